From an optimization exercise on the open Yosys and OpenROAD flow, aimed at small area, a short achievable clock period and few clock cycles per item; shortcuts taken in it are not production practice.
In this exercise RTL edits were held to simulation tests only and were not proved equivalent to the original.
The runs stand in the order in which they began. Some may have run side by side, so a run need not build on the results above it, and the first need not be the original design.
Some runs may be left out. An edit can pass the tests and still lose a function that they never use. The clock port is modelled as an ideal driver; clocking choices that lean on that would not hold on a real chip.

$ cat run.sh
#!/bin/bash
# synth_recipe.tcl (not shown) runs the flow's synth.tcl, then flattens the netlist and writes it again
# the make line also repeats each setting of config.mk as NAME=value (left out here)
make -C /OpenROAD-flow-scripts/flow DESIGN_CONFIG=/design/flow/config.mk WORK_HOME=/design/flow/orfs CLKGATE_MAP_FILE= SYNTH_SCRIPT=/design/flow/synth_recipe.tcl finish
$ cat constraint.sdc
create_clock -name core_clock -period 6.0 [get_ports {clk}]
set_input_delay 1.2000 -clock core_clock [delete_from_list [all_inputs] [get_ports {clk}]]
set_output_delay 1.2000 -clock core_clock [all_outputs]
set_load 0.01 [all_outputs]
$ cat config.mk
export PLATFORM = sky130hd
export DESIGN_NAME = cfl_parse
export DESIGN_NICKNAME = cfl_parse
export VERILOG_FILES = /design/flow/design.v
export SDC_FILE = /design/flow/constraint.sdc
export NUM_CORES = 4
export LEC_CHECK = 0
export CAP_MARGIN = 20
export CORE_MARGIN = 2
export CORE_UTILIZATION = 40
export SLEW_MARGIN = 20
$ cat design.v
module cfl_parse (
    input  wire        clk,
    input  wire        rst,
    input  wire        in_valid,
    output wire        in_ready,
    input  wire [7:0]  in_data,
    input  wire        in_last,
    input  wire [7:0]  in_ch,
    output reg         res_valid,
    output reg  [3:0]  res_code,
    output reg         pok,
    output reg  [7:0]  pch,
    output reg  [63:0] pf1_mant,
    output reg  [63:0] pf2_mant,
    output reg  [63:0] pf3_mant,
    output reg  [63:0] pf4_mant,
    output reg  [63:0] pf5_mant,
    output reg  [7:0]  pf1_scale,
    output reg  [7:0]  pf2_scale,
    output reg  [7:0]  pf3_scale,
    output reg  [7:0]  pf4_scale,
    output reg  [7:0]  pf5_scale,
    output reg  [7:0]  pgas_off,
    output reg  [7:0]  pgas_len
);
    localparam [3:0] RC_SUCCESS      = 4'd0;
    localparam [3:0] RC_BADFORMAT    = 4'd4;
    localparam [3:0] RC_WRONGDEVICE  = 4'd5;
    localparam [3:0] RC_INVALIDDATA  = 4'd6;
    localparam [1:0] S_RUN    = 2'd0;    
    localparam [1:0] S_CLOSE  = 2'd1;    
    localparam [1:0] S_DECIDE = 2'd2;    
    localparam [4:0] MAX_DIGITS = 5'd18;
    reg [1:0]  st;
    reg [7:0]  pos;          
    reg [7:0]  ch_q;         
    reg        in_tok;       
    reg [2:0]  ntok;         
    reg [2:0]  cur;          
    reg        tok0_ok;      
    reg        numbad;       
    reg [59:0] acc;
    reg        neg;
    reg        pnt;
    reg [4:0]  ndig;         
    reg [4:0]  nscale;       
    reg        bad;          
    reg [63:0] t_mant [1:5];
    reg [4:0]  t_scale [1:5];
    reg [7:0]  t_goff;
    reg [7:0]  t_glen;
    assign in_ready = (st == S_RUN);
    wire       take     = in_valid && in_ready;
    wire       is_sp    = (in_data == 8'h20);
    wire       is_dig   = (in_data >= 8'h30) && (in_data <= 8'h39);
    wire       is_plus  = (in_data == 8'h2B);
    wire       is_minus = (in_data == 8'h2D);
    wire       is_dot   = (in_data == 8'h2E);
    wire [3:0] dval     = in_data[3:0];
    wire       close_tok = in_tok && ((take && is_sp) || (st == S_CLOSE));
    wire [63:0] acc_ext   = {4'd0, acc};
    wire [63:0] mant_val  = neg ? (64'd0 - acc_ext) : acc_ext;
    wire        num_fail  = bad || (ndig == 5'd0) || (ndig > MAX_DIGITS);
    wire        ch_legal  = (ch_q == 8'h41) || (ch_q == 8'h42) ||
                            (ch_q == 8'h43) || (ch_q == 8'h5A);
    integer i;
    always @(posedge clk) begin
        if (rst) begin
            st        <= S_RUN;
            pos       <= 8'd0;
            ch_q      <= 8'd0;
            in_tok    <= 1'b0;
            ntok      <= 3'd0;
            cur       <= 3'd0;
            tok0_ok   <= 1'b0;
            numbad    <= 1'b0;
            acc       <= 60'd0;
            neg       <= 1'b0;
            pnt       <= 1'b0;
            ndig      <= 5'd0;
            nscale    <= 5'd0;
            bad       <= 1'b0;
            for (i = 1; i <= 5; i = i + 1) begin
                t_mant[i]  <= 64'd0;
                t_scale[i] <= 5'd0;
            end
            t_goff    <= 8'd0;
            t_glen    <= 8'd0;
            res_valid <= 1'b0;
            res_code  <= 4'd0;
            pok       <= 1'b0;
            pch       <= 8'd0;
            pf1_mant  <= 64'd0;
            pf2_mant  <= 64'd0;
            pf3_mant  <= 64'd0;
            pf4_mant  <= 64'd0;
            pf5_mant  <= 64'd0;
            pf1_scale <= 8'd0;
            pf2_scale <= 8'd0;
            pf3_scale <= 8'd0;
            pf4_scale <= 8'd0;
            pf5_scale <= 8'd0;
            pgas_off  <= 8'd0;
            pgas_len  <= 8'd0;
        end else begin
            res_valid <= 1'b0;
            if (close_tok) begin
                for (i = 1; i <= 5; i = i + 1) begin
                    if (cur == i) begin
                        t_mant[i]  <= mant_val;
                        t_scale[i] <= nscale;
                        if (num_fail)
                            numbad <= 1'b1;
                    end
                end
            end
            case (st)
            S_RUN: begin
                if (take) begin
                    ch_q <= in_ch;
                    pos  <= pos + 8'd1;
                    if (is_sp) begin
                        in_tok <= 1'b0;
                    end else if (!in_tok) begin
                        in_tok <= 1'b1;
                        cur    <= ntok;
                        if (ntok != 3'd7)
                            ntok <= ntok + 3'd1;
                        if (ntok == 3'd0)
                            tok0_ok <= (in_data == in_ch);
                        if (ntok == 3'd6) begin
                            t_goff <= pos;
                            t_glen <= 8'd1;
                        end
                        neg    <= is_minus;
                        pnt    <= is_dot;
                        acc    <= is_dig ? {56'd0, dval} : 60'd0;
                        ndig   <= is_dig ? 5'd1 : 5'd0;
                        nscale <= 5'd0;
                        bad    <= !(is_dig || is_plus || is_minus || is_dot);
                    end else begin
                        if (cur == 3'd0)
                            tok0_ok <= 1'b0;
                        if (cur == 3'd6)
                            t_glen <= t_glen + 8'd1;
                        if (is_dig) begin
                            acc <= acc * 60'd10 + {56'd0, dval};
                            if (ndig != 5'd19) begin
                                ndig <= ndig + 5'd1;
                                if (pnt)
                                    nscale <= nscale + 5'd1;
                            end
                        end else if (is_dot) begin
                            if (pnt)
                                bad <= 1'b1;
                            pnt <= 1'b1;
                        end else begin
                            bad <= 1'b1;
                        end
                    end
                    if (in_last)
                        st <= S_CLOSE;
                end
            end
            S_CLOSE: begin
                in_tok <= 1'b0;
                st     <= S_DECIDE;
            end
            default: begin  
                res_valid <= 1'b1;
                if (!ch_legal) begin
                    res_code <= RC_INVALIDDATA;        
                end else if (ntok != 3'd7) begin
                    res_code <= RC_BADFORMAT;
                    pok      <= 1'b0;
                end else if (!tok0_ok) begin
                    res_code <= RC_WRONGDEVICE;
                    pok      <= 1'b0;
                end else if (numbad) begin
                    res_code <= RC_INVALIDDATA;
                    pok      <= 1'b0;
                end else begin
                    res_code  <= RC_SUCCESS;
                    pok       <= 1'b1;
                    pch       <= ch_q;
                    pf1_mant  <= t_mant[1];
                    pf2_mant  <= t_mant[2];
                    pf3_mant  <= t_mant[3];
                    pf4_mant  <= t_mant[4];
                    pf5_mant  <= t_mant[5];
                    pf1_scale <= {3'd0, t_scale[1]};
                    pf2_scale <= {3'd0, t_scale[2]};
                    pf3_scale <= {3'd0, t_scale[3]};
                    pf4_scale <= {3'd0, t_scale[4]};
                    pf5_scale <= {3'd0, t_scale[5]};
                    pgas_off  <= t_goff;
                    pgas_len  <= t_glen;
                end
                pos     <= 8'd0;
                ntok    <= 3'd0;
                tok0_ok <= 1'b0;
                numbad  <= 1'b0;
                st      <= S_RUN;
            end
            endcase
        end
    end
endmodule
==> results.cfg, run 1 <==
[yosys]
ys.flop_type = dfxtp_1
ys_seq_elements = 805
yosysUniqueCellTypes = 76
synth_edf_count = 0
synth-async-reset-ratio = 0
ys_warn_count = 3
synth_area_per_cell_sq_um = 8.15
syn_inst = 4255
syn_area_sq_um = 34700
seq_area_frac_synth = 0.465

[global_route]
gr-usage-all-layers = 0.232
grt_start_max_net_pins = 211
grt_pass1_wl_microns = 164000
grt_pass1_vias = 27300
grt_overflow = 0
antenna_found_initial = 3

[route]
drt_iter0_drc = 2459
vias = 30200
drc_errors = 0
wl_per_cell_microns = 19.0
via_per_inst = 5.31
drt.antenna.violating_nets = 0
drt-total-wl_microns = 108000
drtPass1Iterations = 6

[sta]
finalMaxSlewViolations = 0
hold_violations = 0
fin_skew_ns = 0.0415
rsz0062_at_grt = false
period_minus_slack_ns = 5.34
relSlewSlack = 0.173
finalWorstSetupSlack_ns = 0.662
finalCritPeriodShare = 0.890
fmax_mhz = 187
setup-violations-final = 0
setup-tns-final_ns = 0
worst_slew_pin_slew_ns = 1.24

[floorplanning]
die_y_microns = 298
coreArea_sq_um = 85500
start_util = 0.405
pin_count = 411
die_w_microns = 298
rows = 107
die_area_sq_um = 89100

[placed_design]
io_buffers = 394
hpwl_microns = 74700
gp_congestion = 0.910
dp_worst_setup_slack_ns = 0.719

[cts]
cts_tree = built
cts_buffers = 84
clock_sinks = 805
holdBufCountCts = 0
htreeDepth = 3
post_cts_buffers = 0
cts_root_buffer = clkbuf_16
clkLatencyLatePin_ns = 0.65
cts_resized = 0
clock_path_buffers = 3
clkTransAtPathRegs_ns = 0.06

[critical_path]
startpoint_type = flip-flop
critical_path_class = flip-flop to flip-flop
required_ns = 6.53
r2r_slack_ns = 0.66
critical_path.max_fanout = 9
reg2reg_depth = 16
reg2reg_to = acc[59]
reg2reg_from = acc[0]
endpoint_kind = flip-flop
arrival_ns = 5.87

[hold_path]
hold_depth = 2
whs_endpoint = pf1_scale[3]
hold_start = t_scale[1][3]
min_path_type = flip-flop to flip-flop

[status]
status = timing/DRC/antenna clean

[cells_and_area]
final_cell_mix = nand2_1, dfxtp_1, a21oi_1
drive_gt1_frac = 0.0538
layout_commonest_cell = nand2_1
layout.nets = 4612
area_growth_pct = 21.8

[flow_run]
drv_cap = 0
-- metal layers --
layer,global-route usage,share of wire,vias to the layer above
met5,0,0.00010,-
met4,0.0608,0.022,2
met3,0.0403,0.058,123
met2,0.349,0.43,839
met1,0.341,0.48,14200
li1,-,-,15000
-- synth_stat cells, types with 8 or more instances --
| master | n | area, sq um |
|---|---|---|
| a22oi_1 | 27 | 203 |
| nor3_1 | 49 | 245 |
| nand2b_1 | 14 | 87.6 |
| nand3_1 | 44 | 220 |
| nand4_1 | 48 | 300 |
| buf_4 | 31 | 233 |
| a211oi_1 | 283 | 2120 |
| xnor2_1 | 75 | 657 |
| and3_1 | 15 | 93.8 |
| nor2b_1 | 14 | 87.6 |
| or3_1 | 20 | 125 |
| o211ai_1 | 10 | 75.1 |
| ha_1 | 125 | 1560 |
| nand4b_1 | 8 | 70.1 |
| nand2_1 | 957 | 3590 |
| o21ai_0 | 105 | 526 |
| or4_1 | 10 | 75.1 |
| or3_4 | 8 | 90.1 |
| o21a_1 | 9 | 67.6 |
| o31ai_1 | 19 | 143 |
| nor3b_1 | 11 | 82.6 |
| mux2i_1 | 9 | 90.1 |
| xor2_1 | 104 | 911 |
| nor2_1 | 446 | 1670 |
| clkbuf_1 | 294 | 1100 |
| a21o_1 | 20 | 150 |
| nand3b_1 | 11 | 82.6 |
| a21oi_1 | 507 | 2540 |
| dfxtp_1 | 805 | 16100 |
| and2_1 | 11 | 68.8 |
| nor4_1 | 19 | 119 |
| inv_1 | 34 | 128 |
-- cell families (layout without fill, tap and decap cells) --
kind of cell,after synthesis,after routing,share of synthesized area
buffers and inverters,367,630,0.0431
muxes,10,10,0.00292
adders and majority gates,127,127,0.0463
other,1,18,0.000108
xor gates and xnor gates,183,183,0.0471
AOI/OAI and AO/OA,1056,1056,0.188
DFF,805,805,0.465
and+or+nand+nor,1706,1706,0.208
-- critical path, stage by stage (launching register included) --
cell	delay (ns)
dfxtp_1	0.60
ha_1	0.23
ha_1	0.19
inv_1	0.06
fa_1	0.40
nor2b_1	0.18
o2111ai_1	0.20
a21oi_1	0.24
o21ai_0	0.21
a2111oi_0	0.97
nor2_1	0.22
a211o_1	0.40
nor4_1	0.46
nand2_1	0.14
nor4_1	0.45
mux2i_1	0.23
nand2_1	0.06
-- registers in the layout, indices dropped and copies added (netlist names), 25 cells and up --
| signal | cells |
|---|---|
| pf4_mant | 61 |
| pf2_mant | 61 |
| pf1_mant | 61 |
| pf3_mant | 61 |
| t_scale | 25 |
| pf5_mant | 61 |
| t_mant | 305 |
| acc | 60 |
-- final cells by class --
type / count / area (sq um)
diodes: 2 / 5.00
clock buffers: 118 / 2460
inverters: 34 / 128
clock inverters: 36 / 428
flip-flops and latches: 805 / 16100
well taps: 1144 / 1430
repair buffers: 442 / 4450
multi-input cells: 3098 / 17200
fillers: 8355 / 43300
-- worst max path at each step --
stage	from	end	cells after the start
floorplan	acc[3]	acc[56]	17
global placement	in_data[2]	acc[55]	14
detailed placement	acc[0]	acc[58]	17
CTS	acc[0]	acc[58]	17
global route	acc[0]	acc[58]	17
finish	acc[0]	acc[59]	16
-- stage by stage --
stage	util	cell area (sq um)	cells	hold WS [ns]
after floorplan	-	34700	4270	0.432
after CTS	0.493	42200	5676	0.420
after detailed placement	0.459	39300	5522	0.442
final	0.494	42200	5679	0.424
after global routing	0.494	42200	5677	0.432
after global placement	0.459	39300	5522	0.438
Testbench counts, summed over its fixed seeds: cycles 74,266, lines 1,600.
Power of run 1 is not shown: the default activity estimate is doubtful for this run.
==> run 2: changes to the inputs <==
==> design.v (replaced) <==
module cfl_parse (
    input  wire        clk,
    input  wire        rst,
    input  wire        in_valid,
    output wire        in_ready,
    input  wire [7:0]  in_data,
    input  wire        in_last,
    input  wire [7:0]  in_ch,
    output reg         res_valid,
    output wire [3:0]  res_code,
    output reg         pok,
    output wire [7:0]  pch,
    output wire [63:0] pf1_mant,
    output wire [63:0] pf2_mant,
    output wire [63:0] pf3_mant,
    output wire [63:0] pf4_mant,
    output wire [63:0] pf5_mant,
    output wire [7:0]  pf1_scale,
    output wire [7:0]  pf2_scale,
    output wire [7:0]  pf3_scale,
    output wire [7:0]  pf4_scale,
    output wire [7:0]  pf5_scale,
    output reg  [7:0]  pgas_off,
    output reg  [7:0]  pgas_len
);
    localparam W = 61;
    reg  [2:0]  clr;         
    reg         rdy;
    assign in_ready = rdy;
    reg         v0;
    reg  [7:0]  b0;
    reg         l0;
    reg  [7:0]  ch_q;
    reg  [7:0]  pos;
    reg         in_tok;
    reg  [2:0]  ntok;        
    reg         tok0_ok;
    reg         numbad;
    reg  [W-1:0] acc;
    reg          neg;
    reg          pnt;
    reg  [4:0]   ndig;       
    reg  [4:0]   nscale;
    reg          bad;
    reg  [W-1:0] t1, t2, t3, t4;
    reg  [4:0]   s1, s2, s3, s4;
    reg  [7:0]   t_goff;
    reg  [7:0]   t_glen;
    reg  [W-1:0] m1, m2, m3, m4, m5;
    reg  [4:0]   c1, c2, c3, c4, c5;
    reg  [2:0]   pchq;       
    reg  [1:0]   rc;         
    assign pf1_mant = {{(64-W){m1[W-1]}}, m1};
    assign pf2_mant = {{(64-W){m2[W-1]}}, m2};
    assign pf3_mant = {{(64-W){m3[W-1]}}, m3};
    assign pf4_mant = {{(64-W){m4[W-1]}}, m4};
    assign pf5_mant = {{(64-W){m5[W-1]}}, m5};
    assign pf1_scale = {3'd0, c1};
    assign pf2_scale = {3'd0, c2};
    assign pf3_scale = {3'd0, c3};
    assign pf4_scale = {3'd0, c4};
    assign pf5_scale = {3'd0, c5};
    assign pch = {1'b0, pchq[1] | pchq[0], 1'b0, pchq[2], pchq[2], 1'b0, pchq[1], pchq[0]};
    assign res_code = {1'b0, rc != 2'd0, rc[1] & rc[0], rc[1] & ~rc[0]};
    wire        is_sp    = (b0 == 8'h20);
    wire        is_dig   = (b0[7:4] == 4'h3) && (b0[3:0] <= 4'd9);
    wire        is_plus  = (b0 == 8'h2B);
    wire        is_minus = (b0 == 8'h2D);
    wire        is_dot   = (b0 == 8'h2E);
    wire [3:0]  dval     = b0[3:0];
    wire        clearing = (clr != 3'd0);
    wire        tstart   = v0 && !is_sp && !in_tok;              
    wire        tmore    = v0 && !is_sp && in_tok;               
    wire        tclose   = v0 && is_sp && in_tok;                
    wire        st_num   = (ntok >= 3'd1) && (ntok <= 3'd5);     
    wire        cur_num  = (ntok >= 3'd2) && (ntok <= 3'd6);     
    wire        cur_14   = (ntok >= 3'd2) && (ntok <= 3'd5);     
    wire        num_fail = bad || (ndig == 5'd0) || (ndig > 5'd18);
    wire [4:0]   addend  = {1'b0, dval} + (neg ? 5'd9 : 5'd0);
    wire [W-1:0] acc10   = {acc[W-4:0], 3'b000} + {acc[W-2:0], 1'b0} + {{(W-5){1'b0}}, addend};
    wire [W-1:0] accout  = acc ^ {W{neg}};
    wire         shift   = clearing || (tclose && cur_14);
    wire [2:0]  ntok_f   = (tstart && ntok != 3'd7) ? ntok + 3'd1 : ntok;
    wire        ch_legal = (ch_q == 8'h41) || (ch_q == 8'h42) ||
                           (ch_q == 8'h43) || (ch_q == 8'h5A);
    wire        last     = v0 && l0;
    wire        success  = ch_legal && (ntok_f == 3'd7) && tok0_ok && !numbad;
    wire        commit   = (last && success) || (clr == 3'd1);
    reg         cur_gas;     
    wire        gstart   = tstart && (ntok == 3'd6);
    wire [7:0]  goff_f   = gstart ? pos : t_goff;
    wire [7:0]  glen_f   = gstart ? 8'd1 : (tmore && cur_gas) ? t_glen + 8'd1 : t_glen;
    always @(posedge clk) begin
        v0 <= in_valid && rdy && !rst;
        b0 <= in_data;
        l0 <= in_last;
        if (in_valid && rdy)
            ch_q <= in_ch;
        if (clearing) begin
            acc    <= {W{1'b0}};
            neg    <= 1'b0;
            nscale <= 5'd0;
        end else if (tstart && st_num) begin
            acc    <= is_dig ? {{(W-4){1'b0}}, dval} : {W{is_minus}};
            neg    <= is_minus;
            pnt    <= is_dot;
            ndig   <= is_dig ? 5'd1 : 5'd0;
            nscale <= 5'd0;
            bad    <= !(is_dig || is_plus || is_minus || is_dot);
        end else if (tmore && cur_num) begin
            if (is_dig) begin
                acc <= acc10;
                if (ndig != 5'd19) begin
                    ndig <= ndig + 5'd1;
                    if (pnt)
                        nscale <= nscale + 5'd1;
                end
            end else if (is_dot) begin
                if (pnt)
                    bad <= 1'b1;
                pnt <= 1'b1;
            end else begin
                bad <= 1'b1;
            end
        end
        if (shift) begin
            t1 <= t2; t2 <= t3; t3 <= t4; t4 <= accout;
            s1 <= s2; s2 <= s3; s3 <= s4; s4 <= nscale;
        end
        if (commit) begin
            m1 <= t1; m2 <= t2; m3 <= t3; m4 <= t4; m5 <= accout;
            c1 <= s1; c2 <= s2; c3 <= s3; c4 <= s4; c5 <= nscale;
            pgas_off <= goff_f;
            pgas_len <= glen_f;
        end
        if (rst) begin
            rdy       <= 1'b0;
            clr       <= 3'd6;
            pos       <= 8'd0;
            in_tok    <= 1'b0;
            ntok      <= 3'd0;
            tok0_ok   <= 1'b0;
            numbad    <= 1'b0;
            cur_gas   <= 1'b0;
            t_goff    <= 8'd0;
            t_glen    <= 8'd0;
            res_valid <= 1'b0;
            rc        <= 2'd0;
            pok       <= 1'b0;
            pchq      <= 3'd0;
        end else begin
            if (clearing) begin
                clr <= clr - 3'd1;
                if (clr == 3'd1)
                    rdy <= 1'b1;
            end
            res_valid <= last;
            if (v0) begin
                pos <= last ? 8'd0 : pos + 8'd1;
                if (last) begin
                    in_tok  <= 1'b0;
                    ntok    <= 3'd0;
                    numbad  <= 1'b0;
                    cur_gas <= 1'b0;
                end else begin
                    in_tok <= !is_sp;
                    if (tstart) begin
                        if (ntok != 3'd7)
                            ntok <= ntok + 3'd1;
                        if (ntok == 3'd0)
                            tok0_ok <= (b0 == ch_q);
                        cur_gas <= (ntok == 3'd6);
                        if (ntok == 3'd6) begin
                            t_goff <= pos;
                            t_glen <= 8'd1;
                        end
                    end
                    if (tmore) begin
                        if (ntok == 3'd1)
                            tok0_ok <= 1'b0;
                        if (cur_gas)
                            t_glen <= t_glen + 8'd1;
                    end
                    if (tclose && cur_num && num_fail)
                        numbad <= 1'b1;
                end
            end
            if (last) begin
                if (!ch_legal) begin
                    rc <= 2'd3;
                end else if (ntok_f != 3'd7) begin
                    rc  <= 2'd1;
                    pok <= 1'b0;
                end else if (!tok0_ok) begin
                    rc  <= 2'd2;
                    pok <= 1'b0;
                end else if (numbad) begin
                    rc  <= 2'd3;
                    pok <= 1'b0;
                end else begin
                    rc   <= 2'd0;
                    pok  <= 1'b1;
                    pchq <= {ch_q[3], ch_q[1], ch_q[0]};
                end
            end
        end
    end
endmodule
==> run 2 against run 1 <==
Still clean on timing, DRC and antenna. Utilization is 1.1 points higher. Clock-buffer cell count fell by 23. Area after synthesis shrank 13%. Die area fell by 13%. Critical path type unchanged. Largest cell class is now sequential cells.
==> results.cfg, run 2 <==
[status]
status = timing/DRC/antenna clean

[cells_and_area]
nFillCells = 6268
layout_commonest_cell = edfxtp_1
final_cell_mix = edfxtp_1, clkdlybuf4s50_1, ha_1
layout.nets = 2644
num_antenna_cells = 0
drive_gt1_frac = 0.0733
area_growth_pct = 25.0

[yosys]
yosys.area_share.adder = 0.0808
synth.area.top_cells = edfxtp_1, dfxtp_1, ha_1, xor2_1, a21oi_1
yosys.area_share.simple = 0.0647
seq_area_frac_synth = 0.705
syn_inst = 2029
synth_comb_area_leader = compound AO/OA/AOI/OAI gates
synthTopCellsByCount = edfxtp_1, ha_1, a21oi_1
synth_top_area_frac = 0.626
synth-async-reset-ratio = 0
synthXorXnorAreaFrac = 0.0397
ys.flop_type = edfxtp_1
syn_area_sq_um = 30000
synth.mux.area_fraction = 0.00300
synth_edf_count = 625
yosysTopAreaCell = edfxtp_1
synth_area_per_cell_sq_um = 14.8
yosys.cell_count.top_type = edfxtp_1
synth_compound_area_frac = 0.0845
ys_warn_count = 1
ys_seq_elements = 744
yosysUniqueCellTypes = 80

[sta]
relSlewSlack = 0.269
finalMaxSlewViolations = 0
period_minus_slack_ns = 4.23
fin_skew_ns = 0.0246
rsz0062_at_grt = false
fmax_mhz = 237
setup-violations-final = 0
worst_slew_pin_slew_ns = 1.10
hold_violations = 0
finalWorstSetupSlack_ns = 1.77
finalCritPeriodShare = 0.704

[cts]
clock_path_buffers = 3
cts_buffers = 78
holdBufCountCts = 0
cts_resized = 0
post_cts_buffers = 0
clock_sinks = 744
clkLatencyLatePin_ns = 0.62
htreeDepth = 3
cts_tree = built
clkTransAtPathRegs_ns = 0.06
cts_root_buffer = clkbuf_16

[floorplanning]
start_util = 0.404
rows = 100
die_area_sq_um = 77200
die_y_microns = 278
coreArea_sq_um = 74300
die_w_microns = 278
pin_count = 411

[route]
via_per_inst = 5.06
drt.antenna.violating_nets = 0
vias = 17600
drc_errors = 0
drt-total-wl_microns = 64700
drtPass1Iterations = 5
wl_per_cell_microns = 18.7
drt_iter0_drc = 1285

[global_route]
grt_start_max_net_pins = 163
antenna_found_initial = 0
grt_overflow = 0
gr-usage-all-layers = 0.165
grt_pass1_wl_microns = 100000
grt_pass1_vias = 17500

[placed_design]
hpwl_microns = 44600
gp_congestion = 0.864
io_buffers = 391
dp_worst_setup_slack_ns = 1.79

[flow_run]
drv_cap = 0

[critical_path]
reg2reg_to = acc[60]
arrival_ns = 4.73
path_cells = fa_1 > fa_1 > inv_1 > fa_1 > nor2b_4 > o31ai_1 > a211oi_2 > o2111ai_2 > a21oi_1 > o31a_1 > o2111ai_2 > a21oi_1 > nor4_1 > a311o_1
startpoint_type = flip-flop
cp_slowest_cell = fa_1
critPathMaxStageDelay_ns = 0.55
critical_path.max_fanout = 7
endpoint_kind = flip-flop
cpMostUsedCell = fa_1
required_ns = 6.51
r2r_slack_ns = 1.77
reg2reg_from = b0[3]
reg2reg_depth = 14
critical_path_class = flip-flop to flip-flop

[hold_path]
hold_start = t1[26]
min_path_type = flip-flop to flip-flop
hold_depth = 0
whs_endpoint = m1[26]
## run 2: cell types whose count changed after synthesis, moves of 246 or more
cell	change
a211oi_1	-276
clkbuf_1	-246
nor2_1	-334
edfxtp_1	+625
a21oi_1	-344
dfxtp_1	-686
nand2_1	-821
## run 2: final cells by class
| class | count | area (sq um) | area share |
|---|---|---|---|
| multi-input combinational | 1167 | 8310 | 0.222 |
| clock buffer | 95 | 2040 | 0.0543 |
| tap | 969 | 1210 | 0.0323 |
| inverter | 29 | 109 | 0.00290 |
| sequential | 744 | 21200 | 0.564 |
| timing repair buffer | 412 | 4130 | 0.110 |
| clock inverter | 49 | 537 | 0.0143 |
## run 2: stage by stage
step | setup TNS, ns | util | hold WS (ns) | cell area, sq um | instances
floorplan | -475.57 | - | 0.400 | 30100 | 2047
global placement | 0 | 0.470 | 0.400 | 34900 | 3321
detailed placement | 0 | 0.470 | 0.405 | 34900 | 3321
CTS | 0 | 0.504 | 0.394 | 37500 | 3465
global route | 0 | 0.504 | 0.395 | 37500 | 3465
finish | 0 | 0.504 | 0.399 | 37500 | 3465
## run 2: logic make-up (layout without fill, tap and decap cells)
| group | Yosys count | after routing |
|---|---|---|
| compound gates | 402 | 402 |
| simple gates | 409 | 409 |
| other cells | 1 | 19 |
| mux | 9 | 9 |
| buf+inv | 136 | 585 |
| fa+ha+maj | 192 | 192 |
| xor+xnor | 136 | 136 |
| flops | 744 | 744 |
## run 2: worst max path at each step
stage	end	startpoint	cells after the start	slack, ns
after CTS	acc[56]	b0[3]	14	1.79
final	acc[60]	b0[3]	14	1.77
after global routing	acc[56]	b0[3]	14	1.49
after floorplan	s1[0]	v0	4	-1.80
after global placement	acc[56]	b0[3]	14	1.91
after detailed placement	acc[56]	b0[3]	14	1.79
## run 2: worst max-delay path: cells and delay by family, from the launching register on
family	cells	cell delay [ns]
buffers and inverters	1	0.08
adders and majority gates	3	1.51
and+or+nand+nor	2	0.23
AOI/OAI and AO/OA	8	1.77
DFF	1	0.51
## run 2: routing by layer
layer,vias up,part of all wire,GRT usage
li1,8381,-,-
met1,8519,0.42,0.206
met2,556,0.51,0.288
met3,94,0.056,0.0317
met4,0,0.020,0.0507
met5,-,0,0
Testbench counts for the RTL of run 2, summed over its fixed seeds: cycles 71,122, lines 1,600.
Power of run 2 is not shown: the default activity estimate is doubtful for this run.
==> run 3: changes to the inputs <==
==> design.v (replaced) <==
module cfl_parse (
    input  wire        clk,
    input  wire        rst,
    input  wire        in_valid,
    output wire        in_ready,
    input  wire [7:0]  in_data,
    input  wire        in_last,
    input  wire [7:0]  in_ch,
    output reg         res_valid,
    output wire [3:0]  res_code,
    output reg         pok,
    output wire [7:0]  pch,
    output wire [63:0] pf1_mant,
    output wire [63:0] pf2_mant,
    output wire [63:0] pf3_mant,
    output wire [63:0] pf4_mant,
    output wire [63:0] pf5_mant,
    output wire [7:0]  pf1_scale,
    output wire [7:0]  pf2_scale,
    output wire [7:0]  pf3_scale,
    output wire [7:0]  pf4_scale,
    output wire [7:0]  pf5_scale,
    output reg  [7:0]  pgas_off,
    output reg  [7:0]  pgas_len
);
    localparam W = 61;      
    localparam A = 60;      
    reg  [2:0]  clr;         
    reg         rdy;
    assign in_ready = rdy;
    reg         v0;          
    reg         l0;          
    reg  [3:0]  d0;          
    reg         sp0, dig0, dot0, plus0, minus0;
    reg         chm0;        
    reg         legal0;      
    reg  [2:0]  chc0;        
    reg  [7:0]  pos;
    reg         in_tok;
    reg  [2:0]  ntok;        
    reg         tok0_ok;
    reg         numbad;
    reg         cur_gas;     
    reg  [A-1:0] acc;
    reg          neg;
    reg          pnt;
    reg  [4:0]   ndig;       
    reg  [4:0]   nscale;
    reg          bad;
    reg  [W-1:0] t1, t2, t3, t4;
    reg  [4:0]   s1, s2, s3, s4;
    reg  [7:0]   t_goff;
    reg  [7:0]   t_glen;
    reg          res_q;
    reg  [1:0]   code_q;
    reg          commit_q;
    reg  [2:0]   chc_q;
    reg          keep_q;     
    reg  [W-1:0] m1, m2, m3, m4, m5;
    reg  [4:0]   c1, c2, c3, c4, c5;
    reg  [2:0]   pchq;       
    reg  [1:0]   rc;         
    assign pf1_mant = {{(64-W){m1[W-1]}}, m1};
    assign pf2_mant = {{(64-W){m2[W-1]}}, m2};
    assign pf3_mant = {{(64-W){m3[W-1]}}, m3};
    assign pf4_mant = {{(64-W){m4[W-1]}}, m4};
    assign pf5_mant = {{(64-W){m5[W-1]}}, m5};
    assign pf1_scale = {3'd0, c1};
    assign pf2_scale = {3'd0, c2};
    assign pf3_scale = {3'd0, c3};
    assign pf4_scale = {3'd0, c4};
    assign pf5_scale = {3'd0, c5};
    assign pch = {1'b0, pchq[1] | pchq[0], 1'b0, pchq[2], pchq[2], 1'b0, pchq[1], pchq[0]};
    assign res_code = {1'b0, rc != 2'd0, rc[1] & rc[0], rc[1] & ~rc[0]};
    wire        clearing = (clr != 3'd0);
    wire        tstart   = v0 && !sp0 && !in_tok;        
    wire        tmore    = v0 && !sp0 && in_tok;         
    wire        tclose   = v0 && sp0 && in_tok;          
    wire        st_num   = (ntok >= 3'd1) && (ntok <= 3'd5);     
    wire        cur_num  = (ntok >= 3'd2) && (ntok <= 3'd6);     
    wire        cur_14   = (ntok >= 3'd2) && (ntok <= 3'd5);     
    wire        num_fail = bad || (ndig == 5'd0) || (ndig > 5'd18);
    wire [2:0]   dlo     = d0[3] ? 3'b111 : d0[2:0];
    wire [A-1:0] xa      = {acc[A-4:0], dlo};
    wire [A-1:0] xb      = {acc[A-2:0], d0[3]};
    wire         cin     = d0[3] & d0[0];
    wire [A-1:0] gp [0:6];
    wire [A-1:0] pp [0:6];
    assign gp[0] = xa & xb;
    assign pp[0] = xa ^ xb;
    wire [A-1:0] orp [0:6];
    assign orp[0] = acc;
    genvar l, i;
    generate
        for (l = 0; l < 6; l = l + 1) begin : lvl
            for (i = 0; i < A; i = i + 1) begin : bt
                if ((i >> l) & 1) begin : comb
                    localparam integer J = ((i >> l) << l) - 1;
                    assign gp[l+1][i]  = gp[l][i] | (pp[l][i] & gp[l][J]);
                    assign pp[l+1][i]  = pp[l][i] & pp[l][J];
                    assign orp[l+1][i] = orp[l][i] | orp[l][J];
                end else begin : pass
                    assign gp[l+1][i]  = gp[l][i];
                    assign pp[l+1][i]  = pp[l][i];
                    assign orp[l+1][i] = orp[l][i];
                end
            end
        end
    endgenerate
    wire [A-1:0] cy      = {gp[6][A-2:0] | (pp[6][A-2:0] & {(A-1){cin}}), cin};
    wire [A-1:0] acc10   = pp[0] ^ cy;
    wire [W-1:0] accout  = {neg & orp[6][A-1], acc ^ ({A{neg}} & {orp[6][A-2:0], 1'b0})};
    wire         shift   = clearing || (tclose && cur_14);
    wire        last     = v0 && l0;
    wire        ntok7    = (ntok == 3'd7) || (tstart && ntok == 3'd6);
    wire        gstart   = tstart && (ntok == 3'd6);
    always @(posedge clk) begin
        v0     <= in_valid && rdy && !rst;
        l0     <= in_last;
        d0     <= in_data[3:0];
        sp0    <= (in_data == 8'h20);
        dig0   <= (in_data[7:4] == 4'h3) && (in_data[3:0] <= 4'd9);
        dot0   <= (in_data == 8'h2E);
        plus0  <= (in_data == 8'h2B);
        minus0 <= (in_data == 8'h2D);
        chm0   <= (in_data == in_ch);
        legal0 <= (in_ch == 8'h41) || (in_ch == 8'h42) ||
                  (in_ch == 8'h43) || (in_ch == 8'h5A);
        chc0   <= {in_ch[3], in_ch[1], in_ch[0]};
        if (clearing) begin
            acc    <= {A{1'b0}};
            neg    <= 1'b0;
            nscale <= 5'd0;
        end else if (tstart && st_num) begin
            acc    <= dig0 ? {{(A-4){1'b0}}, d0} : {A{1'b0}};
            neg    <= minus0;
            pnt    <= dot0;
            ndig   <= dig0 ? 5'd1 : 5'd0;
            nscale <= 5'd0;
            bad    <= !(dig0 || plus0 || minus0 || dot0);
        end else if (tmore && cur_num) begin
            if (dig0) begin
                acc <= acc10;
                if (ndig != 5'd19) begin
                    ndig <= ndig + 5'd1;
                    if (pnt)
                        nscale <= nscale + 5'd1;
                end
            end else if (dot0) begin
                if (pnt)
                    bad <= 1'b1;
                pnt <= 1'b1;
            end else begin
                bad <= 1'b1;
            end
        end
        if (shift) begin
            t1 <= t2; t2 <= t3; t3 <= t4; t4 <= accout;
            s1 <= s2; s2 <= s3; s3 <= s4; s4 <= nscale;
        end
        if (commit_q) begin
            m1 <= t1; m2 <= t2; m3 <= t3; m4 <= t4; m5 <= accout;
            c1 <= s1; c2 <= s2; c3 <= s3; c4 <= s4; c5 <= nscale;
            pgas_off <= t_goff;
            pgas_len <= t_glen;
        end
        if (rst) begin
            rdy       <= 1'b0;
            clr       <= 3'd6;
            pos       <= 8'd0;
            in_tok    <= 1'b0;
            ntok      <= 3'd0;
            tok0_ok   <= 1'b0;
            numbad    <= 1'b0;
            cur_gas   <= 1'b0;
            t_goff    <= 8'd0;
            t_glen    <= 8'd0;
            res_q     <= 1'b0;
            commit_q  <= 1'b0;
            res_valid <= 1'b0;
            rc        <= 2'd0;
            pok       <= 1'b0;
            pchq      <= 3'd0;
        end else begin
            if (clearing) begin
                clr <= clr - 3'd1;
                if (clr == 3'd1)
                    rdy <= 1'b1;
            end
            if (v0) begin
                if (gstart) begin
                    t_goff <= pos;
                    t_glen <= 8'd1;
                end
                if (tmore && cur_gas)
                    t_glen <= t_glen + 8'd1;
                if (last) begin
                    pos     <= 8'd0;
                    in_tok  <= 1'b0;
                    ntok    <= 3'd0;
                    numbad  <= 1'b0;
                    cur_gas <= 1'b0;
                end else begin
                    pos    <= pos + 8'd1;
                    in_tok <= !sp0;
                    if (tstart) begin
                        if (ntok != 3'd7)
                            ntok <= ntok + 3'd1;
                        if (ntok == 3'd0)
                            tok0_ok <= chm0;
                        cur_gas <= (ntok == 3'd6);
                    end
                    if (tmore && ntok == 3'd1)
                        tok0_ok <= 1'b0;
                    if (tclose && cur_num && num_fail)
                        numbad <= 1'b1;
                end
            end
            res_q    <= last;
            commit_q <= (last && legal0 && ntok7 && tok0_ok && !numbad) || (clr == 3'd2);
            chc_q    <= chc0;
            keep_q   <= !legal0;
            if (!legal0)
                code_q <= 2'd3;
            else if (!ntok7)
                code_q <= 2'd1;
            else if (!tok0_ok)
                code_q <= 2'd2;
            else if (numbad)
                code_q <= 2'd3;
            else
                code_q <= 2'd0;
            res_valid <= res_q;
            if (res_q) begin
                rc <= code_q;
                if (commit_q) begin
                    pok  <= 1'b1;
                    pchq <= chc_q;
                end else if (!keep_q) begin
                    pok  <= 1'b0;
                end
            end
        end
    end
endmodule
==> run 3 against run 2 <==
Still clean. Critical path depth decreased by 5. Utilization up 0.90 points. Maximum frequency grew 7.0%. Area after synthesis down 7.4%. Global-route usage fell by 0.63 points. Clock-buffer cell count grew 11. Sequential share of layout area is 3.8 points higher. Critical endpoint is now acc[54]. Largest cell class unchanged.
==> results.cfg, run 3 <==
[yosys]
ys_seq_elements = 749
yosysTopAreaCell = edfxtp_1
synth_area_per_cell_sq_um = 16.0
synth_comb_area_leader = compound AO/OA/AOI/OAI gates
ys_warn_count = 1
synth_compound_area_frac = 0.0729
synthXorXnorAreaFrac = 0.0325
synthTopCellsByCount = edfxtp_1, dfxtp_1, nand2_1
synth-async-reset-ratio = 0
seq_area_frac_synth = 0.764
syn_inst = 1739
yosys.cell_count.top_type = edfxtp_1
synth.area.top_cells = edfxtp_1, dfxtp_1, ha_1, xnor2_1, o21ai_0
synth_edf_count = 623
synth.mux.area_fraction = 0.00469
yosysUniqueCellTypes = 75
syn_area_sq_um = 27800
yosys.area_share.simple = 0.0723
synth_top_area_frac = 0.674
yosys.area_share.adder = 0.0333
ys.flop_type = edfxtp_1

[sta]
worst_slew_pin_slew_ns = 1.08
fmax_mhz = 253
period_minus_slack_ns = 3.95
relSlewSlack = 0.282
hold_violations = 0
setup-violations-final = 0
finalMaxSlewViolations = 0
rsz0062_at_grt = false
fin_skew_ns = 0.0195
setup-tns-final_ns = 0
finalCritPeriodShare = 0.658

[critical_path]
arrival_ns = 4.45
critical_path.max_fanout = 7
critical_path_class = flip-flop to flip-flop
reg2reg_to = acc[54]
endpoint_kind = flip-flop
startpoint_type = flip-flop
critPathLaunch = acc[13]
reg2reg_from = acc[13]
required_ns = 6.50
reg2reg_depth = 9
r2r_slack_ns = 2.05

[global_route]
grt_pass1_vias = 15500
antenna_found_initial = 0
grt_overflow = 0
grt_pass1_wl_microns = 88300
grt_start_max_net_pins = 157
gr-usage-all-layers = 0.158

[placed_design]
hpwl_microns = 38400
gp_congestion = 0.841
io_buffers = 391

[cts]
cts_root_buffer = clkbuf_16
clkLatencyLatePin_ns = 0.62
clock_path_buffers = 3
cts_resized = 0
holdBufCountCts = 0
htreeDepth = 3
clkTransAtPathRegs_ns = 0.06
cts_buffers = 78
post_cts_buffers = 0
cts_tree = built
clock_sinks = 749

[route]
drt_iter0_drc = 1097
drt.antenna.violating_nets = 0
vias = 15600
drtPass1Iterations = 5
wl_per_cell_microns = 18.3
drc_errors = 0
via_per_inst = 4.94
drt-total-wl_microns = 57800

[floorplanning]
die_y_microns = 268
pin_count = 411
die_area_sq_um = 71600
rows = 96
start_util = 0.404
coreArea_sq_um = 68700
die_w_microns = 268

[hold_path]
hold_start = chc0[1]
whs_endpoint = chc_q[1]
hold_depth = 0
min_path_type = flip-flop to flip-flop

[flow_run]
drv_cap = 0

[status]
status = timing/DRC/antenna clean

[cells_and_area]
num_antenna_cells = 0
fin_util = 0.513
nFillCells = 5709
layout.nets = 2261
area_growth_pct = 27.0
layout_commonest_cell = edfxtp_1
drive_gt1_frac = 0.0744
final_cell_mix = edfxtp_1, clkdlybuf4s50_1, dfxtp_1
## run 3: cell count changes after synthesis, sizes merged, moves of 17 or more
cell,change
a21oi,-101
nor2,-27
buf,-21
nand4,-20
xnor2,+37
or3,+27
a32o,+17
xor2,-70
nand2,-34
ha,-115
## run 3: critical path: stages, from the launching register on
cell and delay, ns:
dfxtp_1 0.49, ha_1 0.36, and2_1 0.21, a311o_1 0.34, a221oi_2 0.49, o2bb2ai_1 0.22
o31ai_1 0.85, a21boi_0 0.24, or3_1 0.37, a32o_1 0.27
## run 3: metrics by stage
step / instance area [sq um] / instances / setup WS (ns) / hold slack (ns)
final: 35300 / 3163 / 2.05 / 0.404
after global routing: 35300 / 3163 / 1.76 / 0.414
after CTS: 35300 / 3162 / 2.07 / 0.401
after detailed placement: 32700 / 3017 / 2.11 / 0.390
after global placement: 32700 / 3017 / 2.24 / 0.392
after floorplan: 27900 / 1757 / -1.68 / 0.386
## run 3: final cells by class
type	instances	area [sq um]	area share
Clock buffer	106	2160	0.0612
Sequential cell	749	21200	0.602
Inverter	30	113	0.00319
Tap cell	931	1160	0.0330
Timing Repair Buffer	406	4070	0.115
Clock inverter	39	418	0.0118
Multi-Input combinational cell	902	6110	0.173
## run 3: worst max path at each step
stage / endpoint / slack (ns) / cells after the start
final: acc[54] / 2.05 / 9
after global routing: acc[54] / 1.76 / 9
after CTS: acc[54] / 2.07 / 9
after detailed placement: acc[54] / 2.11 / 9
after global placement: acc[57] / 2.24 / 9
after floorplan: s1[0] / -1.68 / 4
## run 3: logic make-up after synthesis
| kind of cell | count (synthesis) |
|---|---|
| XOR/XNOR | 103 |
| AND/OR/NAND/NOR | 387 |
| adder cells (fa/ha/maj) | 74 |
| multiplexers | 13 |
| flip-flops | 749 |
| buffers and inverters | 106 |
| other | 1 |
| AO/OA/AOI/OAI | 306 |
## run 3: metal layers
layer  GRT usage  part of all wire  vias to the layer above
met4      0.0584             0.026                        0
met5           0                 0                        -
met2       0.273              0.51                      390
li1            -                 -                     7463
met1       0.197              0.42                     7664
met3      0.0312             0.050                      100
Testbench counts for the RTL of run 3, summed over its fixed seeds: cycles 71,130, lines 1,600.
Power of run 3 is not shown: the default activity estimate is doubtful for this run.
==> run 4: changes to the inputs <==
==> flow/run.sh (new file) <==
#!/bin/bash
# The standard layout (standard.sh, ORFS synthesis to finish), with two
# changes to how cells are chosen:
#  - port buffers are buf_1 cells (ORFS otherwise picks clkdlybuf4s50_1);
#  - clock tree synthesis uses no dummy loads.
# Each step's full output is kept in this folder: make.log here, and ORFS's
# per-step logs under orfs/logs.
set -euo pipefail
export BUFFER_PORTS_ARGS="-buffer_cell sky130_fd_sc_hd__buf_1"
export CTS_ARGS="-sink_clustering_enable -repair_clock_nets -dont_use_dummy_load"
bash ./standard.sh finish > make.log 2>&1
==> standard.sh (new file) <==
#!/bin/bash
# synth_recipe.tcl (not shown) runs the flow's synth.tcl, then flattens the netlist and writes it again
# the make line also repeats each setting of config.mk as NAME=value (left out here)
make -C /OpenROAD-flow-scripts/flow DESIGN_CONFIG=/design/flow/config.mk WORK_HOME=/design/flow/orfs CLKGATE_MAP_FILE= SYNTH_SCRIPT=/design/flow/synth_recipe.tcl "${@:-finish}"
removed: run.sh
==> run 4 against run 3 <==
Setup slack improved by 0.071 ns. Design area shrank 8.6%. Synthesized cell count stayed put. Maximum frequency increased by 1.8%. Global-route usage decreased by 0.44 points. Via count is 0.70% lower. Worst hold slack lost 0.0067 ns. Utilization fell by 4.4 points. Highest routed layer unchanged.
==> results.cfg, run 4 <==
[critical_path]
required_ns = 6.49
critical_path_class = flip-flop to flip-flop
critical_path.max_fanout = 7
endpoint_kind = flip-flop
startpoint_type = flip-flop
arrival_ns = 4.37

[sta]
finalMaxSlewViolations = 0
rsz0062_at_grt = false
period_minus_slack_ns = 3.88
setup-violations-final = 0
hold_violations = 0
finalCritPeriodShare = 0.646
relSlewSlack = 0.297
worst_slew_pin_slew_ns = 1.06
fin_skew_ns = 0.0585
fmax_mhz = 258

[cts]
cts_buffers = 80
cts_tree = built
cts_root_buffer = clkbuf_16
clock_path_buffers = 3
cts_resized = 0
clkLatencyLatePin_ns = 0.62
htreeDepth = 3
clock_sinks = 749
clkTransAtPathRegs_ns = 0.05
holdBufCountCts = 0
post_cts_buffers = 0

[route]
drt.antenna.violating_nets = 0
via_per_inst = 5.01
drtPass1Iterations = 5
drt_iter0_drc = 1184
wl_per_cell_microns = 18.4
drc_errors = 0
wl_met3_microns = 2870
dr.max_layer_used = met4
m1WireLength_microns = 23600
met2_length_microns = 29500
drt-total-wl_microns = 57000
vias = 15500

[floorplanning]
die_area_sq_um = 71600
rows = 96
coreArea_sq_um = 68700
pin_count = 411
start_util = 0.404
die_y_microns = 268
die_w_microns = 268

[yosys]
ys_seq_elements = 749
synth.area.top_cells = edfxtp_1, dfxtp_1, ha_1, xnor2_1, o21ai_0
synthTopCellsByCount = edfxtp_1, dfxtp_1, nand2_1
yosysUniqueCellTypes = 75
yosysTopAreaCell = edfxtp_1
yosys.cell_count.top_type = edfxtp_1
synth_top_area_frac = 0.674
synth-async-reset-ratio = 0
ys.flop_type = edfxtp_1
seq_area_frac_synth = 0.764
synth_edf_count = 623
synth_area_per_cell_sq_um = 16.0
syn_inst = 1739
syn_area_sq_um = 27800
ys_warn_count = 1

[global_route]
grt_pass1_vias = 15400
antenna_found_initial = 0
grt_start_max_net_pins = 167
gr-usage-all-layers = 0.154
grt_overflow = 0
grt_pass1_wl_microns = 86000

[cells_and_area]
nFillCells = 6014
multiInputGateArea_sq_um = 6110
area_growth_pct = 16.1
drive_gt1_frac = 0.0605
layout_commonest_cell = edfxtp_1
num_antenna_cells = 0
regArea_sq_um = 21200
final_cell_mix = edfxtp_1, buf_1, dfxtp_1
fin_cells = 3097
layout.nets = 2262

[status]
status = timing/DRC/antenna clean

[hold_path]
min_path_type = flip-flop to flip-flop

[placed_design]
io_buffers = 391
gp_congestion = 0.832
hpwl_microns = 37500
dp_cells = 3016

[flow_run]
drv_cap = 0
-- run 4: cells by family (layout without fill, tap and decap cells) --
kind of cell | count (synthesis) | after routing | synth area share
AND/OR/NAND/NOR | 387 | 387 | 0.0723
other | 1 | 19 | 0.000135
buffers and inverters | 106 | 515 | 0.0197
flip-flops | 749 | 749 | 0.764
AO/OA/AOI/OAI | 306 | 306 | 0.0729
adder cells (fa/ha/maj) | 74 | 74 | 0.0333
multiplexers | 13 | 13 | 0.00469
XOR/XNOR | 103 | 103 | 0.0325
-- run 4: critical path, cell delays in order (launching register included) --
cell and delay [ns]:
dfxtp_1 0.51, ha_1 0.35, and2_1 0.19, a311o_1 0.36, a221oi_2 0.50, o2bb2ai_1 0.23
o31ai_1 0.78, a21boi_0 0.24, or3_1 0.37, a32o_1 0.27
-- run 4: final cells by class --
cell class                 count  area share
tap                          931      0.0361
inverter                      30     0.00349
timing repair buffer         405      0.0502
sequential                   749       0.659
clock buffer                  80      0.0621
multi-input combinational    902       0.189
-- run 4: worst paths after layout --
check	slack (ns)	depth (start not counted)	from	end
hold reg to reg	0.40	0	t2[6]	m2[6]
setup reg to reg	2.12	9	acc[13]	acc[54]
hold / removal	0.40	0	t2[6]	m2[6]
setup / recovery	2.12	9	acc[13]	acc[54]
-- run 4: routing by layer --
| layer | GRT usage | vias to the layer above |
|---|---|---|
| li1 | - | 7410 |
| met1 | 0.188 | 7655 |
| met2 | 0.274 | 358 |
| met3 | 0.0339 | 84 |
| met4 | 0.0432 | 0 |
| met5 | 0 | - |
-- run 4: metrics by stage --
stage | utilization | worst slack [ns] | hold slack, ns | area (sq um) | setup TNS [ns]
6_report | 0.469 | 2.12 | 0.397 | 32200 | 0
5_1_grt | 0.469 | 1.82 | 0.391 | 32200 | 0
4_1_cts | 0.469 | 2.14 | 0.396 | 32200 | 0
3_5_place_dp | 0.440 | 2.14 | 0.401 | 30200 | 0
3_3_place_gp | 0.440 | 2.28 | 0.394 | 30200 | 0
2_1_floorplan | - | -1.68 | 0.386 | 27900 | -442.78
Power of run 4 is not shown: the default activity estimate is doubtful for this run.
==> run 5: changes to the inputs <==
==> run.sh (new file) <==
#!/bin/bash
# synth_recipe.tcl (not shown) runs the flow's synth.tcl, then flattens the netlist and writes it again
# the make line also repeats each setting of config.mk as NAME=value (left out here)
make -C /OpenROAD-flow-scripts/flow DESIGN_CONFIG=/design/flow/config.mk WORK_HOME=/design/flow/orfs CLKGATE_MAP_FILE= SYNTH_SCRIPT=/design/flow/synth_recipe.tcl finish
--- a/config.mk
+++ b/config.mk
@@ -8,4 +8,5 @@
 export CAP_MARGIN = 20
 export CORE_MARGIN = 2
 export CORE_UTILIZATION = 40
+export SETUP_SLACK_MARGIN = 3.0
 export SLEW_MARGIN = 20
removed: flow/run.sh
removed: standard.sh
==> run 5 against run 4 <==
Critical path depth is 2 lower. Via count is 2.6% higher. Setup slack better by 0.45 ns. Worst hold slack better by 0.015 ns. Clock-buffer cell count is 24 higher. Wire length is 3.0% higher. Register-to-register slack better by 0.45 ns. First-iteration DRC count is 8.5% lower. Cell count is 3.2% higher. Critical path type unchanged. Highest routed layer unchanged.
==> results.cfg, run 5 <==
[sta]
relSlewSlack = 0.134
setup-violations-final = 0
hold_violations = 0
finalWorstSetupSlack_ns = 2.58
fin_skew_ns = 0.0314
finalMaxSlewViolations = 0
fmax_mhz = 292
finalCritPeriodShare = 0.570
rsz0062_at_grt = true
period_minus_slack_ns = 3.42
worst_slew_pin_slew_ns = 1.30

[hold_path]
min_path_type = flip-flop to flip-flop
hold_depth = 0

[floorplanning]
die_y_microns = 268
rows = 96
die_w_microns = 268
coreArea_sq_um = 68700
pin_count = 411
die_area_sq_um = 71600
start_util = 0.404

[cells_and_area]
nFillCells = 5664
area_growth_pct = 30.3
layout_commonest_cell = edfxtp_1
final_cell_mix = edfxtp_1, clkdlybuf4s50_1, nand2_1
num_antenna_cells = 0
drive_gt1_frac = 0.126
layout.nets = 2294

[placed_design]
dp_worst_setup_slack_ns = 2.36
hpwl_microns = 38100
io_buffers = 391
gp_congestion = 0.855

[yosys]
synth_edf_count = 623
yosysUniqueCellTypes = 75
ys_warn_count = 1
synth-async-reset-ratio = 0
synthTopCellsByCount = edfxtp_1, dfxtp_1, nand2_1
yosys.cell_count.top_type = edfxtp_1
synth.area.top_cells = edfxtp_1, dfxtp_1, ha_1, xnor2_1, o21ai_0
ys_seq_elements = 749
synth_area_per_cell_sq_um = 16.0
ys.flop_type = edfxtp_1
seq_area_frac_synth = 0.764
synth_top_area_frac = 0.674
syn_inst = 1739
syn_area_sq_um = 27800
yosysTopAreaCell = edfxtp_1

[global_route]
grt_pass1_wl_microns = 88800
grt_pass1_vias = 15700
grt_start_max_net_pins = 170
grt_overflow = 0
gr-usage-all-layers = 0.158
antenna_found_initial = 0

[critical_path]
required_ns = 6.34
cp_slowest_cell = or4_4
critical_path.max_fanout = 3
path_cells = or4_4 > nor4b_4 > nand4b_4 > or4_4 > or4_4 > or4_4 > o31a_1
startpoint_type = flip-flop
reg2reg_depth = 7
endpoint_kind = flip-flop
arrival_ns = 3.76
cpMostUsedCell = or4_4
critical_path_class = flip-flop to flip-flop
critPathMaxStageDelay_ns = 0.53

[cts]
cts_tree = built
clkTransAtPathRegs_ns = 0.07
clkLatencyLatePin_ns = 0.62
cts_root_buffer = clkbuf_16
htreeDepth = 3
holdBufCountCts = 0
clock_sinks = 749
clock_path_buffers = 3
cts_buffers = 79

[route]
drc_errors = 0
wl_per_cell_microns = 18.4
drt_iter0_drc = 1083
drt-total-wl_microns = 58700
vias = 15900
drtPass1Iterations = 5
drt.antenna.violating_nets = 0
via_per_inst = 4.98

[flow_run]
drv_cap = 0

[status]
status = timing/DRC/antenna clean
## run 5: cell counts after synthesis
Identical to the previous run, type by type.
## run 5: stage by stage
stage	hold slack [ns]	setup TNS [ns]	cells	instance area (sq um)	util
3_5_place_dp	0.397	0	3017	32700	0.476
4_1_cts	0.412	0	3184	35800	0.521
6_report	0.413	0	3196	36200	0.527
2_1_floorplan	0.386	-442.78	1757	27900	-
5_1_grt	0.412	0	3196	36200	0.527
3_3_place_gp	0.393	0	3017	32700	0.476
## run 5: worst paths after layout
| kind | from | to | slack, ns |
|---|---|---|---|
| worst max-delay path | acc[11] | m5[60] | 2.58 |
| worst min-delay path | chc0[1] | chc_q[1] | 0.41 |
| worst max register to register | acc[11] | m5[60] | 2.58 |
| worst min register to register | chc0[1] | chc_q[1] | 0.41 |
## run 5: cell type report
type,count,area (sq um),area share
clock inverter,42,443,0.0122
clock buffer,104,2220,0.0613
multi-input combinational,902,6630,0.183
tap,931,1160,0.0322
timing repair buffer,438,4330,0.120
sequential,749,21300,0.588
inverter,30,113,0.00311
## run 5: cell families (layout without fill, tap and decap cells)
| logic type | after synthesis | after routing | share of synthesized area |
|---|---|---|---|
| xor+xnor | 103 | 103 | 0.0325 |
| mux | 13 | 13 | 0.00469 |
| other cells | 1 | 19 | 0.000135 |
| buf+inv | 106 | 614 | 0.0197 |
| simple gates | 387 | 387 | 0.0723 |
| flops | 749 | 749 | 0.764 |
| fa+ha+maj | 74 | 74 | 0.0333 |
| compound gates | 306 | 306 | 0.0729 |
## run 5: critical path: cells and delay by family (launching register included)
family	cells	cell delay, ns
AND/OR/NAND/NOR	6	2.52
flip-flops	1	0.35
AO/OA/AOI/OAI	1	0.28
## run 5: repair_timing
item | CTS | global route
resized for setup | 67 | 49
pin swaps | 19 | 16
setup buffers | 21 | 12
endpoints found under the hold margin | 0 | 0
endpoints found under the setup margin | 58 | 89
## run 5: layer usage
layer	share of wire	global-route usage	vias to the layer above
li1	-	-	7535
met3	0.063	0.0417	104
met1	0.42	0.203	7837
met4	0.021	0.0477	0
met2	0.49	0.263	429
met5	0	0	-
Power of run 5 is not shown: the default activity estimate is doubtful for this run.
==> run 6: changes to the inputs <==
--- a/design.v
+++ b/design.v
@@ -25,7 +25,7 @@
 );
     localparam W = 61;      
     localparam A = 60;      
-    reg  [2:0]  clr;         
+    reg  [3:0]  clr;         
     reg         rdy;
     assign in_ready = rdy;
     reg         v0;          
@@ -51,28 +51,31 @@
     reg  [4:0]   s1, s2, s3, s4;
     reg  [7:0]   t_goff;
     reg  [7:0]   t_glen;
-    reg          res_q;
-    reg  [1:0]   code_q;
-    reg          commit_q;
-    reg  [2:0]   chc_q;
-    reg          keep_q;     
-    reg  [W-1:0] m1, m2, m3, m4, m5;
-    reg  [4:0]   c1, c2, c3, c4, c5;
+    reg          commit_q;   
+    reg  [2:0]   dr;         
+    reg  [2:0]   ph;         
+    reg  [1:0]   qn;         
+    reg          q0s, q1s;   
+    reg  [1:0]   q0c, q1c;   
+    reg          q0k, q1k;   
+    reg  [2:0]   q0h, q1h;   
+    reg  [W-1:0] m0, m1, m2, m3, m4;     
+    reg  [4:0]   c0, c1, c2, c3, c4;
     reg  [2:0]   pchq;       
     reg  [1:0]   rc;         
-    assign pf1_mant = {{(64-W){m1[W-1]}}, m1};
-    assign pf2_mant = {{(64-W){m2[W-1]}}, m2};
-    assign pf3_mant = {{(64-W){m3[W-1]}}, m3};
-    assign pf4_mant = {{(64-W){m4[W-1]}}, m4};
-    assign pf5_mant = {{(64-W){m5[W-1]}}, m5};
-    assign pf1_scale = {3'd0, c1};
-    assign pf2_scale = {3'd0, c2};
-    assign pf3_scale = {3'd0, c3};
-    assign pf4_scale = {3'd0, c4};
-    assign pf5_scale = {3'd0, c5};
+    assign pf1_mant = {{(64-W){m0[W-1]}}, m0};
+    assign pf2_mant = {{(64-W){m1[W-1]}}, m1};
+    assign pf3_mant = {{(64-W){m2[W-1]}}, m2};
+    assign pf4_mant = {{(64-W){m3[W-1]}}, m3};
+    assign pf5_mant = {{(64-W){m4[W-1]}}, m4};
+    assign pf1_scale = {3'd0, c0};
+    assign pf2_scale = {3'd0, c1};
+    assign pf3_scale = {3'd0, c2};
+    assign pf4_scale = {3'd0, c3};
+    assign pf5_scale = {3'd0, c4};
     assign pch = {1'b0, pchq[1] | pchq[0], 1'b0, pchq[2], pchq[2], 1'b0, pchq[1], pchq[0]};
     assign res_code = {1'b0, rc != 2'd0, rc[1] & rc[0], rc[1] & ~rc[0]};
-    wire        clearing = (clr != 3'd0);
+    wire        clearing = (clr != 4'd0);
     wire        tstart   = v0 && !sp0 && !in_tok;        
     wire        tmore    = v0 && !sp0 && in_tok;         
     wire        tclose   = v0 && sp0 && in_tok;          
@@ -110,10 +113,22 @@
     wire [A-1:0] cy      = {gp[6][A-2:0] | (pp[6][A-2:0] & {(A-1){cin}}), cin};
     wire [A-1:0] acc10   = pp[0] ^ cy;
     wire [W-1:0] accout  = {neg & orp[6][A-1], acc ^ ({A{neg}} & {orp[6][A-2:0], 1'b0})};
-    wire         shift   = clearing || (tclose && cur_14);
+    wire         ins     = commit_q || (dr != 3'd0) || (clearing && clr <= 4'd5);
+    wire         shift   = clearing || (tclose && cur_14) || commit_q ||
+                           (dr == 3'd2) || (dr == 3'd3) || (dr == 3'd4);
     wire        last     = v0 && l0;
     wire        ntok7    = (ntok == 3'd7) || (tstart && ntok == 3'd6);
     wire        gstart   = tstart && (ntok == 3'd6);
+    wire        succ     = legal0 && ntok7 && tok0_ok && !numbad;
+    wire [1:0]  code     = !legal0  ? 2'd3 :
+                           !ntok7   ? 2'd1 :
+                           !tok0_ok ? 2'd2 :
+                           numbad   ? 2'd3 : 2'd0;
+    wire        push     = last;
+    wire        pop      = (dr == 3'd5) ||
+                           (qn != 2'd0 && !q0s && ph == 3'd4 && dr == 3'd0 && !commit_q);
+    wire [1:0]  qn_next  = qn + {1'b0, push} - {1'b0, pop};
+    wire        take_last = in_valid && rdy && in_last;
     always @(posedge clk) begin
         v0     <= in_valid && rdy && !rst;
         l0     <= in_last;
@@ -158,15 +173,15 @@
             t1 <= t2; t2 <= t3; t3 <= t4; t4 <= accout;
             s1 <= s2; s2 <= s3; s3 <= s4; s4 <= nscale;
         end
-        if (commit_q) begin
-            m1 <= t1; m2 <= t2; m3 <= t3; m4 <= t4; m5 <= accout;
-            c1 <= s1; c2 <= s2; c3 <= s3; c4 <= s4; c5 <= nscale;
+        m0 <= m1; m1 <= m2; m2 <= m3; m3 <= m4; m4 <= ins ? t1 : m0;
+        c0 <= c1; c1 <= c2; c2 <= c3; c3 <= c4; c4 <= ins ? s1 : c0;
+        if (commit_q || clr == 4'd1) begin
             pgas_off <= t_goff;
             pgas_len <= t_glen;
         end
         if (rst) begin
             rdy       <= 1'b0;
-            clr       <= 3'd6;
+            clr       <= 4'd10;
             pos       <= 8'd0;
             in_tok    <= 1'b0;
             ntok      <= 3'd0;
@@ -175,18 +190,18 @@
             cur_gas   <= 1'b0;
             t_goff    <= 8'd0;
             t_glen    <= 8'd0;
-            res_q     <= 1'b0;
             commit_q  <= 1'b0;
+            dr        <= 3'd0;
+            ph        <= 3'd0;
+            qn        <= 2'd0;
             res_valid <= 1'b0;
             rc        <= 2'd0;
             pok       <= 1'b0;
             pchq      <= 3'd0;
         end else begin
-            if (clearing) begin
-                clr <= clr - 3'd1;
-                if (clr == 3'd1)
-                    rdy <= 1'b1;
-            end
+            if (clearing)
+                clr <= clr - 4'd1;
+            rdy <= (clr <= 4'd1) && ({1'b0, qn_next} + {2'b00, take_last} < 3'd2);
             if (v0) begin
                 if (gstart) begin
                     t_goff <= pos;
@@ -216,27 +231,31 @@
                         numbad <= 1'b1;
                 end
             end
-            res_q    <= last;
-            commit_q <= (last && legal0 && ntok7 && tok0_ok && !numbad) || (clr == 3'd2);
-            chc_q    <= chc0;
-            keep_q   <= !legal0;
-            if (!legal0)
-                code_q <= 2'd3;
-            else if (!ntok7)
-                code_q <= 2'd1;
-            else if (!tok0_ok)
-                code_q <= 2'd2;
-            else if (numbad)
-                code_q <= 2'd3;
-            else
-                code_q <= 2'd0;
-            res_valid <= res_q;
-            if (res_q) begin
-                rc <= code_q;
-                if (commit_q) begin
+            commit_q <= last && succ;
+            if (commit_q)
+                dr <= 3'd2;
+            else if (dr == 3'd5)
+                dr <= 3'd0;
+            else if (dr != 3'd0)
+                dr <= dr + 3'd1;
+            ph <= (dr == 3'd5 || ph == 3'd4) ? 3'd0 : ph + 3'd1;
+            qn <= qn_next;
+            if (pop) begin
+                q0s <= q1s; q0c <= q1c; q0k <= q1k; q0h <= q1h;
+            end
+            if (push && qn_next == 2'd1) begin
+                q0s <= succ; q0c <= code; q0k <= !legal0; q0h <= chc0;
+            end
+            if (push && qn_next == 2'd2) begin
+                q1s <= succ; q1c <= code; q1k <= !legal0; q1h <= chc0;
+            end
+            res_valid <= pop;
+            if (pop) begin
+                rc <= q0c;
+                if (q0s) begin
                     pok  <= 1'b1;
-                    pchq <= chc_q;
-                end else if (!keep_q) begin
+                    pchq <= q0h;
+                end else if (!q0k) begin
                     pok  <= 1'b0;
                 end
             end
==> flow/run.sh (new file) <==
#!/bin/bash
# The standard layout (standard.sh, ORFS synthesis to finish), with two
# changes to how cells are chosen:
#  - port buffers are buf_1 cells (ORFS otherwise picks clkdlybuf4s50_1);
#  - clock tree synthesis uses no dummy loads.
# Each step's full output is kept in this folder: make.log here, and ORFS's
# per-step logs under orfs/logs.
set -euo pipefail
export BUFFER_PORTS_ARGS="-buffer_cell sky130_fd_sc_hd__buf_1"
export CTS_ARGS="-sink_clustering_enable -repair_clock_nets -dont_use_dummy_load"
bash ./standard.sh finish > make.log 2>&1
==> standard.sh (new file) <==
#!/bin/bash
# synth_recipe.tcl (not shown) runs the flow's synth.tcl, then flattens the netlist and writes it again
# the make line also repeats each setting of config.mk as NAME=value (left out here)
make -C /OpenROAD-flow-scripts/flow DESIGN_CONFIG=/design/flow/config.mk WORK_HOME=/design/flow/orfs CLKGATE_MAP_FILE= SYNTH_SCRIPT=/design/flow/synth_recipe.tcl "${@:-finish}"
--- a/config.mk
+++ b/config.mk
@@ -8,5 +8,4 @@
 export CAP_MARGIN = 20
 export CORE_MARGIN = 2
 export CORE_UTILIZATION = 40
-export SETUP_SLACK_MARGIN = 3.0
 export SLEW_MARGIN = 20
removed: run.sh
==> run 6 against run 5 <==
Highest routed layer unchanged. Die area decreased by 7.3%. Clock-buffer cell count down 25. Still clean on timing, DRC and antenna. Non-clock buffer count fell by 35. First-iteration DRC count fell by 34%.
==> results.cfg, run 6 <==
[cts]
cts_root_buffer = clkbuf_16
clkLatencyLatePin_ns = 0.60
clkTransAtPathRegs_ns = 0.06
cts_resized = 0
htreeDepth = 3
post_cts_buffers = 0
cts_buffers = 79
clock_path_buffers = 3
clock_sinks = 765
holdBufCountCts = 0
cts_tree = built

[critical_path]
crit_family = simple AND/OR/NAND/NOR gates
critPathMaxStageDelay_ns = 0.65
r2r_slack_ns = 2.05
cp_slowest_cell = or4b_1
critPathBufInv = 0
path_cells = or4_4 > nor4_4 > or4b_1 > nand4b_1 > nor3_1 > nand3_1 > or3_1 > or3_4 > o31a_1
reg2reg_to = t4[60]
startpoint_type = flip-flop
reg2reg_depth = 9
required_ns = 6.35
cp_num_cells = 9
critPathLaunch = acc[0]
arrival_ns = 4.30
endpoint_kind = flip-flop
reg2reg_from = acc[0]
critical_path.max_fanout = 9
critical_path_class = flip-flop to flip-flop
crit_end = t4[60]

[floorplanning]
coreArea_sq_um = 63300
die_y_microns = 258
die_w_microns = 258
start_util = 0.406
rows = 92
die_area_sq_um = 66300
pin_count = 411

[sta]
finalMaxSlewViolations = 0
setup-tns-final_ns = 0
finalCritPeriodShare = 0.659
hold_violations = 0
worst_slew_pin_slew_ns = 1.02
relSlewSlack = 0.312
setup-violations-final = 0
fin_skew_ns = 0.0760
period_minus_slack_ns = 3.95
finalWorstSetupSlack_ns = 2.05
rsz0062_at_grt = false
fmax_mhz = 253

[yosys]
synth.area.top_cells = dfxtp_1, edfxtp_1, ha_1, xnor2_1, mux2_2
seq_area_frac_synth = 0.713
yosysTopAreaCell = dfxtp_1
synth_edf_count = 301
ys_seq_elements = 765
ys.flop_type = dfxtp_1
yosysUniqueCellTypes = 75
syn_area_sq_um = 25700
yosys.cell_count.top_type = dfxtp_1
synth-async-reset-ratio = 0
synth_area_per_cell_sq_um = 13.8
synth_top_area_frac = 0.361
synthTopCellsByCount = dfxtp_1, edfxtp_1, nand2_1
ys_warn_count = 1
syn_inst = 1866

[placed_design]
gp_congestion = 0.855
hpwl_microns = 33600
dp_worst_setup_slack_ns = 2.06
io_buffers = 391

[global_route]
grt_pass1_wl_microns = 78600
grt_overflow = 0
gr-usage-all-layers = 0.144
antenna_found_initial = 0
grt_pass1_vias = 15200
grt_start_max_net_pins = 137

[route]
drc_errors = 0
wl_per_cell_microns = 15.6
via_per_inst = 4.82
drt.antenna.violating_nets = 0
drtPass1Iterations = 5
vias = 15100
drt-total-wl_microns = 48900
drt_iter0_drc = 712

[flow_run]
drv_cap = 0

[cells_and_area]
final_cell_mix = dfxtp_1, buf_1, edfxtp_1
area_growth_pct = 16.6
drive_gt1_frac = 0.0791
layout.nets = 2390
layout_commonest_cell = dfxtp_1
num_antenna_cells = 0

[hold_path]
min_path_type = flip-flop to flip-flop
hold_start = m1[3]

[status]
status = timing/DRC/antenna clean
run 6: worst min path at each step:
stage             end  slack (ns)  cells after the start
2_1_floorplan   c0[0]        0.38                      0
3_3_place_gp   m0[39]        0.33                      0
3_5_place_dp   m0[12]        0.33                      0
4_1_cts         m0[3]        0.31                      0
5_1_grt         m0[3]        0.31                      0
6_report        m0[3]        0.31                      0
run 6: layer usage:
| layer | vias to the layer above | track usage | routed length (microns) |
|---|---|---|---|
| met3 | 90 | 0.0308 | 2130 |
| li1 | 7401 | - | - |
| met4 | 0 | 0.0472 | 1230 |
| met1 | 7270 | 0.174 | 21200 |
| met5 | - | 0 | 0 |
| met2 | 341 | 0.255 | 24400 |
run 6: worst reg2reg max path: stages (launching register included):
cell and delay [ns]:
dfxtp_1 0.38, or4_4 0.61, nor4_4 0.20, or4b_1 0.65
nand4b_1 0.36, nor3_1 0.39, nand3_1 0.16, or3_1 0.37
or3_4 0.36, o31a_1 0.24
run 6: logic make-up after synthesis:
kind of cell | Yosys count | synth area share
mux | 76 | 0.0328
xor+xnor | 140 | 0.0477
fa+ha+maj | 81 | 0.0394
simple gates | 438 | 0.0829
flops | 765 | 0.713
buf+inv | 105 | 0.0205
compound gates | 260 | 0.0638
other cells | 1 | 0.000146
run 6: stage by stage:
step	instances	area (sq um)	hold slack, ns	utilization
6_report	3133	30000	0.310	0.474
5_1_grt	3133	30000	0.313	0.474
4_1_cts	3133	30000	0.308	0.473
3_5_place_dp	3054	28000	0.333	0.442
3_3_place_gp	3053	28000	0.332	0.442
2_1_floorplan	1884	25800	0.382	-
run 6: area by class of cell:
type,count,area [sq um]
inverter,26,97.6
tap,846,1060
fill,5597,33300
sequential,765,18300
clock buffer,79,1980
timing repair buffer,403,1570
multi-input combinational,1014,6950
Testbench counts for the RTL of run 6, summed over its fixed seeds: cycles 71,194, lines 1,600.
Power of run 6 is not shown: the default activity estimate is doubtful for this run.
==> run 7: changes to the inputs <==
--- a/design.v
+++ b/design.v
@@ -49,6 +49,7 @@
     reg          bad;
     reg  [W-1:0] t1, t2, t3, t4;
     reg  [4:0]   s1, s2, s3, s4;
+    reg          ci1, ci2, ci3, ci4;     
     reg  [7:0]   t_goff;
     reg  [7:0]   t_glen;
     reg          commit_q;   
@@ -61,8 +62,8 @@
     reg  [2:0]   q0h, q1h;   
     reg  [W-1:0] m0, m1, m2, m3, m4;     
     reg  [4:0]   c0, c1, c2, c3, c4;
-    reg  [2:0]   pchq;       
-    reg  [1:0]   rc;         
+    reg  [3:0]   pchq;       
+    reg  [2:0]   rc;         
     assign pf1_mant = {{(64-W){m0[W-1]}}, m0};
     assign pf2_mant = {{(64-W){m1[W-1]}}, m1};
     assign pf3_mant = {{(64-W){m2[W-1]}}, m2};
@@ -73,8 +74,8 @@
     assign pf3_scale = {3'd0, c2};
     assign pf4_scale = {3'd0, c3};
     assign pf5_scale = {3'd0, c4};
-    assign pch = {1'b0, pchq[1] | pchq[0], 1'b0, pchq[2], pchq[2], 1'b0, pchq[1], pchq[0]};
-    assign res_code = {1'b0, rc != 2'd0, rc[1] & rc[0], rc[1] & ~rc[0]};
+    assign pch = {1'b0, pchq[3], 1'b0, pchq[2], pchq[2], 1'b0, pchq[1], pchq[0]};
+    assign res_code = {1'b0, rc};
     wire        clearing = (clr != 4'd0);
     wire        tstart   = v0 && !sp0 && !in_tok;        
     wire        tmore    = v0 && !sp0 && in_tok;         
@@ -91,8 +92,6 @@
     wire [A-1:0] pp [0:6];
     assign gp[0] = xa & xb;
     assign pp[0] = xa ^ xb;
-    wire [A-1:0] orp [0:6];
-    assign orp[0] = acc;
     genvar l, i;
     generate
         for (l = 0; l < 6; l = l + 1) begin : lvl
@@ -101,18 +100,29 @@
                     localparam integer J = ((i >> l) << l) - 1;
                     assign gp[l+1][i]  = gp[l][i] | (pp[l][i] & gp[l][J]);
                     assign pp[l+1][i]  = pp[l][i] & pp[l][J];
-                    assign orp[l+1][i] = orp[l][i] | orp[l][J];
                 end else begin : pass
                     assign gp[l+1][i]  = gp[l][i];
                     assign pp[l+1][i]  = pp[l][i];
-                    assign orp[l+1][i] = orp[l][i];
                 end
             end
         end
     endgenerate
     wire [A-1:0] cy      = {gp[6][A-2:0] | (pp[6][A-2:0] & {(A-1){cin}}), cin};
     wire [A-1:0] acc10   = pp[0] ^ cy;
-    wire [W-1:0] accout  = {neg & orp[6][A-1], acc ^ ({A{neg}} & {orp[6][A-2:0], 1'b0})};
+    wire [W-1:0] accout  = {neg, acc ^ {A{neg}}};
+    wire [14:0]  inc3    = t4[14:0]  ^ ({15{ci4}} & {&t4[13:0],  &t4[12:0],  &t4[11:0],  &t4[10:0],  &t4[9:0],
+                                                     &t4[8:0],  &t4[7:0],   &t4[6:0],   &t4[5:0],   &t4[4:0],
+                                                     &t4[3:0],  &t4[2:0],   &t4[1:0],   t4[0],      1'b1});
+    wire [14:0]  inc2    = t3[29:15] ^ ({15{ci3}} & {&t3[28:15], &t3[27:15], &t3[26:15], &t3[25:15], &t3[24:15],
+                                                     &t3[23:15], &t3[22:15], &t3[21:15], &t3[20:15], &t3[19:15],
+                                                     &t3[18:15], &t3[17:15], &t3[16:15], t3[15],     1'b1});
+    wire [14:0]  inc1    = t2[44:30] ^ ({15{ci2}} & {&t2[43:30], &t2[42:30], &t2[41:30], &t2[40:30], &t2[39:30],
+                                                     &t2[38:30], &t2[37:30], &t2[36:30], &t2[35:30], &t2[34:30],
+                                                     &t2[33:30], &t2[32:30], &t2[31:30], t2[30],     1'b1});
+    wire [15:0]  inc0    = t1[60:45] ^ ({16{ci1}} & {&t1[59:45], &t1[58:45], &t1[57:45], &t1[56:45], &t1[55:45],
+                                                     &t1[54:45], &t1[53:45], &t1[52:45], &t1[51:45], &t1[50:45],
+                                                     &t1[49:45], &t1[48:45], &t1[47:45], &t1[46:45], t1[45], 1'b1});
+    wire [W-1:0] t1out   = {inc0, t1[44:0]};
     wire         ins     = commit_q || (dr != 3'd0) || (clearing && clr <= 4'd5);
     wire         shift   = clearing || (tclose && cur_14) || commit_q ||
                            (dr == 3'd2) || (dr == 3'd3) || (dr == 3'd4);
@@ -170,10 +180,17 @@
             end
         end
         if (shift) begin
-            t1 <= t2; t2 <= t3; t3 <= t4; t4 <= accout;
+            t1 <= {t2[60:45], inc1, t2[29:0]};
+            t2 <= {t3[60:30], inc2, t3[14:0]};
+            t3 <= {t4[60:15], inc3};
+            t4 <= accout;
+            ci1 <= ci2 & (&t2[44:30]);
+            ci2 <= ci3 & (&t3[29:15]);
+            ci3 <= ci4 & (&t4[14:0]);
+            ci4 <= neg;
             s1 <= s2; s2 <= s3; s3 <= s4; s4 <= nscale;
         end
-        m0 <= m1; m1 <= m2; m2 <= m3; m3 <= m4; m4 <= ins ? t1 : m0;
+        m0 <= m1; m1 <= m2; m2 <= m3; m3 <= m4; m4 <= ins ? t1out : m0;
         c0 <= c1; c1 <= c2; c2 <= c3; c3 <= c4; c4 <= ins ? s1 : c0;
         if (commit_q || clr == 4'd1) begin
             pgas_off <= t_goff;
@@ -195,9 +212,9 @@
             ph        <= 3'd0;
             qn        <= 2'd0;
             res_valid <= 1'b0;
-            rc        <= 2'd0;
+            rc        <= 3'd0;
             pok       <= 1'b0;
-            pchq      <= 3'd0;
+            pchq      <= 4'd0;
         end else begin
             if (clearing)
                 clr <= clr - 4'd1;
@@ -251,10 +268,10 @@
             end
             res_valid <= pop;
             if (pop) begin
-                rc <= q0c;
+                rc <= {q0c != 2'd0, q0c == 2'd3, q0c == 2'd2};
                 if (q0s) begin
                     pok  <= 1'b1;
-                    pchq <= q0h;
+                    pchq <= {1'b1, q0h};
                 end else if (!q0k) begin
                     pok  <= 1'b0;
                 end
--- a/config.mk
+++ b/config.mk
@@ -8,4 +8,5 @@
 export CAP_MARGIN = 20
 export CORE_MARGIN = 2
 export CORE_UTILIZATION = 40
+export SETUP_SLACK_MARGIN = 3.0
 export SLEW_MARGIN = 20
==> run 7 against run 6 <==
Sequential share of layout area shrank 1.3 points. Critical path depth grew 2. Worst hold slack gained 0.031 ns. Critical endpoint is now acc[59]. Utilization grew 0.48 points. Non-clock buffer count grew 16. Still clean. Synthesized cell count grew 2.8%. Global-route usage shrank 0.17 points.
==> results.cfg, run 7 <==
[cts]
htreeDepth = 3
clkLatencyLatePin_ns = 0.61
cts_tree = built
clkTransAtPathRegs_ns = 0.05
clock_path_buffers = 3
cts_root_buffer = clkbuf_16
cts_buffers = 80
clock_sinks = 770

[cells_and_area]
layout.nets = 2461
num_antenna_cells = 0
final_cell_mix = dfxtp_1, buf_1, edfxtp_1
nFillCells = 5668
drive_gt1_frac = 0.0952
area_growth_pct = 18.1
layout_commonest_cell = dfxtp_1
fin_util = 0.478

[sta]
relSlewSlack = 0.314
worst_slew_pin_slew_ns = 1.03
period_minus_slack_ns = 2.91
rsz0062_at_grt = true
setup-tns-final_ns = 0
fmax_mhz = 344
finalCritPeriodShare = 0.484
finalMaxSlewViolations = 0
hold_violations = 0
setup-violations-final = 0
finalWorstSetupSlack_ns = 3.09
fin_skew_ns = 0.0573

[global_route]
grt_pass1_vias = 15200
grt_start_max_net_pins = 169
grt_overflow = 0
antenna_found_initial = 0
gr-usage-all-layers = 0.142
grt_pass1_wl_microns = 78200

[yosys]
synth_edf_count = 304
synth_area_per_cell_sq_um = 13.6
ys.flop_type = dfxtp_1
ys_seq_elements = 770
syn_inst = 1918
yosys.cell_count.top_type = dfxtp_1
synth_top_area_frac = 0.357
yosysTopAreaCell = dfxtp_1
ys_warn_count = 1
synth.area.top_cells = dfxtp_1, edfxtp_1, xor2_1, ha_1, xnor2_1
yosysUniqueCellTypes = 69
seq_area_frac_synth = 0.706
syn_area_sq_um = 26100
synthTopCellsByCount = dfxtp_1, edfxtp_1, nand2_1
synth-async-reset-ratio = 0

[critical_path]
endpoint_kind = flip-flop
startpoint_type = flip-flop
critical_path.max_fanout = 7
arrival_ns = 3.43
required_ns = 6.53
critical_path_class = flip-flop to flip-flop

[route]
drt-total-wl_microns = 49300
dr.max_layer_used = met4
via_per_inst = 4.74
wl_met3_microns = 2620
drt.antenna.violating_nets = 0
wl_per_cell_microns = 15.4
drt_iter0_drc = 991
vias = 15200
m1WireLength_microns = 21100
drc_errors = 0
drtPass1Iterations = 5
met2_length_microns = 24200

[floorplanning]
start_util = 0.405
coreArea_sq_um = 64600
pin_count = 411
die_y_microns = 260
rows = 93
die_area_sq_um = 67400
die_w_microns = 260

[placed_design]
hpwl_microns = 34000
dp_worst_setup_slack_ns = 2.58
io_buffers = 391
gp_congestion = 0.856

[flow_run]
drv_cap = 0

[status]
status = timing/DRC/antenna clean

[hold_path]
min_path_type = flip-flop to flip-flop
[run 7: cell count changes after synthesis, moves of 7 or more]
| cell | delta |
|---|---|
| mux2_2 | -15 |
| a31oi_1 | +8 |
| o31ai_1 | -7 |
| nor2_1 | +18 |
| buf_1 | +7 |
| o21ai_0 | -21 |
| nor4_1 | -8 |
| a21oi_1 | +12 |
| inv_1 | +16 |
| xor2_1 | +71 |
| nand4_1 | +9 |
| xnor2_1 | -15 |
[run 7: area by class of cell]
| type | instances | area, sq um | share of cell area |
|---|---|---|---|
| Clock buffer | 80 | 2000 | 0.0648 |
| Timing Repair Buffer | 419 | 1720 | 0.0557 |
| Sequential cell | 770 | 18500 | 0.598 |
| Inverter | 42 | 163 | 0.00527 |
| Tap cell | 855 | 1070 | 0.0346 |
| Multi-Input combinational cell | 1043 | 7460 | 0.242 |
[run 7: worst paths after layout]
check	startpoint	endpoint	slack (ns)	depth (start not counted)
max	d0[3]	acc[59]	3.09	11
min	m2[5]	m1[5]	0.34	0
max reg2reg	d0[3]	acc[59]	3.09	11
min reg2reg	m2[5]	m1[5]	0.34	0
[run 7: what timing repair did]
item | CTS | global route
cloned | 0 | 1
endpoints found under the hold margin | 0 | 0
endpoints found under the setup margin | 27 | 191
gates resized for setup | 6 | 39
hold buffers | 0 | 0
pin swaps | 3 | 17
setup buffers | 4 | 12
[run 7: worst max-delay path, cell delays in order (launching register included)]
cell       delay [ns]
dfxtp_2          0.34
or2_2            0.29
ha_1             0.25
o2111ai_4        0.25
a2111o_1         0.27
buf_4            0.15
a31oi_4          0.11
or2_4            0.29
a22oi_4          0.17
a31oi_2          0.15
or4_1            0.49
nand3_1          0.08
[run 7: kinds of logic (layout without fill, tap and decap cells)]
family | after synthesis | in the layout | share of synthesized area
flip-flops | 770 | 770 | 0.706
AND/OR/NAND/NOR | 435 | 435 | 0.0780
AO/OA/AOI/OAI | 247 | 247 | 0.0611
XOR/XNOR | 196 | 196 | 0.0657
buffers and inverters | 123 | 541 | 0.0227
adder cells (fa/ha/maj) | 85 | 85 | 0.0407
multiplexers | 61 | 61 | 0.0258
other | 1 | 19 | 0.000143
[run 7: through the flow]
step,hold slack [ns],area [sq um],std cells
floorplan,0.382,26300,1936
global placement,0.333,28500,3112
detailed placement,0.333,28500,3112
global route,0.352,30900,3209
CTS,0.342,30600,3196
finish,0.341,30900,3209
[run 7: routing by layer]
layer / GRT usage / vias up
met1: 0.175 / 7205
met3: 0.0282 / 94
met4: 0.0607 / 0
met5: 0 / -
li1: - / 7533
met2: 0.244 / 378
Testbench counts for the RTL of run 7, summed over its fixed seeds: cycles 71,194, lines 1,600.
Power of run 7 is not shown: the default activity estimate is doubtful for this run.
==> run 8: changes to the inputs <==
--- a/config.mk
+++ b/config.mk
@@ -8,5 +8,5 @@
 export CAP_MARGIN = 20
 export CORE_MARGIN = 2
 export CORE_UTILIZATION = 40
-export SETUP_SLACK_MARGIN = 3.0
+export SETUP_SLACK_MARGIN = 3.5
 export SLEW_MARGIN = 20
==> run 8 against run 7 <==
Still clean. Design area increased by 3.2%. Non-clock buffer count increased by 41. Global-route usage about the same. Largest cell class unchanged.
==> results.cfg, run 8 <==
[critical_path]
startpoint_type = flip-flop
crit_family = compound AO/OA/AOI/OAI gates
critical_path.max_fanout = 4
critPathBufInv = 0
critical_path_class = flip-flop to flip-flop
cpMostUsedCell = a31oi_4
critPathMaxStageDelay_ns = 0.49
required_ns = 6.55
arrival_ns = 3.30
path_cells = ha_4 > a211oi_2 > o21bai_2 > a2111o_1 > a31oi_4 > o221ai_4 > a22oi_4 > a31oi_4 > or4_1 > nand3_1
cp_slowest_cell = or4_1
endpoint_kind = flip-flop

[sta]
setup-tns-final_ns = 0
finalMaxSlewViolations = 0
rsz0062_at_grt = true
fin_skew_ns = 0.0529
hold_violations = 0
worst_slew_pin_slew_ns = 0.951
period_minus_slack_ns = 2.75
fmax_mhz = 363
finalCritPeriodShare = 0.459
setup-violations-final = 0
finalWorstSetupSlack_ns = 3.25
relSlewSlack = 0.366

[route]
vias = 15500
via_per_inst = 4.76
met2_length_microns = 25000
drt-total-wl_microns = 50500
m1WireLength_microns = 21200
drc_errors = 0
wl_per_cell_microns = 15.5
drt.antenna.violating_nets = 0
wl_met3_microns = 2360
drt_iter0_drc = 696
drtPass1Iterations = 5
dr.max_layer_used = met4

[floorplanning]
rows = 93
coreArea_sq_um = 64600
start_util = 0.405
die_area_sq_um = 67400
die_y_microns = 260
die_w_microns = 260
pin_count = 411

[cts]
holdBufCountCts = 0
cts_tree = built
htreeDepth = 3
clock_path_buffers = 3
cts_buffers = 80
clkLatencyLatePin_ns = 0.61
clkTransAtPathRegs_ns = 0.06
cts_root_buffer = clkbuf_16
clock_sinks = 770

[global_route]
grt_pass1_wl_microns = 78400
antenna_found_initial = 0
grt_start_max_net_pins = 155
grt_overflow = 0
grt_pass1_vias = 15300
gr-usage-all-layers = 0.143

[status]
status = timing/DRC/antenna clean

[yosys]
synth_top_area_frac = 0.357
seq_area_frac_synth = 0.706
ys.flop_type = dfxtp_1
synthTopCellsByCount = dfxtp_1, edfxtp_1, nand2_1
ys_warn_count = 1
yosys.cell_count.top_type = dfxtp_1
syn_inst = 1918
ys_seq_elements = 770
synth-async-reset-ratio = 0
synth_area_per_cell_sq_um = 13.6
yosysUniqueCellTypes = 69
syn_area_sq_um = 26100
yosysTopAreaCell = dfxtp_1
synth.area.top_cells = dfxtp_1, edfxtp_1, xor2_1, ha_1, xnor2_1
synth_edf_count = 304

[placed_design]
gp_congestion = 0.798
hpwl_microns = 33300
io_buffers = 391
dp_worst_setup_slack_ns = 2.62

[cells_and_area]
final_cell_mix = dfxtp_1, buf_1, edfxtp_1
num_antenna_cells = 0
layout.nets = 2507
layout_commonest_cell = dfxtp_1
drive_gt1_frac = 0.154
area_growth_pct = 21.9

[flow_run]
drv_cap = 0

[hold_path]
min_path_type = flip-flop to flip-flop
run 8: cell counts after synthesis:
Identical to the previous run, type by type.
run 8: repair_timing:
item,4_1_cts,5_1_grt
cloned,2,3
gates resized for setup,96,85
endpoints found under the setup margin,110,185
setup buffers,34,27
pin swaps,63,48
run 8: cells by family after synthesis:
group,Yosys count,share of synthesized area
AOI/OAI and AO/OA,247,0.0611
other,1,0.000143
adders and majority gates,85,0.0407
and+or+nand+nor,435,0.0780
xor gates and xnor gates,196,0.0657
buffers and inverters,123,0.0227
DFF,770,0.706
muxes,61,0.0258
run 8: worst paths after layout:
| path | from | cells after the start | endpoint | slack, ns |
|---|---|---|---|---|
| worst max-delay path | acc[37] | 10 | acc[59] | 3.25 |
| worst min-delay path | m2[19] | 0 | m1[19] | 0.30 |
| worst max register to register | acc[37] | 10 | acc[59] | 3.25 |
| worst min register to register | m2[19] | 0 | m1[19] | 0.30 |
run 8: stage by stage:
stage / utilization / cell area [sq um] / hold slack, ns / std cells
after global routing: 0.494 / 31900 / 0.313 / 3255
after floorplan: - / 26500 / 0.382 / 1936
after detailed placement: 0.444 / 28700 / 0.334 / 3109
final: 0.494 / 31900 / 0.304 / 3255
after CTS: 0.484 / 31300 / 0.299 / 3225
after global placement: 0.444 / 28700 / 0.332 / 3109
run 8: routing by layer:
layer	vias to the layer above	global-route usage
met4	0	0.0603
met1	7431	0.171
met3	118	0.0311
li1	7627	-
met5	-	0
met2	329	0.247
run 8: cell type report:
class                      instances  area (sq um)
multi-input combinational       1048          8020
sequential                       770         18500
clock buffer                      80          2000
tap                              855          1070
timing repair buffer             460          2090
fill                            5665         32700
inverter                          42           165
Power of run 8 is not shown: the default activity estimate is doubtful for this run.
==> run 9: changes to the inputs <==
--- a/design.v
+++ b/design.v
@@ -53,6 +53,10 @@
     reg  [7:0]   t_goff;
     reg  [7:0]   t_glen;
     reg          commit_q;   
+    reg          lq;         
+    reg          sq, kq;     
+    reg  [1:0]   cq;         
+    reg  [2:0]   hq;         
     reg  [2:0]   dr;         
     reg  [2:0]   ph;         
     reg  [1:0]   qn;         
@@ -124,6 +128,8 @@
                                                      &t1[49:45], &t1[48:45], &t1[47:45], &t1[46:45], t1[45], 1'b1});
     wire [W-1:0] t1out   = {inc0, t1[44:0]};
     wire         ins     = commit_q || (dr != 3'd0) || (clearing && clr <= 4'd5);
+    wire         num_byte = (tstart && st_num) || (tmore && cur_num);
+    wire         acc_clr = clearing || (tclose && cur_14) || lq;
     wire         shift   = clearing || (tclose && cur_14) || commit_q ||
                            (dr == 3'd2) || (dr == 3'd3) || (dr == 3'd4);
     wire        last     = v0 && l0;
@@ -134,7 +140,7 @@
                            !ntok7   ? 2'd1 :
                            !tok0_ok ? 2'd2 :
                            numbad   ? 2'd3 : 2'd0;
-    wire        push     = last;
+    wire        push     = lq;
     wire        pop      = (dr == 3'd5) ||
                            (qn != 2'd0 && !q0s && ph == 3'd4 && dr == 3'd0 && !commit_q);
     wire [1:0]  qn_next  = qn + {1'b0, push} - {1'b0, pop};
@@ -152,12 +158,14 @@
         legal0 <= (in_ch == 8'h41) || (in_ch == 8'h42) ||
                   (in_ch == 8'h43) || (in_ch == 8'h5A);
         chc0   <= {in_ch[3], in_ch[1], in_ch[0]};
+        if (acc_clr)
+            acc <= {A{1'b0}};
+        else if (num_byte && dig0)
+            acc <= acc10;
         if (clearing) begin
-            acc    <= {A{1'b0}};
             neg    <= 1'b0;
             nscale <= 5'd0;
         end else if (tstart && st_num) begin
-            acc    <= dig0 ? {{(A-4){1'b0}}, d0} : {A{1'b0}};
             neg    <= minus0;
             pnt    <= dot0;
             ndig   <= dig0 ? 5'd1 : 5'd0;
@@ -165,7 +173,6 @@
             bad    <= !(dig0 || plus0 || minus0 || dot0);
         end else if (tmore && cur_num) begin
             if (dig0) begin
-                acc <= acc10;
                 if (ndig != 5'd19) begin
                     ndig <= ndig + 5'd1;
                     if (pnt)
@@ -208,6 +215,7 @@
             t_goff    <= 8'd0;
             t_glen    <= 8'd0;
             commit_q  <= 1'b0;
+            lq        <= 1'b0;
             dr        <= 3'd0;
             ph        <= 3'd0;
             qn        <= 2'd0;
@@ -218,7 +226,7 @@
         end else begin
             if (clearing)
                 clr <= clr - 4'd1;
-            rdy <= (clr <= 4'd1) && ({1'b0, qn_next} + {2'b00, take_last} < 3'd2);
+            rdy <= (clr <= 4'd1) && ({1'b0, qn_next} + {2'b00, last} + {2'b00, take_last} < 3'd2);
             if (v0) begin
                 if (gstart) begin
                     t_goff <= pos;
@@ -249,6 +257,11 @@
                 end
             end
             commit_q <= last && succ;
+            lq       <= last;
+            sq       <= succ;
+            cq       <= code;
+            kq       <= !legal0;
+            hq       <= chc0;
             if (commit_q)
                 dr <= 3'd2;
             else if (dr == 3'd5)
@@ -261,10 +274,10 @@
                 q0s <= q1s; q0c <= q1c; q0k <= q1k; q0h <= q1h;
             end
             if (push && qn_next == 2'd1) begin
-                q0s <= succ; q0c <= code; q0k <= !legal0; q0h <= chc0;
+                q0s <= sq; q0c <= cq; q0k <= kq; q0h <= hq;
             end
             if (push && qn_next == 2'd2) begin
-                q1s <= succ; q1c <= code; q1k <= !legal0; q1h <= chc0;
+                q1s <= sq; q1c <= cq; q1k <= kq; q1h <= hq;
             end
             res_valid <= pop;
             if (pop) begin
==> run 9 against run 8 <==
Design area is 2.5% higher. Die area is 1.8% higher. Maximum frequency is 1.7% lower. Wire length is 3.4% higher. Synthesized cell count is 1.7% higher. Worst hold slack better by 0.023 ns. First-iteration DRC count is 4.2% lower. Global-route usage is 0.074 points higher. Register-to-register slack worse by 0.05 ns.
==> results.cfg, run 9 <==
[status]
status = timing/DRC/antenna clean

[critical_path]
critical_path_class = flip-flop to flip-flop
crit_family = compound AO/OA/AOI/OAI gates
cp_slowest_cell = or4_1
endpoint_kind = flip-flop
critPathMaxStageDelay_ns = 0.51
critical_path.max_fanout = 4
startpoint_type = flip-flop
required_ns = 6.50
critPathBufInv = 3
cpMostUsedCell = buf_6
path_cells = or2_4 > ha_4 > o2111a_2 > buf_6 > buf_6 > o31ai_4 > a21o_1 > a21oi_2 > o311a_4 > buf_4 > o21ai_2 > or4_1 > nand3_1
arrival_ns = 3.30

[floorplanning]
pin_count = 411
start_util = 0.404
rows = 94
die_y_microns = 262
die_area_sq_um = 68700
coreArea_sq_um = 65900
die_w_microns = 262

[placed_design]
io_buffers = 391
gp_congestion = 0.824
hpwl_microns = 34100
placed_cell_area_sq_um = 29200

[route]
via_per_inst = 4.81
drc_errors = 0
vias = 15900
drt_iter0_drc = 667
drt.antenna.violating_nets = 0
wl_per_cell_microns = 15.8
drtPass1Iterations = 5
drt-total-wl_microns = 52200

[yosys]
seq_area_frac_synth = 0.702
ys_warn_count = 1
synth-async-reset-ratio = 0
synthTopCellsByCount = dfxtp_1, edfxtp_1, nand2_1
synth_edf_count = 311
yosysTopAreaCell = dfxtp_1
yosys.cell_count.top_type = dfxtp_1
synth.area.top_cells = dfxtp_1, edfxtp_1, ha_1, xor2_1, mux2_2
synth_top_area_frac = 0.351
syn_area_sq_um = 26600
ys.flop_type = dfxtp_1
ys_seq_elements = 778
yosysUniqueCellTypes = 80
synth_area_per_cell_sq_um = 13.7
syn_inst = 1950

[sta]
setup-tns-final_ns = 0
finalCritPeriodShare = 0.467
finalMaxSlewViolations = 0
worst_slew_pin_slew_ns = 1.03
fin_skew_ns = 0.0772
whs_ns = 0.327
period_minus_slack_ns = 2.80
fmax_mhz = 357
rsz0062_at_grt = true
hold_violations = 0
relSlewSlack = 0.314
setup-violations-final = 0

[cells_and_area]
layout.nets = 2545
drive_gt1_frac = 0.176
final_cell_mix = dfxtp_1, buf_1, edfxtp_1
area_growth_pct = 22.7
fin_area_sq_um = 32700
layout_commonest_cell = dfxtp_1

[global_route]
grt_pass1_wl_microns = 79700
grt_pass1_vias = 15700
antenna_found_initial = 1
grt_overflow = 0
gr-usage-all-layers = 0.143
grt_start_max_net_pins = 86

[hold_path]
min_path_type = flip-flop to flip-flop

[cts]
clock_sinks = 778
clkLatencyLatePin_ns = 0.62
holdBufCountCts = 0
htreeDepth = 3
clock_path_buffers = 3
clkTransAtPathRegs_ns = 0.05
cts_root_buffer = clkbuf_16
cts_buffers = 80
cts_tree = built

[flow_run]
drv_cap = 0
[run 9: cell types whose count changed after synthesis, moves of 6 or more]
cell / before / now
o21ai_0: 66 / 39
nor2_1: 117 / 101
a21oi_1: 82 / 97
xnor2_1: 73 / 58
and3_1: 12 / 26
a22oi_1: 10 / 1
nand3_1: 39 / 48
inv_1: 42 / 50
mux2_2: 51 / 59
edfxtp_1: 304 / 311
nand3b_1: 3 / 9
[run 9: cell type report]
| cell class | count | area (sq um) |
|---|---|---|
| Tap cell | 864 | 1080 |
| Clock buffer | 80 | 2000 |
| Antenna cell | 1 | 2.50 |
| Multi-Input combinational cell | 1062 | 8490 |
| Timing Repair Buffer | 465 | 2130 |
| Inverter | 50 | 194 |
| Fill cell | 5684 | 33200 |
| Sequential cell | 778 | 18800 |
[run 9: routing by layer]
metal / global-route usage / vias up / routed length, microns
met5: 0 / - / 0
met4: 0.0562 / 0 / 1280
met3: 0.0278 / 104 / 2550
met2: 0.247 / 353 / 25700
met1: 0.178 / 7622 / 22700
li1: - / 7783 / -
[run 9: through the flow]
step / setup slack [ns] / std cells / utilization
after global placement: 2.21 / 3152 / 0.444
after CTS: 3.17 / 3272 / 0.485
after floorplan: 2.84 / 1968 / -
after detailed placement: 2.09 / 3152 / 0.444
final: 3.20 / 3300 / 0.496
after global routing: 3.09 / 3299 / 0.496
[run 9: cells by family (layout without fill, tap and decap cells)]
group / count (synthesis) / in the layout / synth area share
flops: 778 / 778 / 0.702
simple gates: 458 / 462 / 0.0841
mux: 73 / 73 / 0.0304
xor+xnor: 179 / 179 / 0.0589
fa+ha+maj: 88 / 88 / 0.0413
other cells: 1 / 20 / 0.000141
compound gates: 241 / 241 / 0.0599
buf+inv: 132 / 595 / 0.0236
[run 9: final timing paths]
kind	startpoint	end	slack, ns	depth (start not counted)
hold reg to reg	m4[48]	m3[48]	0.33	0
setup reg to reg	d0[3]	acc[14]	3.20	13
hold / removal	m4[48]	m3[48]	0.33	0
setup / recovery	d0[3]	acc[14]	3.20	13
[run 9: repair_timing]
item                                    4_1_cts  5_1_grt
endpoints found under the setup margin      316      225
cloned                                        3        1
setup buffers                                37       26
pin swaps                                    40       61
gates resized for setup                      79      118
Testbench counts for the RTL of run 9, summed over its fixed seeds: cycles 71,194, lines 1,600.
Power of run 9 is not shown: the default activity estimate is doubtful for this run.
==> run 10: changes to the inputs <==
==> flow/run.sh (replaced) <==
#!/bin/bash
# The standard layout (standard.sh, ORFS synthesis to finish), with two
# changes to how cells are chosen:
#  - port buffers are buf_1 cells (ORFS otherwise picks clkdlybuf4s50_1);
#  - clock tree synthesis uses no dummy loads, and clkbuf_4 and clkbuf_8 cells.
# Each step's full output is kept in this folder: make.log here, and ORFS's
# per-step logs under orfs/logs.
set -euo pipefail
export BUFFER_PORTS_ARGS="-buffer_cell sky130_fd_sc_hd__buf_1"
export CTS_ARGS="-sink_clustering_enable -repair_clock_nets -dont_use_dummy_load -buf_list {sky130_fd_sc_hd__clkbuf_4 sky130_fd_sc_hd__clkbuf_8}"
bash ./standard.sh finish > make.log 2>&1
==> run 10 against run 9 <==
Clock skew grew 0.0058 ns. Utilization grew 1.2 points. Critical path depth fell by 4. Sequential cell count unchanged. Via count rose by 2.5%. Worst hold slack lost 0.052 ns. First-iteration DRC count grew 0.45%. Largest cell class unchanged.
==> results.cfg, run 10 <==
[status]
status = timing/DRC/antenna clean

[critical_path]
cp_slowest_cell = or3_4
critical_path_class = flip-flop to flip-flop
arrival_ns = 3.46
crit_family = simple AND/OR/NAND/NOR gates
critPathMaxStageDelay_ns = 0.44
startpoint_type = flip-flop
path_cells = ha_4 > nand4_1 > or3_4 > o21bai_4 > a2bb2oi_4 > o311a_1 > nor3_4 > mux2_4 > a2111oi_4
required_ns = 6.60
endpoint_kind = flip-flop
critPathBufInv = 0
critical_path.max_fanout = 5

[global_route]
grt_overflow = 0
grt_pass1_vias = 16400
grt_start_max_net_pins = 86
antenna_found_initial = 2
grt_pass1_wl_microns = 82100
gr-usage-all-layers = 0.149

[route]
met2_length_microns = 27200
dr.max_layer_used = met4
via_per_inst = 4.84
drt_iter0_drc = 670
m1WireLength_microns = 23000
drt.antenna.violating_nets = 0
drtPass1Iterations = 5
drt-total-wl_microns = 54400
wl_per_cell_microns = 16.2
vias = 16300
wl_met3_microns = 2840
drc_errors = 0

[yosys]
yosys.cell_count.top_type = dfxtp_1
yosys.area_share.simple = 0.0841
synthTopCellsByCount = dfxtp_1, edfxtp_1, nand2_1
ys_seq_elements = 778
yosysUniqueCellTypes = 80
yosysTopAreaCell = dfxtp_1
synth.area.top_cells = dfxtp_1, edfxtp_1, ha_1, xor2_1, mux2_2
synth-async-reset-ratio = 0
seq_area_frac_synth = 0.702
synth_compound_area_frac = 0.0599
synth_edf_count = 311
synth_comb_area_leader = simple AND/OR/NAND/NOR gates
ys.flop_type = dfxtp_1
synth_area_per_cell_sq_um = 13.7
synthXorXnorAreaFrac = 0.0589
yosys.area_share.adder = 0.0413
synth_top_area_frac = 0.351
syn_inst = 1950
synth.mux.area_fraction = 0.0304
syn_area_sq_um = 26600
ys_warn_count = 1

[floorplanning]
start_util = 0.404
die_y_microns = 262
coreArea_sq_um = 65900
die_w_microns = 262
die_area_sq_um = 68700
pin_count = 411
rows = 94

[sta]
fmax_mhz = 350
finalMaxSlewViolations = 0
whs_ns = 0.275
fin_skew_ns = 0.0830
worst_slew_pin_slew_ns = 1.02
relSlewSlack = 0.323
hold_violations = 0
setup-tns-final_ns = 0
period_minus_slack_ns = 2.86
setup-violations-final = 0
finalCritPeriodShare = 0.477
rsz0062_at_grt = true

[cts]
clock_path_buffers = 3
holdBufCountCts = 0
clkTransAtPathRegs_ns = 0.06
clock_sinks = 778
cts_buffers = 130
htreeDepth = 4
cts_root_buffer = clkbuf_8
clkLatencyLatePin_ns = 0.77
cts_tree = built

[placed_design]
gp_congestion = 0.824
hpwl_microns = 34100
io_buffers = 391

[cells_and_area]
area_growth_pct = 25.7
final_cell_mix = edfxtp_1, dfxtp_1, buf_2
nFillCells = 5621
drive_gt1_frac = 0.363
layout_commonest_cell = edfxtp_1
layout.nets = 2601

[flow_run]
drv_cap = 0

[hold_path]
min_path_type = flip-flop to flip-flop
[run 10: repair_timing]
action / 4_1_cts / 5_1_grt
endpoints found under the setup margin: 580 / 512
setup buffers: 49 / 18
pin swaps: 60 / 58
resized for setup: 470 / 243
hold endpoints to repair: 0 / 0
cloned: 2 / 4
[run 10: logic make-up (layout without fill, tap and decap cells)]
group                      Yosys count  count (layout)
muxes                               73              73
other                                1              23
DFF                                778             778
buffers and inverters              132             649
and+or+nand+nor                    458             464
adders and majority gates           88              88
xor gates and xnor gates           179             179
AOI/OAI and AO/OA                  241             241
[run 10: final cells by class]
class                   instances  area, sq um  area share
diodes                          4         10.0    0.000299
clock buffers                 130         1790      0.0534
inverters                      50          190     0.00568
multi-input cells            1064         8530       0.255
flip-flops and latches        778        19000       0.566
well taps                     864         1080      0.0323
repair buffers                469         2930      0.0876
[run 10: stage by stage]
stage	std cells	area, sq um	worst slack, ns	util
final	3359	33500	3.14	0.508
after global routing	3358	33500	3.08	0.508
after CTS	3333	32600	3.16	0.495
after detailed placement	3152	29200	2.09	0.444
after global placement	3152	29200	2.21	0.444
after floorplan	1968	27000	2.84	-
[run 10: path summary, 6_finish.rpt]
path	slack, ns	startpoint	endpoint	depth (start not counted)
setup reg to reg	3.14	acc[30]	acc[59]	9
setup / recovery	3.14	acc[30]	acc[59]	9
hold / removal	0.28	m1[26]	m0[26]	0
hold reg to reg	0.28	m1[26]	m0[26]	0
[run 10: worst register-to-register path, stage by stage (launching register included)]
cell and delay, ns:
dfxtp_2 0.37, ha_4 0.32, nand4_1 0.27, or3_4 0.44, o21bai_4 0.19, a2bb2oi_4 0.09, o311a_1 0.34, nor3_4 0.23
mux2_4 0.34, a2111oi_4 0.17
[run 10: metal layers]
metal | vias up | global-route usage
met5 | - | 0
met4 | 0 | 0.0698
met3 | 115 | 0.0402
met2 | 409 | 0.253
met1 | 7856 | 0.176
li1 | 7884 | -
Power of run 10 is not shown: the default activity estimate is doubtful for this run.
==> run 11: changes to the inputs <==
--- a/design.v
+++ b/design.v
@@ -57,9 +57,9 @@
     reg          sq, kq;     
     reg  [1:0]   cq;         
     reg  [2:0]   hq;         
-    reg  [2:0]   dr;         
-    reg  [2:0]   ph;         
-    reg  [1:0]   qn;         
+    reg  [5:2]   st;         
+    reg  [4:0]   ph;         
+    reg          q0v, q1v;   
     reg          q0s, q1s;   
     reg  [1:0]   q0c, q1c;   
     reg          q0k, q1k;   
@@ -88,10 +88,11 @@
     wire        cur_num  = (ntok >= 3'd2) && (ntok <= 3'd6);     
     wire        cur_14   = (ntok >= 3'd2) && (ntok <= 3'd5);     
     wire        num_fail = bad || (ndig == 5'd0) || (ndig > 5'd18);
-    wire [2:0]   dlo     = d0[3] ? 3'b111 : d0[2:0];
+    wire [3:0]   e       = neg ? 4'd9 - d0 : d0;
+    wire [2:0]   dlo     = e[3] ? 3'b111 : e[2:0];
     wire [A-1:0] xa      = {acc[A-4:0], dlo};
-    wire [A-1:0] xb      = {acc[A-2:0], d0[3]};
-    wire         cin     = d0[3] & d0[0];
+    wire [A-1:0] xb      = {acc[A-2:0], e[3]};
+    wire         cin     = e[3] & e[0];
     wire [A-1:0] gp [0:6];
     wire [A-1:0] pp [0:6];
     assign gp[0] = xa & xb;
@@ -113,7 +114,7 @@
     endgenerate
     wire [A-1:0] cy      = {gp[6][A-2:0] | (pp[6][A-2:0] & {(A-1){cin}}), cin};
     wire [A-1:0] acc10   = pp[0] ^ cy;
-    wire [W-1:0] accout  = {neg, acc ^ {A{neg}}};
+    wire [W-1:0] accout  = {neg, acc};
     wire [14:0]  inc3    = t4[14:0]  ^ ({15{ci4}} & {&t4[13:0],  &t4[12:0],  &t4[11:0],  &t4[10:0],  &t4[9:0],
                                                      &t4[8:0],  &t4[7:0],   &t4[6:0],   &t4[5:0],   &t4[4:0],
                                                      &t4[3:0],  &t4[2:0],   &t4[1:0],   t4[0],      1'b1});
@@ -127,11 +128,12 @@
                                                      &t1[54:45], &t1[53:45], &t1[52:45], &t1[51:45], &t1[50:45],
                                                      &t1[49:45], &t1[48:45], &t1[47:45], &t1[46:45], t1[45], 1'b1});
     wire [W-1:0] t1out   = {inc0, t1[44:0]};
-    wire         ins     = commit_q || (dr != 3'd0) || (clearing && clr <= 4'd5);
+    wire         feeding = commit_q || (st != 4'd0);
+    wire         ins     = feeding || (clearing && clr <= 4'd5);
     wire         num_byte = (tstart && st_num) || (tmore && cur_num);
     wire         acc_clr = clearing || (tclose && cur_14) || lq;
     wire         shift   = clearing || (tclose && cur_14) || commit_q ||
-                           (dr == 3'd2) || (dr == 3'd3) || (dr == 3'd4);
+                           st[2] || st[3] || st[4];
     wire        last     = v0 && l0;
     wire        ntok7    = (ntok == 3'd7) || (tstart && ntok == 3'd6);
     wire        gstart   = tstart && (ntok == 3'd6);
@@ -141,9 +143,9 @@
                            !tok0_ok ? 2'd2 :
                            numbad   ? 2'd3 : 2'd0;
     wire        push     = lq;
-    wire        pop      = (dr == 3'd5) ||
-                           (qn != 2'd0 && !q0s && ph == 3'd4 && dr == 3'd0 && !commit_q);
-    wire [1:0]  qn_next  = qn + {1'b0, push} - {1'b0, pop};
+    wire        pop      = st[5] || (q0v && !q0s && ph[4] && !feeding);
+    wire        q0v_next = push || q1v || (q0v && !pop);
+    wire        q1v_next = push ? (q0v && !(pop && !q1v)) || q1v : (q1v && !pop);
     wire        take_last = in_valid && rdy && in_last;
     always @(posedge clk) begin
         v0     <= in_valid && rdy && !rst;
@@ -160,13 +162,17 @@
         chc0   <= {in_ch[3], in_ch[1], in_ch[0]};
         if (acc_clr)
             acc <= {A{1'b0}};
+        else if (tstart && st_num && minus0)
+            acc <= {A{1'b1}};
         else if (num_byte && dig0)
             acc <= acc10;
+        if (acc_clr)
+            neg <= 1'b0;
+        else if (tstart && st_num)
+            neg <= minus0;
         if (clearing) begin
-            neg    <= 1'b0;
             nscale <= 5'd0;
         end else if (tstart && st_num) begin
-            neg    <= minus0;
             pnt    <= dot0;
             ndig   <= dig0 ? 5'd1 : 5'd0;
             nscale <= 5'd0;
@@ -216,9 +222,10 @@
             t_glen    <= 8'd0;
             commit_q  <= 1'b0;
             lq        <= 1'b0;
-            dr        <= 3'd0;
-            ph        <= 3'd0;
-            qn        <= 2'd0;
+            st        <= 4'd0;
+            ph        <= 5'd1;
+            q0v       <= 1'b0;
+            q1v       <= 1'b0;
             res_valid <= 1'b0;
             rc        <= 3'd0;
             pok       <= 1'b0;
@@ -226,7 +233,7 @@
         end else begin
             if (clearing)
                 clr <= clr - 4'd1;
-            rdy <= (clr <= 4'd1) && ({1'b0, qn_next} + {2'b00, last} + {2'b00, take_last} < 3'd2);
+            rdy <= (clr <= 4'd1) && !(q1v_next || (q0v_next && (last || take_last)) || (last && take_last));
             if (v0) begin
                 if (gstart) begin
                     t_goff <= pos;
@@ -262,21 +269,17 @@
             cq       <= code;
             kq       <= !legal0;
             hq       <= chc0;
-            if (commit_q)
-                dr <= 3'd2;
-            else if (dr == 3'd5)
-                dr <= 3'd0;
-            else if (dr != 3'd0)
-                dr <= dr + 3'd1;
-            ph <= (dr == 3'd5 || ph == 3'd4) ? 3'd0 : ph + 3'd1;
-            qn <= qn_next;
+            st <= {st[4:2], commit_q};
+            ph <= st[5] ? 5'd1 : {ph[3:0], ph[4]};
+            q0v <= q0v_next;
+            q1v <= q1v_next;
             if (pop) begin
                 q0s <= q1s; q0c <= q1c; q0k <= q1k; q0h <= q1h;
             end
-            if (push && qn_next == 2'd1) begin
+            if (push && !(q0v && !(pop && !q1v))) begin
                 q0s <= sq; q0c <= cq; q0k <= kq; q0h <= hq;
             end
-            if (push && qn_next == 2'd2) begin
+            if (push && q0v && !(pop && !q1v)) begin
                 q1s <= sq; q1c <= cq; q1k <= kq; q1h <= hq;
             end
             res_valid <= pop;
==> flow/run.sh (replaced) <==
#!/bin/bash
# The standard layout (standard.sh, ORFS synthesis to finish), with two
# changes to how cells are chosen:
#  - port buffers are buf_1 cells (ORFS otherwise picks clkdlybuf4s50_1);
#  - clock tree synthesis uses no dummy loads, and clusters of up to 28 sinks.
# Each step's full output is kept in this folder: make.log here, and ORFS's
# per-step logs under orfs/logs.
set -euo pipefail
export BUFFER_PORTS_ARGS="-buffer_cell sky130_fd_sc_hd__buf_1"
export CTS_ARGS="-sink_clustering_enable -repair_clock_nets -dont_use_dummy_load -sink_clustering_size 28 -sink_clustering_max_diameter 90"
bash ./standard.sh finish > make.log 2>&1
==> run 11 against run 10 <==
Critical path type unchanged. Maximum frequency shrank 12%. Still clean on timing, DRC and antenna. Design area shrank 10%. Cell count shrank 7.9%. Sequential share of layout area grew 5.8 points. Register-to-register slack lost 0.39 ns. Die area shrank 3.4%. Via count shrank 9.1%. Setup slack lost 0.39 ns. Global-route usage shrank 0.83 points.
==> results.cfg, run 11 <==
[status]
status = timing/DRC/antenna clean

[critical_path]
endpoint_kind = flip-flop
required_ns = 6.46
reg2reg_to = acc[27]
arrival_ns = 3.71
startpoint_type = flip-flop
r2r_slack_ns = 2.75
critical_path_class = flip-flop to flip-flop
reg2reg_from = d0[1]
critical_path.max_fanout = 5
reg2reg_depth = 16
critPathLaunch = d0[1]
crit_end = acc[27]

[placed_design]
hpwl_microns = 32100
io_buffers = 391
gp_congestion = 0.813
placed_cell_area_sq_um = 28200
dp_worst_setup_slack_ns = 2.49

[sta]
setup-tns-final_ns = 0
fin_skew_ns = 0.0491
finalCritPeriodShare = 0.542
worst_slew_pin_slew_ns = 0.777
fmax_mhz = 308
period_minus_slack_ns = 3.25
rsz0062_at_grt = true
whs_ns = 0.307
hold_violations = 0
finalWorstSetupSlack_ns = 2.75
setup-violations-final = 0
relSlewSlack = 0.481
finalMaxSlewViolations = 0

[cts]
holdBufCountCts = 0
cts_tree = built
cts_buffers = 38
cts_root_buffer = clkbuf_16
htreeDepth = 2
clkLatencyLatePin_ns = 0.58
clkTransAtPathRegs_ns = 0.10
clock_path_buffers = 3
clock_sinks = 781

[yosys]
syn_inst = 1819
seq_area_frac_synth = 0.729
synth_edf_count = 311
synth_area_per_cell_sq_um = 14.1
yosysTopAreaCell = dfxtp_1
synthTopCellsByCount = dfxtp_1, edfxtp_1, a21oi_1
syn_area_sq_um = 25700
ys_seq_elements = 781
ys.flop_type = dfxtp_1
synth.area.top_cells = dfxtp_1, edfxtp_1, ha_1, mux2_2, xnor2_1
synth_top_area_frac = 0.366
yosys.cell_count.top_type = dfxtp_1
yosysUniqueCellTypes = 71
ys_warn_count = 1
synth-async-reset-ratio = 0

[route]
drc_errors = 0
drt.antenna.violating_nets = 0
wl_per_cell_microns = 15.7
drt-total-wl_microns = 48600
drtPass1Iterations = 5
drt_iter0_drc = 698
vias = 14800
via_per_inst = 4.78

[floorplanning]
die_area_sq_um = 66300
pin_count = 411
rows = 92
die_y_microns = 258
start_util = 0.406
coreArea_sq_um = 63300
die_w_microns = 258

[cells_and_area]
area_growth_pct = 16.8
num_antenna_cells = 0
final_cell_mix = dfxtp_1, buf_1, edfxtp_1
layout_commonest_cell = dfxtp_1
fin_area_sq_um = 30000
drive_gt1_frac = 0.120
layout.nets = 2345

[global_route]
gr-usage-all-layers = 0.141
grt_pass1_wl_microns = 77100
grt_overflow = 0
grt_pass1_vias = 14700
antenna_found_initial = 0
grt_start_max_net_pins = 62

[hold_path]
hold_depth = 0
min_path_type = flip-flop to flip-flop

[flow_run]
drv_cap = 0
[run 11: changes by cell type after synthesis, sizes merged, moves of 6 or more]
cell and delta:
a21o +6, a21oi +17, and3 -13, buf -8
ha -12, inv -19, mux2i -7, nand2 -55
nand3 -7, nor3b -8, o21ai +37, or3 -7
xnor2 +16, xor2 -60
[run 11: per-stage QoR]
| stage | std cells | util |
|---|---|---|
| floorplan | 1837 | - |
| global placement | 3006 | 0.444 |
| detailed placement | 3007 | 0.445 |
| CTS | 3076 | 0.469 |
| global route | 3093 | 0.474 |
| finish | 3093 | 0.474 |
[run 11: critical path, cell delays in order (launching register included)]
cell and delay (ns):
dfxtp_2 0.34, inv_2 0.05, ha_4 0.16, nand2_4 0.09, xor2_4 0.19, o211ai_1 0.12
ha_2 0.20, or3_1 0.33, a211o_1 0.27, and4_4 0.19, o21ai_4 0.14, nand2_2 0.11
a22o_4 0.31, a211oi_4 0.26, o21bai_1 0.13, xnor2_1 0.16, a21oi_1 0.07
[run 11: routing by layer]
| layer | routed length [microns] | vias to the layer above | GRT usage |
|---|---|---|---|
| li1 | - | 7251 | - |
| met1 | 21400 | 7163 | 0.182 |
| met2 | 24100 | 319 | 0.245 |
| met3 | 2140 | 58 | 0.0227 |
| met4 | 870 | 0 | 0.0395 |
| met5 | 0 | - | 0 |
[run 11: logic make-up (layout without fill, tap and decap cells)]
kind of cell             after synthesis  after routing  synth area share
XOR/XNOR                             135            135            0.0460
other                                  1             19          0.000146
AND/OR/NAND/NOR                      363            365            0.0684
buffers and inverters                108            516            0.0212
flip-flops                           781            781             0.729
adder cells (fa/ha/maj)               77             77            0.0374
multiplexers                          63             63            0.0273
AO/OA/AOI/OAI                        291            291            0.0705
[run 11: worst min-delay path by stage]
stage                       from      to  slack, ns
after floorplan            c1[0]   c0[0]       0.38
after global placement     m3[2]   m2[2]       0.33
after detailed placement  m2[54]  m1[54]       0.33
after CTS                 m3[14]  m2[14]       0.31
after global routing      m3[14]  m2[14]       0.32
final                     m3[14]  m2[14]       0.31
[run 11: what timing repair did]
action,4_1_cts,5_1_grt
gates cloned,1,1
setup buffers,30,16
setup endpoints to repair,239,252
hold endpoints to repair,0,0
pin swaps,66,64
gates resized for setup,60,53
[run 11: cell type report]
cell class	count	area, sq um
sequential	781	18800
tap	846	1060
multi-input combinational	950	7150
timing repair buffer	447	2000
clock buffer	38	951
fill	5664	33300
inverter	31	116
Testbench counts for the RTL of run 11, summed over its fixed seeds: cycles 71,194, lines 1,600.
Power of run 11 is not shown: the default activity estimate is doubtful for this run.
==> run 12: changes to the inputs <==
==> flow/run.sh (replaced) <==
#!/bin/bash
# The standard layout (standard.sh, ORFS synthesis to finish), with two
# changes to how cells are chosen:
#  - port buffers are buf_1 cells (ORFS otherwise picks clkdlybuf4s50_1);
#  - clock tree synthesis uses no dummy loads, and clusters of up to 24 sinks.
# Each step's full output is kept in this folder: make.log here, and ORFS's
# per-step logs under orfs/logs.
set -euo pipefail
export BUFFER_PORTS_ARGS="-buffer_cell sky130_fd_sc_hd__buf_1"
export CTS_ARGS="-sink_clustering_enable -repair_clock_nets -dont_use_dummy_load -sink_clustering_size 24 -sink_clustering_max_diameter 80"
bash ./standard.sh finish > make.log 2>&1
==> run 12 against run 11 <==
Area after synthesis is the same. First-iteration DRC count grew 3.6%. Setup slack improved by 0.068 ns. Still clean. Non-clock buffer count fell by 3. Via count decreased by 0.53%. Sequential share of layout area about the same. Wire length increased by 0.26%. Cell count about the same. Highest routed layer unchanged. Critical endpoint is now acc[15].
==> results.cfg, run 12 <==
[cts]
clock_path_buffers = 3
clkLatencyLatePin_ns = 0.59
cts_tree = built
htreeDepth = 2
holdBufCountCts = 0
cts_root_buffer = clkbuf_16
clkTransAtPathRegs_ns = 0.09
cts_buffers = 43
clock_sinks = 781

[yosys]
yosysTopAreaCell = dfxtp_1
synth-async-reset-ratio = 0
yosys.cell_count.top_type = dfxtp_1
synth_edf_count = 311
syn_inst = 1819
synth_top_area_frac = 0.366
synthTopCellsByCount = dfxtp_1, edfxtp_1, a21oi_1
ys_warn_count = 1
synth.area.top_cells = dfxtp_1, edfxtp_1, ha_1, mux2_2, xnor2_1
ys.flop_type = dfxtp_1
ys_seq_elements = 781
seq_area_frac_synth = 0.729
yosysUniqueCellTypes = 71
synth_area_per_cell_sq_um = 14.1
syn_area_sq_um = 25700

[sta]
rsz0062_at_grt = true
fin_skew_ns = 0.0393
setup-violations-final = 0
finalCritPeriodShare = 0.530
finalMaxSlewViolations = 0
period_minus_slack_ns = 3.18
hold_violations = 0
setup-tns-final_ns = 0
worst_slew_pin_slew_ns = 0.817
finalWorstSetupSlack_ns = 2.82
whs_ns = 0.331
fmax_mhz = 314
relSlewSlack = 0.455

[route]
drt_iter0_drc = 723
wl_met3_microns = 2040
via_per_inst = 4.75
dr.max_layer_used = met4
m1WireLength_microns = 21700
drc_errors = 0
drt.antenna.violating_nets = 0
met2_length_microns = 23800
wl_per_cell_microns = 15.7
drt-total-wl_microns = 48700
drtPass1Iterations = 4
vias = 14700

[placed_design]
gp_congestion = 0.813
hpwl_microns = 32100
io_buffers = 391
placed_cell_area_sq_um = 28200
dp_worst_setup_slack_ns = 2.49

[critical_path]
critical_path.max_fanout = 4
r2r_slack_ns = 2.82
reg2reg_from = d0[1]
startpoint_type = flip-flop
reg2reg_to = acc[15]
arrival_ns = 3.65
reg2reg_depth = 16
required_ns = 6.47
endpoint_kind = flip-flop
critical_path_class = flip-flop to flip-flop

[global_route]
antenna_found_initial = 0
grt_pass1_vias = 14900
gr-usage-all-layers = 0.141
grt_start_max_net_pins = 62
grt_overflow = 0
grt_pass1_wl_microns = 77400

[cells_and_area]
area_growth_pct = 16.9
layout_commonest_cell = dfxtp_1
final_cell_mix = dfxtp_1, buf_1, edfxtp_1
num_antenna_cells = 0
fin_area_sq_um = 30100
layout.nets = 2347
nFillCells = 5669
drive_gt1_frac = 0.119

[floorplanning]
die_area_sq_um = 66300
die_w_microns = 258
coreArea_sq_um = 63300
die_y_microns = 258
pin_count = 411
rows = 92
start_util = 0.406

[hold_path]
hold_depth = 0
min_path_type = flip-flop to flip-flop
hold_start = m3[35]
whs_endpoint = m2[35]

[flow_run]
drv_cap = 0

[status]
status = timing/DRC/antenna clean
## run 12: cell counts after synthesis
No cell type changed its count.
## run 12: cell families after synthesis
kind of cell               share of synthesized area
AOI/OAI and AO/OA                             0.0705
xor gates and xnor gates                      0.0460
adders and majority gates                     0.0374
buffers and inverters                         0.0212
DFF                                            0.729
muxes                                         0.0273
other                                       0.000146
and+or+nand+nor                               0.0684
## run 12: layout make-up
type | instances | area, sq um | area share
clock buffers | 43 | 1080 | 0.0358
flip-flops and latches | 781 | 18800 | 0.624
repair buffers | 444 | 1950 | 0.0650
well taps | 846 | 1060 | 0.0352
multi-input cells | 950 | 7100 | 0.236
inverters | 31 | 116 | 0.00387
## run 12: per-stage QoR
stage	util	cells
after floorplan	-	1837
after global placement	0.444	3006
after detailed placement	0.445	3007
after CTS	0.469	3076
after global routing	0.475	3095
final	0.475	3095
## run 12: metal layers
| metal | track usage | vias up |
|---|---|---|
| met5 | 0 | - |
| met4 | 0.0493 | 0 |
| met3 | 0.0232 | 73 |
| met2 | 0.242 | 281 |
| met1 | 0.181 | 7096 |
| li1 | - | 7263 |
## run 12: critical path, stage by stage (launching register included)
cell and delay [ns]:
dfxtp_2 0.33, inv_2 0.04, ha_4 0.16, nand2_4 0.09, xor2_4 0.18, o211ai_1 0.11
ha_2 0.20, or3_1 0.33, a211o_1 0.27, and4_4 0.19, or2_4 0.24, o21a_1 0.18
o21a_1 0.20, o21a_1 0.20, nor2_2 0.10, xor2_1 0.16, a21oi_1 0.08
## run 12: worst max path at each step
stage,cells after the start,start,end,slack (ns)
after detailed placement,16,d0[2],acc[42],2.49
after global placement,16,d0[1],acc[42],2.64
after floorplan,16,d0[2],acc[15],2.87
after global routing,16,d0[1],acc[15],2.68
after CTS,15,d0[1],acc[26],2.87
final,16,d0[1],acc[15],2.82
## run 12: repair_timing
item | 4_1_cts | 5_1_grt
endpoints found under the setup margin | 238 | 254
gates resized for setup | 58 | 42
pin swaps | 50 | 38
cloned | 1 | 1
setup buffers | 25 | 18
Power of run 12 is not shown: the default activity estimate is doubtful for this run.
==> run 13: changes to the inputs <==
--- a/design.v
+++ b/design.v
@@ -30,7 +30,7 @@
     assign in_ready = rdy;
     reg         v0;          
     reg         l0;          
-    reg  [3:0]  d0;          
+    reg  [4:0]  e0;          
     reg         sp0, dig0, dot0, plus0, minus0;
     reg         chm0;        
     reg         legal0;      
@@ -88,11 +88,9 @@
     wire        cur_num  = (ntok >= 3'd2) && (ntok <= 3'd6);     
     wire        cur_14   = (ntok >= 3'd2) && (ntok <= 3'd5);     
     wire        num_fail = bad || (ndig == 5'd0) || (ndig > 5'd18);
-    wire [3:0]   e       = neg ? 4'd9 - d0 : d0;
-    wire [2:0]   dlo     = e[3] ? 3'b111 : e[2:0];
-    wire [A-1:0] xa      = {acc[A-4:0], dlo};
-    wire [A-1:0] xb      = {acc[A-2:0], e[3]};
-    wire         cin     = e[3] & e[0];
+    wire [A-1:0] xa      = {acc[A-4:0], e0[4:2]};
+    wire [A-1:0] xb      = {acc[A-2:0], e0[1]};
+    wire         cin     = e0[0];
     wire [A-1:0] gp [0:6];
     wire [A-1:0] pp [0:6];
     assign gp[0] = xa & xb;
@@ -132,6 +130,8 @@
     wire         ins     = feeding || (clearing && clr <= 4'd5);
     wire         num_byte = (tstart && st_num) || (tmore && cur_num);
     wire         acc_clr = clearing || (tclose && cur_14) || lq;
+    wire [3:0]   ein      = neg_next ? 4'd9 - in_data[3:0] : in_data[3:0];
+    wire         neg_next = acc_clr ? 1'b0 : (tstart && st_num) ? minus0 : neg;
     wire         shift   = clearing || (tclose && cur_14) || commit_q ||
                            st[2] || st[3] || st[4];
     wire        last     = v0 && l0;
@@ -150,7 +150,7 @@
     always @(posedge clk) begin
         v0     <= in_valid && rdy && !rst;
         l0     <= in_last;
-        d0     <= in_data[3:0];
+        e0     <= {ein[3] ? 3'b111 : ein[2:0], ein[3], ein[3] & ein[0]};
         sp0    <= (in_data == 8'h20);
         dig0   <= (in_data[7:4] == 4'h3) && (in_data[3:0] <= 4'd9);
         dot0   <= (in_data == 8'h2E);
@@ -166,10 +166,7 @@
             acc <= {A{1'b1}};
         else if (num_byte && dig0)
             acc <= acc10;
-        if (acc_clr)
-            neg <= 1'b0;
-        else if (tstart && st_num)
-            neg <= minus0;
+        neg <= neg_next;
         if (clearing) begin
             nscale <= 5'd0;
         end else if (tstart && st_num) begin
==> flow/run.sh (replaced) <==
#!/bin/bash
# The standard layout (standard.sh, ORFS synthesis to finish), with two
# changes to how cells are chosen:
#  - port buffers are buf_1 cells (ORFS otherwise picks clkdlybuf4s50_1);
#  - clock tree synthesis uses no dummy loads, and clusters of up to 28 sinks.
# Each step's full output is kept in this folder: make.log here, and ORFS's
# per-step logs under orfs/logs.
set -euo pipefail
export BUFFER_PORTS_ARGS="-buffer_cell sky130_fd_sc_hd__buf_1"
export CTS_ARGS="-sink_clustering_enable -repair_clock_nets -dont_use_dummy_load -sink_clustering_size 28 -sink_clustering_max_diameter 90"
bash ./standard.sh finish > make.log 2>&1
==> run 13 against run 12 <==
Cell count is 0.84% higher. Sequential share of layout area is 0.63 points lower. Utilization rose by 0.21 points. Largest cell class unchanged. Design area up 1.5%. Wire length increased by 0.31%. Die area increased by 0.11%. Clock-buffer cell count is 5 lower. Non-clock buffer count increased by 6.
==> results.cfg, run 13 <==
[flow_run]
drv_cap = 0

[floorplanning]
die_y_microns = 258
die_w_microns = 258
rows = 93
coreArea_sq_um = 64000
pin_count = 411
start_util = 0.402
die_area_sq_um = 66400

[placed_design]
dp_worst_setup_slack_ns = 2.91
io_buffers = 391
gp_congestion = 0.819
hpwl_microns = 31200

[cells_and_area]
num_antenna_cells = 0
fin_util = 0.477
area_growth_pct = 18.5
final_cell_mix = dfxtp_1, buf_1, edfxtp_1
drive_gt1_frac = 0.156
nFillCells = 5625
layout_commonest_cell = dfxtp_1
layout.nets = 2366

[route]
drt_iter0_drc = 788
drc_errors = 0
vias = 14800
via_per_inst = 4.73
drtPass1Iterations = 4
drt-total-wl_microns = 48800
wl_per_cell_microns = 15.7
drt.antenna.violating_nets = 0

[cts]
clock_sinks = 782
cts_buffers = 38
htreeDepth = 2
cts_tree = built
cts_root_buffer = clkbuf_16
clkTransAtPathRegs_ns = 0.11
clkLatencyLatePin_ns = 0.59
clock_path_buffers = 3

[yosys]
ys_warn_count = 1
synth.area.top_cells = dfxtp_1, edfxtp_1, ha_1, xnor2_1, mux2_2
ys_seq_elements = 782
synth-async-reset-ratio = 0
yosys.area_share.adder = 0.0386
yosys.area_share.simple = 0.0673
yosys.cell_count.top_type = dfxtp_1
synth_comb_area_leader = compound AO/OA/AOI/OAI gates
yosysTopAreaCell = dfxtp_1
yosysUniqueCellTypes = 70
synth_area_per_cell_sq_um = 14.0
synth_edf_count = 311
ys.flop_type = dfxtp_1
synthXorXnorAreaFrac = 0.0466
seq_area_frac_synth = 0.729
synth_top_area_frac = 0.366
synth_compound_area_frac = 0.0696
synthTopCellsByCount = dfxtp_1, edfxtp_1, a21oi_1
synth.mux.area_fraction = 0.0269
syn_inst = 1835
syn_area_sq_um = 25700

[sta]
rsz0062_at_grt = true
period_minus_slack_ns = 2.73
setup-violations-final = 0
finalCritPeriodShare = 0.455
relSlewSlack = 0.546
finalMaxSlewViolations = 0
fin_skew_ns = 0.0626
hold_violations = 0
setup-tns-final_ns = 0
fmax_mhz = 366
finalWorstSetupSlack_ns = 3.27
worst_slew_pin_slew_ns = 0.682

[global_route]
grt_start_max_net_pins = 75
grt_pass1_wl_microns = 75300
antenna_found_initial = 0
grt_pass1_vias = 14300
grt_overflow = 0
gr-usage-all-layers = 0.137

[hold_path]
min_path_type = flip-flop to flip-flop

[critical_path]
critical_path_class = flip-flop to flip-flop
endpoint_kind = flip-flop
r2r_slack_ns = 3.27
reg2reg_to = acc[52]
reg2reg_depth = 12
required_ns = 6.45
startpoint_type = flip-flop
critical_path.max_fanout = 4
critPathLaunch = e0[2]
crit_end = acc[52]
arrival_ns = 3.18
reg2reg_from = e0[2]

[status]
status = timing/DRC/antenna clean
run 13: repair_timing:
action | CTS | global route
setup buffers | 25 | 26
hold buffers | 0 | 0
resized for setup | 111 | 83
endpoints found under the setup margin | 223 | 282
cloned | 1 | 4
pin swaps | 23 | 53
run 13: worst min path at each step:
stage / to / from / cells after the start
6_report: m3[4] / m4[4] / 0
3_3_place_gp: m0[2] / m1[2] / 0
2_1_floorplan: c0[0] / c1[0] / 0
4_1_cts: m0[52] / m1[52] / 0
5_1_grt: m3[4] / m4[4] / 0
3_5_place_dp: m0[51] / m1[51] / 0
run 13: area by class of cell:
type	instances	area (sq um)	area share
Sequential cell	782	18800	0.618
Tap cell	855	1070	0.0351
Timing Repair Buffer	450	2010	0.0659
Inverter	35	131	0.00431
Multi-Input combinational cell	961	7510	0.246
Clock buffer	38	951	0.0312
run 13: logic make-up after synthesis:
kind of cell / count (synthesis)
fa+ha+maj: 79
flops: 782
simple gates: 363
other cells: 1
compound gates: 297
xor+xnor: 137
buf+inv: 114
mux: 62
run 13: stage by stage:
| step | cells | cell area, sq um | hold slack [ns] |
|---|---|---|---|
| finish | 3121 | 30500 | 0.343 |
| global route | 3121 | 30500 | 0.344 |
| CTS | 3091 | 29900 | 0.334 |
| detailed placement | 3027 | 28200 | 0.334 |
| global placement | 3026 | 28200 | 0.331 |
| floorplan | 1853 | 26000 | 0.382 |
run 13: critical path, cell delays in order, from the launching register on:
cell	delay (ns)
dfxtp_2	0.35
ha_4	0.23
a21oi_2	0.14
nand4b_1	0.23
a21oi_4	0.13
o21ai_4	0.20
a2111oi_4	0.09
buf_4	0.16
or3_4	0.43
a41o_1	0.23
a21oi_2	0.16
xor2_1	0.15
a21oi_1	0.08
run 13: layer usage:
| metal | wire (microns) | share of wire | vias to the layer above | GRT usage |
|---|---|---|---|---|
| met5 | 0 | 0 | - | 0 |
| met3 | 2300 | 0.047 | 66 | 0.0221 |
| li1 | - | - | 7259 | - |
| met4 | 1410 | 0.029 | 0 | 0.0450 |
| met1 | 21600 | 0.44 | 7128 | 0.177 |
| met2 | 23500 | 0.48 | 316 | 0.235 |
Testbench counts for the RTL of run 13, summed over its fixed seeds: cycles 71,194, lines 1,600.
Power of run 13 is not shown: the default activity estimate is doubtful for this run.
==> run 14: changes to the inputs <==
==> flow/run.sh (replaced) <==
#!/bin/bash
# The standard layout (standard.sh, ORFS synthesis to finish), with two
# changes to how cells are chosen:
#  - port buffers are buf_1 cells (ORFS otherwise picks clkdlybuf4s50_1);
#  - clock tree synthesis uses no dummy loads, and clusters of up to 32 sinks.
# Each step's full output is kept in this folder: make.log here, and ORFS's
# per-step logs under orfs/logs.
set -euo pipefail
export BUFFER_PORTS_ARGS="-buffer_cell sky130_fd_sc_hd__buf_1"
export CTS_ARGS="-sink_clustering_enable -repair_clock_nets -dont_use_dummy_load -sink_clustering_size 32 -sink_clustering_max_diameter 100"
bash ./standard.sh finish > make.log 2>&1
==> run 14 against run 13 <==
Still clean on timing, DRC and antenna. Critical path depth fell by 2. Design area fell by 0.29%. Setup slack improved by 0.033 ns. Clock-buffer cell count fell by 4. Clock skew fell by 0.0020 ns. Worst hold slack got worse by 0.030 ns. Die area did not move. Global-route usage barely moved. Sequential share of layout area rose by 0.22 points. Utilization fell by 0.14 points. Synthesized cell count did not move. Critical path type unchanged.
==> results.cfg, run 14 <==
[global_route]
use_met3 = 0.0229
grt_start_max_net_pins = 75
grt_use_met2 = 0.234
antenna_found_initial = 0
grtUsageMet1 = 0.176
grt_pass1_vias = 14400
grt_overflow = 0
grt_pass1_wl_microns = 75300
gr-usage-all-layers = 0.137
top_usage_layer = met2

[yosys]
syn_inst = 1835
yosys.cell_count.top_type = dfxtp_1
syn_area_sq_um = 25700
synth_edf_count = 311
synth.area.top_cells = dfxtp_1, edfxtp_1, ha_1, xnor2_1, mux2_2
synthTopCellsByCount = dfxtp_1, edfxtp_1, a21oi_1
ys.flop_type = dfxtp_1
synth-async-reset-ratio = 0
synthXorXnorAreaFrac = 0.0466
ys_seq_elements = 782
yosys.area_share.adder = 0.0386
yosysUniqueCellTypes = 70
synth_compound_area_frac = 0.0696
yosysTopAreaCell = dfxtp_1
synth.mux.area_fraction = 0.0269
ys_warn_count = 1
seq_area_frac_synth = 0.729
synth_area_per_cell_sq_um = 14.0
synth_top_area_frac = 0.366
synth_comb_area_leader = compound AO/OA/AOI/OAI gates
yosys.area_share.simple = 0.0673

[placed_design]
gp_congestion = 0.819
io_buffers = 391
hpwl_microns = 31200
placed_cell_area_sq_um = 28200

[hold_path]
min_path_type = flip-flop to flip-flop

[sta]
hold_violations = 0
whs_ns = 0.313
setup-tns-final_ns = 0
fin_skew_ns = 0.0605
finalMaxSlewViolations = 0
fmax_mhz = 370
worst_slew_pin_slew_ns = 0.694
rsz0062_at_grt = true
finalCritPeriodShare = 0.450
period_minus_slack_ns = 2.70
setup-violations-final = 0
relSlewSlack = 0.537

[cts]
clock_path_buffers = 3
cts_tree = built
htreeDepth = 2
cts_buffers = 34
cts_root_buffer = clkbuf_16
clkTransAtPathRegs_ns = 0.11
clock_sinks = 782
clkLatencyLatePin_ns = 0.58

[status]
status = timing/DRC/antenna clean

[critical_path]
critPathLaunch = acc[26]
critical_path_class = flip-flop to flip-flop
reg2reg_to = acc[43]
endpoint_kind = flip-flop
required_ns = 6.44
crit_end = acc[43]
reg2reg_from = acc[26]
arrival_ns = 3.14
critical_path.max_fanout = 4
reg2reg_depth = 10
startpoint_type = flip-flop
r2r_slack_ns = 3.30

[cells_and_area]
layout_commonest_cell = dfxtp_1
fin_util = 0.475
area_growth_pct = 18.2
layout.nets = 2366
nFillCells = 5661
multiInputGateArea_sq_um = 7470
drive_gt1_frac = 0.154
regArea_sq_um = 18900
fin_area_sq_um = 30400
num_antenna_cells = 0
final_cell_mix = dfxtp_1, buf_1, edfxtp_1

[route]
drt-total-wl_microns = 48200
drt.antenna.violating_nets = 0
drc_errors = 0
wl_per_cell_microns = 15.4
drt_iter0_drc = 855
drtPass1Iterations = 7
via_per_inst = 4.75
vias = 14800

[floorplanning]
rows = 93
coreArea_sq_um = 64000
die_area_sq_um = 66400
pin_count = 411
die_w_microns = 258
start_util = 0.402
die_y_microns = 258

[flow_run]
drv_cap = 0
==> run 14: worst min path at each step <==
| stage | start | end | slack, ns | cells after the start |
|---|---|---|---|---|
| finish | m4[4] | m3[4] | 0.31 | 0 |
| floorplan | c1[0] | c0[0] | 0.38 | 0 |
| global route | m4[4] | m3[4] | 0.31 | 0 |
| CTS | m4[4] | m3[4] | 0.30 | 0 |
| global placement | m1[2] | m0[2] | 0.33 | 0 |
| detailed placement | m1[51] | m0[51] | 0.33 | 0 |
==> run 14: final cells by class <==
cell class / count / share of cell area
Sequential cell: 782 / 0.620
Multi-Input combinational cell: 960 / 0.245
Timing Repair Buffer: 455 / 0.0674
Tap cell: 855 / 0.0352
Clock buffer: 34 / 0.0280
Inverter: 35 / 0.00432
==> run 14: through the flow <==
stage / worst slack (ns) / cells
floorplan: 3.45 / 1853
global placement: 2.99 / 3026
detailed placement: 2.91 / 3027
CTS: 3.31 / 3090
global route: 3.17 / 3121
finish: 3.30 / 3121
==> run 14: logic make-up (layout without fill, tap and decap cells) <==
group                    Yosys count  count (layout)
other                              1              19
flip-flops                       782             782
AND/OR/NAND/NOR                  363             366
adder cells (fa/ha/maj)           79              79
XOR/XNOR                         137             137
multiplexers                      62              62
buffers and inverters            114             524
AO/OA/AOI/OAI                    297             297
==> run 14: critical path, cell delays in order, from the launching register on <==
cell,delay (ns)
dfxtp_4,0.39
ha_4,0.29
and4_4,0.25
nand2_4,0.06
or4_4,0.57
a31oi_4,0.22
a21bo_1,0.17
a21o_1,0.13
a21o_2,0.16
mux2i_1,0.23
a21oi_1,0.09
==> run 14: timing repair <==
action | in CTS | in global routing
hold buffers | 0 | 0
gates cloned | 1 | 2
hold endpoints to repair | 0 | 0
setup buffers | 28 | 29
endpoints found under the setup margin | 222 | 282
pin swaps | 36 | 55
resized for setup | 102 | 87
==> run 14: routing by layer <==
layer,wire [microns],up-vias
li1,-,7272
met1,21300,7177
met2,23600,306
met3,2040,59
met4,1160,0
met5,0,-
Power of run 14 is not shown: the default activity estimate is doubtful for this run.
==> run 15: changes to the inputs <==
--- a/config.mk
+++ b/config.mk
@@ -7,6 +7,7 @@
 export LEC_CHECK = 0
 export CAP_MARGIN = 20
 export CORE_MARGIN = 2
-export CORE_UTILIZATION = 40
+export CORE_UTILIZATION = 60
+export PLACE_DENSITY = 0.75
 export SETUP_SLACK_MARGIN = 3.5
 export SLEW_MARGIN = 20
==> run 15 against run 14 <==
Still clean. Critical path depth grew 2. Sequential share of layout area grew 0.63 points. Via count grew 2.0%. Die area shrank 33%. Utilization grew 24 points. Critical path type unchanged. Critical endpoint is now acc[45].
==> results.cfg, run 15 <==
[status]
status = timing/DRC/antenna clean

[floorplanning]
start_util = 0.611
die_y_microns = 211
pin_count = 411
die_w_microns = 211
die_area_sq_um = 44600
coreArea_sq_um = 42100
rows = 75

[yosys]
ys_warn_count = 1
synth_edf_count = 311
syn_area_sq_um = 25700
synth_compound_area_frac = 0.0696
yosys.cell_count.top_type = dfxtp_1
syn_inst = 1835
synth_area_per_cell_sq_um = 14.0
synthTopCellsByCount = dfxtp_1, edfxtp_1, a21oi_1
yosysUniqueCellTypes = 70
synth_top_area_frac = 0.366
synth-async-reset-ratio = 0
synth_comb_area_leader = compound AO/OA/AOI/OAI gates
synth.area.top_cells = dfxtp_1, edfxtp_1, ha_1, xnor2_1, mux2_2
synth.mux.area_fraction = 0.0269
synthXorXnorAreaFrac = 0.0466
ys_seq_elements = 782
ys.flop_type = dfxtp_1
yosys.area_share.adder = 0.0386
yosysTopAreaCell = dfxtp_1
seq_area_frac_synth = 0.729
yosys.area_share.simple = 0.0673

[global_route]
grt_start_max_net_pins = 71
grt_overflow = 0
grt_pass1_vias = 14400
gr-usage-all-layers = 0.202
antenna_found_initial = 0
grt_pass1_wl_microns = 72900

[cells_and_area]
num_antenna_cells = 0
nFillCells = 2766
layout_commonest_cell = dfxtp_1
layout.nets = 2368
drive_gt1_frac = 0.162
area_growth_pct = 17.1
final_cell_mix = dfxtp_1, buf_1, edfxtp_1

[route]
wl_per_cell_microns = 17.2
drt-total-wl_microns = 48400
vias = 15100
drt_iter0_drc = 852
drtPass1Iterations = 5
drc_errors = 0
via_per_inst = 5.38
drt.antenna.violating_nets = 0

[cts]
clkTransAtPathRegs_ns = 0.12
cts_root_buffer = clkbuf_16
clkLatencyLatePin_ns = 0.59
holdBufCountCts = 0
clock_sinks = 782
cts_tree = built
htreeDepth = 1
cts_buffers = 28
clock_path_buffers = 3

[placed_design]
hpwl_microns = 31000
gp_congestion = 0.818
io_buffers = 391

[critical_path]
required_ns = 6.48
r2r_slack_ns = 3.22
reg2reg_depth = 12
reg2reg_from = acc[18]
critical_path_class = flip-flop to flip-flop
critical_path.max_fanout = 5
critPathLaunch = acc[18]
reg2reg_to = acc[45]
startpoint_type = flip-flop
arrival_ns = 3.26
endpoint_kind = flip-flop

[sta]
rsz0062_at_grt = true
fin_skew_ns = 0.0446
hold_violations = 0
fmax_mhz = 359
period_minus_slack_ns = 2.78
finalCritPeriodShare = 0.464
setup-tns-final_ns = 0
setup-violations-final = 0
worst_slew_pin_slew_ns = 0.742
relSlewSlack = 0.505
finalMaxSlewViolations = 0

[hold_path]
hold_start = m3[24]
hold_depth = 0
min_path_type = flip-flop to flip-flop
whs_endpoint = m2[24]

[flow_run]
drv_cap = 0
[run 15: repair_timing]
item / 4_1_cts / 5_1_grt
pin swaps: 43 / 69
gates cloned: 4 / 1
setup buffers: 38 / 25
resized for setup: 124 / 105
endpoints found under the setup margin: 246 / 175
[run 15: final cells by class]
type                       count  area [sq um]  area share
sequential                   782         18900       0.626
multi-input combinational    961          7680       0.255
timing repair buffer         462          2090      0.0693
clock buffer                  28           701      0.0232
tap                          539           674      0.0224
inverter                      35           131     0.00436
[run 15: critical path, stage by stage (launching register included)]
cell and delay (ns):
dfxtp_1 0.50, ha_4 0.28, a211oi_2 0.24, o21bai_2 0.12
nor2_1 0.16, o31a_4 0.19, a31oi_4 0.13, buf_6 0.16
a211oi_4 0.28, nor2b_1 0.10, nor2_1 0.18, xor2_1 0.22
a21oi_1 0.11
[run 15: routing by layer]
| layer | part of all wire | routed length, microns | global-route usage |
|---|---|---|---|
| met2 | 0.50 | 24100 | 0.351 |
| met1 | 0.42 | 20500 | 0.267 |
| met4 | 0.027 | 1290 | 0.0522 |
| met3 | 0.051 | 2470 | 0.0288 |
| met5 | 0 | 0 | 0 |
[run 15: cells by family (layout without fill, tap and decap cells)]
group / count (synthesis) / after routing
other: 1 / 19
flip-flops: 782 / 782
multiplexers: 62 / 62
XOR/XNOR: 137 / 137
buffers and inverters: 114 / 525
AO/OA/AOI/OAI: 297 / 297
adder cells (fa/ha/maj): 79 / 79
AND/OR/NAND/NOR: 363 / 367
[run 15: stage by stage]
| stage | cell area, sq um | hold WS (ns) | utilization | cells | setup slack [ns] |
|---|---|---|---|---|---|
| 2_1_floorplan | 26000 | 0.382 | - | 1853 | 3.45 |
| 3_3_place_gp | 27800 | 0.333 | 0.661 | 2711 | 3.14 |
| 3_5_place_dp | 27800 | 0.334 | 0.661 | 2711 | 3.04 |
| 4_1_cts | 29500 | 0.351 | 0.700 | 2781 | 3.35 |
| 5_1_grt | 30200 | 0.352 | 0.716 | 2807 | 3.05 |
| 6_report | 30200 | 0.350 | 0.716 | 2807 | 3.22 |
[run 15: worst max path at each step]
stage                   end  slack, ns  cells past startpoint
finish              acc[45]       3.22                     12
detailed placement   q0h[2]       3.04                      5
floorplan           acc[52]       3.45                     12
global placement     q0h[0]       3.14                      5
global route        acc[45]       3.05                     12
CTS                 acc[43]       3.35                     10
Power of run 15 is not shown: the default activity estimate is doubtful for this run.
==> run 16: changes to the inputs <==
--- a/config.mk
+++ b/config.mk
@@ -7,7 +7,6 @@
 export LEC_CHECK = 0
 export CAP_MARGIN = 20
 export CORE_MARGIN = 2
-export CORE_UTILIZATION = 60
-export PLACE_DENSITY = 0.75
-export SETUP_SLACK_MARGIN = 3.5
+export CORE_UTILIZATION = 40
+export SETUP_SLACK_MARGIN = 3.8
 export SLEW_MARGIN = 20
==> run 16 against run 15 <==
Sequential share of layout area fell by 8.0 points. Design area increased by 17%. Still clean. Area after synthesis unchanged. Setup slack better by 0.17 ns. Wire length up 19%. First-iteration DRC count is 12% higher.
==> results.cfg, run 16 <==
[status]
status = timing/DRC/antenna clean

[yosys]
synthTopCellsByCount = dfxtp_1, edfxtp_1, a21oi_1
syn_inst = 1835
syn_area_sq_um = 25700
ys_warn_count = 1
synth-async-reset-ratio = 0
ys.flop_type = dfxtp_1
seq_area_frac_synth = 0.729
ys_seq_elements = 782
synth_top_area_frac = 0.366
synth.area.top_cells = dfxtp_1, edfxtp_1, ha_1, xnor2_1, mux2_2
yosysUniqueCellTypes = 70
yosys.cell_count.top_type = dfxtp_1
synth_area_per_cell_sq_um = 14.0
synth_edf_count = 311
yosysTopAreaCell = dfxtp_1

[cells_and_area]
final_cell_mix = buf_6, dfxtp_2, edfxtp_1
area_growth_pct = 37.3
num_antenna_cells = 0
drive_gt1_frac = 0.525
layout.nets = 2531
layout_commonest_cell = buf_6

[route]
drc_errors = 0
wl_per_cell_microns = 17.5
drt-total-wl_microns = 57600
drtPass1Iterations = 5
vias = 15700
drt.antenna.violating_nets = 0
via_per_inst = 4.78
drt_iter0_drc = 951

[hold_path]
min_path_type = flip-flop to flip-flop

[placed_design]
hpwl_microns = 33100
io_buffers = 391
gp_congestion = 0.822

[cts]
cts_buffers = 35
clkLatencyLatePin_ns = 0.58
clock_sinks = 782
htreeDepth = 2
clock_path_buffers = 3
holdBufCountCts = 0
cts_root_buffer = clkbuf_16
cts_tree = built
clkTransAtPathRegs_ns = 0.12

[floorplanning]
die_area_sq_um = 66400
rows = 93
pin_count = 411
start_util = 0.402
die_w_microns = 258
die_y_microns = 258
coreArea_sq_um = 64000

[sta]
fin_skew_ns = 0.0769
period_minus_slack_ns = 2.62
setup-tns-final_ns = 0
finalMaxSlewViolations = 0
hold_violations = 0
worst_slew_pin_slew_ns = 0.666
rsz0062_at_grt = true
finalCritPeriodShare = 0.436
setup-violations-final = 0
fmax_mhz = 382
relSlewSlack = 0.556

[global_route]
grt_start_max_net_pins = 63
gr-usage-all-layers = 0.162
grt_pass1_vias = 15600
grt_overflow = 0
antenna_found_initial = 0
grt_pass1_wl_microns = 86300

[critical_path]
cp_slowest_cell = or3_4
critical_path.max_fanout = 6
endpoint_kind = flip-flop
critPathMaxStageDelay_ns = 0.43
startpoint_type = flip-flop
arrival_ns = 3.09
path_cells = ha_4 > a211oi_4 > o21ai_2 > o211ai_2 > a21boi_2 > or2_1 > or3_4 > a41o_1 > a21oi_2 > xor2_1 > a21oi_1
required_ns = 6.48
critical_path_class = flip-flop to flip-flop

[flow_run]
drv_cap = 0
-- run 16: per-stage QoR --
stage               std cells  hold WS, ns  instance area (sq um)  worst slack (ns)   util
global placement         3026        0.334                  28400              3.18  0.444
global route             3286        0.332                  35400              3.23  0.552
CTS                      3190        0.328                  34000              3.36  0.532
floorplan                1853        0.382                  26300              3.45      -
finish                   3286        0.328                  35400              3.38  0.552
detailed placement       3027        0.334                  28400              3.12  0.444
-- run 16: cell families (layout without fill, tap and decap cells) --
family	Yosys count	count (layout)	share of synthesized area
multiplexers	62	62	0.0269
XOR/XNOR	137	137	0.0466
AO/OA/AOI/OAI	297	297	0.0696
adder cells (fa/ha/maj)	79	79	0.0386
flip-flops	782	782	0.729
AND/OR/NAND/NOR	363	369	0.0673
buffers and inverters	114	686	0.0218
other	1	19	0.000146
-- run 16: area by class of cell --
type,count,area (sq um)
fillers,4932,28600
multi-input cells,963,7840
clock buffers,35,876
well taps,855,1070
flip-flops and latches,782,19300
repair buffers,616,6120
inverters,35,131
-- run 16: what timing repair did --
item                       in CTS  in global routing
setup endpoints to repair     664                705
cloned                          9                  3
pin swaps                      55                 74
setup buffers                 119                 93
resized for setup            1190                132
-- run 16: metal layers --
metal	routed length (microns)	GRT usage
met1	23800	0.200
met2	30100	0.292
met3	2250	0.0254
met4	1400	0.0445
met5	0	0
-- run 16: critical path: cells and delay by family, from the launching register on --
kind | cells | cell delay [ns]
compound gates | 7 | 1.05
simple gates | 2 | 0.66
flops | 1 | 0.38
fa+ha+maj | 1 | 0.27
xor+xnor | 1 | 0.15
-- run 16: final timing paths --
kind / end / from / cells past startpoint / slack, ns
worst max-delay path: acc[52] / acc[34] / 11 / 3.38
worst min-delay path: m0[25] / m1[25] / 0 / 0.33
worst max register to register: acc[52] / acc[34] / 11 / 3.38
worst min register to register: m0[25] / m1[25] / 0 / 0.33
Power of run 16 is not shown: the default activity estimate is doubtful for this run.
==> run 17: changes to the inputs <==
--- a/config.mk
+++ b/config.mk
@@ -8,5 +8,5 @@
 export CAP_MARGIN = 20
 export CORE_MARGIN = 2
 export CORE_UTILIZATION = 40
-export SETUP_SLACK_MARGIN = 3.8
+export SETUP_SLACK_MARGIN = 3.3
 export SLEW_MARGIN = 20
==> run 17 against run 16 <==
Still clean. Critical path depth unchanged. First-iteration DRC count rose by 4.5%. Maximum frequency is 4.6% lower. Register-to-register slack got worse by 0.13 ns. Worst hold slack better by 0.0033 ns. Critical endpoint is now acc[43].
==> results.cfg, run 17 <==
[status]
status = timing/DRC/antenna clean

[route]
drt_iter0_drc = 994
drt-total-wl_microns = 49600
wl_per_cell_microns = 16.1
drtPass1Iterations = 5
vias = 14700
drt.antenna.violating_nets = 0
drc_errors = 0
via_per_inst = 4.76

[yosys]
ys_warn_count = 1
synth_area_per_cell_sq_um = 14.0
yosysUniqueCellTypes = 70
synth-async-reset-ratio = 0
synth_edf_count = 311
syn_area_sq_um = 25700
syn_inst = 1835
ys_seq_elements = 782
synth_top_area_frac = 0.366
yosysTopAreaCell = dfxtp_1
yosys.cell_count.top_type = dfxtp_1
ys.flop_type = dfxtp_1
synthTopCellsByCount = dfxtp_1, edfxtp_1, a21oi_1
synth.area.top_cells = dfxtp_1, edfxtp_1, ha_1, xnor2_1, mux2_2
seq_area_frac_synth = 0.729

[placed_design]
gp_congestion = 0.836
hpwl_microns = 33000
io_buffers = 391

[cts]
clock_path_buffers = 3
holdBufCountCts = 0
clkLatencyLatePin_ns = 0.64
htreeDepth = 1
clock_sinks = 782
cts_root_buffer = clkbuf_16
clkTransAtPathRegs_ns = 0.12
cts_tree = built
cts_buffers = 30

[global_route]
grt_start_max_net_pins = 143
grt_overflow = 0
gr-usage-all-layers = 0.138
grt_pass1_wl_microns = 75500
antenna_found_initial = 0
grt_pass1_vias = 14200

[floorplanning]
die_area_sq_um = 66400
coreArea_sq_um = 64000
die_y_microns = 258
rows = 93
die_w_microns = 258
start_util = 0.402
pin_count = 411

[sta]
finalCritPeriodShare = 0.457
relSlewSlack = 0.336
rsz0062_at_grt = true
finalMaxSlewViolations = 0
period_minus_slack_ns = 2.74
fmax_mhz = 364
setup-tns-final_ns = 0
fin_skew_ns = 0.0666
worst_slew_pin_slew_ns = 0.996
setup-violations-final = 0
hold_violations = 0

[critical_path]
startpoint_type = flip-flop
critPathLaunch = acc[6]
arrival_ns = 3.23
critical_path.max_fanout = 4
critical_path_class = flip-flop to flip-flop
required_ns = 6.48
reg2reg_depth = 11
endpoint_kind = flip-flop
reg2reg_from = acc[6]

[hold_path]
min_path_type = flip-flop to flip-flop
hold_depth = 0
hold_start = m2[31]

[cells_and_area]
drive_gt1_frac = 0.115
area_growth_pct = 15.5
layout.nets = 2325
num_antenna_cells = 0
layout_commonest_cell = dfxtp_1
final_cell_mix = dfxtp_1, buf_1, edfxtp_1
nFillCells = 5707

[flow_run]
drv_cap = 0
[run 17: cell types whose count changed in the layout (fill, tap and decap cells not counted), sizes merged]
cell    previous run  this run
buf              599       417
bufbuf             1         0
clkbuf            51        31
nand2             95        92
nor2b             13        12
o21a              15        16
[run 17: what timing repair did]
action / 4_1_cts / 5_1_grt
hold endpoints to repair: 0 / 0
gates resized for setup: 72 / 86
setup buffers: 8 / 12
setup endpoints to repair: 213 / 217
pin swaps: 13 / 36
cloned: 1 / 3
[run 17: routing by layer]
metal | wire length, microns | up-vias | GRT usage | part of all wire
met5 | 0 | - | 0 | 0
met4 | 1050 | 0 | 0.0350 | 0.021
met3 | 2240 | 64 | 0.0192 | 0.045
met2 | 24500 | 314 | 0.245 | 0.49
met1 | 21800 | 7111 | 0.177 | 0.44
li1 | - | 7183 | - | -
[run 17: stage by stage]
stage / utilization / cell area [sq um] / cells / setup slack, ns / hold slack [ns]
5_1_grt: 0.465 / 29700 / 3080 / 3.13 / 0.348
6_report: 0.465 / 29700 / 3080 / 3.26 / 0.331
4_1_cts: 0.457 / 29200 / 3065 / 3.25 / 0.341
3_3_place_gp: 0.438 / 28000 / 3025 / 3.12 / 0.334
2_1_floorplan: - / 25800 / 1853 / 3.31 / 0.382
3_5_place_dp: 0.438 / 28000 / 3026 / 2.90 / 0.333
[run 17: cell families (layout without fill, tap and decap cells)]
| logic type | count (synthesis) | in the layout | share of synthesized area |
|---|---|---|---|
| flops | 782 | 782 | 0.729 |
| compound gates | 297 | 298 | 0.0696 |
| xor+xnor | 137 | 137 | 0.0466 |
| other cells | 1 | 19 | 0.000146 |
| mux | 62 | 62 | 0.0269 |
| buf+inv | 114 | 483 | 0.0218 |
| simple gates | 363 | 365 | 0.0673 |
| fa+ha+maj | 79 | 79 | 0.0386 |
[run 17: worst paths after layout]
check / endpoint / slack (ns)
worst min-delay path: m1[31] / 0.33
worst min register to register: m1[31] / 0.33
worst max-delay path: acc[43] / 3.26
worst max register to register: acc[43] / 3.26
[run 17: layout make-up]
class	instances	area, sq um	share of cell area
sequential	782	18800	0.633
multi-input combinational	960	7210	0.242
timing repair buffer	418	1750	0.0590
tap	855	1070	0.0360
clock buffer	30	751	0.0252
inverter	35	131	0.00442
[run 17: critical path, stage by stage (launching register included)]
cell and delay, ns:
dfxtp_4 0.39, ha_4 0.29, a21oi_2 0.05, o21ai_2 0.22
a21oi_4 0.10, or4_4 0.58, a31oi_4 0.25, a21bo_1 0.17
a21o_1 0.14, a21o_2 0.14, mux2i_1 0.19, a21oi_1 0.08
Power of run 17 is not shown: the default activity estimate is doubtful for this run.
==> run 18: changes to the inputs <==
--- a/config.mk
+++ b/config.mk
@@ -8,5 +8,5 @@
 export CAP_MARGIN = 20
 export CORE_MARGIN = 2
 export CORE_UTILIZATION = 40
-export SETUP_SLACK_MARGIN = 3.3
+export SETUP_SLACK_MARGIN = 3.6
 export SLEW_MARGIN = 20
==> run 18 against run 17 <==
Maximum frequency increased by 2.2%. Design area is 3.7% higher. First-iteration DRC count down 16%. Die area unchanged. Setup slack better by 0.059 ns. Critical path type unchanged. Global-route usage rose by 0.33 points. Area after synthesis unchanged. Critical endpoint unchanged. Clock-buffer cell count up 5. Sequential share of layout area fell by 2.0 points. Highest routed layer unchanged.
==> results.cfg, run 18 <==
[yosys]
synth-async-reset-ratio = 0
seq_area_frac_synth = 0.729
yosys.cell_count.top_type = dfxtp_1
syn_inst = 1835
synthTopCellsByCount = dfxtp_1, edfxtp_1, a21oi_1
synth_edf_count = 311
ys_seq_elements = 782
synth_area_per_cell_sq_um = 14.0
ys_warn_count = 1
ys.flop_type = dfxtp_1
syn_area_sq_um = 25700
yosysUniqueCellTypes = 70
yosysTopAreaCell = dfxtp_1
synth_top_area_frac = 0.366
synth.area.top_cells = dfxtp_1, edfxtp_1, ha_1, xnor2_1, mux2_2

[sta]
rsz0062_at_grt = true
finalMaxSlewViolations = 0
setup-tns-final_ns = 0
period_minus_slack_ns = 2.68
hold_violations = 0
worst_slew_pin_slew_ns = 0.734
fin_skew_ns = 0.0507
whs_ns = 0.295
fmax_mhz = 372
finalCritPeriodShare = 0.447
setup-violations-final = 0
relSlewSlack = 0.510

[critical_path]
startpoint_type = flip-flop
endpoint_kind = flip-flop
arrival_ns = 3.14
critical_path.max_fanout = 5
critical_path_class = flip-flop to flip-flop
reg2reg_from = acc[26]
r2r_slack_ns = 3.32
required_ns = 6.45
reg2reg_to = acc[43]
reg2reg_depth = 12

[floorplanning]
die_area_sq_um = 66400
die_y_microns = 258
rows = 93
coreArea_sq_um = 64000
pin_count = 411
die_w_microns = 258
start_util = 0.402

[route]
wl_per_cell_microns = 15.8
drt_iter0_drc = 834
drt.antenna.violating_nets = 0
drtPass1Iterations = 4
drc_errors = 0
via_per_inst = 4.74
drt-total-wl_microns = 49500
vias = 14800

[hold_path]
hold_depth = 0
hold_start = m2[12]
whs_endpoint = m1[12]
min_path_type = flip-flop to flip-flop

[cells_and_area]
nFillCells = 5599
layout_commonest_cell = dfxtp_1
area_growth_pct = 19.8
final_cell_mix = dfxtp_1, buf_1, edfxtp_1
drive_gt1_frac = 0.179
num_antenna_cells = 0
fin_area_sq_um = 30800
fin_cells = 3131
layout.nets = 2376

[placed_design]
gp_congestion = 0.804
placed_cell_area_sq_um = 28300
io_buffers = 391
dp_cells = 3028
hpwl_microns = 31500

[global_route]
grt_pass1_vias = 14700
grt_pass1_wl_microns = 77300
gr-usage-all-layers = 0.141
grt_start_max_net_pins = 75
antenna_found_initial = 1
grt_overflow = 0

[cts]
cts_buffers = 35
htreeDepth = 2
clkLatencyLatePin_ns = 0.59
clock_path_buffers = 3
cts_tree = built
clkTransAtPathRegs_ns = 0.11
cts_root_buffer = clkbuf_16
clock_sinks = 782
holdBufCountCts = 0

[flow_run]
drv_cap = 0

[status]
status = timing/DRC/antenna clean
==> run 18: cell count changes in the layout (fill, tap and decap cells not counted), sizes merged <==
cell and change:
buf +41, clkbuf +10, nand2 +1, o21a -1
==> run 18: worst max-delay path by stage <==
| stage | from | endpoint | slack (ns) | depth (start not counted) |
|---|---|---|---|---|
| 2_1_floorplan | acc[32] | acc[52] | 3.45 | 12 |
| 3_3_place_gp | clr[0] | t3[1] | 3.11 | 6 |
| 3_5_place_dp | commit_q | q0c[1] | 3.00 | 5 |
| 4_1_cts | acc[24] | acc[45] | 3.32 | 13 |
| 5_1_grt | acc[26] | acc[43] | 3.20 | 12 |
| 6_report | acc[26] | acc[43] | 3.32 | 12 |
==> run 18: logic make-up after synthesis <==
family / synth area share
buffers and inverters: 0.0218
adders and majority gates: 0.0386
other: 0.000146
muxes: 0.0269
and+or+nand+nor: 0.0673
DFF: 0.729
AOI/OAI and AO/OA: 0.0696
xor gates and xnor gates: 0.0466
==> run 18: cell type report <==
cell class,count,area (sq um),area share
Sequential cell,782,18900,0.613
Multi-Input combinational cell,960,7730,0.251
Timing Repair Buffer,464,2150,0.0696
Tap cell,855,1070,0.0347
Clock buffer,35,876,0.0284
Inverter,35,131,0.00426
==> run 18: metal layers <==
layer	up-vias	GRT usage	routed length, microns
met5	-	0	0
met4	0	0.0482	1300
met3	78	0.0216	2070
met2	328	0.244	24200
met1	7143	0.181	21900
li1	7292	-	-
==> run 18: critical path, cell delays in order (launching register included) <==
cell and delay, ns:
dfxtp_4 0.39, ha_4 0.26, a21o_1 0.15, a21o_1 0.20, a221oi_2 0.26, o31a_4 0.23
a31oi_4 0.11, buf_4 0.15, a21bo_1 0.18, a21o_1 0.20, a21o_2 0.22, mux2i_1 0.15
a21oi_1 0.08
==> run 18: through the flow <==
step / setup WS (ns) / util
floorplan: 3.45 / -
global placement: 3.11 / 0.441
detailed placement: 3.00 / 0.442
CTS: 3.32 / 0.470
global route: 3.20 / 0.482
finish: 3.32 / 0.482
==> run 18: timing repair <==
item / 4_1_cts / 5_1_grt
setup buffers: 33 / 31
endpoints found under the setup margin: 267 / 292
resized for setup: 143 / 119
pin swaps: 38 / 81
cloned: 2 / 2
Power of run 18 is not shown: the default activity estimate is doubtful for this run.
==> run 19: changes to the inputs <==
--- a/design.v
+++ b/design.v
@@ -60,10 +60,10 @@
     reg  [5:2]   st;         
     reg  [4:0]   ph;         
     reg          q0v, q1v;   
-    reg          q0s, q1s;   
+    reg          q0s;        
     reg  [1:0]   q0c, q1c;   
     reg          q0k, q1k;   
-    reg  [2:0]   q0h, q1h;   
+    reg  [2:0]   q0h;        
     reg  [W-1:0] m0, m1, m2, m3, m4;     
     reg  [4:0]   c0, c1, c2, c3, c4;
     reg  [3:0]   pchq;       
@@ -271,13 +271,13 @@
             q0v <= q0v_next;
             q1v <= q1v_next;
             if (pop) begin
-                q0s <= q1s; q0c <= q1c; q0k <= q1k; q0h <= q1h;
+                q0s <= 1'b0; q0c <= q1c; q0k <= q1k;
             end
             if (push && !(q0v && !(pop && !q1v))) begin
                 q0s <= sq; q0c <= cq; q0k <= kq; q0h <= hq;
             end
             if (push && q0v && !(pop && !q1v)) begin
-                q1s <= sq; q1c <= cq; q1k <= kq; q1h <= hq;
+                q1c <= cq; q1k <= kq;
             end
             res_valid <= pop;
             if (pop) begin
--- a/config.mk
+++ b/config.mk
@@ -8,5 +8,5 @@
 export CAP_MARGIN = 20
 export CORE_MARGIN = 2
 export CORE_UTILIZATION = 40
-export SETUP_SLACK_MARGIN = 3.6
+export SETUP_SLACK_MARGIN = 3.3
 export SLEW_MARGIN = 20
==> run 19 against run 18 <==
Still clean on timing, DRC and antenna. Via count decreased by 1.6%. Global-route usage is 0.20 points lower. Area after synthesis decreased by 0.52%. First-iteration DRC count rose by 4.8%. Die area down 0.51%. Clock-buffer cell count shrank 5. Worst hold slack better by 0.030 ns. Cell count down 1.6%. Setup slack got worse by 0.028 ns. Sequential cell count decreased by 4. Clock skew is 0.025 ns higher. Critical endpoint is now acc[58]. Largest cell class unchanged. Highest routed layer unchanged.
==> results.cfg, run 19 <==
[cells_and_area]
layout.nets = 2336
drive_gt1_frac = 0.107
final_cell_mix = dfxtp_1, buf_1, edfxtp_1
layout_commonest_cell = dfxtp_1
area_growth_pct = 15.6
nFillCells = 5544
regArea_sq_um = 18700
num_antenna_cells = 0
multiInputGateArea_sq_um = 7110
fin_cells = 3082

[route]
drt-total-wl_microns = 48900
via_per_inst = 4.74
vias = 14600
drc_errors = 0
wl_per_cell_microns = 15.9
drtPass1Iterations = 5
drt_iter0_drc = 874
drt.antenna.violating_nets = 0

[yosys]
ys_seq_elements = 778
yosysUniqueCellTypes = 64
synth-async-reset-ratio = 0
syn_area_sq_um = 25600
synth_top_area_frac = 0.368
syn_inst = 1834
yosys.cell_count.top_type = dfxtp_1
synthTopCellsByCount = dfxtp_1, edfxtp_1, a21oi_1
synth_edf_count = 307
ys_warn_count = 1
synth_area_per_cell_sq_um = 14.0
yosysTopAreaCell = dfxtp_1
synth.area.top_cells = dfxtp_1, edfxtp_1, ha_1, xnor2_1, a21oi_1
ys.flop_type = dfxtp_1
seq_area_frac_synth = 0.728

[sta]
whs_ns = 0.325
fin_skew_ns = 0.0755
rsz0062_at_grt = true
relSlewSlack = 0.390
finalCritPeriodShare = 0.452
fmax_mhz = 369
worst_slew_pin_slew_ns = 0.915
finalMaxSlewViolations = 0
hold_violations = 0
setup-tns-final_ns = 0
setup-violations-final = 0
period_minus_slack_ns = 2.71

[critical_path]
crit_family = compound AO/OA/AOI/OAI gates
required_ns = 6.47
critPathBufInv = 0
cpMostUsedCell = a21o_1
critical_path.max_fanout = 3
startpoint_type = flip-flop
arrival_ns = 3.18
path_cells = ha_4 > a21o_1 > a21o_1 > a21o_1 > a31o_1 > a221o_1 > a22o_1 > a311oi_4 > xor2_1 > a21oi_1
critical_path_class = flip-flop to flip-flop
r2r_slack_ns = 3.29
endpoint_kind = flip-flop
critPathMaxStageDelay_ns = 0.37
cp_slowest_cell = dfxtp_4

[hold_path]
min_path_type = flip-flop to flip-flop

[floorplanning]
die_y_microns = 257
die_area_sq_um = 66100
pin_count = 411
rows = 92
coreArea_sq_um = 63200
start_util = 0.405
die_w_microns = 257

[flow_run]
drv_cap = 0

[global_route]
grt_pass1_wl_microns = 75900
grt_pass1_vias = 14500
gr-usage-all-layers = 0.139
antenna_found_initial = 1
grt_start_max_net_pins = 61
grt_overflow = 0

[placed_design]
io_buffers = 391
hpwl_microns = 32400
dp_cells = 3019
gp_congestion = 0.839

[cts]
clkTransAtPathRegs_ns = 0.11
clkLatencyLatePin_ns = 0.64
cts_buffers = 30
clock_path_buffers = 3
holdBufCountCts = 0
htreeDepth = 1
cts_tree = built
clock_sinks = 778
cts_root_buffer = clkbuf_16

[status]
status = timing/DRC/antenna clean
==> run 19: timing repair <==
action,in CTS,in global routing
setup buffers,7,20
cloned,4,2
endpoints found under the setup margin,264,197
gates resized for setup,54,95
endpoints found under the hold margin,0,0
pin swaps,13,32
==> run 19: per-layer routing <==
metal | GRT usage | vias up | share of wire
li1 | - | 7245 | -
met1 | 0.177 | 7020 | 0.44
met2 | 0.247 | 283 | 0.50
met3 | 0.0238 | 57 | 0.043
met4 | 0.0331 | 0 | 0.022
met5 | 0 | - | 0
==> run 19: worst register-to-register path, cell delays in order (launching register included) <==
cell	delay [ns]
dfxtp_4	0.37
ha_4	0.25
a21o_1	0.15
a21o_1	0.17
a21o_1	0.20
a31o_1	0.24
a221o_1	0.37
a22o_1	0.24
a311oi_4	0.32
xor2_1	0.17
a21oi_1	0.07
==> run 19: layout make-up <==
class | count | area share
Timing Repair Buffer | 426 | 0.0620
Clock buffer | 30 | 0.0253
Inverter | 39 | 0.00494
Sequential cell | 778 | 0.632
Tap cell | 846 | 0.0357
Multi-Input combinational cell | 963 | 0.240
==> run 19: worst paths after layout <==
check	depth (start not counted)	end	start
hold reg to reg	0	m1[15]	m2[15]
setup / recovery	10	acc[58]	acc[48]
hold / removal	0	m1[15]	m2[15]
setup reg to reg	10	acc[58]	acc[48]
==> run 19: logic make-up after synthesis <==
group                      share of synthesized area
AOI/OAI and AO/OA                             0.0721
DFF                                            0.728
other                                       0.000146
muxes                                         0.0257
xor gates and xnor gates                      0.0458
buffers and inverters                         0.0221
adders and majority gates                     0.0384
and+or+nand+nor                               0.0676
==> run 19: through the flow <==
stage	worst slack, ns	instance area [sq um]	utilization
3_5_place_dp	2.97	27900	0.442
5_1_grt	3.20	29600	0.469
4_1_cts	3.28	29100	0.460
6_report	3.29	29600	0.469
3_3_place_gp	2.93	27900	0.441
2_1_floorplan	3.31	25700	-
Testbench counts for the RTL of run 19, summed over its fixed seeds: cycles 71,194, lines 1,600.
Power of run 19 is not shown: the default activity estimate is doubtful for this run.
==> run 20: changes to the inputs <==
--- a/design.v
+++ b/design.v
@@ -40,7 +40,7 @@
     reg  [2:0]  ntok;        
     reg         tok0_ok;
     reg         numbad;
-    reg         cur_gas;     
+    reg         gcnt;        
     reg  [A-1:0] acc;
     reg          neg;
     reg          pnt;
@@ -50,20 +50,15 @@
     reg  [W-1:0] t1, t2, t3, t4;
     reg  [4:0]   s1, s2, s3, s4;
     reg          ci1, ci2, ci3, ci4;     
-    reg  [7:0]   t_goff;
-    reg  [7:0]   t_glen;
     reg          commit_q;   
     reg          lq;         
-    reg          sq, kq;     
+    reg          kq;         
     reg  [1:0]   cq;         
-    reg  [2:0]   hq;         
     reg  [5:2]   st;         
     reg  [4:0]   ph;         
     reg          q0v, q1v;   
-    reg          q0s;        
     reg  [1:0]   q0c, q1c;   
     reg          q0k, q1k;   
-    reg  [2:0]   q0h;        
     reg  [W-1:0] m0, m1, m2, m3, m4;     
     reg  [4:0]   c0, c1, c2, c3, c4;
     reg  [3:0]   pchq;       
@@ -137,13 +132,13 @@
     wire        last     = v0 && l0;
     wire        ntok7    = (ntok == 3'd7) || (tstart && ntok == 3'd6);
     wire        gstart   = tstart && (ntok == 3'd6);
-    wire        succ     = legal0 && ntok7 && tok0_ok && !numbad;
+    wire        gok      = gstart && legal0 && tok0_ok && !numbad;    
     wire [1:0]  code     = !legal0  ? 2'd3 :
                            !ntok7   ? 2'd1 :
                            !tok0_ok ? 2'd2 :
                            numbad   ? 2'd3 : 2'd0;
     wire        push     = lq;
-    wire        pop      = st[5] || (q0v && !q0s && ph[4] && !feeding);
+    wire        pop      = q0v && (st[5] || (ph[4] && !feeding));
     wire        q0v_next = push || q1v || (q0v && !pop);
     wire        q1v_next = push ? (q0v && !(pop && !q1v)) || q1v : (q1v && !pop);
     wire        take_last = in_valid && rdy && in_last;
@@ -202,10 +197,6 @@
         end
         m0 <= m1; m1 <= m2; m2 <= m3; m3 <= m4; m4 <= ins ? t1out : m0;
         c0 <= c1; c1 <= c2; c2 <= c3; c3 <= c4; c4 <= ins ? s1 : c0;
-        if (commit_q || clr == 4'd1) begin
-            pgas_off <= t_goff;
-            pgas_len <= t_glen;
-        end
         if (rst) begin
             rdy       <= 1'b0;
             clr       <= 4'd10;
@@ -214,9 +205,9 @@
             ntok      <= 3'd0;
             tok0_ok   <= 1'b0;
             numbad    <= 1'b0;
-            cur_gas   <= 1'b0;
-            t_goff    <= 8'd0;
-            t_glen    <= 8'd0;
+            gcnt      <= 1'b0;
+            pgas_off  <= 8'd0;
+            pgas_len  <= 8'd0;
             commit_q  <= 1'b0;
             lq        <= 1'b0;
             st        <= 4'd0;
@@ -231,19 +222,20 @@
             if (clearing)
                 clr <= clr - 4'd1;
             rdy <= (clr <= 4'd1) && !(q1v_next || (q0v_next && (last || take_last)) || (last && take_last));
+            if (gok) begin
+                pgas_off <= pos;
+                pgas_len <= 8'd1;
+                pchq     <= {1'b1, chc0};
+            end
+            if (tmore && gcnt)
+                pgas_len <= pgas_len + 8'd1;
             if (v0) begin
-                if (gstart) begin
-                    t_goff <= pos;
-                    t_glen <= 8'd1;
-                end
-                if (tmore && cur_gas)
-                    t_glen <= t_glen + 8'd1;
                 if (last) begin
                     pos     <= 8'd0;
                     in_tok  <= 1'b0;
                     ntok    <= 3'd0;
                     numbad  <= 1'b0;
-                    cur_gas <= 1'b0;
+                    gcnt    <= 1'b0;
                 end else begin
                     pos    <= pos + 8'd1;
                     in_tok <= !sp0;
@@ -252,7 +244,7 @@
                             ntok <= ntok + 3'd1;
                         if (ntok == 3'd0)
                             tok0_ok <= chm0;
-                        cur_gas <= (ntok == 3'd6);
+                        gcnt <= gok;
                     end
                     if (tmore && ntok == 3'd1)
                         tok0_ok <= 1'b0;
@@ -260,21 +252,19 @@
                         numbad <= 1'b1;
                 end
             end
-            commit_q <= last && succ;
+            commit_q <= gok;
             lq       <= last;
-            sq       <= succ;
             cq       <= code;
             kq       <= !legal0;
-            hq       <= chc0;
             st <= {st[4:2], commit_q};
             ph <= st[5] ? 5'd1 : {ph[3:0], ph[4]};
             q0v <= q0v_next;
             q1v <= q1v_next;
             if (pop) begin
-                q0s <= 1'b0; q0c <= q1c; q0k <= q1k;
+                q0c <= q1c; q0k <= q1k;
             end
             if (push && !(q0v && !(pop && !q1v))) begin
-                q0s <= sq; q0c <= cq; q0k <= kq; q0h <= hq;
+                q0c <= cq; q0k <= kq;
             end
             if (push && q0v && !(pop && !q1v)) begin
                 q1c <= cq; q1k <= kq;
@@ -282,12 +272,10 @@
             res_valid <= pop;
             if (pop) begin
                 rc <= {q0c != 2'd0, q0c == 2'd3, q0c == 2'd2};
-                if (q0s) begin
-                    pok  <= 1'b1;
-                    pchq <= {1'b1, q0h};
-                end else if (!q0k) begin
-                    pok  <= 1'b0;
-                end
+                if (q0c == 2'd0)
+                    pok <= 1'b1;
+                else if (!q0k)
+                    pok <= 1'b0;
             end
         end
     end
==> run 20 against run 19 <==
Setup slack worse by 0.038 ns. Design area is 3.5% lower. Global-route usage is 0.31 points lower. First-iteration DRC count is 3.0% higher. Utilization is 0.39 points lower. Sequential share of layout area is 0.20 points lower. Die area is 3.0% lower. Critical endpoint is now acc[52]. Highest routed layer unchanged.
==> results.cfg, run 20 <==
[floorplanning]
rows = 91
start_util = 0.404
die_w_microns = 253
coreArea_sq_um = 61500
die_area_sq_um = 64100
pin_count = 411
die_y_microns = 253

[critical_path]
required_ns = 6.52
critical_path_class = flip-flop to flip-flop
arrival_ns = 3.27
endpoint_kind = flip-flop
startpoint_type = flip-flop
critical_path.max_fanout = 4

[sta]
period_minus_slack_ns = 2.75
finalMaxSlewViolations = 0
finalCritPeriodShare = 0.458
hold_violations = 0
rsz0062_at_grt = true
worst_slew_pin_slew_ns = 0.916
setup-tns-final_ns = 0
setup-violations-final = 0
fin_skew_ns = 0.0651
relSlewSlack = 0.390
fmax_mhz = 364

[route]
drc_errors = 0
wl_per_cell_microns = 15.6
drt.antenna.violating_nets = 0
drt_iter0_drc = 900
vias = 14200
drt-total-wl_microns = 46500
drtPass1Iterations = 5
via_per_inst = 4.76

[cells_and_area]
final_cell_mix = dfxtp_1, buf_1, edfxtp_1
drive_gt1_frac = 0.104
layout_commonest_cell = dfxtp_1
layout.nets = 2289
area_growth_pct = 15.1
fin_util = 0.465

[yosys]
syn_inst = 1802
seq_area_frac_synth = 0.722
synth.area.top_cells = dfxtp_1, edfxtp_1, ha_1, a21oi_1, mux2_2
ys.flop_type = dfxtp_1
yosysUniqueCellTypes = 64
yosysTopAreaCell = dfxtp_1
synth_area_per_cell_sq_um = 13.8
synthTopCellsByCount = dfxtp_1, edfxtp_1, a21oi_1
synth_top_area_frac = 0.380
synth_edf_count = 283
synth-async-reset-ratio = 0
syn_area_sq_um = 24800
yosys.cell_count.top_type = dfxtp_1
ys_seq_elements = 754
ys_warn_count = 1

[global_route]
grt_start_max_net_pins = 131
grt_overflow = 0
grt_pass1_wl_microns = 71500
antenna_found_initial = 1
gr-usage-all-layers = 0.136
grt_pass1_vias = 13900

[cts]
htreeDepth = 1
clock_path_buffers = 3
cts_tree = built
cts_buffers = 29
holdBufCountCts = 0
clkLatencyLatePin_ns = 0.63
cts_root_buffer = clkbuf_16
clkTransAtPathRegs_ns = 0.11
clock_sinks = 754

[placed_design]
hpwl_microns = 31400
gp_congestion = 0.841
io_buffers = 391

[hold_path]
min_path_type = flip-flop to flip-flop

[flow_run]
drv_cap = 0

[status]
status = timing/DRC/antenna clean
-- run 20: layout make-up --
| class | instances | area [sq um] |
|---|---|---|
| repair buffers | 416 | 1750 |
| fillers | 5498 | 32900 |
| inverters | 32 | 120 |
| multi-input cells | 958 | 6990 |
| flip-flops and latches | 754 | 18000 |
| clock buffers | 29 | 726 |
| well taps | 790 | 988 |
| diodes | 1 | 2.50 |
-- run 20: worst paths after layout --
kind            from       to  slack (ns)  depth (start not counted)
max reg2reg  acc[40]  acc[52]        3.25                         10
min reg2reg    m3[8]    m2[8]        0.32                          0
max          acc[40]  acc[52]        3.25                         10
min            m3[8]    m2[8]        0.32                          0
-- run 20: logic make-up (layout without fill, tap and decap cells) --
group,Yosys count,in the layout,synth area share
buf+inv,109,477,0.0219
mux,64,64,0.0287
fa+ha+maj,78,78,0.0396
other cells,1,20,0.000151
xor+xnor,135,135,0.0476
compound gates,298,298,0.0699
flops,754,754,0.722
simple gates,363,364,0.0697
-- run 20: per-stage QoR --
stage | area (sq um) | instances | setup WS (ns) | hold slack, ns
floorplan | 24900 | 1820 | 3.31 | 0.382
global placement | 27100 | 2933 | 2.68 | 0.331
detailed placement | 27100 | 2933 | 2.62 | 0.333
CTS | 28100 | 2967 | 3.22 | 0.318
global route | 28600 | 2980 | 3.19 | 0.338
finish | 28600 | 2980 | 3.25 | 0.325
-- run 20: what timing repair did --
action | 4_1_cts | 5_1_grt
endpoints found under the setup margin | 264 | 202
resized for setup | 55 | 87
pin swaps | 5 | 37
gates cloned | 1 | 1
setup buffers | 4 | 11
-- run 20: per-layer routing --
layer	vias up	global-route usage	wire length (microns)
li1	7065	-	-
met1	6802	0.175	20400
met2	266	0.233	22600
met3	59	0.0244	2300
met4	0	0.0434	1190
met5	-	0	0
-- run 20: critical path, cell delays in order (launching register included) --
cell	delay [ns]
dfxtp_4	0.38
ha_4	0.25
a21o_1	0.15
a21o_1	0.18
a221o_1	0.36
a311o_1	0.41
o21ai_4	0.22
o31ai_4	0.12
o21ai_1	0.19
mux2_4	0.32
a21oi_2	0.10
Testbench counts for the RTL of run 20, summed over its fixed seeds: cycles 71,183, lines 1,600.
Power of run 20 is not shown: the default activity estimate is doubtful for this run.
==> run 21: changes to the inputs <==
==> design.v: back to that of run 19 <==
--- a/config.mk
+++ b/config.mk
@@ -5,6 +5,7 @@
 export SDC_FILE = /design/flow/constraint.sdc
 export NUM_CORES = 4
 export LEC_CHECK = 0
+export ABC_AREA = 1
 export CAP_MARGIN = 20
 export CORE_MARGIN = 2
 export CORE_UTILIZATION = 40
==> run 21 against run 20 <==
Register-to-register slack gained 0.23 ns. Critical path depth shrank 4. Clock skew is 0.013 ns lower. Sequential cell count increased by 24. Synthesized cell count rose by 38%. First-iteration DRC count is 22% higher. Sequential share of layout area is 1.7 points lower. Worst hold slack hardly changed. Largest cell class unchanged.
==> results.cfg, run 21 <==
[flow_run]
drv_cap = 0

[yosys]
yosysTopAreaCell = dfxtp_1
ys_seq_elements = 778
synthXorXnorAreaFrac = 0.0206
syn_area_sq_um = 27300
synth-async-reset-ratio = 0
synth_compound_area_frac = 0.0585
ys.flop_type = dfxtp_1
yosys.area_share.simple = 0.142
synthTopCellsByCount = nand2_1, dfxtp_1, edfxtp_1
synth_edf_count = 307
yosys.area_share.adder = 0.0361
yosys.cell_count.top_type = nand2_1
synth_area_per_cell_sq_um = 11.0
syn_inst = 2479
synth.mux.area_fraction = 0
ys_warn_count = 1
yosysUniqueCellTypes = 55
synth_top_area_frac = 0.346
seq_area_frac_synth = 0.684
synth_comb_area_leader = simple AND/OR/NAND/NOR gates
synth.area.top_cells = dfxtp_1, edfxtp_1, nand2_1, inv_1, ha_1

[status]
status = timing/DRC/antenna clean

[floorplanning]
pin_count = 411
rows = 95
die_area_sq_um = 70300
die_y_microns = 265
start_util = 0.405
coreArea_sq_um = 67300
die_w_microns = 265

[placed_design]
gp_congestion = 0.854
io_buffers = 391
dp_worst_setup_slack_ns = 2.99
hpwl_microns = 39000

[cts]
clock_sinks = 778
cts_root_buffer = clkbuf_16
cts_tree = built
clock_path_buffers = 3
holdBufCountCts = 0
clkTransAtPathRegs_ns = 0.10
clkLatencyLatePin_ns = 0.63
cts_buffers = 30
htreeDepth = 1

[global_route]
grt_overflow = 0
grt_start_max_net_pins = 113
grt_pass1_vias = 17200
gr-usage-all-layers = 0.151
antenna_found_initial = 0
grt_pass1_wl_microns = 88000

[critical_path]
reg2reg_depth = 6
reg2reg_from = v0
startpoint_type = flip-flop
reg2reg_to = t1[0]
critical_path_class = flip-flop to flip-flop
arrival_ns = 2.76
endpoint_kind = flip-flop
r2r_slack_ns = 3.48
required_ns = 6.24
critical_path.max_fanout = 112

[route]
drt-total-wl_microns = 54900
drtPass1Iterations = 6
drt.antenna.violating_nets = 0
drc_errors = 0
via_per_inst = 4.66
wl_per_cell_microns = 14.7
drt_iter0_drc = 1102
vias = 17400

[sta]
setup-violations-final = 0
hold_violations = 0
relSlewSlack = 0.430
fin_skew_ns = 0.0516
rsz0062_at_grt = true
fmax_mhz = 397
finalMaxSlewViolations = 0
setup-tns-final_ns = 0
worst_slew_pin_slew_ns = 0.854
finalWorstSetupSlack_ns = 3.48
finalCritPeriodShare = 0.420
period_minus_slack_ns = 2.52

[hold_path]
min_path_type = flip-flop to flip-flop
whs_endpoint = m1[58]
hold_start = m2[58]
hold_depth = 0

[cells_and_area]
num_antenna_cells = 0
fin_util = 0.452
layout_commonest_cell = nand2_1
nFillCells = 6195
drive_gt1_frac = 0.0462
area_growth_pct = 11.5
layout.nets = 2957
final_cell_mix = nand2_1, dfxtp_1, buf_1
-- run 21: cell count changes after synthesis, moves of 25 or more --
cell     change
nor2_1      +51
a21oi_1     -33
nand2_1    +411
o21ai_0     +25
inv_1      +258
nand3_1     +79
xnor2_1     -47
mux2_2      -58
-- run 21: worst max-delay path, stage by stage, from the launching register on --
cell and delay (ns):
dfxtp_1 0.53, inv_2 0.10, nor3_2 0.15, nand2_1 0.11, o21ai_2 0.46, or2_4 0.34, buf_16 0.42
-- run 21: cells by family after synthesis --
kind of cell	Yosys count
other	1
adder cells (fa/ha/maj)	78
AO/OA/AOI/OAI	284
XOR/XNOR	64
flip-flops	778
buffers and inverters	376
AND/OR/NAND/NOR	898
-- run 21: layer usage --
layer  GRT usage  wire (microns)
met4      0.0490            1440
met1       0.192           24200
met2       0.267           26900
met5           0               0
met3      0.0214            2340
-- run 21: cell type report --
| cell class | instances | area (sq um) | area share |
|---|---|---|---|
| Multi-Input combinational cell | 1345 | 7150 | 0.235 |
| Sequential cell | 778 | 18700 | 0.613 |
| Timing Repair Buffer | 408 | 1650 | 0.0544 |
| Inverter | 296 | 1110 | 0.0367 |
| Tap cell | 873 | 1090 | 0.0359 |
| Clock buffer | 30 | 751 | 0.0247 |
-- run 21: repair_timing --
| item | 4_1_cts | 5_1_grt |
|---|---|---|
| pin swaps | 2 | 1 |
| endpoints found under the hold margin | 0 | 0 |
| setup buffers | 5 | 3 |
| resized for setup | 1 | 10 |
| cloned | 1 | 1 |
| endpoints found under the setup margin | 241 | 304 |
-- run 21: worst max path at each step --
stage | start | endpoint | slack, ns
final | v0 | t1[0] | 3.48
after global routing | v0 | acc[26] | 3.30
after CTS | v0 | t1[0] | 3.17
after detailed placement | rst | pos[6] | 2.99
after global placement | rst | pos[5] | 3.06
after floorplan | ntok[1] | ci1 | 2.74
-- run 21: stage by stage --
step,cells,instance area (sq um),hold slack [ns]
finish,3730,30400,0.325
global route,3730,30400,0.334
CTS,3726,30300,0.330
detailed placement,3690,29500,0.334
global placement,3690,29500,0.334
floorplan,2497,27400,0.382
Testbench counts for the RTL of run 21, summed over its fixed seeds: cycles 71,194, lines 1,600.
Power of run 21 is not shown: the default activity estimate is doubtful for this run.
==> run 22: changes to the inputs <==
==> design.v: back to that of run 20 <==
==> run 22 against run 21 <==
Still clean. Critical path depth is 6 higher. Setup slack better by 0.056 ns. Utilization hardly changed. Critical endpoint is now e0[4]. Highest routed layer unchanged.
==> results.cfg, run 22 <==
[cts]
clock_sinks = 754
holdBufCountCts = 0
clkTransAtPathRegs_ns = 0.12
cts_buffers = 31
cts_root_buffer = clkbuf_16
htreeDepth = 1
clock_path_buffers = 3
clkLatencyLatePin_ns = 0.63
cts_tree = built

[route]
drt-total-wl_microns = 50600
drt.antenna.violating_nets = 0
via_per_inst = 4.66
drtPass1Iterations = 7
drt_iter0_drc = 890
wl_per_cell_microns = 13.9
vias = 17000
drc_errors = 0

[floorplanning]
coreArea_sq_um = 65700
start_util = 0.403
die_y_microns = 261
pin_count = 411
die_area_sq_um = 68400
rows = 94
die_w_microns = 261

[yosys]
ys_seq_elements = 754
synth_top_area_frac = 0.356
yosysTopAreaCell = dfxtp_1
synth_edf_count = 283
synthTopCellsByCount = dfxtp_1, nand2_1, edfxtp_1
ys.flop_type = dfxtp_1
seq_area_frac_synth = 0.676
synth_area_per_cell_sq_um = 11.0
syn_area_sq_um = 26500
ys_warn_count = 1
yosysUniqueCellTypes = 55
syn_inst = 2403
synth-async-reset-ratio = 0
synth.area.top_cells = dfxtp_1, edfxtp_1, nand2_1, ha_1, inv_1
yosys.cell_count.top_type = dfxtp_1

[critical_path]
critical_path_class = flip-flop to flip-flop
endpoint_kind = flip-flop
critical_path.max_fanout = 61
startpoint_type = flip-flop
reg2reg_depth = 12
arrival_ns = 2.98
required_ns = 6.52

[sta]
relSlewSlack = 0.410
setup-tns-final_ns = 0
worst_slew_pin_slew_ns = 0.883
hold_violations = 0
finalCritPeriodShare = 0.411
period_minus_slack_ns = 2.46
finalMaxSlewViolations = 0
fmax_mhz = 406
fin_skew_ns = 0.0715
setup-violations-final = 0
rsz0062_at_grt = true

[cells_and_area]
final_cell_mix = dfxtp_1, nand2_1, buf_1
fin_area_sq_um = 29700
nFillCells = 6141
num_antenna_cells = 0
layout.nets = 2880
area_growth_pct = 12.0
drive_gt1_frac = 0.0604
layout_commonest_cell = dfxtp_1

[placed_design]
gp_congestion = 0.812
hpwl_microns = 35500
placed_cell_area_sq_um = 28800
io_buffers = 391

[global_route]
grt_pass1_vias = 16400
gr-usage-all-layers = 0.140
grt_pass1_wl_microns = 80300
antenna_found_initial = 0
grt_start_max_net_pins = 87
grt_overflow = 0

[flow_run]
drv_cap = 0

[hold_path]
min_path_type = flip-flop to flip-flop
hold_depth = 0

[status]
status = timing/DRC/antenna clean
## run 22: changes by cell type after synthesis, sizes merged, moves of 5 or more
| cell | previous run | this run |
|---|---|---|
| nand4 | 12 | 23 |
| nor3 | 29 | 23 |
| a21oi | 112 | 138 |
| buf | 51 | 46 |
| nand2 | 526 | 489 |
| edfxtp | 307 | 283 |
| nand3 | 120 | 105 |
| a31oi | 11 | 3 |
| nor2 | 179 | 201 |
| inv | 296 | 244 |
| clkbuf | 29 | 37 |
## run 22: through the flow
| step | util | hold slack, ns | cells | setup WS, ns |
|---|---|---|---|---|
| after floorplan | - | 0.382 | 2421 | 2.76 |
| after global placement | 0.437 | 0.334 | 3602 | 3.12 |
| after detailed placement | 0.437 | 0.334 | 3602 | 3.05 |
| after CTS | 0.450 | 0.338 | 3636 | 3.33 |
| after global routing | 0.452 | 0.344 | 3644 | 3.26 |
| final | 0.452 | 0.337 | 3644 | 3.54 |
## run 22: final timing paths
path | from | end | slack [ns]
worst max-delay path | clr[0] | e0[4] | 3.54
worst min-delay path | m4[39] | m3[39] | 0.34
worst max register to register | clr[0] | e0[4] | 3.54
worst min register to register | m4[39] | m3[39] | 0.34
## run 22: timing repair
action	CTS	global route
cloned	2	0
setup buffers	1	8
pin swaps	1	1
resized for setup	4	7
endpoints found under the setup margin	183	135
## run 22: cell families (layout without fill, tap and decap cells)
kind of cell,Yosys count,in the layout,share of synthesized area
and+or+nand+nor,867,868,0.144
xor gates and xnor gates,69,69,0.0228
AOI/OAI and AO/OA,304,304,0.0650
buffers and inverters,327,685,0.0532
DFF,754,754,0.676
other,1,19,0.000141
adders and majority gates,78,78,0.0371
muxes,3,3,0.00127
## run 22: critical path, cell delays in order (launching register included)
cell	delay (ns)
dfxtp_1	0.35
inv_1	0.10
ha_2	0.21
inv_2	0.06
nor3_4	0.29
o21ai_2	0.20
nor2_4	0.12
buf_6	0.38
nand2_1	0.16
inv_1	0.16
nand2_1	0.08
o21ai_2	0.10
o211ai_1	0.12
## run 22: layout make-up
type | count | area, sq um | share of cell area
repair buffers | 410 | 1690 | 0.0569
well taps | 864 | 1080 | 0.0364
inverters | 244 | 918 | 0.0309
flip-flops and latches | 754 | 17900 | 0.604
clock buffers | 31 | 776 | 0.0261
multi-input cells | 1341 | 7310 | 0.246
## run 22: routing by layer
layer	GRT usage	wire (microns)
met5	0	0
met4	0.0384	1080
met3	0.0165	1880
met2	0.258	25800
met1	0.173	21800
Testbench counts for the RTL of run 22, summed over its fixed seeds: cycles 71,183, lines 1,600.
Power of run 22 is not shown: the default activity estimate is doubtful for this run.
==> run 23: changes to the inputs <==
--- a/design.v
+++ b/design.v
@@ -122,13 +122,16 @@
                                                      &t1[49:45], &t1[48:45], &t1[47:45], &t1[46:45], t1[45], 1'b1});
     wire [W-1:0] t1out   = {inc0, t1[44:0]};
     wire         feeding = commit_q || (st != 4'd0);
-    wire         ins     = feeding || (clearing && clr <= 4'd5);
+    reg          ins, shift;
     wire         num_byte = (tstart && st_num) || (tmore && cur_num);
     wire         acc_clr = clearing || (tclose && cur_14) || lq;
     wire [3:0]   ein      = neg_next ? 4'd9 - in_data[3:0] : in_data[3:0];
     wire         neg_next = acc_clr ? 1'b0 : (tstart && st_num) ? minus0 : neg;
-    wire         shift   = clearing || (tclose && cur_14) || commit_q ||
-                           st[2] || st[3] || st[4];
+    wire         in_tok_n = v0 ? (!last && !sp0) : in_tok;
+    wire [2:0]   ntok_n   = !v0 ? ntok : last ? 3'd0 :
+                            (tstart && ntok != 3'd7) ? ntok + 3'd1 : ntok;
+    wire         close14_n = in_valid && rdy && (in_data == 8'h20) && in_tok_n &&
+                             (ntok_n >= 3'd2) && (ntok_n <= 3'd5);
     wire        last     = v0 && l0;
     wire        ntok7    = (ntok == 3'd7) || (tstart && ntok == 3'd6);
     wire        gstart   = tstart && (ntok == 3'd6);
@@ -197,6 +200,8 @@
         end
         m0 <= m1; m1 <= m2; m2 <= m3; m3 <= m4; m4 <= ins ? t1out : m0;
         c0 <= c1; c1 <= c2; c2 <= c3; c3 <= c4; c4 <= ins ? s1 : c0;
+        ins   <= !rst && ((clr >= 4'd2 && clr <= 4'd6) || gok || commit_q || st[2] || st[3] || st[4]);
+        shift <= rst || clr >= 4'd2 || gok || commit_q || st[2] || st[3] || close14_n;
         if (rst) begin
             rdy       <= 1'b0;
             clr       <= 4'd10;
==> run 23 against run 22 <==
First-iteration DRC count rose by 22%. Worst hold slack got worse by 0.011 ns. Clock skew fell by 0.0037 ns.
==> results.cfg, run 23 <==
[critical_path]
critPathMaxStageDelay_ns = 0.37
critical_path_class = flip-flop to flip-flop
cpMostUsedCell = nand2_1
cp_slowest_cell = dfxtp_1
startpoint_type = flip-flop
r2r_slack_ns = 3.42
cp_num_cells = 14
required_ns = 6.47
critPathBufInv = 5
endpoint_kind = flip-flop
path_cells = inv_1 > ha_1 > inv_1 > nand2_1 > nand3_2 > nand2_1 > nand2_1 > nor2_4 > buf_12 > inv_2 > a21oi_1 > o21ai_0 > nand2_1 > inv_1
crit_family = simple AND/OR/NAND/NOR gates
critical_path.max_fanout = 51
reg2reg_depth = 14
arrival_ns = 3.05

[cts]
post_cts_buffers = 0
holdBufCountCts = 0
cts_tree = built
cts_root_buffer = clkbuf_16
htreeDepth = 1
clock_path_buffers = 3
cts_buffers = 28
clock_sinks = 756
clkTransAtPathRegs_ns = 0.12
clkLatencyLatePin_ns = 0.63

[cells_and_area]
layout_commonest_cell = nand2_1
layout.nets = 2921
fin_cells = 3685
final_cell_mix = nand2_1, dfxtp_1, buf_1
area_growth_pct = 11.1
drive_gt1_frac = 0.0507

[yosys]
yosys.area_share.simple = 0.152
yosysUniqueCellTypes = 62
synth_area_per_cell_sq_um = 10.9
synthXorXnorAreaFrac = 0.0186
seq_area_frac_synth = 0.671
synth_comb_area_leader = simple AND/OR/NAND/NOR gates
syn_inst = 2458
synth.mux.area_fraction = 0.00126
synthTopCellsByCount = nand2_1, dfxtp_1, edfxtp_1
ys_seq_elements = 756
syn_area_sq_um = 26800
synth_edf_count = 283
ys.flop_type = dfxtp_1
yosys.area_share.adder = 0.0372
synth-async-reset-ratio = 0
synth_compound_area_frac = 0.0635
yosys.cell_count.top_type = nand2_1
synth.area.top_cells = dfxtp_1, edfxtp_1, nand2_1, ha_1, inv_1
synth_top_area_frac = 0.354
yosysTopAreaCell = dfxtp_1
ys_warn_count = 1

[sta]
hold_violations = 0
setup-violations-final = 0
finalCritPeriodShare = 0.430
setup-tns-final_ns = 0
whs_ns = 0.326
fmax_mhz = 388
rsz0062_at_grt = true
fin_skew_ns = 0.0678
finalWorstSetupSlack_ns = 3.42
worst_slew_pin_slew_ns = 0.980
period_minus_slack_ns = 2.58
finalMaxSlewViolations = 0
relSlewSlack = 0.347

[floorplanning]
die_w_microns = 263
coreArea_sq_um = 66000
pin_count = 411
die_y_microns = 263
die_area_sq_um = 69000
rows = 94
start_util = 0.406

[global_route]
gr-usage-all-layers = 0.153
grt_pass1_vias = 16700
grt_overflow = 0
grt_pass1_wl_microns = 87700
antenna_found_initial = 2
grt_start_max_net_pins = 173

[route]
drt-total-wl_microns = 55000
via_per_inst = 4.75
vias = 17500
drt_iter0_drc = 1090
drt.antenna.violating_nets = 0
drc_errors = 0
wl_per_cell_microns = 14.9
drtPass1Iterations = 6

[placed_design]
dp_worst_setup_slack_ns = 3.08
gp_congestion = 0.890
hpwl_microns = 39500
io_buffers = 391
dp_cells = 3654

[hold_path]
min_path_type = flip-flop to flip-flop
hold_depth = 0

[status]
status = timing/DRC/antenna clean

[flow_run]
drv_cap = 0
[run 23: cell count changes after synthesis, moves of 7 or more]
cell,previous run,this run
a21oi_1,125,116
a31oi_1,3,11
clkbuf_1,37,29
inv_1,236,258
nand2_1,448,492
nand2_2,39,31
nand3_1,103,123
nand4_1,23,31
nor2_1,177,170
nor2_4,14,6
o21ai_0,106,86
o21bai_1,19,11
xnor2_1,23,15
[run 23: area by class of cell]
cell class	count	area [sq um]
Inverter	264	995
Fill cell	6139	36200
Antenna cell	1	2.50
Multi-Input combinational cell	1374	7440
Clock buffer	28	701
Tap cell	864	1080
Sequential cell	756	18000
Timing Repair Buffer	398	1550
[run 23: repair_timing]
action	CTS	global route
gates resized for setup	2	15
endpoints found under the hold margin	0	0
endpoints found under the setup margin	60	62
pin swaps	0	2
cloned	0	2
[run 23: stage by stage]
| stage | cell area, sq um | utilization |
|---|---|---|
| floorplan | 26800 | - |
| detailed placement | 29000 | 0.439 |
| CTS | 29700 | 0.450 |
| global route | 29700 | 0.451 |
| global placement | 29000 | 0.439 |
| finish | 29700 | 0.451 |
[run 23: worst paths after layout]
path / start / end
max: ntok[1] / acc[23]
max reg2reg: ntok[1] / acc[23]
min: m2[8] / m1[8]
min reg2reg: m2[8] / m1[8]
[run 23: kinds of logic after synthesis]
| group | after synthesis |
|---|---|
| buf+inv | 348 |
| mux | 3 |
| simple gates | 924 |
| fa+ha+maj | 79 |
| xor+xnor | 57 |
| flops | 756 |
| compound gates | 290 |
| other cells | 1 |
[run 23: routing by layer]
| layer | track usage | routed length (microns) | up-vias |
|---|---|---|---|
| met2 | 0.265 | 26500 | 434 |
| met4 | 0.0365 | 1070 | 0 |
| met3 | 0.0267 | 2750 | 67 |
| met5 | 0 | 0 | - |
| met1 | 0.198 | 24700 | 8218 |
| li1 | - | - | 8784 |
Testbench counts for the RTL of run 23, summed over its fixed seeds: cycles 71,183, lines 1,600.
Power of run 23 is not shown: the default activity estimate is doubtful for this run.
==> run 24: changes to the inputs <==
--- a/design.v
+++ b/design.v
@@ -122,16 +122,13 @@
                                                      &t1[49:45], &t1[48:45], &t1[47:45], &t1[46:45], t1[45], 1'b1});
     wire [W-1:0] t1out   = {inc0, t1[44:0]};
     wire         feeding = commit_q || (st != 4'd0);
-    reg          ins, shift;
+    wire         ins     = feeding || (clearing && clr <= 4'd5);
     wire         num_byte = (tstart && st_num) || (tmore && cur_num);
     wire         acc_clr = clearing || (tclose && cur_14) || lq;
     wire [3:0]   ein      = neg_next ? 4'd9 - in_data[3:0] : in_data[3:0];
     wire         neg_next = acc_clr ? 1'b0 : (tstart && st_num) ? minus0 : neg;
-    wire         in_tok_n = v0 ? (!last && !sp0) : in_tok;
-    wire [2:0]   ntok_n   = !v0 ? ntok : last ? 3'd0 :
-                            (tstart && ntok != 3'd7) ? ntok + 3'd1 : ntok;
-    wire         close14_n = in_valid && rdy && (in_data == 8'h20) && in_tok_n &&
-                             (ntok_n >= 3'd2) && (ntok_n <= 3'd5);
+    wire         shift   = clearing || (tclose && cur_14) || commit_q ||
+                           st[2] || st[3] || st[4];
     wire        last     = v0 && l0;
     wire        ntok7    = (ntok == 3'd7) || (tstart && ntok == 3'd6);
     wire        gstart   = tstart && (ntok == 3'd6);
@@ -200,8 +197,6 @@
         end
         m0 <= m1; m1 <= m2; m2 <= m3; m3 <= m4; m4 <= ins ? t1out : m0;
         c0 <= c1; c1 <= c2; c2 <= c3; c3 <= c4; c4 <= ins ? s1 : c0;
-        ins   <= !rst && ((clr >= 4'd2 && clr <= 4'd6) || gok || commit_q || st[2] || st[3] || st[4]);
-        shift <= rst || clr >= 4'd2 || gok || commit_q || st[2] || st[3] || close14_n;
         if (rst) begin
             rdy       <= 1'b0;
             clr       <= 4'd10;
--- a/config.mk
+++ b/config.mk
@@ -9,5 +9,5 @@
 export CAP_MARGIN = 20
 export CORE_MARGIN = 2
 export CORE_UTILIZATION = 40
-export SETUP_SLACK_MARGIN = 3.3
+export SETUP_SLACK_MARGIN = 3.6
 export SLEW_MARGIN = 20
==> run 24 against run 23 <==
Worst hold slack gained 0.010 ns. Synthesized cell count shrank 2.2%. Via count shrank 2.3%. Highest routed layer unchanged.
==> results.cfg, run 24 <==
[status]
status = timing/DRC/antenna clean

[yosys]
synthTopCellsByCount = dfxtp_1, nand2_1, edfxtp_1
yosysUniqueCellTypes = 55
ys_seq_elements = 754
synth_edf_count = 283
yosys.cell_count.top_type = dfxtp_1
synth-async-reset-ratio = 0
syn_area_sq_um = 26500
synth_area_per_cell_sq_um = 11.0
yosysTopAreaCell = dfxtp_1
ys_warn_count = 1
ys.flop_type = dfxtp_1
synth.area.top_cells = dfxtp_1, edfxtp_1, nand2_1, ha_1, inv_1
seq_area_frac_synth = 0.676
syn_inst = 2403
synth_top_area_frac = 0.356

[critical_path]
critical_path_class = flip-flop to output pin
crit_end = pf1_mant[12]
startpoint_type = flip-flop
path_cells = buf_2
crit_family = flip-flops
reg2reg_from = acc[26]
r2r_slack_ns = 3.68
critPathBufInv = 1
critPathMaxStageDelay_ns = 0.39
required_ns = 4.80
cp_num_cells = 1
critPathLaunch = m0[12]
endpoint_kind = output pin
reg2reg_to = acc[35]
cp_slowest_cell = dfxtp_1
arrival_ns = 1.14
critical_path.max_fanout = 2
reg2reg_depth = 14

[global_route]
gr-usage-all-layers = 0.142
grt_start_max_net_pins = 87
grt_pass1_vias = 16400
grt_pass1_wl_microns = 80800
antenna_found_initial = 0
grt_overflow = 0

[cells_and_area]
final_cell_mix = nand2_1, dfxtp_1, edfxtp_1
multiInputGateArea_sq_um = 7570
nFillCells = 6079
regArea_sq_um = 18000
area_growth_pct = 14.6
layout_commonest_cell = nand2_1
num_antenna_cells = 0
layout.nets = 2892
drive_gt1_frac = 0.150

[flow_run]
drv_cap = 0

[cts]
clock_sinks = 754
cts_root_buffer = clkbuf_16
cts_tree = built
htreeDepth = 1
clock_path_buffers = 3
cts_buffers = 31
clkLatencyLatePin_ns = 0.63
clkTransAtPathRegs_ns = 0.11

[route]
met2_length_microns = 26700
dr.max_layer_used = met4
wl_per_cell_microns = 14.3
vias = 17100
via_per_inst = 4.68
m1WireLength_microns = 22200
drt.antenna.violating_nets = 0
drt-total-wl_microns = 52200
drtPass1Iterations = 5
drc_errors = 0
wl_met3_microns = 2120
drt_iter0_drc = 948

[sta]
fin_skew_ns = 0.0718
setup-violations-final = 0
finalWorstSetupSlack_ns = 3.66
period_minus_slack_ns = 2.34
setup-tns-final_ns = 0
finalMaxSlewViolations = 0
hold_violations = 0
worst_slew_pin_slew_ns = 0.547
relSlewSlack = 0.631
fmax_mhz = 428
rsz0062_at_grt = true
finalCritPeriodShare = 0.390

[floorplanning]
coreArea_sq_um = 65700
rows = 94
die_area_sq_um = 68400
die_y_microns = 261
start_util = 0.403
pin_count = 411
die_w_microns = 261

[placed_design]
io_buffers = 391
hpwl_microns = 35500
gp_congestion = 0.812
dp_worst_setup_slack_ns = 3.05

[hold_path]
min_path_type = flip-flop to flip-flop
[run 24: metrics by stage]
| step | cell area, sq um | util | instances | hold slack [ns] |
|---|---|---|---|---|
| finish | 30400 | 0.462 | 3656 | 0.336 |
| detailed placement | 28800 | 0.437 | 3602 | 0.334 |
| global placement | 28800 | 0.437 | 3602 | 0.334 |
| floorplan | 26600 | - | 2421 | 0.382 |
| global route | 30400 | 0.462 | 3656 | 0.344 |
| CTS | 29800 | 0.453 | 3641 | 0.338 |
[run 24: how the worst min path moves through the flow]
stage	endpoint	slack, ns	cells past startpoint	from
global route	m3[39]	0.34	0	m4[39]
CTS	m1[9]	0.34	0	m2[9]
global placement	m1[10]	0.33	0	m2[10]
finish	m3[39]	0.34	0	m4[39]
detailed placement	m0[51]	0.33	0	m1[51]
floorplan	c0[0]	0.38	0	c1[0]
[run 24: cell families (layout without fill, tap and decap cells)]
| family | after synthesis | count (layout) | share of synthesized area |
|---|---|---|---|
| and+or+nand+nor | 867 | 871 | 0.144 |
| AOI/OAI and AO/OA | 304 | 304 | 0.0650 |
| other | 1 | 19 | 0.000141 |
| xor gates and xnor gates | 69 | 69 | 0.0228 |
| adders and majority gates | 78 | 78 | 0.0371 |
| DFF | 754 | 754 | 0.676 |
| muxes | 3 | 3 | 0.00127 |
| buffers and inverters | 327 | 694 | 0.0532 |
[run 24: final cells by class]
type / instances / share of cell area
timing repair inverter: 1 / 0.000165
tap: 864 / 0.0356
clock buffer: 31 / 0.0255
inverter: 244 / 0.0305
timing repair buffer: 418 / 0.0668
multi-input combinational: 1344 / 0.249
sequential: 754 / 0.592
[run 24: routing by layer]
metal	vias up	global-route usage
met3	67	0.0165
met2	365	0.261
li1	8626	-
met5	-	0
met4	0	0.0380
met1	8045	0.175
[run 24: what timing repair did]
action / CTS / global route
gates resized for setup: 75 / 209
cloned: 4 / 4
endpoints found under the setup margin: 366 / 419
hold buffers: 0 / 0
pin swaps: 2 / 9
setup buffers: 4 / 11
Testbench counts for the RTL of run 24, summed over its fixed seeds: cycles 71,183, lines 1,600.
Power of run 24 is not shown: the default activity estimate is doubtful for this run.
==> run 25: changes to the inputs <==
--- a/design.v
+++ b/design.v
@@ -122,13 +122,17 @@
                                                      &t1[49:45], &t1[48:45], &t1[47:45], &t1[46:45], t1[45], 1'b1});
     wire [W-1:0] t1out   = {inc0, t1[44:0]};
     wire         feeding = commit_q || (st != 4'd0);
-    wire         ins     = feeding || (clearing && clr <= 4'd5);
+    reg          ins, shift;
+    reg          acc_clr_q, acc_set_q, acc_add_q;
     wire         num_byte = (tstart && st_num) || (tmore && cur_num);
     wire         acc_clr = clearing || (tclose && cur_14) || lq;
     wire [3:0]   ein      = neg_next ? 4'd9 - in_data[3:0] : in_data[3:0];
     wire         neg_next = acc_clr ? 1'b0 : (tstart && st_num) ? minus0 : neg;
-    wire         shift   = clearing || (tclose && cur_14) || commit_q ||
-                           st[2] || st[3] || st[4];
+    wire         in_tok_n = v0 ? (!last && !sp0) : in_tok;
+    wire [2:0]   ntok_n   = !v0 ? ntok : last ? 3'd0 :
+                            (tstart && ntok != 3'd7) ? ntok + 3'd1 : ntok;
+    wire         close14_n = in_valid && rdy && (in_data == 8'h20) && in_tok_n &&
+                             (ntok_n >= 3'd2) && (ntok_n <= 3'd5);
     wire        last     = v0 && l0;
     wire        ntok7    = (ntok == 3'd7) || (tstart && ntok == 3'd6);
     wire        gstart   = tstart && (ntok == 3'd6);
@@ -155,11 +159,11 @@
         legal0 <= (in_ch == 8'h41) || (in_ch == 8'h42) ||
                   (in_ch == 8'h43) || (in_ch == 8'h5A);
         chc0   <= {in_ch[3], in_ch[1], in_ch[0]};
-        if (acc_clr)
+        if (acc_clr_q)
             acc <= {A{1'b0}};
-        else if (tstart && st_num && minus0)
+        else if (acc_set_q)
             acc <= {A{1'b1}};
-        else if (num_byte && dig0)
+        else if (acc_add_q)
             acc <= acc10;
         neg <= neg_next;
         if (clearing) begin
@@ -197,6 +201,13 @@
         end
         m0 <= m1; m1 <= m2; m2 <= m3; m3 <= m4; m4 <= ins ? t1out : m0;
         c0 <= c1; c1 <= c2; c2 <= c3; c3 <= c4; c4 <= ins ? s1 : c0;
+        ins   <= !rst && ((clr >= 4'd2 && clr <= 4'd6) || gok || commit_q || st[2] || st[3] || st[4]);
+        shift <= rst || clr >= 4'd2 || gok || commit_q || st[2] || st[3] || close14_n;
+        acc_clr_q <= rst || clr >= 4'd2 || close14_n || last;
+        acc_set_q <= in_valid && rdy && (in_data == 8'h2D) && !in_tok_n &&
+                     (ntok_n >= 3'd1) && (ntok_n <= 3'd5);
+        acc_add_q <= in_valid && rdy && (in_data[7:4] == 4'h3) && (in_data[3:0] <= 4'd9) &&
+                     (in_tok_n ? (ntok_n >= 3'd2 && ntok_n <= 3'd6) : (ntok_n >= 3'd1 && ntok_n <= 3'd5));
         if (rst) begin
             rdy       <= 1'b0;
             clr       <= 4'd10;
==> run 25 against run 24 <==
Worst hold slack lost 0.0020 ns. Sequential cell count increased by 5. Via count up 0.73%. Still clean on timing, DRC and antenna. Clock-buffer cell count did not move. Critical endpoint is now pgas_len[1]. Area after synthesis barely moved. Non-clock buffer count down 8. Setup slack worse by 0.018 ns. Utilization increased by 0.20 points.
==> results.cfg, run 25 <==
[yosys]
synth.area.top_cells = dfxtp_1, edfxtp_1, nand2_1, ha_1, inv_1
yosys.cell_count.top_type = nand2_1
synth_top_area_frac = 0.360
synth_area_per_cell_sq_um = 10.8
ys_seq_elements = 759
yosysTopAreaCell = dfxtp_1
syn_inst = 2451
synth-async-reset-ratio = 0
syn_area_sq_um = 26500
yosysUniqueCellTypes = 55
ys_warn_count = 1
ys.flop_type = dfxtp_1
seq_area_frac_synth = 0.680
synthTopCellsByCount = nand2_1, dfxtp_1, edfxtp_1
synth_edf_count = 283

[flow_run]
drv_cap = 0

[placed_design]
dp_worst_setup_slack_ns = 3.33
io_buffers = 391
gp_congestion = 0.817
dp_cells = 3654
hpwl_microns = 37800

[critical_path]
endpoint_kind = output pin
critPathMaxStageDelay_ns = 0.40
critical_path.max_fanout = 4
required_ns = 4.80
crit_family = flip-flops
critPathBufInv = 1
reg2reg_depth = 13
critical_path_class = flip-flop to output pin
path_cells = buf_2
startpoint_type = flip-flop
cp_slowest_cell = dfxtp_1
arrival_ns = 1.16
cp_num_cells = 1

[global_route]
antenna_found_initial = 0
grt_pass1_vias = 16400
gr-usage-all-layers = 0.145
grt_pass1_wl_microns = 81900
grt_start_max_net_pins = 193
grt_overflow = 0

[floorplanning]
rows = 94
start_util = 0.404
pin_count = 411
die_y_microns = 261
die_w_microns = 261
die_area_sq_um = 68300
coreArea_sq_um = 65600

[sta]
rsz0062_at_grt = true
finalWorstSetupSlack_ns = 3.64
worst_slew_pin_slew_ns = 1.25
fin_skew_ns = 0.0876
finalCritPeriodShare = 0.393
period_minus_slack_ns = 2.36
hold_violations = 0
relSlewSlack = 0.169
fmax_mhz = 424
setup-violations-final = 0
setup-tns-final_ns = 0
finalMaxSlewViolations = 0

[cells_and_area]
fin_util = 0.464
final_cell_mix = nand2_1, dfxtp_1, edfxtp_1
layout_commonest_cell = nand2_1
area_growth_pct = 15.0
layout.nets = 2936
drive_gt1_frac = 0.170
fin_cells = 3695
num_antenna_cells = 0

[route]
drt.antenna.violating_nets = 0
via_per_inst = 4.66
drt_iter0_drc = 916
drc_errors = 0
wl_per_cell_microns = 14.6
drtPass1Iterations = 5
drt-total-wl_microns = 53800
vias = 17200

[cts]
htreeDepth = 1
cts_buffers = 31
clkLatencyLatePin_ns = 0.64
clock_sinks = 759
clock_path_buffers = 3
cts_root_buffer = clkbuf_16
cts_tree = built
clkTransAtPathRegs_ns = 0.11

[status]
status = timing/DRC/antenna clean

[hold_path]
min_path_type = flip-flop to flip-flop
hold_depth = 0
==> run 25: cell types whose count changed after synthesis, sizes merged, moves of 5 or more <==
cell    delta
a21oi      +6
o21ai     -38
nand3     +13
nand2     +34
xnor2     -11
nand4      -8
dfxtp      +5
nor2      +51
o21bai    -11
ha         +5
nor3       +8
==> run 25: final timing paths <==
check | start | endpoint | slack [ns]
min | m3[46] | m2[46] | 0.33
min reg2reg | m3[46] | m2[46] | 0.33
max | pgas_len[1] | pgas_len[1] | 3.64
max reg2reg | acc[10] | acc[48] | 3.68
==> run 25: logic make-up (layout without fill, tap and decap cells) <==
family	Yosys count	after routing	share of synthesized area
xor+xnor	56	56	0.0185
other cells	1	19	0.000142
fa+ha+maj	83	83	0.0395
buf+inv	328	689	0.0526
compound gates	260	260	0.0540
simple gates	964	965	0.155
flops	759	759	0.680
==> run 25: layer usage <==
layer	track usage	up-vias	routed length, microns
met3	0.0200	91	2510
li1	-	8706	-
met2	0.254	386	26200
met1	0.187	8044	23800
met4	0.0431	0	1340
met5	0	-	0
==> run 25: final cells by class <==
cell class	instances	area [sq um]
clock buffer	31	776
fill	5976	35200
inverter	248	935
multi-input combinational	1383	7520
sequential	759	18200
tap	864	1080
timing repair buffer	410	1990
==> run 25: stage by stage <==
stage / hold slack, ns / instance area, sq um
floorplan: 0.382 / 26600
global placement: 0.331 / 28700
detailed placement: 0.333 / 28800
CTS: 0.337 / 29800
global route: 0.335 / 30500
finish: 0.334 / 30500
==> run 25: timing repair <==
action                     in CTS  in global routing
hold endpoints to repair        0                  0
resized for setup             124                271
pin swaps                       0                  5
setup endpoints to repair     134                243
cloned                          0                  1
setup buffers                   1                  8
hold buffers                    0                  0
Testbench counts for the RTL of run 25, summed over its fixed seeds: cycles 71,183, lines 1,600.
Power of run 25 is not shown: the default activity estimate is doubtful for this run.
==> run 26: changes to the inputs <==
--- a/config.mk
+++ b/config.mk
@@ -9,5 +9,5 @@
 export CAP_MARGIN = 20
 export CORE_MARGIN = 2
 export CORE_UTILIZATION = 40
-export SETUP_SLACK_MARGIN = 3.6
+export SETUP_SLACK_MARGIN = 3.4
 export SLEW_MARGIN = 20
==> run 26 against run 25 <==
Still clean. Critical path depth stayed put. Die area is the same. Design area is 2.7% lower. Sequential cell count did not move. Maximum frequency fell by 3.2%. Largest cell class unchanged.
==> results.cfg, run 26 <==
[status]
status = timing/DRC/antenna clean

[critical_path]
required_ns = 4.80
critical_path_class = flip-flop to output pin
r2r_slack_ns = 3.65
crit_family = flip-flops
reg2reg_from = acc[24]
critical_path.max_fanout = 2
endpoint_kind = output pin
reg2reg_depth = 15
startpoint_type = flip-flop
critPathMaxStageDelay_ns = 0.36
path_cells = buf_1
cp_slowest_cell = dfxtp_1
critPathBufInv = 1
arrival_ns = 1.23
reg2reg_to = acc[33]

[sta]
setup-violations-final = 0
hold_violations = 0
relSlewSlack = 0.154
finalCritPeriodShare = 0.405
rsz0062_at_grt = false
worst_slew_pin_slew_ns = 1.27
fin_skew_ns = 0.0862
fmax_mhz = 411
period_minus_slack_ns = 2.43
setup-tns-final_ns = 0
finalMaxSlewViolations = 0

[floorplanning]
start_util = 0.404
die_y_microns = 261
pin_count = 411
coreArea_sq_um = 65600
die_area_sq_um = 68300
rows = 94
die_w_microns = 261

[yosys]
synth_area_per_cell_sq_um = 10.8
synth-async-reset-ratio = 0
synth.area.top_cells = dfxtp_1, edfxtp_1, nand2_1, ha_1, inv_1
ys_seq_elements = 759
yosysUniqueCellTypes = 55
ys.flop_type = dfxtp_1
yosysTopAreaCell = dfxtp_1
seq_area_frac_synth = 0.680
ys_warn_count = 1
synthTopCellsByCount = nand2_1, dfxtp_1, edfxtp_1
synth_top_area_frac = 0.360
yosys.cell_count.top_type = nand2_1
synth_edf_count = 283
syn_area_sq_um = 26500
syn_inst = 2451

[route]
drt_iter0_drc = 943
drt.antenna.violating_nets = 0
via_per_inst = 4.64
wl_per_cell_microns = 14.3
drc_errors = 0
vias = 17100
drtPass1Iterations = 5
drt-total-wl_microns = 52800

[cts]
cts_buffers = 31
clock_path_buffers = 3
holdBufCountCts = 0
htreeDepth = 1
clkTransAtPathRegs_ns = 0.11
clkLatencyLatePin_ns = 0.64
cts_tree = built
cts_root_buffer = clkbuf_16
clock_sinks = 759

[placed_design]
io_buffers = 391
hpwl_microns = 37800
gp_congestion = 0.817

[cells_and_area]
layout.nets = 2929
fin_util = 0.452
num_antenna_cells = 0
multiInputGateArea_sq_um = 7200
drive_gt1_frac = 0.0390
final_cell_mix = nand2_1, dfxtp_1, buf_1
nFillCells = 6074
layout_commonest_cell = nand2_1
area_growth_pct = 11.9
regArea_sq_um = 18000

[global_route]
grt_overflow = 0
gr-usage-all-layers = 0.145
grt_pass1_vias = 16300
grt_pass1_wl_microns = 81700
antenna_found_initial = 0
grt_start_max_net_pins = 193

[hold_path]
hold_start = m3[46]
whs_endpoint = m2[46]
min_path_type = flip-flop to flip-flop
hold_depth = 0

[flow_run]
drv_cap = 0
-- run 26: cell counts after synthesis --
Identical to the previous run, type by type.
-- run 26: per-layer routing --
metal,vias up,track usage,share of wire
li1,8690,-,-
met1,7947,0.187,0.45
met2,382,0.253,0.48
met3,91,0.0200,0.047
met4,0,0.0425,0.025
met5,-,0,0
-- run 26: through the flow --
stage          cell area, sq um  hold WS [ns]  worst slack [ns]  std cells
6_report                  29600         0.333              3.57       3688
5_1_grt                   29600         0.335              3.42       3688
4_1_cts                   29600         0.337              3.46       3685
3_5_place_dp              28800         0.333              3.33       3654
3_3_place_gp              28700         0.331              3.36       3652
2_1_floorplan             26600         0.382              3.49       2469
-- run 26: final cells by class --
| cell class | instances | share of cell area |
|---|---|---|
| clock buffer | 31 | 0.0262 |
| inverter | 248 | 0.0314 |
| multi-input combinational | 1383 | 0.243 |
| sequential | 759 | 0.608 |
| tap | 864 | 0.0365 |
| timing repair buffer | 403 | 0.0547 |
-- run 26: worst max path at each step --
stage	depth (start not counted)	start	endpoint
after CTS	15	acc[32]	acc[50]
after floorplan	0	shift	ci1
after global routing	15	acc[24]	acc[47]
after detailed placement	5	rst	rdy
after global placement	5	rst	rdy
final	1	m0[27]	pf1_mant[27]
-- run 26: logic make-up after synthesis --
kind of cell             synth area share
AO/OA/AOI/OAI                      0.0540
AND/OR/NAND/NOR                     0.155
adder cells (fa/ha/maj)            0.0395
flip-flops                          0.680
buffers and inverters              0.0526
other                            0.000142
XOR/XNOR                           0.0185
-- run 26: repair_timing --
| item | CTS | global route |
|---|---|---|
| setup buffers | 0 | 2 |
| gates resized for setup | 0 | 11 |
| endpoints found under the setup margin | 0 | 25 |
| hold endpoints to repair | 0 | 0 |
Power of run 26 is not shown: the default activity estimate is doubtful for this run.
==> run 27: changes to the inputs <==
--- a/config.mk
+++ b/config.mk
@@ -9,5 +9,5 @@
 export CAP_MARGIN = 20
 export CORE_MARGIN = 2
 export CORE_UTILIZATION = 40
-export SETUP_SLACK_MARGIN = 3.4
+export SETUP_SLACK_MARGIN = 3.9
 export SLEW_MARGIN = 20
==> run 27 against run 26 <==
Still clean on timing, DRC and antenna. Design area increased by 21%. Maximum frequency increased by 2.6%. Global-route usage increased by 2.3 points. Worst hold slack got worse by 0.0099 ns. Sequential cell count unchanged. Sequential share of layout area decreased by 8.9 points. Utilization increased by 9.5 points. Synthesized cell count unchanged. Area after synthesis unchanged. Critical path depth unchanged. Clock skew decreased by 0.021 ns. Die area unchanged.
==> results.cfg, run 27 <==
[yosys]
ys_seq_elements = 759
ys_warn_count = 1
synthTopCellsByCount = nand2_1, dfxtp_1, edfxtp_1
synth_edf_count = 283
syn_inst = 2451
syn_area_sq_um = 26500
synth-async-reset-ratio = 0
synth_area_per_cell_sq_um = 10.8
synth_top_area_frac = 0.360
synth.area.top_cells = dfxtp_1, edfxtp_1, nand2_1, ha_1, inv_1
ys.flop_type = dfxtp_1
seq_area_frac_synth = 0.680
yosysUniqueCellTypes = 55
yosys.cell_count.top_type = nand2_1
yosysTopAreaCell = dfxtp_1

[cells_and_area]
num_antenna_cells = 0
drive_gt1_frac = 0.428
final_cell_mix = nand2_1, dfxtp_2, buf_6
area_growth_pct = 35.5
fin_util = 0.547
layout_commonest_cell = nand2_1
nFillCells = 5291
layout.nets = 3124
fin_area_sq_um = 35900

[sta]
hold_violations = 0
whs_ns = 0.323
setup-violations-final = 0
fmax_mhz = 422
period_minus_slack_ns = 2.37
fin_skew_ns = 0.0653
relSlewSlack = 0.459
rsz0062_at_grt = true
worst_slew_pin_slew_ns = 0.811
setup-tns-final_ns = 0
finalMaxSlewViolations = 0
finalCritPeriodShare = 0.395

[status]
status = timing/DRC/antenna clean

[route]
drt-total-wl_microns = 63500
drt_iter0_drc = 1174
drtPass1Iterations = 5
drt.antenna.violating_nets = 0
wl_per_cell_microns = 16.3
drc_errors = 0
via_per_inst = 4.76
vias = 18500

[floorplanning]
pin_count = 411
die_area_sq_um = 68300
die_y_microns = 261
die_w_microns = 261
coreArea_sq_um = 65600
start_util = 0.404
rows = 94

[cts]
clock_sinks = 759
holdBufCountCts = 0
clock_path_buffers = 3
clkTransAtPathRegs_ns = 0.12
cts_tree = built
clkLatencyLatePin_ns = 0.64
htreeDepth = 1
cts_buffers = 31
cts_root_buffer = clkbuf_16

[critical_path]
path_cells = buf_6
r2r_slack_ns = 3.76
crit_family = flip-flops
critPathBufInv = 1
critical_path_class = flip-flop to output pin
critical_path.max_fanout = 5
required_ns = 4.80
cp_slowest_cell = dfxtp_4
critPathMaxStageDelay_ns = 0.42
startpoint_type = flip-flop
endpoint_kind = output pin
arrival_ns = 1.17

[global_route]
grt_overflow = 0
gr-usage-all-layers = 0.168
grt_pass1_vias = 17900
grt_pass1_wl_microns = 93200
antenna_found_initial = 0
grt_start_max_net_pins = 138

[flow_run]
drv_cap = 0

[placed_design]
placed_cell_area_sq_um = 28800
io_buffers = 391
gp_congestion = 0.830
hpwl_microns = 38000

[hold_path]
min_path_type = flip-flop to flip-flop
==> run 27: cell counts after synthesis <==
No cell type changed its count.
==> run 27: repair_timing <==
| item | CTS | global route |
|---|---|---|
| setup buffers | 114 | 79 |
| setup endpoints to repair | 597 | 476 |
| gates cloned | 5 | 1 |
| endpoints found under the hold margin | 0 | 0 |
| pin swaps | 14 | 85 |
| resized for setup | 1232 | 277 |
==> run 27: through the flow <==
stage	worst slack, ns	std cells
floorplan	3.49	2469
CTS	3.61	3803
global placement	3.33	3653
detailed placement	3.25	3653
finish	3.63	3883
global route	3.58	3883
==> run 27: per-layer routing <==
metal  wire, microns  track usage  share of wire  vias up
met5               0            0              0        -
met4            1960       0.0574          0.031        0
met3            3190       0.0243          0.050      114
met2           32700        0.306           0.51      464
met1           25600        0.202           0.40     8817
li1                -            -              -     9096
==> run 27: cells by family (layout without fill, tap and decap cells) <==
| logic type | count (synthesis) | count (layout) | synth area share |
|---|---|---|---|
| and+or+nand+nor | 964 | 969 | 0.155 |
| DFF | 759 | 759 | 0.680 |
| buffers and inverters | 328 | 873 | 0.0526 |
| AOI/OAI and AO/OA | 260 | 260 | 0.0540 |
| adders and majority gates | 83 | 83 | 0.0395 |
| xor gates and xnor gates | 56 | 56 | 0.0185 |
| other | 1 | 19 | 0.000142 |
==> run 27: area by class of cell <==
type                    count  area [sq um]  area share
repair buffers            593          5860       0.163
well taps                 864          1080      0.0301
inverters                 248           943      0.0263
flip-flops and latches    759         18700       0.520
clock buffers              31           776      0.0216
multi-input cells        1387          8580       0.239
repair inverters            1          5.00    0.000139
==> run 27: worst paths after layout <==
path / from / endpoint / cells past startpoint
worst min register to register: m3[59] / m2[59] / 0
worst min-delay path: m3[59] / m2[59] / 0
worst max-delay path: m1[60] / pf2_mant[60] / 1
worst max register to register: acc[31] / acc[59] / 15
Power of run 27 is not shown: the default activity estimate is doubtful for this run.

==> port drivers added, routing unchanged <==
The flow's constraints put no driver on any port. The routed layouts listed below were extracted and timed again, unchanged, in two steps.
Step 1 assumes that a clkbuf_16 drives the clock port and a buf_2 every other input.
Step 2 times the ports against the registers' clock, not the clock port: input delays grow and output delays shrink by t, the midpoint of the rising clock arrivals with the driver on.
Three values: ideal, step 1, step 2; two values: the first two.
| run | t (ns) | setup WS [ns] | hold WS [ns] | worst setup path at the end |
|---|---|---|---|---|
| run 1 | 0.695 | 0.662 / 0.662 / 0.637 | 0.424 / 0.424 / 0.424 | input to register |
| run 2 | 0.673 | 1.775 / 1.775 / 1.775 | 0.399 / 0.399 / 0.399 | register to register |
| run 3 | 0.662 | 2.053 / 2.053 / 2.053 | 0.404 / 0.404 / 0.404 | register to register |
| run 4 | 0.642 | 2.124 / 2.124 / 2.124 | 0.397 / 0.397 / 0.397 | register to register |
| run 5 | 0.655 | 2.579 / 2.579 / 2.579 | 0.413 / 0.413 / 0.413 | register to register |
| run 6 | 0.629 | 2.046 / 2.046 / 2.046 | 0.310 / 0.310 / 0.310 | register to register |
| run 7 | 0.643 | 3.093 / 3.093 / 3.093 | 0.341 / 0.341 / 0.341 | register to register |
| run 8 | 0.645 | 3.248 / 3.248 / 3.248 | 0.304 / 0.304 / 0.304 | register to register |
| run 9 | 0.642 | 3.200 / 3.200 / 3.200 | 0.327 / 0.327 / 0.327 | register to register |
| run 10 | 0.779 | 3.139 / 3.139 / 2.911 | 0.275 / 0.275 / 0.275 | input to register |
| run 11 | 0.621 | 2.751 / 2.751 / 2.751 | 0.307 / 0.307 / 0.307 | register to register |
| run 12 | 0.631 | 2.819 / 2.819 / 2.819 | 0.331 / 0.331 / 0.331 | register to register |
| run 13 | 0.619 | 3.267 / 3.267 / 3.267 | 0.343 / 0.343 / 0.343 | register to register |
| run 14 | 0.606 | 3.300 / 3.300 / 3.152 | 0.313 / 0.313 / 0.313 | input to register |
| run 15 | 0.634 | 3.216 / 3.216 / 3.216 | 0.350 / 0.350 / 0.350 | register to register |
| run 16 | 0.615 | 3.383 / 3.383 / 3.291 | 0.328 / 0.328 / 0.328 | input to register |
| run 17 | 0.665 | 3.256 / 3.256 / 3.256 | 0.331 / 0.331 / 0.331 | register to register |
| run 18 | 0.624 | 3.315 / 3.315 / 3.315 | 0.295 / 0.295 / 0.295 | register to register |
| run 19 | 0.663 | 3.288 / 3.288 / 3.247 | 0.325 / 0.325 / 0.325 | input to register |
| run 20 | 0.649 | 3.249 / 3.249 / 3.046 | 0.325 / 0.325 / 0.325 | input to register |
| run 21 | 0.661 | 3.480 / 3.480 / 2.945 | 0.325 / 0.325 / 0.325 | input to register |
| run 22 | 0.655 | 3.536 / 3.503 / 3.138 | 0.337 / 0.337 / 0.337 | input to register |
| run 23 | 0.654 | 3.422 / 3.417 / 3.369 | 0.326 / 0.326 / 0.326 | input to register |
| run 24 | 0.655 | 3.662 / 3.602 / 3.358 | 0.336 / 0.336 / 0.336 | input to register |
| run 25 | 0.655 | 3.644 / 3.584 / 3.378 | 0.334 / 0.334 / 0.334 | input to register |
| run 26 | 0.654 | 3.567 / 3.506 / 3.385 | 0.333 / 0.333 / 0.333 | input to register |
| run 27 | 0.670 | 3.629 / 3.565 / 3.478 | 0.323 / 0.323 / 0.323 | input to register |
After both steps every run listed still meets setup and hold. For run 21, which loses most, drivers alone change the setup slack by 0.000 ns; drivers and shift together by -0.535 ns.
